Background: an optimization exercise with open tools, aiming at small area, a short achievable clock period and few clock cycles. Do not read the settings as production practice. Only simulation tests tie the RTL to the original design; equivalence was not proved. Runs are listed by start time; runs that overlapped did not see each other's results, and the first one shown may already differ from the original design. Some runs may be left out. An edit can pass the tests and still lose a function that they never use.

File: flow/run.sh
#!/bin/bash
# synth_recipe.tcl (not shown) runs the flow's synth.tcl, then flattens the netlist and writes it again
# the make line also repeats each setting of config.mk as NAME=value (left out here)
make -C /OpenROAD-flow-scripts/flow DESIGN_CONFIG=/design/flow/config.mk WORK_HOME=/design/flow/orfs CLKGATE_MAP_FILE= SYNTH_SCRIPT=/design/flow/synth_recipe.tcl finish
File: flow/config.mk
export PLATFORM = sky130hd
export DESIGN_NAME = usb_uart_bridge
export DESIGN_NICKNAME = usb_uart_bridge
export VERILOG_FILES = /design/flow/design.v
export SDC_FILE = /design/flow/constraint.sdc
export NUM_CORES = 4
export LEC_CHECK = 0
export CAP_MARGIN = 20
export CORE_MARGIN = 2
export CORE_UTILIZATION = 40
export SLEW_MARGIN = 20
File: flow/constraint.sdc
create_clock -name core_clock -period 7.0 [get_ports {clk}]
set_input_delay 1.4000 -clock core_clock [delete_from_list [all_inputs] [get_ports {clk}]]
set_output_delay 1.4000 -clock core_clock [all_outputs]
set_load 0.01 [all_outputs]
File: flow/design.v
module ring_buffer #(
    parameter N  = 64,
    parameter AW = 6
) (
    input  wire          clk,
    input  wire          rst,
    input  wire          put,        
    input  wire [7:0]    put_data,
    input  wire          get,        
    output wire [7:0]    rd_data,    
    output wire          empty,
    output wire          full,
    output wire [AW-1:0] depth
);
    reg [7:0]    mem [0:N-1];
    reg [AW-1:0] rd;
    reg [AW-1:0] wr;
    localparam [AW-1:0] LAST = N - 1;
    localparam [AW:0]   SLOTS = N;
    wire [AW-1:0] wr_next = (wr == LAST) ? {AW{1'b0}} : wr + 1'b1;
    wire [AW-1:0] rd_next = (rd == LAST) ? {AW{1'b0}} : rd + 1'b1;
    wire [AW:0]   wrap_sum = SLOTS + {1'b0, wr} - {1'b0, rd};
    assign empty   = (rd == wr);
    assign full    = (wr_next == rd);
    assign depth   = (wr >= rd) ? (wr - rd) : wrap_sum[AW-1:0];
    assign rd_data = mem[rd];
    always @(posedge clk) begin
        if (put)
            mem[wr] <= put_data;
    end
    always @(posedge clk) begin
        if (rst) begin
            rd <= {AW{1'b0}};
            wr <= {AW{1'b0}};
        end else begin
            if (put) wr <= wr_next;
            if (get) rd <= rd_next;
        end
    end
endmodule
module usb_uart_bridge (
    input  wire        clk,
    input  wire        rst,
    input  wire        cmd_valid,
    input  wire [7:0]  cmd_data,
    output wire        cmd_ready,
    output reg         ev_valid,
    output reg  [3:0]  ev_code,
    output reg  [31:0] ev_data,
    input  wire        ev_ready
);
    localparam [3:0] EV_BRR      = 4'h0,
                     EV_SETCR    = 4'h1,
                     EV_CLRCR    = 4'h2,
                     EV_READDR   = 4'h3,
                     EV_WRITEDR  = 4'h4,
                     EV_NVIC     = 4'h5,
                     EV_REGOUT   = 4'h6,
                     EV_CFGEP    = 4'h7,
                     EV_USBREAD  = 4'h8,
                     EV_WDATA    = 4'h9,
                     EV_USBWRITE = 4'hA,
                     EV_CLEARNAK = 4'hB,
                     EV_RETURN   = 4'hC,
                     EV_RESULT   = 4'hD,
                     EV_LINEOUT  = 4'hE,
                     EV_HALT     = 4'hF;
    localparam [1:0] ST_OK = 2'd0, ST_UNHANDLED = 2'd1, ST_NAK = 2'd2;
    localparam [4:0] CR_RXNEIE = 5'b00001,
                     CR_UE     = 5'b00010,
                     CR_TE     = 5'b00100,
                     CR_RE     = 5'b01000,
                     CR_TXEIE  = 5'b10000;
    localparam [3:0] EP0 = 4'd0, EP_OUT = 4'd1, EP_IN = 4'd2;
    localparam [2:0] S_OP    = 3'd0,    
                     S_ARG   = 3'd1,    
                     S_LEN   = 3'd2,    
                     S_EXEC  = 3'd3,    
                     S_DATA  = 3'd4,    
                     S_PUT   = 3'd5,    
                     S_POST  = 3'd6,    
                     S_DRAIN = 3'd7;    
    reg [2:0]  state;
    reg [2:0]  step;
    reg [7:0]  op;
    reg [31:0] arg;
    reg [1:0]  arg_idx;
    reg [1:0]  arg_last;
    reg [7:0]  len;
    reg [7:0]  cnt;
    reg [7:0]  data_byte;
    reg        skip;        
    reg        pending;     
    reg        nakf;
    reg        halt;
    reg [31:0] baud;
    reg [4:0]  ucr;
    reg        nvic_en;
    reg        rxne;
    reg [7:0]  rdr;
    reg        txe;
    reg [7:0]  tdr;
    reg        rx_put, rx_get, tx_put, tx_get;
    reg [7:0]  rx_put_data, tx_put_data;
    wire [7:0] rx_rd_data, tx_rd_data;
    wire       rx_empty, rx_full, tx_empty, tx_full;
    wire [5:0] rx_depth;
    wire [6:0] tx_depth;
    ring_buffer #(.N(64), .AW(6)) u_rxrb (
        .clk(clk), .rst(rst),
        .put(rx_put), .put_data(rx_put_data), .get(rx_get),
        .rd_data(rx_rd_data), .empty(rx_empty), .full(rx_full), .depth(rx_depth)
    );
    ring_buffer #(.N(128), .AW(7)) u_txrb (
        .clk(clk), .rst(rst),
        .put(tx_put), .put_data(tx_put_data), .get(tx_get),
        .rd_data(tx_rd_data), .empty(tx_empty), .full(tx_full), .depth(tx_depth)
    );
    function [2:0] fmt_of;    
        input [7:0] o;
        begin
            case (o)
                8'h01, 8'h02, 8'h03, 8'h05, 8'h06, 8'h07,
                8'h10, 8'h13, 8'h50, 8'h61:       fmt_of = 3'd0;
                8'h00, 8'h04, 8'h42, 8'h60:       fmt_of = 3'd1;
                8'h40:                            fmt_of = 3'd2;
                8'h11:                            fmt_of = 3'd3;
                8'h12, 8'h41, 8'h43:              fmt_of = 3'd4;
                default:                          fmt_of = 3'd7;
            endcase
        end
    endfunction
    wire       is_env   = (op == 8'h60) || (op == 8'h61);
    wire       cmd_fire = cmd_valid && cmd_ready;
    wire       ev_free  = !ev_valid;
    wire [7:0] bulk_n   = (len > 8'd64) ? 8'd64 : len;
    wire [7:0] ctrl_n   = (len > 8'd7)  ? 8'd7  : len;
    wire       push_byte = !skip && ((op == 8'h12) || (op == 8'h43 && cnt < 8'd64));
    assign cmd_ready = (state == S_OP) || (state == S_ARG) ||
                       (state == S_LEN) || (state == S_DATA);
    reg        emit;
    reg [3:0]  emit_code;
    reg [31:0] emit_data;
    always @(posedge clk) begin
        if (rst)
            ev_valid <= 1'b0;
        else if (emit)
            ev_valid <= 1'b1;
        else if (ev_ready)
            ev_valid <= 1'b0;
    end
    always @(posedge clk) begin
        if (emit) begin
            ev_code <= emit_code;
            ev_data <= emit_data;
        end
    end
    always @(*) begin
        rx_put = 1'b0; rx_put_data = rdr;
        rx_get = 1'b0;
        tx_put = 1'b0; tx_put_data = data_byte;
        tx_get = 1'b0;
        emit = 1'b0; emit_code = 4'h0; emit_data = 32'h0;
        case (state)
            S_EXEC: begin
                if (halt && !is_env) begin
                end else begin
                    case (op)
                        8'h00: if (ev_free) begin
                            emit = 1'b1; emit_code = EV_RESULT;
                            emit_data = {31'h0, !rx_full};
                            rx_put = !rx_full; rx_put_data = arg[7:0];
                        end
                        8'h04: if (ev_free) begin
                            emit = 1'b1; emit_code = EV_RESULT;
                            emit_data = {31'h0, !tx_full};
                            tx_put = !tx_full; tx_put_data = arg[7:0];
                        end
                        8'h01: if (ev_free) begin
                            emit = 1'b1; emit_code = EV_RESULT;
                            emit_data = rx_empty ? 32'h0 : {23'h0, 1'b1, rx_rd_data};
                            rx_get = !rx_empty;
                        end
                        8'h05: if (ev_free) begin
                            emit = 1'b1; emit_code = EV_RESULT;
                            emit_data = tx_empty ? 32'h0 : {23'h0, 1'b1, tx_rd_data};
                            tx_get = !tx_empty;
                        end
                        8'h02: if (ev_free) begin
                            emit = 1'b1; emit_code = EV_RESULT;
                            emit_data = {26'h0, rx_depth};
                        end
                        8'h06: if (ev_free) begin
                            emit = 1'b1; emit_code = EV_RESULT;
                            emit_data = {25'h0, tx_depth};
                        end
                        8'h03: if (ev_free) begin
                            emit = 1'b1; emit_code = EV_RESULT;
                            emit_data = {31'h0, rx_empty};
                        end
                        8'h07: if (ev_free) begin
                            emit = 1'b1; emit_code = EV_RESULT;
                            emit_data = {31'h0, tx_empty};
                        end
                        8'h10: if (ev_free) begin    
                            emit = 1'b1;
                            case (step)
                                3'd0:    begin emit_code = EV_BRR;   emit_data = baud; end
                                3'd1:    begin emit_code = EV_SETCR;
                                               emit_data = {27'h0, CR_RXNEIE | CR_UE | CR_TE | CR_RE}; end
                                default: begin emit_code = EV_NVIC;  emit_data = 32'h0; end
                            endcase
                        end
                        8'h11: if (ev_free) begin    
                            emit = 1'b1; emit_code = EV_BRR; emit_data = arg;
                        end
                        8'h13: begin                 
                            case (step)
                                3'd0: if (rxne && ev_free) begin
                                    emit = 1'b1; emit_code = EV_READDR; emit_data = {24'h0, rdr};
                                    rx_put = !rx_full;
                                end
                                3'd1: if (ev_free) begin
                                    emit = 1'b1; emit_code = EV_HALT; emit_data = 32'd1;
                                end
                                default: if (txe && ev_free) begin
                                    emit = 1'b1;
                                    if (tx_empty) begin
                                        emit_code = EV_CLRCR; emit_data = {27'h0, CR_TXEIE};
                                    end else begin
                                        emit_code = EV_WRITEDR; emit_data = {24'h0, tx_rd_data};
                                        tx_get = 1'b1;
                                    end
                                end
                            endcase
                        end
                        8'h40: if (ev_free) begin    
                            emit = 1'b1; emit_code = EV_RETURN;
                            if (arg[7:0] == 8'h21 && arg[15:8] == 8'h20) begin
                                emit_data = {30'h0, ST_OK};
                            end else if (arg[7:0] == 8'h21 && arg[15:8] == 8'h22) begin
                                if (step == 3'd0) begin
                                    emit_code = EV_USBWRITE; emit_data = {28'h0, EP0};
                                end else begin
                                    emit_data = {30'h0, ST_OK};
                                end
                            end else begin
                                emit_data = {30'h0, ST_UNHANDLED};
                            end
                        end
                        8'h41: if (ev_free) begin    
                            emit = 1'b1;
                            if (pending) begin
                                emit_code = EV_USBREAD; emit_data = {16'h0, ctrl_n, 4'h0, EP0};
                            end else begin
                                emit_code = EV_RETURN;  emit_data = {30'h0, ST_UNHANDLED};
                            end
                        end
                        8'h42: begin                 
                            if (arg[7:0] != 8'h0 || step == 3'd0) if (ev_free) begin
                                emit = 1'b1;
                                if (arg[7:0] == 8'h0) begin
                                    emit_code = EV_RETURN; emit_data = {30'h0, ST_OK};
                                end else begin
                                    case (step)
                                        3'd0:    begin emit_code = EV_REGOUT; emit_data = {28'h0, EP_OUT}; end
                                        3'd1:    begin emit_code = EV_CFGEP;  emit_data = {27'h0, 1'b1, EP_IN}; end
                                        3'd2:    begin emit_code = EV_CFGEP;  emit_data = {27'h0, 1'b0, EP_OUT}; end
                                        default: begin emit_code = EV_RETURN; emit_data = {30'h0, ST_OK}; end
                                    endcase
                                end
                            end
                        end
                        8'h43: if (ev_free) begin    
                            emit = 1'b1; emit_code = EV_USBREAD;
                            emit_data = {16'h0, bulk_n, 4'h0, EP_OUT};
                        end
                        8'h50: begin                 
                            if (nakf && tx_depth < 7'd64 && ev_free) begin
                                emit = 1'b1; emit_code = EV_CLEARNAK; emit_data = {28'h0, EP_OUT};
                            end
                        end
                        8'h61: begin                 
                            if (ucr[1] && ucr[2] && !txe && ev_free) begin
                                emit = 1'b1; emit_code = EV_LINEOUT; emit_data = {24'h0, tdr};
                            end
                        end
                        default: ;
                    endcase
                end
            end
            S_PUT: if (ev_free) begin
                emit = 1'b1;
                if (tx_full) begin
                    emit_code = EV_HALT; emit_data = 32'd2;
                end else begin
                    emit_code = EV_SETCR; emit_data = {27'h0, CR_TXEIE};
                    tx_put = 1'b1;
                end
            end
            S_POST: if (!halt && ev_free) begin
                case (op)
                    8'h41: if (skip) begin
                    end else if (len == 8'd7) begin
                        emit = 1'b1;
                        case (step)
                            3'd0:    begin emit_code = EV_BRR;      emit_data = arg; end
                            3'd1:    begin emit_code = EV_USBWRITE; emit_data = {28'h0, EP0}; end
                            default: begin emit_code = EV_RETURN;   emit_data = {30'h0, ST_OK}; end
                        endcase
                    end else begin
                        emit = 1'b1; emit_code = EV_RETURN; emit_data = {30'h0, ST_UNHANDLED};
                    end
                    8'h43: begin
                        emit = 1'b1; emit_code = EV_RETURN;
                        emit_data = (tx_depth >= 7'd64) ? {30'h0, ST_NAK} : {30'h0, ST_OK};
                    end
                    default: ;
                endcase
            end
            S_DRAIN: if (ev_free) begin
                if (cnt < 8'd64 && !rx_empty) begin
                    emit = 1'b1; emit_code = EV_WDATA; emit_data = {24'h0, rx_rd_data};
                    rx_get = 1'b1;
                end else if (cnt != 8'd0) begin
                    emit = 1'b1; emit_code = EV_USBWRITE; emit_data = {16'h0, cnt, 4'h0, EP_IN};
                end
            end
            default: ;
        endcase
    end
    always @(posedge clk) begin
        if (rst) begin
            state    <= S_OP;
            step     <= 3'd0;
            op       <= 8'h0;
            arg      <= 32'h0;
            arg_idx  <= 2'd0;
            arg_last <= 2'd0;
            len      <= 8'h0;
            cnt      <= 8'h0;
            skip     <= 1'b0;
            pending  <= 1'b0;
            nakf     <= 1'b0;
            halt     <= 1'b0;
            baud     <= 32'd9600;
            ucr      <= 5'h0;
            nvic_en  <= 1'b0;
            rxne     <= 1'b0;
            rdr      <= 8'h0;
            txe      <= 1'b1;
            tdr      <= 8'h0;
            data_byte <= 8'h0;
        end else begin
            case (state)
                S_OP: if (cmd_fire) begin
                    op      <= cmd_data;
                    step    <= 3'd0;
                    arg_idx <= 2'd0;
                    cnt     <= 8'h0;
                    skip    <= 1'b0;
                    case (fmt_of(cmd_data))
                        3'd0: state <= S_EXEC;
                        3'd1: begin state <= S_ARG; arg_last <= 2'd0; end
                        3'd2: begin state <= S_ARG; arg_last <= 2'd1; end
                        3'd3: begin state <= S_ARG; arg_last <= 2'd3; end
                        3'd4: state <= S_LEN;
                        default: state <= S_OP;    
                    endcase
                end
                S_ARG: if (cmd_fire) begin
                    arg[8*arg_idx +: 8] <= cmd_data;
                    arg_idx <= arg_idx + 2'd1;
                    if (arg_idx == arg_last)
                        state <= S_EXEC;
                end
                S_LEN: if (cmd_fire) begin
                    len   <= cmd_data;
                    state <= S_EXEC;
                end
                S_EXEC: begin
                    if (halt && !is_env) begin
                        if (fmt_of(op) == 3'd4 && len != 8'h0) begin
                            skip  <= 1'b1;
                            state <= S_DATA;
                        end else begin
                            state <= S_OP;
                        end
                    end else begin
                        case (op)
                            8'h00, 8'h04, 8'h01, 8'h05,
                            8'h02, 8'h06, 8'h03, 8'h07,
                            8'h11: if (emit) begin
                                if (op == 8'h11) baud <= arg;
                                state <= S_OP;
                            end
                            8'h10: if (emit) begin
                                step <= step + 3'd1;
                                if (step == 3'd1) ucr <= ucr | CR_RXNEIE | CR_UE | CR_TE | CR_RE;
                                if (step == 3'd2) begin
                                    nvic_en <= 1'b1;
                                    state   <= S_OP;
                                end
                            end
                            8'h12: begin             
                                state <= (len == 8'h0) ? S_OP : S_DATA;
                            end
                            8'h13: begin             
                                case (step)
                                    3'd0: if (!rxne) begin
                                        step <= 3'd2;
                                    end else if (emit) begin
                                        rxne <= 1'b0;
                                        step <= rx_full ? 3'd1 : 3'd2;
                                    end
                                    3'd1: if (emit) begin
                                        halt  <= 1'b1;
                                        state <= S_OP;
                                    end
                                    default: if (!txe) begin
                                        state <= S_OP;
                                    end else if (emit) begin
                                        if (tx_empty) begin
                                            ucr[4] <= 1'b0;
                                        end else begin
                                            tdr <= tx_rd_data;
                                            txe <= 1'b0;
                                        end
                                        state <= S_OP;
                                    end
                                endcase
                            end
                            8'h40: if (emit) begin   
                                pending <= 1'b0;
                                if (arg[7:0] == 8'h21 && arg[15:8] == 8'h20) begin
                                    pending <= 1'b1;
                                    state   <= S_OP;
                                end else if (arg[7:0] == 8'h21 && arg[15:8] == 8'h22 && step == 3'd0) begin
                                    step <= 3'd1;
                                end else begin
                                    state <= S_OP;
                                end
                            end
                            8'h41: if (emit) begin   
                                pending <= 1'b0;
                                skip    <= !pending;
                                state   <= (len == 8'h0) ? S_POST : S_DATA;
                            end
                            8'h42: begin             
                                if (emit) begin
                                    step <= step + 3'd1;
                                    if (arg[7:0] == 8'h0 || step == 3'd3)
                                        state <= S_OP;
                                end
                            end
                            8'h43: if (emit) begin   
                                state <= (len == 8'h0) ? S_POST : S_DATA;
                            end
                            8'h50: begin             
                                if (!(nakf && tx_depth < 7'd64)) begin
                                    cnt   <= 8'h0;
                                    state <= S_DRAIN;
                                end else if (emit) begin
                                    nakf  <= 1'b0;
                                    cnt   <= 8'h0;
                                    state <= S_DRAIN;
                                end
                            end
                            8'h60: begin             
                                if (ucr[1] && ucr[3] && !rxne) begin
                                    rdr  <= arg[7:0];
                                    rxne <= 1'b1;
                                end
                                state <= S_OP;
                            end
                            8'h61: begin             
                                if (!(ucr[1] && ucr[2] && !txe)) begin
                                    state <= S_OP;
                                end else if (emit) begin
                                    txe   <= 1'b1;
                                    state <= S_OP;
                                end
                            end
                            default: state <= S_OP;
                        endcase
                    end
                end
                S_DATA: if (cmd_fire) begin
                    data_byte <= cmd_data;
                    cnt       <= cnt + 8'd1;
                    if (op == 8'h41 && cnt < 8'd4)
                        arg[8*cnt[1:0] +: 8] <= cmd_data;
                    if (push_byte)
                        state <= S_PUT;
                    else if (cnt + 8'd1 == len)
                        state <= (skip && op != 8'h41) ? S_OP : S_POST;
                end
                S_PUT: if (emit) begin
                    if (tx_full) begin
                        halt <= 1'b1;
                        skip <= 1'b1;
                        state <= (cnt == len) ? S_OP : S_DATA;
                    end else begin
                        ucr[4] <= 1'b1;
                        state <= (cnt == len) ? S_POST : S_DATA;
                    end
                end
                S_POST: begin
                    step <= step + 3'd1;
                    if (halt) begin
                        state <= S_OP;
                    end else begin
                        case (op)
                            8'h41: if (skip) begin
                                state <= S_OP;
                            end else if (len == 8'd7) begin
                                if (emit) begin
                                    if (step == 3'd0) baud <= arg;
                                    if (step == 3'd2) state <= S_OP;
                                end else begin
                                    step <= step;
                                end
                            end else if (emit) begin
                                state <= S_OP;
                            end else begin
                                step <= step;
                            end
                            8'h43: if (emit) begin
                                if (tx_depth >= 7'd64) nakf <= 1'b1;
                                state <= S_OP;
                            end else begin
                                step <= step;
                            end
                            default: state <= S_OP;
                        endcase
                    end
                end
                S_DRAIN: if (ev_free) begin
                    if (cnt < 8'd64 && !rx_empty) begin
                        cnt <= cnt + 8'd1;
                    end else begin
                        state <= S_OP;
                    end
                end
                default: state <= S_OP;
            endcase
        end
    end
endmodule
==> run_results.csv, run 1 <==
group,metric,value,unit
sta,holdWs,0.455,ns
yosys,synth_top_area_cell,"edfxtp_1",
min_path,hp-class,"reg2reg",
min_path,whs_path_depth,2,
sta,rsz0062_at_grt,"false",
floorplan,io_pins,50,
finish,final_util,45.5,%
clock_network,clkTransAtPathRegs,0.06,ns
setup_path,timing.rr.end,"u_txrb.mem[54][4]",
setup_path,crit_fanout,16,
routing,dr_wl_met3,13.2,mm
clock_network,numClockSinks,1741,
clock_network,cts.repair.resized,0,
sta,setup_viol,0,
routing,topRoutingLayerUsed,"met5",
yosys,synth-edff-count,1572,
run_status,outcome,"no timing/DRC/antenna violations",
yosys,syn_nets,4133,
clock_network,cts_setup_buffers,0,
yosys,netlist_instances,4089,
yosys,synth-async-reset-ratio,0,%
setup_path,cp-start-kind,"register",
floorplan,num_rows,154,
grt,grt_first_pass_wirelength,273,mm
setup_path,crit-reg2reg-launch,"state[0]",
yosys,yosys_warnings,3,
yosys,synth_seq_area_share,70.9,%
clock_network,holdBufCountCts,0,
routing,route.detailed.drc,0,
placement,hpwl,117,mm
sta,period_share,76.9,%
routing,firstDrtPassIters,6,
setup_path,crit_required,7.43,ns
floorplan,dieWidth,426,um
finish,fillers,14944,
yosys,yosysMostFrequentCell,"edfxtp_1",
floorplan,die_h,426,um
clock_network,clk_latency,0.83,ns
sta,fmax,186,MHz
min_path,min_to,"data_byte[6]",
setup_path,critPathLaunch,"state[0]",
finish,diodes,0,
yosys,synthTopCellsByArea,"edfxtp_1 66%, mux4_2 14%, dfxtp_1 4.7%, nor2_1 1.9%, nand2_1 1.5%",
run,drv_cap,0,
floorplan,initial_core_util,40.4,%
yosys,synth_area_per_cell,17.4,um^2
setup_path,r2r_slack,1.62,ns
grt,grt_max_degree,80,
routing,vias_per_cell,5.87,
sta,slew-limit-headroom,29.0,%
sta,tns,0,ns
clock_network,cts_tree,"built",
placement,gp_congestion,0.961,
yosys,ys_types,90,
routing,drt_iter0_drc,4570,
clock_network,cts_max_path_buffers,3,
sta,clock_skew,0.0339,ns
sta,worstMarginPinSlew,1.05,ns
finish,final_nets,4213,
routing,wl_met1,82.4,mm
yosys,synthesis.area,71300,um^2
grt,antenna_found_initial,2,
finish,drive_above_1_share,20.2,%
floorplan,dieArea,182000,um^2
sta,hold_viol,0,
sta,period_needed,5.38,ns
yosys,ys_seq_elements,1741,
clock_network,cts_max_level,4,
yosys,ys_top_cells_by_count,"1,572 x edfxtp_1, 451 x mux4_2, 363 x nor2_1, 280 x nand2_1, 172 x clkbuf_1",
setup_path,crit_type,"reg2reg",
clock_network,clockRootBuffer,"clkbuf_16",
setup_path,worstPathArrival,5.81,ns
sta,slew_viol_final,0,
grt,grtUsageTotal,20.5,%
routing,routed_wl,187,mm
grt,grt_pass1_vias,38289,
yosys,synth_top_area_share,66.2,%
setup_path,end_kind,"register",
yosys,synthFlopType,"edfxtp_1",
clock_network,numCtsBuffers,178,
routing,vias,39036,
routing,routedWlPerCell,28.1,um
finish,area_delta_synth_final,12.8,%
routing,wl_met2,86.7,mm
grt,grt_overflow,0,
placement,port-buffer-count,49,
min_path,hp-start,"data_byte[6]",
setup_path,r2r_cells,8,
floorplan,fp.coreArea,177000,um^2
routing,ant_nets,0,
layout make-up:
cell class / count / area, um^2 / area share (%)
Clock inverter: 98 / 1010 / 1.26
Tap cell: 2340 / 2930 / 3.64
Timing Repair Buffer: 142 / 1340 / 1.66
Clock buffer: 228 / 4710 / 5.86
Inverter: 39 / 146 / 0.182
Multi-Input combinational cell: 2067 / 19700 / 24.5
Sequential cell: 1741 / 50600 / 62.9
cell usage in the layout (no fill, tap or decap), types with 32 or more instances in the layout:
cell type        synthesis  routed
xnor2_1                 32      32
inv_1                   39      38
mux4_2                 451     451
clkbuf_16                0     180
nand2_1                280     279
clkdlybuf4s50_1          0      48
clkbuf_1               172      45
a22oi_1                 59      58
nor2_1                 363     363
nor3_1                  45      43
o21ai_0                 76      76
buf_4                    0      82
nand3_1                 48      47
a21oi_1                153     153
edfxtp_1              1572    1572
dfxtp_1                169     159
mux2i_1                 49      49
clkinv_1                 0      36
registers in the layout (all words and copies together) (netlist names), 2 cells and up, named ones only:
signal      flops
u_txrb.mem   1024
u_rxrb.mem    512
arg            32
baud           32
ev_data        32
cnt             8
data_byte       8
len             8
op              8
rdr             8
tdr             8
u_txrb.rd       7
u_txrb.wr       7
u_rxrb.rd       6
u_rxrb.wr       6
ev_code         4
state           3
step            3
arg_idx         2
arg_last        2
per-layer routing:
| metal | track usage, % | vias to the layer above |
|---|---|---|
| met3 | 3.66 | 283 |
| li1 | - | 16597 |
| met4 | 5.41 | 2 |
| met1 | 30.4 | 20637 |
| met2 | 31.5 | 1517 |
| met5 | 0 | - |
stage by stage:
step	setup slack (ns)	cell area (um^2)	cells
after floorplan	3.04	71300	4089
after global placement	1.89	74700	6329
after detailed placement	1.73	74700	6329
after CTS	1.69	80400	6655
after global routing	1.34	80500	6655
final	1.62	80500	6655
worst max-delay path: stages (launching register included):
cell and delay, ns:
dfxtp_1 0.54, and2_1 0.40, nand2b_1 0.31, or3_1 0.59, nor2_2 0.65, nor2_1 0.22, nor3_1 0.47, nand3_2 0.87
nor2_1 0.92
worst max-delay path by stage:
| stage | to | slack [ns] | cells past startpoint |
|---|---|---|---|
| floorplan | step[2] | 3.04 | 15 |
| global placement | u_txrb.mem[94][3] | 1.89 | 8 |
| detailed placement | u_txrb.mem[54][2] | 1.73 | 8 |
| CTS | u_txrb.mem[54][1] | 1.69 | 8 |
| global route | u_txrb.mem[54][4] | 1.34 | 8 |
| finish | u_txrb.mem[54][4] | 1.62 | 8 |
logic make-up (layout without fill, tap and decap cells):
kind of cell    count (synthesis)  after routing  share of synthesized area (%)
simple gates                  959            959                           6.29
fa+ha+maj                      32             32                          0.583
compound gates                500            500                           4.66
buf+inv                       281            507                           1.57
flops                        1741           1741                           70.9
xor+xnor                       50             50                          0.614
mux                           526            526                           15.3
Testbench counts, summed over its fixed seeds: cycles 81,866.
Power of run 1 is not shown: the default activity estimate is doubtful for this run.
==> inputs of run 2 (changes only) <==
==> flow/design.v (replaced) <==
module ring_buffer #(
    parameter N  = 64,
    parameter AW = 6
) (
    input  wire          clk,
    input  wire          rst,
    input  wire          put,        
    input  wire [7:0]    put_data,
    input  wire          get,        
    output reg  [7:0]    rd_data,    
    output wire          empty,
    output wire          full,
    output reg  [AW-1:0] depth
);
    reg [7:0]    mem [0:N-1];
    reg [AW-1:0] rn;                
    reg [AW-1:0] wr;
    reg          wb_v;
    reg [AW-1:0] wb_a;
    reg [7:0]    wb_d;
    assign empty = (depth == {AW{1'b0}});
    assign full  = (depth == {AW{1'b1}});
    wire one = (depth == {{(AW-1){1'b0}}, 1'b1});
    wire two = (depth == {{(AW-2){1'b0}}, 2'b10});
    always @(posedge clk) begin
        if (wb_v)
            mem[wb_a] <= wb_d;
    end
    always @(posedge clk) begin
        if (get) begin
            if (one)
                rd_data <= put_data;
            else if (two && wb_v)
                rd_data <= wb_d;
            else
                rd_data <= mem[rn];
        end else if (empty && put) begin
            rd_data <= put_data;
        end
    end
    always @(posedge clk) begin
        wb_a <= wr;
        wb_d <= put_data;
        if (rst) begin
            rn    <= {{(AW-1){1'b0}}, 1'b1};
            wr    <= {AW{1'b0}};
            depth <= {AW{1'b0}};
            wb_v  <= 1'b0;
        end else begin
            wb_v <= put;
            if (put) wr <= wr + 1'b1;
            if (get) rn <= rn + 1'b1;
            depth <= depth + {{(AW-1){1'b0}}, put} - {{(AW-1){1'b0}}, get};
        end
    end
endmodule
module usb_uart_bridge (
    input  wire        clk,
    input  wire        rst,
    input  wire        cmd_valid,
    input  wire [7:0]  cmd_data,
    output wire        cmd_ready,
    output reg         ev_valid,
    output reg  [3:0]  ev_code,
    output reg  [31:0] ev_data,
    input  wire        ev_ready
);
    localparam [3:0] EV_BRR      = 4'h0,
                     EV_SETCR    = 4'h1,
                     EV_CLRCR    = 4'h2,
                     EV_READDR   = 4'h3,
                     EV_WRITEDR  = 4'h4,
                     EV_NVIC     = 4'h5,
                     EV_REGOUT   = 4'h6,
                     EV_CFGEP    = 4'h7,
                     EV_USBREAD  = 4'h8,
                     EV_WDATA    = 4'h9,
                     EV_USBWRITE = 4'hA,
                     EV_CLEARNAK = 4'hB,
                     EV_RETURN   = 4'hC,
                     EV_RESULT   = 4'hD,
                     EV_LINEOUT  = 4'hE,
                     EV_HALT     = 4'hF;
    localparam [2:0] P_OP    = 3'd0,    
                     P_ARG   = 3'd1,    
                     P_LEN   = 3'd2,    
                     P_DATA  = 3'd3,    
                     P_MULTI = 3'd4,    
                     P_DRAIN = 3'd5;    
    localparam [3:0] M_INIT1 = 4'd0,    
                     M_INIT2 = 4'd1,    
                     M_IRQTX = 4'd2,    
                     M_HALT1 = 4'd3,    
                     M_CFG1  = 4'd4,    
                     M_CFG2  = 4'd5,    
                     M_RET0  = 4'd6,    
                     M_RET1  = 4'd7,    
                     M_BULK  = 4'd8;    
    function [2:0] fmt_of;
        input [7:0] o;
        begin
            case (o)
                8'h01, 8'h02, 8'h03, 8'h05, 8'h06, 8'h07,
                8'h10, 8'h13, 8'h50, 8'h61:       fmt_of = 3'd0;
                8'h00, 8'h04, 8'h42, 8'h60:       fmt_of = 3'd1;
                8'h40:                            fmt_of = 3'd2;
                8'h11:                            fmt_of = 3'd3;
                8'h12, 8'h41, 8'h43:              fmt_of = 3'd4;
                default:                          fmt_of = 3'd7;
            endcase
        end
    endfunction
    reg        hv, sv;           
    reg  [7:0] hb, sb;
    reg        crdy;
    assign cmd_ready = crdy;
    wire go     = !ev_valid || ev_ready;
    wire cmd_in = cmd_valid && crdy;
    reg [2:0]  ph;
    reg [3:0]  step;
    reg [7:0]  op;
    reg [1:0]  argc;
    reg [1:0]  alast;
    reg [7:0]  bm;
    reg [7:0]  len;
    reg [7:0]  cnt;
    reg        skip;
    reg        pending;
    reg        nakf;
    reg        halt;
    reg [31:0] baud;
    reg [4:0]  ucr;
    reg        nvic_en;
    reg        rxne;
    reg [7:0]  rdr;
    reg        txe;
    reg [7:0]  tdr;
    reg        rx_put, rx_get, tx_put, tx_get;
    reg  [7:0] rx_put_data;
    wire [7:0] rx_rd_data, tx_rd_data;
    wire       rx_empty, rx_full, tx_empty, tx_full;
    wire [5:0] rx_depth;
    wire [6:0] tx_depth;
    ring_buffer #(.N(64), .AW(6)) u_rxrb (
        .clk(clk), .rst(rst),
        .put(rx_put && go), .put_data(rx_put_data), .get(rx_get && go),
        .rd_data(rx_rd_data), .empty(rx_empty), .full(rx_full), .depth(rx_depth)
    );
    ring_buffer #(.N(128), .AW(7)) u_txrb (
        .clk(clk), .rst(rst),
        .put(tx_put && go), .put_data(hb), .get(tx_get && go),
        .rd_data(tx_rd_data), .empty(tx_empty), .full(tx_full), .depth(tx_depth)
    );
    reg        take, tail;
    reg        e_v;
    reg [3:0]  e_c;
    reg [31:0] e_d;
    reg [2:0]  n_ph;
    reg [3:0]  n_step;
    reg [7:0]  n_op;
    reg [1:0]  n_argc, n_alast;
    reg [7:0]  n_bm, n_len, n_cnt;
    reg        n_skip, n_pending, n_nakf, n_halt, n_nvic, n_rxne, n_txe;
    reg [31:0] n_baud;
    reg [4:0]  n_ucr;
    reg [7:0]  n_rdr, n_tdr;
    wire [7:0] bulk_n = (hb > 8'd64) ? 8'd64 : hb;
    wire [7:0] ctrl_n = (hb > 8'd7)  ? 8'd7  : hb;
    wire       last   = (cnt + 8'd1 == len);
    task start_cmd;
        begin
            n_op   = hb;
            n_argc = 2'd0;
            case (fmt_of(hb))
                3'd1: begin n_ph = P_ARG; n_alast = 2'd0; end
                3'd2: begin n_ph = P_ARG; n_alast = 2'd1; end
                3'd3: begin n_ph = P_ARG; n_alast = 2'd3; end
                3'd4: n_ph = P_LEN;
                default: n_ph = P_OP;
            endcase
        end
    endtask
    task irq_tx;
        begin
            e_v = 1'b1;
            if (tx_empty) begin
                e_c = EV_CLRCR; e_d = 32'h10;
                n_ucr[4] = 1'b0;
            end else begin
                e_c = EV_WRITEDR; e_d = {24'h0, tx_rd_data};
                tx_get = 1'b1;
                n_tdr = tx_rd_data;
                n_txe = 1'b0;
            end
        end
    endtask
    always @(*) begin
        take = 1'b0; tail = 1'b0;
        e_v = 1'b0; e_c = 4'h0; e_d = 32'h0;
        rx_put = 1'b0; rx_put_data = hb; rx_get = 1'b0;
        tx_put = 1'b0; tx_get = 1'b0;
        n_ph = ph; n_step = step; n_op = op; n_argc = argc; n_alast = alast;
        n_bm = bm; n_len = len; n_cnt = cnt; n_skip = skip;
        n_pending = pending; n_nakf = nakf; n_halt = halt; n_nvic = nvic_en;
        n_baud = baud; n_ucr = ucr; n_rxne = rxne; n_rdr = rdr;
        n_txe = txe; n_tdr = tdr;
        case (ph)
            P_OP: if (hv) begin
                take = 1'b1;
                n_op = hb;
                if (fmt_of(hb) != 3'd0) begin
                    start_cmd;
                end else if (!halt || hb == 8'h61) begin
                    case (hb)
                        8'h01: begin
                            e_v = 1'b1; e_c = EV_RESULT;
                            e_d = rx_empty ? 32'h0 : {23'h0, 1'b1, rx_rd_data};
                            rx_get = !rx_empty;
                        end
                        8'h05: begin
                            e_v = 1'b1; e_c = EV_RESULT;
                            e_d = tx_empty ? 32'h0 : {23'h0, 1'b1, tx_rd_data};
                            tx_get = !tx_empty;
                        end
                        8'h02: begin e_v = 1'b1; e_c = EV_RESULT; e_d = {26'h0, rx_depth}; end
                        8'h06: begin e_v = 1'b1; e_c = EV_RESULT; e_d = {25'h0, tx_depth}; end
                        8'h03: begin e_v = 1'b1; e_c = EV_RESULT; e_d = {31'h0, rx_empty}; end
                        8'h07: begin e_v = 1'b1; e_c = EV_RESULT; e_d = {31'h0, tx_empty}; end
                        8'h10: begin
                            e_v = 1'b1; e_c = EV_BRR; e_d = baud;
                            n_ph = P_MULTI; n_step = M_INIT1;
                        end
                        8'h13: begin
                            if (rxne) begin
                                e_v = 1'b1; e_c = EV_READDR; e_d = {24'h0, rdr};
                                n_rxne = 1'b0;
                                if (rx_full) begin
                                    n_ph = P_MULTI; n_step = M_HALT1;
                                end else begin
                                    rx_put = 1'b1; rx_put_data = rdr;
                                    if (txe) begin
                                        n_ph = P_MULTI; n_step = M_IRQTX;
                                    end
                                end
                            end else if (txe) begin
                                irq_tx;
                            end
                        end
                        8'h50: begin
                            n_cnt = 8'h0;
                            if (nakf && !tx_depth[6]) begin
                                e_v = 1'b1; e_c = EV_CLEARNAK; e_d = 32'h1;
                                n_nakf = 1'b0;
                                if (!rx_empty) n_ph = P_DRAIN;
                            end else if (!rx_empty) begin
                                e_v = 1'b1; e_c = EV_WDATA; e_d = {24'h0, rx_rd_data};
                                rx_get = 1'b1;
                                n_cnt = 8'h1;
                                n_ph = P_DRAIN;
                            end
                        end
                        8'h61: begin
                            if (ucr[1] && ucr[2] && !txe) begin
                                e_v = 1'b1; e_c = EV_LINEOUT; e_d = {24'h0, tdr};
                                n_txe = 1'b1;
                            end
                        end
                        default: ;
                    endcase
                end
            end
            P_ARG: if (hv) begin
                take = 1'b1;
                n_argc = argc + 2'd1;
                if (argc == 2'd0) n_bm = hb;
                if (op == 8'h11 && !halt) n_baud[8*argc +: 8] = hb;
                if (argc == alast) begin
                    n_ph = P_OP;
                    if (!halt || op == 8'h60) begin
                        case (op)
                            8'h00: begin
                                e_v = 1'b1; e_c = EV_RESULT; e_d = {31'h0, !rx_full};
                                rx_put = !rx_full;
                            end
                            8'h04: begin
                                e_v = 1'b1; e_c = EV_RESULT; e_d = {31'h0, !tx_full};
                                tx_put = !tx_full;
                            end
                            8'h42: begin
                                e_v = 1'b1;
                                if (hb == 8'h0) begin
                                    e_c = EV_RETURN; e_d = 32'h0;
                                end else begin
                                    e_c = EV_REGOUT; e_d = 32'h1;
                                    n_ph = P_MULTI; n_step = M_CFG1;
                                end
                            end
                            8'h60: begin
                                if (ucr[1] && ucr[3] && !rxne) begin
                                    n_rdr = hb;
                                    n_rxne = 1'b1;
                                end
                            end
                            8'h40: begin
                                e_v = 1'b1; e_c = EV_RETURN;
                                n_pending = 1'b0;
                                if (bm == 8'h21 && hb == 8'h20) begin
                                    n_pending = 1'b1;
                                    e_d = 32'h0;
                                end else if (bm == 8'h21 && hb == 8'h22) begin
                                    e_c = EV_USBWRITE; e_d = 32'h0;
                                    n_ph = P_MULTI; n_step = M_RET0;
                                end else begin
                                    e_d = 32'h1;
                                end
                            end
                            8'h11: begin
                                e_v = 1'b1; e_c = EV_BRR; e_d = {hb, baud[23:0]};
                            end
                            default: ;
                        endcase
                    end
                end
            end
            P_LEN: if (hv) begin
                take = 1'b1;
                n_len = hb;
                n_cnt = 8'h0;
                n_skip = 1'b0;
                n_ph = (hb == 8'h0) ? P_OP : P_DATA;
                if (halt) begin
                    n_skip = 1'b1;
                end else begin
                    case (op)
                        8'h41: begin
                            e_v = 1'b1;
                            if (!pending) begin
                                e_c = EV_RETURN; e_d = 32'h1;
                                n_skip = 1'b1;
                            end else begin
                                n_pending = 1'b0;
                                e_c = EV_USBREAD; e_d = {16'h0, ctrl_n, 8'h0};
                                if (hb == 8'h0) begin
                                    n_ph = P_MULTI; n_step = M_RET1;
                                end
                            end
                        end
                        8'h43: begin
                            e_v = 1'b1; e_c = EV_USBREAD; e_d = {16'h0, bulk_n, 8'h1};
                            if (hb == 8'h0) begin
                                n_ph = P_MULTI; n_step = M_BULK;
                            end
                        end
                        default: ;
                    endcase
                end
            end
            P_DATA: if (hv) begin
                take = 1'b1;
                n_cnt = cnt + 8'd1;
                if (last) n_ph = P_OP;
                if (!skip) begin
                    case (op)
                        8'h12, 8'h43: begin
                            if (op == 8'h12 || !cnt[7] && !cnt[6]) begin
                                e_v = 1'b1;
                                if (tx_full) begin
                                    e_c = EV_HALT; e_d = 32'd2;
                                    n_halt = 1'b1;
                                    n_skip = 1'b1;
                                end else begin
                                    e_c = EV_SETCR; e_d = 32'h10;
                                    tx_put = 1'b1;
                                    n_ucr[4] = 1'b1;
                                    if (last && op == 8'h43) begin
                                        n_ph = P_MULTI; n_step = M_BULK;
                                    end
                                end
                            end else if (last) begin
                                n_ph = P_MULTI; n_step = M_BULK;
                            end
                        end
                        8'h41: begin
                            if (len == 8'd7) begin
                                if (cnt < 8'd4) n_baud[8*cnt[1:0] +: 8] = hb;
                                if (cnt == 8'd4) begin
                                    e_v = 1'b1; e_c = EV_BRR; e_d = baud;
                                end
                                if (cnt == 8'd5) begin
                                    e_v = 1'b1; e_c = EV_USBWRITE; e_d = 32'h0;
                                end
                                if (cnt == 8'd6) begin
                                    e_v = 1'b1; e_c = EV_RETURN; e_d = 32'h0;
                                end
                            end else if (last) begin
                                e_v = 1'b1; e_c = EV_RETURN; e_d = 32'h1;
                            end
                        end
                        default: ;
                    endcase
                end
            end
            P_MULTI: begin
                e_v = 1'b1;
                tail = 1'b1;
                n_ph = P_OP;
                case (step)
                    M_INIT1: begin
                        e_c = EV_SETCR; e_d = 32'h0F;
                        n_ucr = ucr | 5'h0F;
                        n_ph = P_MULTI; n_step = M_INIT2;
                        tail = 1'b0;
                    end
                    M_INIT2: begin
                        e_c = EV_NVIC; e_d = 32'h0;
                        n_nvic = 1'b1;
                    end
                    M_IRQTX: irq_tx;
                    M_HALT1: begin
                        e_c = EV_HALT; e_d = 32'd1;
                        n_halt = 1'b1;
                    end
                    M_CFG1: begin
                        e_c = EV_CFGEP; e_d = 32'h12;
                        n_ph = P_MULTI; n_step = M_CFG2;
                        tail = 1'b0;
                    end
                    M_CFG2: begin
                        e_c = EV_CFGEP; e_d = 32'h01;
                        n_ph = P_MULTI; n_step = M_RET0;
                        tail = 1'b0;
                    end
                    M_RET0: begin e_c = EV_RETURN; e_d = 32'h0; end
                    M_RET1: begin e_c = EV_RETURN; e_d = 32'h1; end
                    default: begin    
                        e_c = EV_RETURN;
                        e_d = tx_depth[6] ? 32'h2 : 32'h0;
                        if (tx_depth[6]) n_nakf = 1'b1;
                    end
                endcase
            end
            P_DRAIN: begin
                e_v = 1'b1;
                if (!cnt[6] && !rx_empty) begin
                    e_c = EV_WDATA; e_d = {24'h0, rx_rd_data};
                    rx_get = 1'b1;
                    n_cnt = cnt + 8'd1;
                end else begin
                    e_c = EV_USBWRITE; e_d = {16'h0, cnt, 8'h2};
                    n_ph = P_OP;
                    tail = 1'b1;
                end
            end
            default: n_ph = P_OP;
        endcase
        if (tail && hv && fmt_of(hb) != 3'd0) begin
            take = 1'b1;
            start_cmd;
        end
    end
    wire take_g = take && go;
    always @(posedge clk) begin
        if (rst) begin
            hv   <= 1'b0;
            sv   <= 1'b0;
            crdy <= 1'b1;
        end else begin
            if (take_g) begin
                if (sv) begin
                    hb <= sb;
                    sv <= cmd_in;
                    sb <= cmd_data;
                end else begin
                    hv <= cmd_in;
                    hb <= cmd_data;
                end
            end else if (cmd_in) begin
                if (hv) begin
                    sv <= 1'b1;
                    sb <= cmd_data;
                end else begin
                    hv <= 1'b1;
                    hb <= cmd_data;
                end
            end
            crdy <= (({1'b0, hv} + {1'b0, sv} + {1'b0, cmd_in}) <= {1'b0, take_g} + 2'd1);
        end
    end
    always @(posedge clk) begin
        if (rst)
            ev_valid <= 1'b0;
        else if (go)
            ev_valid <= e_v;
    end
    always @(posedge clk) begin
        if (go) begin
            ev_code <= e_c;
            ev_data <= e_d;
        end
    end
    always @(posedge clk) begin
        if (rst) begin
            ph      <= P_OP;
            step    <= 4'd0;
            op      <= 8'h0;
            argc    <= 2'd0;
            alast   <= 2'd0;
            bm      <= 8'h0;
            len     <= 8'h0;
            cnt     <= 8'h0;
            skip    <= 1'b0;
            pending <= 1'b0;
            nakf    <= 1'b0;
            halt    <= 1'b0;
            baud    <= 32'd9600;
            ucr     <= 5'h0;
            nvic_en <= 1'b0;
            rxne    <= 1'b0;
            rdr     <= 8'h0;
            txe     <= 1'b1;
            tdr     <= 8'h0;
        end else if (go) begin
            ph      <= n_ph;
            step    <= n_step;
            op      <= n_op;
            argc    <= n_argc;
            alast   <= n_alast;
            bm      <= n_bm;
            len     <= n_len;
            cnt     <= n_cnt;
            skip    <= n_skip;
            pending <= n_pending;
            nakf    <= n_nakf;
            halt    <= n_halt;
            baud    <= n_baud;
            ucr     <= n_ucr;
            nvic_en <= n_nvic;
            rxne    <= n_rxne;
            rdr     <= n_rdr;
            txe     <= n_txe;
            tdr     <= n_tdr;
        end
    end
endmodule
==> run 2 against run 1 <==
  * Still clean
  * Non-clock buffer count down 9
  * Sequential share of layout area down 0.062 points
  * Via count up 5.7%
  * Synthesized area up 3.1%
==> run_results.csv, run 2 <==
group,metric,value,unit
yosys,synth_mux_area_share,13.0,%
floorplan,initial_core_util,40.2,%
clock_network,clockRootBuffer,"clkbuf_16",
finish,stdcell_area,82600,um^2
sta,slew_viol_final,0,
sta,slew-limit-headroom,21.2,%
yosys,syn_nets,4492,
floorplan,dieArea,187000,um^2
clock_network,numClockSinks,1789,
routing,ant_nets,0,
yosys,synthFlopType,"edfxtp_1",
sta,period_share,66.7,%
routing,vias_per_cell,5.80,
grt,grt_first_pass_wirelength,279,mm
sta,clock_skew,0.0533,ns
finish,drive_above_1_share,16.3,%
setup_path,cpMaxStageDelayCell,"nor4_1",
floorplan,die_h,433,um
sta,setup_viol,0,
sta,worstMarginPinSlew,1.17,ns
floorplan,io_pins,50,
setup_path,r2r_cells,15,
grt,grt_pass1_vias,40831,
run_status,outcome,"no timing/DRC/antenna violations",
sta,fmax,214,MHz
yosys,yosysMostFrequentCell,"edfxtp_1",
finish,fillers,15695,
yosys,synth_seq_area_share,70.5,%
sta,period_needed,4.67,ns
run,drv_cap,0,
placement,hpwl,117,mm
grt,antenna_found_initial,2,
setup_path,crit-reg2reg-launch,"hb[6]",
yosys,ys_types,101,
finish,final_nets,4545,
min_path,hp-class,"reg2reg",
clock_network,cts_setup_buffers,0,
routing,wl_met1,81.2,mm
finish,largestRegisters,"u_txrb.mem: 1024 flops, u_rxrb.mem: 512 flops",
min_path,min_to,"u_rxrb.wb_a[5]",
setup_path,r2r_slack,2.33,ns
floorplan,dieWidth,433,um
finish,final_common_cell,"edfxtp_1",
finish,top_register,"u_txrb.mem",
yosys,synth-edff-count,1604,
setup_path,timing.rr.end,"u_rxrb.depth[5]",
yosys,synth_top_area_cell,"edfxtp_1",
routing,topRoutingLayerUsed,"met5",
clock_network,cts.repair.resized,0,
yosys,yosys.area_share.simple,7.11,%
sta,hold_viol,0,
floorplan,num_rows,157,
placement,port-buffer-count,49,
yosys,yosys_warnings,3,
yosys,synthesis.area,73500,um^2
min_path,hp-start,"u_rxrb.wr[5]",
yosys,ys_seq_elements,1789,
finish,mostFrequentLayoutCells,"1,604 x edfxtp_1, 371 x nor2_1, 316 x mux4_2",
setup_path,path_delay_family,"compound AO/OA/AOI/OAI gates",
routing,route.detailed.drc,0,
setup_path,crit_required,7.68,ns
finish,diodes,0,
finish,largest_register_ffs,1024,
clock_network,numCtsBuffers,183,
routing,drt_iter0_drc,4384,
sta,tns,0,ns
yosys,synth_top_area_share,65.5,%
yosys,synth_xor_area_share,0.495,%
setup_path,worstPathArrival,5.35,ns
yosys,synthTopCellsByArea,"edfxtp_1 65%, mux4_2 9.7%, dfxtp_1 5.0%, mux2i_1 3.1%, nor2_1 1.9%",
routing,dr_wl_met3,13.3,mm
setup_path,critPathMaxStageDelay,0.82,ns
yosys,synth_area_per_cell,16.6,um^2
clock_network,cts_tree,"built",
min_path,whs_path_depth,0,
setup_path,crit_type,"reg2reg",
yosys,synth-async-reset-ratio,0,%
yosys,netlist_instances,4440,
grt,grtUsageTotal,20.0,%
setup_path,cp_num_buf_inv,2,
yosys,synth_comb_area_leader,"multiplexers",
clock_network,clkTransAtPathRegs,0.06,ns
grt,grt_overflow,0,
clock_network,holdBufCountCts,0,
finish,area_delta_synth_final,12.3,%
routing,routed_wl,189,mm
routing,wl_met2,89.2,mm
setup_path,crit_fanout,26,
routing,routedWlPerCell,26.6,um
placement,dpl-instance-area,76600,um^2
yosys,synth_compound_area_share,6.08,%
yosys,ys_top_cells_by_count,"1,604 x edfxtp_1, 372 x nor2_1, 316 x mux4_2, 226 x mux2i_1, 185 x dfxtp_1",
clock_network,cts_max_path_buffers,3,
clock_network,clk_latency,0.85,ns
setup_path,end_kind,"register",
setup_path,cp-start-kind,"register",
placement,gp_congestion,0.911,
floorplan,fp.coreArea,183000,um^2
yosys,yosys.area_share.adder,0.711,%
routing,firstDrtPassIters,6,
setup_path,path_cells,"buf_4, nor4_1, nand2_1, a21oi_2, a21oi_2, nor2_4, ha_1, inv_1, ha_1, a21o_1, a21oi_1, o21bai_1, a21oi_1, xnor2_1, nor2_1",
grt,grt_max_degree,129,
clock_network,cts_max_level,4,
sta,rsz0062_at_grt,"false",
routing,vias,41243,
-- run 2: changes by cell type in the layout (fill, tap and decap cells not counted), moves of 46 or more --
cell and delta:
mux2i_1 +177, mux4_2 -135, nand2_1 -102, nor3_1 +83
o221ai_1 +53, o22ai_1 +49, a221oi_1 +46
-- run 2: how the worst max path moves through the flow --
stage | cells past startpoint | endpoint | startpoint
2_1_floorplan | 20 | u_txrb.depth[6] | ev_ready
3_3_place_gp | 19 | u_txrb.depth[6] | ev_ready
3_5_place_dp | 19 | u_txrb.depth[6] | ev_ready
4_1_cts | 17 | u_rxrb.depth[4] | hb[6]
5_1_grt | 8 | sb[6] | hb[6]
6_report | 15 | u_rxrb.depth[5] | hb[6]
-- run 2: cell type report --
class,instances,area (um^2),area share (%)
Sequential cell,1789,51900,62.8
Tap cell,2464,3080,3.73
Multi-Input combinational cell,2338,20200,24.5
Inverter,48,180,0.218
Clock buffer,234,4830,5.85
Clock inverter,107,1180,1.43
Timing Repair Buffer,133,1190,1.44
-- run 2: per-layer routing --
metal,up-vias,GRT usage [%]
li1,17972,-
met3,302,3.51
met4,4,6.14
met1,21323,28.4
met5,-,0
met2,1642,31.6
-- run 2: logic make-up (layout without fill, tap and decap cells) --
family,count (synthesis),after routing
compound gates,641,641
simple gates,1057,1057
buf+inv,313,522
mux,560,560
flops,1789,1789
fa+ha+maj,40,40
xor+xnor,40,40
-- run 2: per-stage QoR --
stage / std cells / util, % / hold slack [ns] / setup WS (ns)
floorplan: 4440 / - / 0.339 / 1.73
global placement: 6771 / 41.9 / 0.353 / 1.57
detailed placement: 6771 / 41.9 / 0.356 / 1.57
CTS: 7112 / 45.2 / 0.372 / 2.43
global route: 7113 / 45.2 / 0.386 / 1.89
finish: 7113 / 45.2 / 0.367 / 2.33
Testbench counts for the RTL of run 2, summed over its fixed seeds: cycles 36,968.
Power of run 2 is not shown: the default activity estimate is doubtful for this run.
==> inputs of run 3 (changes only) <==
--- a/flow/design.v
+++ b/flow/design.v
@@ -1,5 +1,6 @@
 module ring_buffer #(
     parameter N  = 64,
-    parameter AW = 6
+    parameter AW = 6,
+    parameter LO = 3                
 ) (
     input  wire          clk,
@@ -9,21 +10,38 @@
     input  wire          get,        
     output reg  [7:0]    rd_data,    
-    output wire          empty,
-    output wire          full,
+    output reg           empty,
+    output reg           full,
     output reg  [AW-1:0] depth
 );
-    reg [7:0]    mem [0:N-1];
-    reg [AW-1:0] rn;                
-    reg [AW-1:0] wr;
-    reg          wb_v;
-    reg [AW-1:0] wb_a;
-    reg [7:0]    wb_d;
-    assign empty = (depth == {AW{1'b0}});
-    assign full  = (depth == {AW{1'b1}});
-    wire one = (depth == {{(AW-1){1'b0}}, 1'b1});
-    wire two = (depth == {{(AW-2){1'b0}}, 2'b10});
+    localparam NL = 1 << LO;
+    localparam NH = N >> LO;
+    reg [8*N-1:0] store;
+    reg [NL-1:0]  rs_lo;            
+    reg [NH-1:0]  rs_hi;
+    reg [AW-1:0]  wp;               
+    reg           wb_v;
+    reg [7:0]     wb_d;
+    reg [NL-1:0]  we_lo;            
+    reg [NH-1:0]  we_hi;            
+    reg           one, two;
+    integer i, j;
     always @(posedge clk) begin
-        if (wb_v)
-            mem[wb_a] <= wb_d;
+        for (j = 0; j < NH; j = j + 1)
+            for (i = 0; i < NL; i = i + 1)
+                if (we_hi[j] && we_lo[i])
+                    store[8*(NL*j+i) +: 8] <= wb_d;
+    end
+    wire [AW-1:0] wp1 = wp + 1'b1;
+    wire [NL-1:0] lo_sel = rs_lo;
+    wire [NH-1:0] hi_sel = rs_hi;
+    reg  [7:0]    grp, nxt;
+    always @(*) begin
+        nxt = 8'h0;
+        for (j = 0; j < NH; j = j + 1) begin
+            grp = 8'h0;
+            for (i = 0; i < NL; i = i + 1)
+                grp = grp | (store[8*(NL*j+i) +: 8] & {8{lo_sel[i]}});
+            nxt = nxt | (grp & {8{hi_sel[j]}});
+        end
     end
     always @(posedge clk) begin
@@ -34,22 +52,49 @@
                 rd_data <= wb_d;
             else
-                rd_data <= mem[rn];
+                rd_data <= nxt;
         end else if (empty && put) begin
             rd_data <= put_data;
         end
     end
+    wire [AW-1:0] dp1 = depth + 1'b1;
+    wire [AW-1:0] dm1 = depth - 1'b1;
+    wire          up  = put && !get;
+    wire          dn  = get && !put;
     always @(posedge clk) begin
-        wb_a <= wr;
-        wb_d <= put_data;
+        wb_d  <= put_data;
+        we_lo <= {{(NL-1){1'b0}}, 1'b1} << wp1[LO-1:0];
         if (rst) begin
-            rn    <= {{(AW-1){1'b0}}, 1'b1};
-            wr    <= {AW{1'b0}};
-            depth <= {AW{1'b0}};
+            we_hi <= {NH{1'b0}};
+            rs_lo <= {{(NL-2){1'b0}}, 2'b10};
+            rs_hi <= {{(NH-1){1'b0}}, 1'b1};
+            wp    <= {AW{1'b1}};
             wb_v  <= 1'b0;
+            depth <= {AW{1'b0}};
+            empty <= 1'b1;
+            one   <= 1'b0;
+            two   <= 1'b0;
+            full  <= 1'b0;
         end else begin
-            wb_v <= put;
-            if (put) wr <= wr + 1'b1;
-            if (get) rn <= rn + 1'b1;
-            depth <= depth + {{(AW-1){1'b0}}, put} - {{(AW-1){1'b0}}, get};
+            wb_v  <= put;
+            we_hi <= put ? ({{(NH-1){1'b0}}, 1'b1} << wp1[AW-1:LO]) : {NH{1'b0}};
+            if (put) wp <= wp1;
+            if (get) begin
+                rs_lo <= {rs_lo[NL-2:0], rs_lo[NL-1]};
+                if (rs_lo[NL-1])
+                    rs_hi <= {rs_hi[NH-2:0], rs_hi[NH-1]};
+            end
+            if (up) begin
+                depth <= dp1;
+                empty <= 1'b0;
+                one   <= empty;
+                two   <= one;
+                full  <= (dp1 == {AW{1'b1}});
+            end else if (dn) begin
+                depth <= dm1;
+                empty <= one;
+                one   <= two;
+                two   <= (depth == 3);
+                full  <= 1'b0;
+            end
         end
     end
@@ -113,4 +158,25 @@
     reg        hv, sv;           
     reg  [7:0] hb, sb;
+    localparam K_ZERO = 0, K_NZ = 1, K_01 = 2, K_02 = 3, K_03 = 4, K_05 = 5,
+               K_06 = 6, K_07 = 7, K_10 = 8, K_13 = 9, K_50 = 10, K_61 = 11;
+    reg  [11:0] hk;
+    function [11:0] kdec;
+        input [7:0] b;
+        begin
+            kdec = 12'h0;
+            kdec[K_ZERO] = (b == 8'h00);
+            kdec[K_NZ]   = (fmt_of(b) != 3'd0);
+            kdec[K_01]   = (b == 8'h01);
+            kdec[K_02]   = (b == 8'h02);
+            kdec[K_03]   = (b == 8'h03);
+            kdec[K_05]   = (b == 8'h05);
+            kdec[K_06]   = (b == 8'h06);
+            kdec[K_07]   = (b == 8'h07);
+            kdec[K_10]   = (b == 8'h10);
+            kdec[K_13]   = (b == 8'h13);
+            kdec[K_50]   = (b == 8'h50);
+            kdec[K_61]   = (b == 8'h61);
+        end
+    endfunction
     reg        crdy;
     assign cmd_ready = crdy;
@@ -123,5 +189,6 @@
     reg [1:0]  alast;
     reg [7:0]  bm;
-    reg [7:0]  len;
+    reg [7:0]  rem;         
+    reg        l7;          
     reg [7:0]  cnt;
     reg        skip;
@@ -160,5 +227,6 @@
     reg [7:0]  n_op;
     reg [1:0]  n_argc, n_alast;
-    reg [7:0]  n_bm, n_len, n_cnt;
+    reg [7:0]  n_bm, n_rem, n_cnt;
+    reg        n_l7;
     reg        n_skip, n_pending, n_nakf, n_halt, n_nvic, n_rxne, n_txe;
     reg [31:0] n_baud;
@@ -167,5 +235,5 @@
     wire [7:0] bulk_n = (hb > 8'd64) ? 8'd64 : hb;
     wire [7:0] ctrl_n = (hb > 8'd7)  ? 8'd7  : hb;
-    wire       last   = (cnt + 8'd1 == len);
+    wire       last   = (rem == 8'd1);
     task start_cmd;
         begin
@@ -201,5 +269,5 @@
         tx_put = 1'b0; tx_get = 1'b0;
         n_ph = ph; n_step = step; n_op = op; n_argc = argc; n_alast = alast;
-        n_bm = bm; n_len = len; n_cnt = cnt; n_skip = skip;
+        n_bm = bm; n_rem = rem; n_l7 = l7; n_cnt = cnt; n_skip = skip;
         n_pending = pending; n_nakf = nakf; n_halt = halt; n_nvic = nvic_en;
         n_baud = baud; n_ucr = ucr; n_rxne = rxne; n_rdr = rdr;
@@ -209,63 +277,60 @@
                 take = 1'b1;
                 n_op = hb;
-                if (fmt_of(hb) != 3'd0) begin
+                if (hk[K_NZ]) begin
                     start_cmd;
-                end else if (!halt || hb == 8'h61) begin
-                    case (hb)
-                        8'h01: begin
-                            e_v = 1'b1; e_c = EV_RESULT;
-                            e_d = rx_empty ? 32'h0 : {23'h0, 1'b1, rx_rd_data};
-                            rx_get = !rx_empty;
-                        end
-                        8'h05: begin
-                            e_v = 1'b1; e_c = EV_RESULT;
-                            e_d = tx_empty ? 32'h0 : {23'h0, 1'b1, tx_rd_data};
-                            tx_get = !tx_empty;
-                        end
-                        8'h02: begin e_v = 1'b1; e_c = EV_RESULT; e_d = {26'h0, rx_depth}; end
-                        8'h06: begin e_v = 1'b1; e_c = EV_RESULT; e_d = {25'h0, tx_depth}; end
-                        8'h03: begin e_v = 1'b1; e_c = EV_RESULT; e_d = {31'h0, rx_empty}; end
-                        8'h07: begin e_v = 1'b1; e_c = EV_RESULT; e_d = {31'h0, tx_empty}; end
-                        8'h10: begin
-                            e_v = 1'b1; e_c = EV_BRR; e_d = baud;
-                            n_ph = P_MULTI; n_step = M_INIT1;
-                        end
-                        8'h13: begin
-                            if (rxne) begin
-                                e_v = 1'b1; e_c = EV_READDR; e_d = {24'h0, rdr};
-                                n_rxne = 1'b0;
-                                if (rx_full) begin
-                                    n_ph = P_MULTI; n_step = M_HALT1;
-                                end else begin
-                                    rx_put = 1'b1; rx_put_data = rdr;
-                                    if (txe) begin
-                                        n_ph = P_MULTI; n_step = M_IRQTX;
-                                    end
+                end else if (!halt || hk[K_61]) begin
+                    if (hk[K_01]) begin
+                        e_v = 1'b1; e_c = EV_RESULT;
+                        e_d = rx_empty ? 32'h0 : {23'h0, 1'b1, rx_rd_data};
+                        rx_get = !rx_empty;
+                    end
+                    if (hk[K_05]) begin
+                        e_v = 1'b1; e_c = EV_RESULT;
+                        e_d = tx_empty ? 32'h0 : {23'h0, 1'b1, tx_rd_data};
+                        tx_get = !tx_empty;
+                    end
+                    if (hk[K_02]) begin e_v = 1'b1; e_c = EV_RESULT; e_d = {26'h0, rx_depth}; end
+                    if (hk[K_06]) begin e_v = 1'b1; e_c = EV_RESULT; e_d = {25'h0, tx_depth}; end
+                    if (hk[K_03]) begin e_v = 1'b1; e_c = EV_RESULT; e_d = {31'h0, rx_empty}; end
+                    if (hk[K_07]) begin e_v = 1'b1; e_c = EV_RESULT; e_d = {31'h0, tx_empty}; end
+                    if (hk[K_10]) begin
+                        e_v = 1'b1; e_c = EV_BRR; e_d = baud;
+                        n_ph = P_MULTI; n_step = M_INIT1;
+                    end
+                    if (hk[K_13]) begin
+                        if (rxne) begin
+                            e_v = 1'b1; e_c = EV_READDR; e_d = {24'h0, rdr};
+                            n_rxne = 1'b0;
+                            if (rx_full) begin
+                                n_ph = P_MULTI; n_step = M_HALT1;
+                            end else begin
+                                rx_put = 1'b1; rx_put_data = rdr;
+                                if (txe) begin
+                                    n_ph = P_MULTI; n_step = M_IRQTX;
                                 end
-                            end else if (txe) begin
-                                irq_tx;
                             end
+                        end else if (txe) begin
+                            irq_tx;
                         end
-                        8'h50: begin
-                            n_cnt = 8'h0;
-                            if (nakf && !tx_depth[6]) begin
-                                e_v = 1'b1; e_c = EV_CLEARNAK; e_d = 32'h1;
-                                n_nakf = 1'b0;
-                                if (!rx_empty) n_ph = P_DRAIN;
-                            end else if (!rx_empty) begin
-                                e_v = 1'b1; e_c = EV_WDATA; e_d = {24'h0, rx_rd_data};
-                                rx_get = 1'b1;
-                                n_cnt = 8'h1;
-                                n_ph = P_DRAIN;
-                            end
+                    end
+                    if (hk[K_50]) begin
+                        n_cnt = 8'h0;
+                        if (nakf && !tx_depth[6]) begin
+                            e_v = 1'b1; e_c = EV_CLEARNAK; e_d = 32'h1;
+                            n_nakf = 1'b0;
+                            if (!rx_empty) n_ph = P_DRAIN;
+                        end else if (!rx_empty) begin
+                            e_v = 1'b1; e_c = EV_WDATA; e_d = {24'h0, rx_rd_data};
+                            rx_get = 1'b1;
+                            n_cnt = 8'h1;
+                            n_ph = P_DRAIN;
                         end
-                        8'h61: begin
-                            if (ucr[1] && ucr[2] && !txe) begin
-                                e_v = 1'b1; e_c = EV_LINEOUT; e_d = {24'h0, tdr};
-                                n_txe = 1'b1;
-                            end
+                    end
+                    if (hk[K_61]) begin
+                        if (ucr[1] && ucr[2] && !txe) begin
+                            e_v = 1'b1; e_c = EV_LINEOUT; e_d = {24'h0, tdr};
+                            n_txe = 1'b1;
                         end
-                        default: ;
-                    endcase
+                    end
                 end
             end
@@ -289,5 +354,5 @@
                             8'h42: begin
                                 e_v = 1'b1;
-                                if (hb == 8'h0) begin
+                                if (hk[K_ZERO]) begin
                                     e_c = EV_RETURN; e_d = 32'h0;
                                 end else begin
@@ -325,8 +390,9 @@
             P_LEN: if (hv) begin
                 take = 1'b1;
-                n_len = hb;
+                n_rem = hb;
+                n_l7 = (hb == 8'd7);
                 n_cnt = 8'h0;
                 n_skip = 1'b0;
-                n_ph = (hb == 8'h0) ? P_OP : P_DATA;
+                n_ph = hk[K_ZERO] ? P_OP : P_DATA;
                 if (halt) begin
                     n_skip = 1'b1;
@@ -341,5 +407,5 @@
                                 n_pending = 1'b0;
                                 e_c = EV_USBREAD; e_d = {16'h0, ctrl_n, 8'h0};
-                                if (hb == 8'h0) begin
+                                if (hk[K_ZERO]) begin
                                     n_ph = P_MULTI; n_step = M_RET1;
                                 end
@@ -348,5 +414,5 @@
                         8'h43: begin
                             e_v = 1'b1; e_c = EV_USBREAD; e_d = {16'h0, bulk_n, 8'h1};
-                            if (hb == 8'h0) begin
+                            if (hk[K_ZERO]) begin
                                 n_ph = P_MULTI; n_step = M_BULK;
                             end
@@ -359,4 +425,5 @@
                 take = 1'b1;
                 n_cnt = cnt + 8'd1;
+                n_rem = rem - 8'd1;
                 if (last) n_ph = P_OP;
                 if (!skip) begin
@@ -382,5 +449,5 @@
                         end
                         8'h41: begin
-                            if (len == 8'd7) begin
+                            if (l7) begin
                                 if (cnt < 8'd4) n_baud[8*cnt[1:0] +: 8] = hb;
                                 if (cnt == 8'd4) begin
@@ -454,5 +521,5 @@
             default: n_ph = P_OP;
         endcase
-        if (tail && hv && fmt_of(hb) != 3'd0) begin
+        if (tail && hv && hk[K_NZ]) begin
             take = 1'b1;
             start_cmd;
@@ -469,4 +536,5 @@
                 if (sv) begin
                     hb <= sb;
+                    hk <= kdec(sb);
                     sv <= cmd_in;
                     sb <= cmd_data;
@@ -474,4 +542,5 @@
                     hv <= cmd_in;
                     hb <= cmd_data;
+                    hk <= kdec(cmd_data);
                 end
             end else if (cmd_in) begin
@@ -482,4 +551,5 @@
                     hv <= 1'b1;
                     hb <= cmd_data;
+                    hk <= kdec(cmd_data);
                 end
             end
@@ -507,5 +577,6 @@
             alast   <= 2'd0;
             bm      <= 8'h0;
-            len     <= 8'h0;
+            rem     <= 8'h0;
+            l7      <= 1'b0;
             cnt     <= 8'h0;
             skip    <= 1'b0;
@@ -527,5 +598,6 @@
             alast   <= n_alast;
             bm      <= n_bm;
-            len     <= n_len;
+            rem     <= n_rem;
+            l7      <= n_l7;
             cnt     <= n_cnt;
             skip    <= n_skip;
--- a/flow/config.mk
+++ b/flow/config.mk
@@ -6,6 +6,9 @@
 export NUM_CORES = 4
 export LEC_CHECK = 0
+export ABC_CLOCK_PERIOD_IN_PS = 3000
 export CAP_MARGIN = 20
 export CORE_MARGIN = 2
-export CORE_UTILIZATION = 40
+export CORE_UTILIZATION = 65
+export CTS_BUF_LIST = sky130_fd_sc_hd__clkbuf_4 sky130_fd_sc_hd__clkbuf_8
+export SETUP_SLACK_MARGIN = 4.0
 export SLEW_MARGIN = 20
==> run 3 against run 2 <==
  * Still clean
  * Worst hold slack gained 0.12 ns
  * Clock skew up 0.033 ns
  * Non-clock buffer count grew 20
  * Final cell count down 5.3%
  * Worst setup slack improved by 1.5 ns
  * Critical path depth is 8 lower
  * Largest cell class unchanged
==> run_results.csv, run 3 <==
group,metric,value,unit
run_status,outcome,"no timing/DRC/antenna violations",
min_path,hp-class,"reg2reg",
finish,multi_input_area,18300,um^2
grt,grt_max_degree,131,
sta,setup_viol,0,
floorplan,fp.coreArea,111000,um^2
yosys,synth_top_area_cell,"edfxtp_1",
setup_path,worstPathArrival,3.78,ns
finish,drive_above_1_share,14.6,%
placement,dpl-instance-area,74600,um^2
finish,area_delta_synth_final,11.2,%
clock_network,holdBufCountCts,0,
sta,slew-limit-headroom,26.7,%
setup_path,end_kind,"register",
clock_network,cts_tree,"built",
clock_network,clkTransAtPathRegs,0.06,ns
setup_path,cpMaxStageDelayCell,"dfxtp_4",
yosys,yosys_warnings,3,
finish,regArea,53300,um^2
routing,route.detailed.drc,0,
setup_path,critPathMaxStageDelay,0.52,ns
placement,gp_congestion,0.973,
yosys,ys_top_cells_by_count,"1,616 x edfxtp_1, 851 x a22oi_1, 284 x clkbuf_1, 240 x nor2_1, 235 x dfxtp_1",
clock_network,numClockSinks,1851,
routing,vias,46494,
clock_network,clk_latency,0.98,ns
setup_path,path_cells,"buf_16, a22oi_1, nand4_1, a22oi_1, nand4_1, nor2_1, a221oi_2",
yosys,synth_seq_area_share,73.1,%
finish,largestRegisters,"u_txrb.store: 1024 flops, u_rxrb.store: 512 flops",
routing,firstDrtPassIters,9,
placement,dp.cells,6178,
floorplan,dieWidth,339,um
finish,top_register,"u_txrb.store",
floorplan,die_h,339,um
sta,rsz0062_at_grt,"false",
yosys,yosysMostFrequentCell,"edfxtp_1",
sta,hold_viol,0,
yosys,ys_seq_elements,1851,
yosys,ys_types,100,
routing,drt_iter0_drc,6016,
setup_path,crit_required,7.65,ns
sta,period_share,44.6,%
floorplan,dieArea,115000,um^2
routing,routed_wl,199,mm
sta,slew_viol_final,0,
floorplan,initial_core_util,65.7,%
clock_network,clockRootBuffer,"clkbuf_8",
yosys,synth_comb_area_leader,"compound AO/OA/AOI/OAI gates",
setup_path,cp_num_buf_inv,1,
finish,fillers,7246,
yosys,synth_compound_area_share,13.3,%
grt,grt_pass1_vias,45115,
finish,final_util,73.0,%
routing,routedWlPerCell,29.6,um
finish,largest_register_ffs,1024,
yosys,synth_area_per_cell,14.8,um^2
clock_network,numCtsBuffers,302,
sta,tns,0,ns
finish,instances_no_fill,6733,
yosys,synth-async-reset-ratio,0,%
placement,hpwl,111,mm
setup_path,cp-start-kind,"register",
yosys,netlist_instances,4914,
finish,stdcell_area,80900,um^2
yosys,synthesis.area,72800,um^2
finish,final_common_cell,"edfxtp_1",
sta,clock_skew,0.0866,ns
setup_path,crit-reg2reg-launch,"u_txrb.rs_lo[7]",
floorplan,io_pins,50,
yosys,yosys.area_share.simple,8.92,%
grt,grtUsageTotal,34.2,%
setup_path,path_delay_family,"compound AO/OA/AOI/OAI gates",
yosys,synthTopCellsByArea,"edfxtp_1 67%, a22oi_1 8.8%, dfxtp_1 6.5%, nand4_1 2.0%, and2_1 1.9%",
placement,port-buffer-count,49,
setup_path,crit_type,"reg2reg",
run,drv_cap,0,
routing,vias_per_cell,6.91,
yosys,yosys.area_share.adder,0.543,%
sta,fmax,320,MHz
yosys,synth-edff-count,1616,
clock_network,cts_max_level,5,
yosys,synthFlopType,"edfxtp_1",
yosys,synth_mux_area_share,1.49,%
grt,antenna_found_initial,2,
sta,worstMarginPinSlew,1.10,ns
setup_path,critPathLaunch,"u_txrb.rs_lo[7]",
sta,period_needed,3.12,ns
yosys,synth_xor_area_share,0.421,%
grt,grt_overflow,0,
finish,final_nets,5066,
setup_path,crit_fanout,95,
routing,ant_nets,0,
floorplan,num_rows,122,
yosys,syn_nets,4957,
min_path,hp-start,"rem[1]",
finish,mostFrequentLayoutCells,"1,616 x edfxtp_1, 842 x a22oi_1, 319 x clkbuf_8",
grt,grt_first_pass_wirelength,293,mm
yosys,synth_top_area_share,66.7,%
clock_network,cts_max_path_buffers,4,
==> run 3: through the flow <==
step           setup slack [ns]  hold WS (ns)
3_3_place_gp               2.18         0.466
3_5_place_dp               2.15         0.476
5_1_grt                    3.99         0.517
6_report                   3.88         0.491
4_1_cts                    3.98         0.488
2_1_floorplan              3.85         0.346
==> run 3: metal layers <==
metal / wire [um] / GRT usage (%)
met5: 0 / 0
met4: 7830 / 14.1
met3: 20000 / 6.64
met2: 93200 / 53.3
met1: 77900 / 47.9
==> run 3: worst reg2reg max path, stage by stage (launching register included) <==
cell and delay (ns):
dfxtp_4 0.52, buf_16 0.39, a22oi_1 0.42, nand4_1 0.12, a22oi_1 0.52, nand4_1 0.35, nor2_1 0.44, a221oi_2 0.11
==> run 3: path summary, 6_finish.rpt <==
check / end / slack [ns] / cells after the start
max: u_txrb.rd_data[5] / 3.88 / 7
min: rem[1] / 0.49 / 2
max reg2reg: u_txrb.rd_data[5] / 3.88 / 7
min reg2reg: rem[1] / 0.49 / 2
==> run 3: layout make-up <==
| type | instances | area share, % |
|---|---|---|
| Timing Repair inverter | 1 | 0.0108 |
| Timing Repair Buffer | 153 | 1.71 |
| Clock inverter | 90 | 0.756 |
| Clock buffer | 429 | 6.45 |
| Antenna cell | 7 | 0.0217 |
| Tap cell | 1488 | 2.30 |
| Multi-Input combinational cell | 2672 | 22.6 |
| Inverter | 42 | 0.215 |
| Sequential cell | 1851 | 65.9 |
==> run 3: cell families (layout without fill, tap and decap cells) <==
family / after synthesis / count (layout)
AO/OA/AOI/OAI: 1327 / 1328
XOR/XNOR: 35 / 35
adder cells (fa/ha/maj): 31 / 31
buffers and inverters: 392 / 715
flip-flops: 1851 / 1851
multiplexers: 105 / 105
other: 0 / 7
AND/OR/NAND/NOR: 1173 / 1173
==> run 3: timing repair <==
action                     CTS  global route
pin swaps                   12            14
setup buffers               11            15
cloned                       1             2
setup endpoints to repair  232            55
resized for setup          172            38
Testbench counts for the RTL of run 3, summed over its fixed seeds: cycles 36,968.
Power of run 3 is not shown: the default activity estimate is doubtful for this run.
==> inputs of run 4 (changes only) <==
--- a/flow/design.v
+++ b/flow/design.v
@@ -120,5 +120,5 @@
                      EV_CFGEP    = 4'h7,
                      EV_USBREAD  = 4'h8,
-                     EV_WDATA    = 4'h9,
+                     EV_WDATA    = 4'h9,    
                      EV_USBWRITE = 4'hA,
                      EV_CLEARNAK = 4'hB,
@@ -131,6 +131,5 @@
                      P_LEN   = 3'd2,    
                      P_DATA  = 3'd3,    
-                     P_MULTI = 3'd4,    
-                     P_DRAIN = 3'd5;    
+                     P_MULTI = 3'd4;    
     localparam [3:0] M_INIT1 = 4'd0,    
                      M_INIT2 = 4'd1,    
@@ -141,5 +140,6 @@
                      M_RET0  = 4'd6,    
                      M_RET1  = 4'd7,    
-                     M_BULK  = 4'd8;    
+                     M_BULK  = 4'd8,    
+                     M_DRAIN = 4'd9;    
     function [2:0] fmt_of;
         input [7:0] o;
@@ -181,6 +181,12 @@
     reg        crdy;
     assign cmd_ready = crdy;
-    wire go     = !ev_valid || ev_ready;
     wire cmd_in = cmd_valid && crdy;
+    localparam QN = 4;
+    reg [3:0]  qc [0:QN-1];
+    reg [8:0]  qp [0:QN-1];
+    reg [QN-1:0] qv;
+    reg [1:0]  qw, qr;
+    reg        qok;              
+    reg [5:0]  dcnt;             
     reg [2:0]  ph;
     reg [3:0]  step;
@@ -203,4 +209,7 @@
     reg        txe;
     reg [7:0]  tdr;
+    reg [5:0]  rxa_depth;
+    wire       rxa_empty = (rxa_depth == 6'd0);
+    wire       rxa_full  = (rxa_depth == 6'd63);
     reg        rx_put, rx_get, tx_put, tx_get;
     reg  [7:0] rx_put_data;
@@ -209,12 +218,17 @@
     wire [5:0] rx_depth;
     wire [6:0] tx_depth;
+    wire       out_get;
+    wire       tok_q, brr_q;
+    reg        stall;
+    wire       act;
     ring_buffer #(.N(64), .AW(6)) u_rxrb (
         .clk(clk), .rst(rst),
-        .put(rx_put && go), .put_data(rx_put_data), .get(rx_get && go),
+        .put(rx_put && act), .put_data(rx_put_data),
+        .get((rx_get && act) || out_get),
         .rd_data(rx_rd_data), .empty(rx_empty), .full(rx_full), .depth(rx_depth)
     );
     ring_buffer #(.N(128), .AW(7)) u_txrb (
         .clk(clk), .rst(rst),
-        .put(tx_put && go), .put_data(hb), .get(tx_get && go),
+        .put(tx_put && act), .put_data(hb), .get(tx_get && act),
         .rd_data(tx_rd_data), .empty(tx_empty), .full(tx_full), .depth(tx_depth)
     );
@@ -222,5 +236,5 @@
     reg        e_v;
     reg [3:0]  e_c;
-    reg [31:0] e_d;
+    reg [8:0]  e_p;
     reg [2:0]  n_ph;
     reg [3:0]  n_step;
@@ -233,4 +247,5 @@
     reg [4:0]  n_ucr;
     reg [7:0]  n_rdr, n_tdr;
+    reg [5:0]  n_rxa;
     wire [7:0] bulk_n = (hb > 8'd64) ? 8'd64 : hb;
     wire [7:0] ctrl_n = (hb > 8'd7)  ? 8'd7  : hb;
@@ -253,8 +268,8 @@
             e_v = 1'b1;
             if (tx_empty) begin
-                e_c = EV_CLRCR; e_d = 32'h10;
+                e_c = EV_CLRCR; e_p = 9'h10;
                 n_ucr[4] = 1'b0;
             end else begin
-                e_c = EV_WRITEDR; e_d = {24'h0, tx_rd_data};
+                e_c = EV_WRITEDR; e_p = {1'b0, tx_rd_data};
                 tx_get = 1'b1;
                 n_tdr = tx_rd_data;
@@ -263,7 +278,15 @@
         end
     endtask
+    task rx_store;
+        input [7:0] b;
+        begin
+            rx_put = 1'b1; rx_put_data = b;
+            n_rxa = rxa_depth + 6'd1;
+            if (rx_full) stall = 1'b1;    
+        end
+    endtask
     always @(*) begin
-        take = 1'b0; tail = 1'b0;
-        e_v = 1'b0; e_c = 4'h0; e_d = 32'h0;
+        take = 1'b0; tail = 1'b0; stall = 1'b0;
+        e_v = 1'b0; e_c = 4'h0; e_p = 9'h0;
         rx_put = 1'b0; rx_put_data = hb; rx_get = 1'b0;
         tx_put = 1'b0; tx_get = 1'b0;
@@ -272,5 +295,5 @@
         n_pending = pending; n_nakf = nakf; n_halt = halt; n_nvic = nvic_en;
         n_baud = baud; n_ucr = ucr; n_rxne = rxne; n_rdr = rdr;
-        n_txe = txe; n_tdr = tdr;
+        n_txe = txe; n_tdr = tdr; n_rxa = rxa_depth;
         case (ph)
             P_OP: if (hv) begin
@@ -282,28 +305,30 @@
                     if (hk[K_01]) begin
                         e_v = 1'b1; e_c = EV_RESULT;
-                        e_d = rx_empty ? 32'h0 : {23'h0, 1'b1, rx_rd_data};
-                        rx_get = !rx_empty;
+                        e_p = rxa_empty ? 9'h0 : {1'b1, rx_rd_data};
+                        rx_get = !rxa_empty;
+                        n_rxa = rxa_empty ? rxa_depth : rxa_depth - 6'd1;
+                        if (tok_q) stall = 1'b1;    
                     end
                     if (hk[K_05]) begin
                         e_v = 1'b1; e_c = EV_RESULT;
-                        e_d = tx_empty ? 32'h0 : {23'h0, 1'b1, tx_rd_data};
+                        e_p = tx_empty ? 9'h0 : {1'b1, tx_rd_data};
                         tx_get = !tx_empty;
                     end
-                    if (hk[K_02]) begin e_v = 1'b1; e_c = EV_RESULT; e_d = {26'h0, rx_depth}; end
-                    if (hk[K_06]) begin e_v = 1'b1; e_c = EV_RESULT; e_d = {25'h0, tx_depth}; end
-                    if (hk[K_03]) begin e_v = 1'b1; e_c = EV_RESULT; e_d = {31'h0, rx_empty}; end
-                    if (hk[K_07]) begin e_v = 1'b1; e_c = EV_RESULT; e_d = {31'h0, tx_empty}; end
+                    if (hk[K_02]) begin e_v = 1'b1; e_c = EV_RESULT; e_p = {3'h0, rxa_depth}; end
+                    if (hk[K_06]) begin e_v = 1'b1; e_c = EV_RESULT; e_p = {2'h0, tx_depth}; end
+                    if (hk[K_03]) begin e_v = 1'b1; e_c = EV_RESULT; e_p = {8'h0, rxa_empty}; end
+                    if (hk[K_07]) begin e_v = 1'b1; e_c = EV_RESULT; e_p = {8'h0, tx_empty}; end
                     if (hk[K_10]) begin
-                        e_v = 1'b1; e_c = EV_BRR; e_d = baud;
+                        e_v = 1'b1; e_c = EV_BRR;
                         n_ph = P_MULTI; n_step = M_INIT1;
                     end
                     if (hk[K_13]) begin
                         if (rxne) begin
-                            e_v = 1'b1; e_c = EV_READDR; e_d = {24'h0, rdr};
+                            e_v = 1'b1; e_c = EV_READDR; e_p = {1'b0, rdr};
                             n_rxne = 1'b0;
-                            if (rx_full) begin
+                            if (rxa_full) begin
                                 n_ph = P_MULTI; n_step = M_HALT1;
                             end else begin
-                                rx_put = 1'b1; rx_put_data = rdr;
+                                rx_store(rdr);
                                 if (txe) begin
                                     n_ph = P_MULTI; n_step = M_IRQTX;
@@ -315,19 +340,18 @@
                     end
                     if (hk[K_50]) begin
-                        n_cnt = 8'h0;
                         if (nakf && !tx_depth[6]) begin
-                            e_v = 1'b1; e_c = EV_CLEARNAK; e_d = 32'h1;
+                            e_v = 1'b1; e_c = EV_CLEARNAK; e_p = 9'h1;
                             n_nakf = 1'b0;
-                            if (!rx_empty) n_ph = P_DRAIN;
-                        end else if (!rx_empty) begin
-                            e_v = 1'b1; e_c = EV_WDATA; e_d = {24'h0, rx_rd_data};
-                            rx_get = 1'b1;
-                            n_cnt = 8'h1;
-                            n_ph = P_DRAIN;
+                            if (!rxa_empty) begin
+                                n_ph = P_MULTI; n_step = M_DRAIN;
+                            end
+                        end else if (!rxa_empty) begin
+                            e_v = 1'b1; e_c = EV_WDATA; e_p = {3'h0, rxa_depth};
+                            n_rxa = 6'd0;
                         end
                     end
                     if (hk[K_61]) begin
                         if (ucr[1] && ucr[2] && !txe) begin
-                            e_v = 1'b1; e_c = EV_LINEOUT; e_d = {24'h0, tdr};
+                            e_v = 1'b1; e_c = EV_LINEOUT; e_p = {1'b0, tdr};
                             n_txe = 1'b1;
                         end
@@ -339,5 +363,8 @@
                 n_argc = argc + 2'd1;
                 if (argc == 2'd0) n_bm = hb;
-                if (op == 8'h11 && !halt) n_baud[8*argc +: 8] = hb;
+                if (op == 8'h11 && !halt) begin
+                    n_baud[8*argc +: 8] = hb;
+                    if (brr_q) stall = 1'b1;    
+                end
                 if (argc == alast) begin
                     n_ph = P_OP;
@@ -345,9 +372,9 @@
                         case (op)
                             8'h00: begin
-                                e_v = 1'b1; e_c = EV_RESULT; e_d = {31'h0, !rx_full};
-                                rx_put = !rx_full;
+                                e_v = 1'b1; e_c = EV_RESULT; e_p = {8'h0, !rxa_full};
+                                if (!rxa_full) rx_store(hb);
                             end
                             8'h04: begin
-                                e_v = 1'b1; e_c = EV_RESULT; e_d = {31'h0, !tx_full};
+                                e_v = 1'b1; e_c = EV_RESULT; e_p = {8'h0, !tx_full};
                                 tx_put = !tx_full;
                             end
@@ -355,7 +382,7 @@
                                 e_v = 1'b1;
                                 if (hk[K_ZERO]) begin
-                                    e_c = EV_RETURN; e_d = 32'h0;
+                                    e_c = EV_RETURN; e_p = 9'h0;
                                 end else begin
-                                    e_c = EV_REGOUT; e_d = 32'h1;
+                                    e_c = EV_REGOUT; e_p = 9'h1;
                                     n_ph = P_MULTI; n_step = M_CFG1;
                                 end
@@ -372,14 +399,14 @@
                                 if (bm == 8'h21 && hb == 8'h20) begin
                                     n_pending = 1'b1;
-                                    e_d = 32'h0;
+                                    e_p = 9'h0;
                                 end else if (bm == 8'h21 && hb == 8'h22) begin
-                                    e_c = EV_USBWRITE; e_d = 32'h0;
+                                    e_c = EV_USBWRITE; e_p = 9'h0;
                                     n_ph = P_MULTI; n_step = M_RET0;
                                 end else begin
-                                    e_d = 32'h1;
+                                    e_p = 9'h1;
                                 end
                             end
                             8'h11: begin
-                                e_v = 1'b1; e_c = EV_BRR; e_d = {hb, baud[23:0]};
+                                e_v = 1'b1; e_c = EV_BRR;
                             end
                             default: ;
@@ -402,9 +429,9 @@
                             e_v = 1'b1;
                             if (!pending) begin
-                                e_c = EV_RETURN; e_d = 32'h1;
+                                e_c = EV_RETURN; e_p = 9'h1;
                                 n_skip = 1'b1;
                             end else begin
                                 n_pending = 1'b0;
-                                e_c = EV_USBREAD; e_d = {16'h0, ctrl_n, 8'h0};
+                                e_c = EV_USBREAD; e_p = {2'b00, ctrl_n[6:0]};
                                 if (hk[K_ZERO]) begin
                                     n_ph = P_MULTI; n_step = M_RET1;
@@ -413,5 +440,5 @@
                         end
                         8'h43: begin
-                            e_v = 1'b1; e_c = EV_USBREAD; e_d = {16'h0, bulk_n, 8'h1};
+                            e_v = 1'b1; e_c = EV_USBREAD; e_p = {2'b01, bulk_n[6:0]};
                             if (hk[K_ZERO]) begin
                                 n_ph = P_MULTI; n_step = M_BULK;
@@ -433,9 +460,9 @@
                                 e_v = 1'b1;
                                 if (tx_full) begin
-                                    e_c = EV_HALT; e_d = 32'd2;
+                                    e_c = EV_HALT; e_p = 9'd2;
                                     n_halt = 1'b1;
                                     n_skip = 1'b1;
                                 end else begin
-                                    e_c = EV_SETCR; e_d = 32'h10;
+                                    e_c = EV_SETCR; e_p = 9'h10;
                                     tx_put = 1'b1;
                                     n_ucr[4] = 1'b1;
@@ -450,16 +477,19 @@
                         8'h41: begin
                             if (l7) begin
-                                if (cnt < 8'd4) n_baud[8*cnt[1:0] +: 8] = hb;
+                                if (cnt < 8'd4) begin
+                                    n_baud[8*cnt[1:0] +: 8] = hb;
+                                    if (brr_q) stall = 1'b1;
+                                end
                                 if (cnt == 8'd4) begin
-                                    e_v = 1'b1; e_c = EV_BRR; e_d = baud;
+                                    e_v = 1'b1; e_c = EV_BRR;
                                 end
                                 if (cnt == 8'd5) begin
-                                    e_v = 1'b1; e_c = EV_USBWRITE; e_d = 32'h0;
+                                    e_v = 1'b1; e_c = EV_USBWRITE; e_p = 9'h0;
                                 end
                                 if (cnt == 8'd6) begin
-                                    e_v = 1'b1; e_c = EV_RETURN; e_d = 32'h0;
+                                    e_v = 1'b1; e_c = EV_RETURN; e_p = 9'h0;
                                 end
                             end else if (last) begin
-                                e_v = 1'b1; e_c = EV_RETURN; e_d = 32'h1;
+                                e_v = 1'b1; e_c = EV_RETURN; e_p = 9'h1;
                             end
                         end
@@ -474,5 +504,5 @@
                 case (step)
                     M_INIT1: begin
-                        e_c = EV_SETCR; e_d = 32'h0F;
+                        e_c = EV_SETCR; e_p = 9'h0F;
                         n_ucr = ucr | 5'h0F;
                         n_ph = P_MULTI; n_step = M_INIT2;
@@ -480,43 +510,35 @@
                     end
                     M_INIT2: begin
-                        e_c = EV_NVIC; e_d = 32'h0;
+                        e_c = EV_NVIC; e_p = 9'h0;
                         n_nvic = 1'b1;
                     end
                     M_IRQTX: irq_tx;
                     M_HALT1: begin
-                        e_c = EV_HALT; e_d = 32'd1;
+                        e_c = EV_HALT; e_p = 9'd1;
                         n_halt = 1'b1;
                     end
                     M_CFG1: begin
-                        e_c = EV_CFGEP; e_d = 32'h12;
+                        e_c = EV_CFGEP; e_p = 9'h12;
                         n_ph = P_MULTI; n_step = M_CFG2;
                         tail = 1'b0;
                     end
                     M_CFG2: begin
-                        e_c = EV_CFGEP; e_d = 32'h01;
+                        e_c = EV_CFGEP; e_p = 9'h01;
                         n_ph = P_MULTI; n_step = M_RET0;
                         tail = 1'b0;
                     end
-                    M_RET0: begin e_c = EV_RETURN; e_d = 32'h0; end
-                    M_RET1: begin e_c = EV_RETURN; e_d = 32'h1; end
+                    M_RET0: begin e_c = EV_RETURN; e_p = 9'h0; end
+                    M_RET1: begin e_c = EV_RETURN; e_p = 9'h1; end
+                    M_DRAIN: begin
+                        e_c = EV_WDATA; e_p = {3'h0, rxa_depth};
+                        n_rxa = 6'd0;
+                    end
                     default: begin    
                         e_c = EV_RETURN;
-                        e_d = tx_depth[6] ? 32'h2 : 32'h0;
+                        e_p = tx_depth[6] ? 9'h2 : 9'h0;
                         if (tx_depth[6]) n_nakf = 1'b1;
                     end
                 endcase
             end
-            P_DRAIN: begin
-                e_v = 1'b1;
-                if (!cnt[6] && !rx_empty) begin
-                    e_c = EV_WDATA; e_d = {24'h0, rx_rd_data};
-                    rx_get = 1'b1;
-                    n_cnt = cnt + 8'd1;
-                end else begin
-                    e_c = EV_USBWRITE; e_d = {16'h0, cnt, 8'h2};
-                    n_ph = P_OP;
-                    tail = 1'b1;
-                end
-            end
             default: n_ph = P_OP;
         endcase
@@ -526,5 +548,6 @@
         end
     end
-    wire take_g = take && go;
+    assign act = qok && !stall;
+    wire take_g = take && act;
     always @(posedge clk) begin
         if (rst) begin
@@ -557,59 +580,107 @@
         end
     end
+    wire       push = e_v && act;
+    wire       oload = !ev_valid || ev_ready;
+    wire [3:0] hc = qc[qr];
+    wire [8:0] hp = qp[qr];
+    wire       hvq = qv[qr];
+    wire       htok = (hc == EV_WDATA);
+    wire       dlast = (dcnt == hp[5:0]);
+    wire       pop = oload && hvq && (!htok || dlast);
+    assign     out_get = oload && hvq && htok && !dlast;
+    assign tok_q = (qv[0] && qc[0] == EV_WDATA) || (qv[1] && qc[1] == EV_WDATA) ||
+                   (qv[2] && qc[2] == EV_WDATA) || (qv[3] && qc[3] == EV_WDATA);
+    assign brr_q = (qv[0] && qc[0] == EV_BRR) || (qv[1] && qc[1] == EV_BRR) ||
+                   (qv[2] && qc[2] == EV_BRR) || (qv[3] && qc[3] == EV_BRR);
+    wire [2:0] qn_now  = {2'b0, qv[0]} + {2'b0, qv[1]} + {2'b0, qv[2]} + {2'b0, qv[3]};
+    wire [2:0] qn_next = qn_now + {2'b0, push} - {2'b0, pop};
+    integer k;
+    always @(posedge clk) begin
+        if (push) begin
+            qc[qw] <= e_c;
+            qp[qw] <= e_p;
+        end
+        if (rst) begin
+            qv   <= {QN{1'b0}};
+            qw   <= 2'd0;
+            qr   <= 2'd0;
+            qok  <= 1'b1;
+            dcnt <= 6'd0;
+        end else begin
+            for (k = 0; k < QN; k = k + 1) begin
+                if (push && qw == k) qv[k] <= 1'b1;
+                else if (pop && qr == k) qv[k] <= 1'b0;
+            end
+            if (push) qw <= qw + 2'd1;
+            if (pop)  qr <= qr + 2'd1;
+            qok <= (qn_next != 3'd4);
+            if (pop)          dcnt <= 6'd0;
+            else if (out_get) dcnt <= dcnt + 6'd1;
+        end
+    end
     always @(posedge clk) begin
         if (rst)
             ev_valid <= 1'b0;
-        else if (go)
-            ev_valid <= e_v;
+        else if (oload)
+            ev_valid <= hvq;
     end
     always @(posedge clk) begin
-        if (go) begin
-            ev_code <= e_c;
-            ev_data <= e_d;
+        if (oload) begin
+            ev_code <= (htok && dlast) ? EV_USBWRITE : hc;
+            if (htok)
+                ev_data <= dlast ? {16'h0, 2'b00, hp[5:0], 8'h02} : {24'h0, rx_rd_data};
+            else if (hc == EV_BRR)
+                ev_data <= baud;
+            else if (hc == EV_USBREAD)
+                ev_data <= {16'h0, 1'b0, hp[6:0], 7'h0, hp[7]};
+            else
+                ev_data <= {23'h0, hp};
         end
     end
     always @(posedge clk) begin
         if (rst) begin
-            ph      <= P_OP;
-            step    <= 4'd0;
-            op      <= 8'h0;
-            argc    <= 2'd0;
-            alast   <= 2'd0;
-            bm      <= 8'h0;
-            rem     <= 8'h0;
-            l7      <= 1'b0;
-            cnt     <= 8'h0;
-            skip    <= 1'b0;
-            pending <= 1'b0;
-            nakf    <= 1'b0;
-            halt    <= 1'b0;
-            baud    <= 32'd9600;
-            ucr     <= 5'h0;
-            nvic_en <= 1'b0;
-            rxne    <= 1'b0;
-            rdr     <= 8'h0;
-            txe     <= 1'b1;
-            tdr     <= 8'h0;
-        end else if (go) begin
-            ph      <= n_ph;
-            step    <= n_step;
-            op      <= n_op;
-            argc    <= n_argc;
-            alast   <= n_alast;
-            bm      <= n_bm;
-            rem     <= n_rem;
-            l7      <= n_l7;
-            cnt     <= n_cnt;
-            skip    <= n_skip;
-            pending <= n_pending;
-            nakf    <= n_nakf;
-            halt    <= n_halt;
-            baud    <= n_baud;
-            ucr     <= n_ucr;
-            nvic_en <= n_nvic;
-            rxne    <= n_rxne;
-            rdr     <= n_rdr;
-            txe     <= n_txe;
-            tdr     <= n_tdr;
+            ph        <= P_OP;
+            step      <= 4'd0;
+            op        <= 8'h0;
+            argc      <= 2'd0;
+            alast     <= 2'd0;
+            bm        <= 8'h0;
+            rem       <= 8'h0;
+            l7        <= 1'b0;
+            cnt       <= 8'h0;
+            skip      <= 1'b0;
+            pending   <= 1'b0;
+            nakf      <= 1'b0;
+            halt      <= 1'b0;
+            baud      <= 32'd9600;
+            ucr       <= 5'h0;
+            nvic_en   <= 1'b0;
+            rxne      <= 1'b0;
+            rdr       <= 8'h0;
+            txe       <= 1'b1;
+            tdr       <= 8'h0;
+            rxa_depth <= 6'd0;
+        end else if (act) begin
+            ph        <= n_ph;
+            step      <= n_step;
+            op        <= n_op;
+            argc      <= n_argc;
+            alast     <= n_alast;
+            bm        <= n_bm;
+            rem       <= n_rem;
+            l7        <= n_l7;
+            cnt       <= n_cnt;
+            skip      <= n_skip;
+            pending   <= n_pending;
+            nakf      <= n_nakf;
+            halt      <= n_halt;
+            baud      <= n_baud;
+            ucr       <= n_ucr;
+            nvic_en   <= n_nvic;
+            rxne      <= n_rxne;
+            rdr       <= n_rdr;
+            txe       <= n_txe;
+            tdr       <= n_tdr;
+            rxa_depth <= n_rxa;
         end
     end
==> run 4 against run 3 <==
  * Still clean
  * Fmax shrank 11%
  * Critical path depth grew 8
  * Register-to-register slack lost 0.41 ns
  * Count of clock-buffer cells in the layout grew 34
  * Die area grew 5.2%
  * Final cell count grew 7.0%
  * Worst hold slack lost 0.060 ns
  * Flip-flop and latch count grew 75
  * First-iteration DRC count grew 10%
  * Global-route usage grew 2.0 points
  * Synthesized area grew 5.3%
==> run_results.csv, run 4 <==
group,metric,value,unit
finish,fillers,7238,
yosys,syn_nets,5290,
grt,antenna_found_initial,6,
run,drv_cap,0,
routing,ant_nets,0,
sta,rsz0062_at_grt,"true",
clock_network,cts_tree,"built",
clock_network,cts_max_path_buffers,4,
min_path,min_to,"u_txrb.wb_d[6]",
clock_network,cts_max_level,5,
sta,setup_viol,0,
sta,clock_skew,0.0717,ns
routing,route.detailed.drc,0,
finish,drive_above_1_share,18.4,%
finish,area_delta_synth_final,13.4,%
run_status,outcome,"no timing/DRC/antenna violations",
yosys,synth-async-reset-ratio,0,%
sta,period_share,50.4,%
yosys,synth_compound_area_share,13.6,%
finish,final_nets,5514,
min_path,hp-class,"reg2reg",
grt,grt_overflow,0,
finish,largestRegisters,"u_txrb.store: 1024 flops, u_rxrb.store: 512 flops, qp: 36 flops",
yosys,netlist_instances,5231,
min_path,whs_path_depth,0,
yosys,ys_top_cells_by_count,"1,668 x edfxtp_1, 823 x a22oi_1, 258 x dfxtp_1, 254 x and2_1, 248 x clkbuf_1",
setup_path,worstPathArrival,4.47,ns
floorplan,dieArea,121000,um^2
yosys,synth-edff-count,1668,
grt,grt_first_pass_wirelength,321,mm
routing,routed_wl,223,mm
floorplan,num_rows,125,
yosys,synth_top_area_cell,"edfxtp_1",
clock_network,clkTransAtPathRegs,0.06,ns
finish,top_register,"u_txrb.store",
setup_path,timing.rr.end,"qok",
yosys,synth_comb_area_leader,"compound AO/OA/AOI/OAI gates",
grt,grt_pass1_vias,48158,
finish,regArea,55400,um^2
placement,gp_congestion,0.963,
yosys,yosys_warnings,3,
routing,vias_per_cell,7.01,
finish,multi_input_area,20800,um^2
yosys,synthTopCellsByArea,"edfxtp_1 65%, a22oi_1 8.1%, dfxtp_1 6.7%, and2_1 2.1%, nand4_1 2.0%",
floorplan,fp.coreArea,117000,um^2
sta,worstMarginPinSlew,1.06,ns
grt,grtUsageTotal,36.2,%
floorplan,initial_core_util,65.8,%
routing,drt_iter0_drc,6626,
finish,mostFrequentLayoutCells,"1,668 x edfxtp_1, 814 x a22oi_1, 327 x clkbuf_8",
placement,hpwl,128,mm
finish,largest_register_ffs,1024,
floorplan,die_h,347,um
sta,slew-limit-headroom,29.6,%
sta,period_needed,3.53,ns
routing,vias,50507,
yosys,yosys.area_share.adder,0.807,%
routing,routedWlPerCell,30.9,um
setup_path,crit_fanout,5,
yosys,synth_xor_area_share,0.457,%
yosys,yosysMostFrequentCell,"edfxtp_1",
yosys,synth_top_area_share,65.4,%
yosys,synth_area_per_cell,14.6,um^2
yosys,ys_types,108,
yosys,yosys.area_share.simple,9.14,%
setup_path,cp-start-kind,"register",
sta,tns,0,ns
placement,port-buffer-count,49,
yosys,synthesis.area,76600,um^2
floorplan,dieWidth,347,um
sta,hold_viol,0,
clock_network,clockRootBuffer,"clkbuf_8",
clock_network,clk_latency,1.04,ns
yosys,synth_seq_area_share,72.1,%
yosys,ys_seq_elements,1926,
setup_path,crit_type,"reg2reg",
min_path,hp-start,"hb[6]",
yosys,synthFlopType,"edfxtp_1",
clock_network,holdBufCountCts,0,
clock_network,numClockSinks,1926,
sta,fmax,284,MHz
floorplan,io_pins,50,
clock_network,numCtsBuffers,315,
setup_path,r2r_slack,3.47,ns
yosys,synth_mux_area_share,1.59,%
routing,firstDrtPassIters,8,
finish,final_common_cell,"edfxtp_1",
setup_path,end_kind,"register",
grt,grt_max_degree,105,
sta,slew_viol_final,0,
setup_path,r2r_cells,15,
setup_path,crit_required,7.95,ns
[run 4: changes by cell type in the layout (fill, tap and decap cells not counted), moves of 26 or more]
| cell | before | now |
|---|---|---|
| buf_4 | 79 | 139 |
| edfxtp_1 | 1616 | 1668 |
| clkbuf_4 | 110 | 136 |
| nor2_1 | 235 | 201 |
| and2_1 | 221 | 251 |
| nor3_1 | 48 | 76 |
| a22oi_1 | 842 | 814 |
[run 4: worst max path at each step]
stage / startpoint / endpoint / slack, ns / cells past startpoint
detailed placement: ev_ready / u_rxrb.depth[5] / 2.11 / 11
floorplan: ev_ready / qok / 3.07 / 12
global placement: ev_ready / u_rxrb.depth[5] / 2.16 / 11
finish: register / qok / 3.47 / 15
global route: register / qok / 3.38 / 15
CTS: ph[0] / qok / 3.49 / 15
[run 4: worst max-delay path, cell delays in order, from the launching register on]
cell	delay, ns
dfxtp_4	0.40
buf_12	0.12
mux4_2	0.55
xnor2_2	0.18
nand4_1	0.14
buf_6	0.16
o21ai_4	0.19
nand2_4	0.07
inv_2	0.06
ha_4	0.19
fa_1	0.49
inv_2	0.04
fa_2	0.33
inv_2	0.06
fa_2	0.42
nand3_2	0.07
[run 4: repair_timing]
item                       CTS  global route
pin swaps                   49            62
hold endpoints to repair     0             0
setup endpoints to repair  441           198
setup buffers               67            46
gates resized for setup    315           116
gates cloned                 9             3
[run 4: cell type report]
type                       instances  area share [%]
clock buffer                     463            6.36
inverter                          72           0.334
timing repair buffer             260            3.05
antenna                            4          0.0115
sequential                      1926            63.7
tap                             1524            2.19
clock inverter                    72           0.413
multi-input combinational       2880            23.9
[run 4: metal layers]
metal	wire length, um	vias to the layer above	GRT usage (%)
li1	-	21448	-
met1	83400	25206	49.4
met3	22600	633	7.09
met4	11100	2	16.8
met5	12	-	0
met2	105000	3218	57.0
[run 4: kinds of logic (layout without fill, tap and decap cells)]
group           after synthesis  count (layout)
buf+inv                     428             867
other cells                   0               4
xor+xnor                     40              40
fa+ha+maj                    47              47
flops                      1926            1926
mux                         103             103
compound gates             1426            1427
simple gates               1261            1263
[run 4: metrics by stage]
| step | setup slack (ns) | hold WS, ns | util, % | instance area (um^2) | instances |
|---|---|---|---|---|---|
| 3_3_place_gp | 2.16 | 0.423 | 67.4 | 78500 | 6536 |
| 6_report | 3.47 | 0.431 | 74.6 | 86900 | 7201 |
| 5_1_grt | 3.38 | 0.421 | 74.6 | 86900 | 7198 |
| 4_1_cts | 3.49 | 0.426 | 73.6 | 85800 | 7147 |
| 3_5_place_dp | 2.11 | 0.420 | 67.4 | 78500 | 6536 |
| 2_1_floorplan | 3.07 | 0.346 | - | 76900 | 5231 |
Testbench counts for the RTL of run 4, summed over its fixed seeds: cycles 34,587.
Power of run 4 is not shown: the default activity estimate is doubtful for this run.
==> inputs of run 5 (changes only) <==
--- a/flow/design.v
+++ b/flow/design.v
@@ -16,5 +16,6 @@
     localparam NL = 1 << LO;
     localparam NH = N >> LO;
-    reg [8*N-1:0] store;
+    localparam LAST = N - 2;        
+    reg [8*(N-1)-1:0] store;
     reg [NL-1:0]  rs_lo;            
     reg [NH-1:0]  rs_hi;
@@ -29,8 +30,8 @@
         for (j = 0; j < NH; j = j + 1)
             for (i = 0; i < NL; i = i + 1)
-                if (we_hi[j] && we_lo[i])
+                if (NL*j+i <= LAST && we_hi[j] && we_lo[i])
                     store[8*(NL*j+i) +: 8] <= wb_d;
     end
-    wire [AW-1:0] wp1 = wp + 1'b1;
+    wire [AW-1:0] wp1 = (wp == LAST) ? {AW{1'b0}} : wp + 1'b1;
     wire [NL-1:0] lo_sel = rs_lo;
     wire [NH-1:0] hi_sel = rs_hi;
@@ -41,5 +42,6 @@
             grp = 8'h0;
             for (i = 0; i < NL; i = i + 1)
-                grp = grp | (store[8*(NL*j+i) +: 8] & {8{lo_sel[i]}});
+                if (NL*j+i <= LAST)
+                    grp = grp | (store[8*(NL*j+i) +: 8] & {8{lo_sel[i]}});
             nxt = nxt | (grp & {8{hi_sel[j]}});
         end
@@ -68,5 +70,5 @@
             rs_lo <= {{(NL-2){1'b0}}, 2'b10};
             rs_hi <= {{(NH-1){1'b0}}, 1'b1};
-            wp    <= {AW{1'b1}};
+            wp    <= LAST;
             wb_v  <= 1'b0;
             depth <= {AW{1'b0}};
@@ -80,7 +82,12 @@
             if (put) wp <= wp1;
             if (get) begin
-                rs_lo <= {rs_lo[NL-2:0], rs_lo[NL-1]};
-                if (rs_lo[NL-1])
-                    rs_hi <= {rs_hi[NH-2:0], rs_hi[NH-1]};
+                if (rs_hi[NH-1] && rs_lo[NL-2]) begin
+                    rs_lo <= {{(NL-1){1'b0}}, 1'b1};
+                    rs_hi <= {{(NH-1){1'b0}}, 1'b1};
+                end else begin
+                    rs_lo <= {rs_lo[NL-2:0], rs_lo[NL-1]};
+                    if (rs_lo[NL-1])
+                        rs_hi <= {rs_hi[NH-2:0], rs_hi[NH-1]};
+                end
             end
             if (up) begin
@@ -194,5 +201,5 @@
     reg [1:0]  argc;
     reg [1:0]  alast;
-    reg [7:0]  bm;
+    reg        bm21;        
     reg [7:0]  rem;         
     reg        l7;          
@@ -210,6 +217,5 @@
     reg [7:0]  tdr;
     reg [5:0]  rxa_depth;
-    wire       rxa_empty = (rxa_depth == 6'd0);
-    wire       rxa_full  = (rxa_depth == 6'd63);
+    reg        rxa_empty, rxa_full;
     reg        rx_put, rx_get, tx_put, tx_get;
     reg  [7:0] rx_put_data;
@@ -241,5 +247,6 @@
     reg [7:0]  n_op;
     reg [1:0]  n_argc, n_alast;
-    reg [7:0]  n_bm, n_rem, n_cnt;
+    reg [7:0]  n_rem, n_cnt;
+    reg        n_bm21;
     reg        n_l7;
     reg        n_skip, n_pending, n_nakf, n_halt, n_nvic, n_rxne, n_txe;
@@ -283,14 +290,13 @@
             rx_put = 1'b1; rx_put_data = b;
             n_rxa = rxa_depth + 6'd1;
-            if (rx_full) stall = 1'b1;    
         end
     endtask
     always @(*) begin
-        take = 1'b0; tail = 1'b0; stall = 1'b0;
+        take = 1'b0; tail = 1'b0;
         e_v = 1'b0; e_c = 4'h0; e_p = 9'h0;
         rx_put = 1'b0; rx_put_data = hb; rx_get = 1'b0;
         tx_put = 1'b0; tx_get = 1'b0;
         n_ph = ph; n_step = step; n_op = op; n_argc = argc; n_alast = alast;
-        n_bm = bm; n_rem = rem; n_l7 = l7; n_cnt = cnt; n_skip = skip;
+        n_bm21 = bm21; n_rem = rem; n_l7 = l7; n_cnt = cnt; n_skip = skip;
         n_pending = pending; n_nakf = nakf; n_halt = halt; n_nvic = nvic_en;
         n_baud = baud; n_ucr = ucr; n_rxne = rxne; n_rdr = rdr;
@@ -308,5 +314,4 @@
                         rx_get = !rxa_empty;
                         n_rxa = rxa_empty ? rxa_depth : rxa_depth - 6'd1;
-                        if (tok_q) stall = 1'b1;    
                     end
                     if (hk[K_05]) begin
@@ -362,8 +367,7 @@
                 take = 1'b1;
                 n_argc = argc + 2'd1;
-                if (argc == 2'd0) n_bm = hb;
+                if (argc == 2'd0) n_bm21 = (hb == 8'h21);
                 if (op == 8'h11 && !halt) begin
                     n_baud[8*argc +: 8] = hb;
-                    if (brr_q) stall = 1'b1;    
                 end
                 if (argc == alast) begin
@@ -397,8 +401,8 @@
                                 e_v = 1'b1; e_c = EV_RETURN;
                                 n_pending = 1'b0;
-                                if (bm == 8'h21 && hb == 8'h20) begin
+                                if (bm21 && hb == 8'h20) begin
                                     n_pending = 1'b1;
                                     e_p = 9'h0;
-                                end else if (bm == 8'h21 && hb == 8'h22) begin
+                                end else if (bm21 && hb == 8'h22) begin
                                     e_c = EV_USBWRITE; e_p = 9'h0;
                                     n_ph = P_MULTI; n_step = M_RET0;
@@ -479,5 +483,4 @@
                                 if (cnt < 8'd4) begin
                                     n_baud[8*cnt[1:0] +: 8] = hb;
-                                    if (brr_q) stall = 1'b1;
                                 end
                                 if (cnt == 8'd4) begin
@@ -548,4 +551,23 @@
         end
     end
+    always @(*) begin
+        stall = 1'b0;
+        if (hv) begin
+            case (ph)
+                P_OP:
+                    if (!halt && ((hk[K_01] && tok_q) ||
+                                  (hk[K_13] && rxne && !rxa_full && rx_full)))
+                        stall = 1'b1;
+                P_ARG:
+                    if (!halt && ((op == 8'h00 && argc == alast && !rxa_full && rx_full) ||
+                                  (op == 8'h11 && brr_q)))
+                        stall = 1'b1;
+                P_DATA:
+                    if (!skip && op == 8'h41 && l7 && cnt < 8'd4 && brr_q)
+                        stall = 1'b1;
+                default: ;
+            endcase
+        end
+    end
     assign act = qok && !stall;
     wire take_g = take && act;
@@ -589,10 +611,11 @@
     wire       pop = oload && hvq && (!htok || dlast);
     assign     out_get = oload && hvq && htok && !dlast;
-    assign tok_q = (qv[0] && qc[0] == EV_WDATA) || (qv[1] && qc[1] == EV_WDATA) ||
-                   (qv[2] && qc[2] == EV_WDATA) || (qv[3] && qc[3] == EV_WDATA);
-    assign brr_q = (qv[0] && qc[0] == EV_BRR) || (qv[1] && qc[1] == EV_BRR) ||
-                   (qv[2] && qc[2] == EV_BRR) || (qv[3] && qc[3] == EV_BRR);
-    wire [2:0] qn_now  = {2'b0, qv[0]} + {2'b0, qv[1]} + {2'b0, qv[2]} + {2'b0, qv[3]};
-    wire [2:0] qn_next = qn_now + {2'b0, push} - {2'b0, pop};
+    reg  [2:0] qn, tq, bq;
+    assign tok_q = (tq != 3'd0);
+    assign brr_q = (bq != 3'd0);
+    wire       push_tok = push && (e_c == EV_WDATA);
+    wire       push_brr = push && (e_c == EV_BRR);
+    wire       pop_tok  = pop && htok;
+    wire       pop_brr  = pop && (hc == EV_BRR);
     integer k;
     always @(posedge clk) begin
@@ -606,4 +629,7 @@
             qr   <= 2'd0;
             qok  <= 1'b1;
+            qn   <= 3'd0;
+            tq   <= 3'd0;
+            bq   <= 3'd0;
             dcnt <= 6'd0;
         end else begin
@@ -614,5 +640,8 @@
             if (push) qw <= qw + 2'd1;
             if (pop)  qr <= qr + 2'd1;
-            qok <= (qn_next != 3'd4);
+            qn  <= qn + {2'b0, push} - {2'b0, pop};
+            tq  <= tq + {2'b0, push_tok} - {2'b0, pop_tok};
+            bq  <= bq + {2'b0, push_brr} - {2'b0, pop_brr};
+            qok <= pop || !((qn == 3'd4) || (qn == 3'd3 && push));
             if (pop)          dcnt <= 6'd0;
             else if (out_get) dcnt <= dcnt + 6'd1;
@@ -645,5 +674,5 @@
             argc      <= 2'd0;
             alast     <= 2'd0;
-            bm        <= 8'h0;
+            bm21      <= 1'b0;
             rem       <= 8'h0;
             l7        <= 1'b0;
@@ -661,4 +690,6 @@
             tdr       <= 8'h0;
             rxa_depth <= 6'd0;
+            rxa_empty <= 1'b1;
+            rxa_full  <= 1'b0;
         end else if (act) begin
             ph        <= n_ph;
@@ -667,5 +698,5 @@
             argc      <= n_argc;
             alast     <= n_alast;
-            bm        <= n_bm;
+            bm21      <= n_bm21;
             rem       <= n_rem;
             l7        <= n_l7;
@@ -683,4 +714,6 @@
             tdr       <= n_tdr;
             rxa_depth <= n_rxa;
+            rxa_empty <= (n_rxa == 6'd0);
+            rxa_full  <= (n_rxa == 6'd63);
         end
     end
==> run 5 against run 4 <==
  * Still clean
  * Flip-flop and latch count is 12 lower
  * Cell area fell by 0.92%
  * Worst setup slack improved by 0.086 ns
  * Critical path depth is 1 higher
  * Sequential share of layout area is 0.15 points higher
  * Register-to-register slack improved by 0.09 ns
  * Count of clock-buffer cells in the layout down 8
  * Fmax grew 2.5%
  * Largest cell class unchanged
==> run_results.csv, run 5 <==
group,metric,value,unit
sta,slew-limit-headroom,26.5,%
floorplan,io_pins,50,
placement,port-buffer-count,49,
clock_network,clockRootBuffer,"clkbuf_8",
setup_path,crit_type,"reg2reg",
grt,grt_pass1_vias,47397,
clock_network,clk_latency,1.03,ns
finish,fillers,7269,
setup_path,end_kind,"register",
run_status,outcome,"no timing/DRC/antenna violations",
finish,largestRegisters,"u_txrb.store: 1016 flops, u_rxrb.store: 504 flops, qp: 36 flops",
sta,period_share,49.1,%
setup_path,worstPathArrival,4.28,ns
yosys,yosysMostFrequentCell,"edfxtp_1",
sta,tns,0,ns
yosys,synth-async-reset-ratio,0,%
finish,area_delta_synth_final,13.8,%
placement,gp_congestion,0.971,
routing,vias,50148,
sta,period_needed,3.44,ns
setup_path,path_cells,"buf_4, nor3b_4, nand3_1, a211oi_4, a21oi_1, o21ai_2, and2_1, nand4_1, ha_1, inv_1, ha_1, inv_1, fa_2, xor2_2, xnor2_1, nor2_1",
clock_network,numClockSinks,1914,
grt,grt_first_pass_wirelength,316,mm
yosys,ys_types,90,
run,drv_cap,0,
sta,setup_viol,0,
finish,drive_above_1_share,18.1,%
setup_path,cp-start-kind,"register",
finish,regArea,55000,um^2
clock_network,clkTransAtPathRegs,0.06,ns
yosys,synth_top_area_share,65.6,%
grt,grt_overflow,0,
finish,final_nets,5537,
yosys,synthesis.area,75600,um^2
routing,routedWlPerCell,30.2,um
finish,top_register,"u_txrb.store",
routing,ant_nets,0,
clock_network,holdBufCountCts,0,
sta,clock_skew,0.0922,ns
clock_network,numCtsBuffers,312,
clock_network,cts_max_path_buffers,4,
yosys,synthFlopType,"edfxtp_1",
sta,hold_viol,0,
setup_path,cpMaxStageDelayCell,"a211oi_4",
yosys,ys_top_cells_by_count,"1,652 x edfxtp_1, 827 x a22oi_1, 283 x clkbuf_1, 265 x nand2_1, 262 x dfxtp_1",
setup_path,critPathMaxStageDelay,0.40,ns
finish,largest_register_ffs,1016,
yosys,synth-edff-count,1652,
routing,vias_per_cell,6.94,
grt,grt_max_degree,127,
min_path,hp-class,"reg2reg",
routing,firstDrtPassIters,6,
yosys,synth_area_per_cell,14.5,um^2
yosys,netlist_instances,5230,
routing,routed_wl,218,mm
yosys,synth_seq_area_share,72.5,%
yosys,ys_seq_elements,1914,
clock_network,cts_tree,"built",
placement,hpwl,127,mm
routing,route.detailed.drc,0,
sta,fmax,291,MHz
floorplan,die_h,345,um
routing,drt_iter0_drc,7314,
finish,multi_input_area,20300,um^2
yosys,synth_top_area_cell,"edfxtp_1",
finish,final_common_cell,"edfxtp_1",
floorplan,dieWidth,345,um
yosys,yosys_warnings,7,
yosys,synthTopCellsByArea,"edfxtp_1 66%, a22oi_1 8.2%, dfxtp_1 6.9%, and2_1 1.9%, nand4_1 1.8%",
floorplan,initial_core_util,65.3,%
grt,antenna_found_initial,8,
floorplan,dieArea,119000,um^2
setup_path,crit_required,7.84,ns
grt,grtUsageTotal,35.9,%
floorplan,fp.coreArea,116000,um^2
floorplan,num_rows,125,
yosys,syn_nets,5294,
sta,rsz0062_at_grt,"true",
sta,slew_viol_final,0,
clock_network,cts_max_level,5,
sta,worstMarginPinSlew,1.10,ns
setup_path,crit_fanout,6,
finish,mostFrequentLayoutCells,"1,652 x edfxtp_1, 807 x a22oi_1, 337 x clkbuf_8",
run 5: logic make-up after synthesis:
logic type                 after synthesis  synth area share [%]
xor gates and xnor gates                40                 0.463
DFF                                   1914                  72.5
AOI/OAI and AO/OA                     1435                  13.5
and+or+nand+nor                       1305                  9.36
buffers and inverters                  417                  2.13
muxes                                   66                  1.14
adders and majority gates               53                 0.913
run 5: per-stage QoR:
step | hold slack [ns] | std cells | worst slack (ns) | area, um^2 | utilization, %
2_1_floorplan | 0.346 | 5230 | 3.60 | 75900 | -
3_3_place_gp | 0.446 | 6536 | 2.71 | 77600 | 67.1
3_5_place_dp | 0.452 | 6536 | 2.59 | 77600 | 67.1
4_1_cts | 0.459 | 7164 | 3.57 | 85000 | 73.4
5_1_grt | 0.482 | 7225 | 3.37 | 86100 | 74.4
6_report | 0.465 | 7229 | 3.56 | 86100 | 74.4
run 5: routing by layer:
metal / global-route usage, % / share of wire [%] / vias up
met3: 7.17 / 11 / 597
met1: 51.3 / 39 / 24779
met4: 16.2 / 4.7 / 4
li1: - / - / 21429
met2: 54.2 / 46 / 3339
met5: 0 / 0.011 / -
run 5: path summary, 6_finish.rpt:
| kind | from | end | slack [ns] | cells after the start |
|---|---|---|---|---|
| worst max register to register | op[2] | tq[2] | 3.56 | 16 |
| worst min register to register | alast[1] | alast[1] | 0.47 | 2 |
| worst max-delay path | op[2] | tq[2] | 3.56 | 16 |
| worst min-delay path | alast[1] | alast[1] | 0.47 | 2 |
run 5: cell type report:
type	instances	share of cell area (%)
well taps	1524	2.22
clock inverters	85	0.525
inverters	69	0.326
repair buffers	270	3.02
multi-input cells	2905	23.6
clock buffers	455	6.42
repair inverters	1	0.00727
diodes	6	0.0174
flip-flops and latches	1914	63.9
run 5: repair_timing:
| action | 4_1_cts | 5_1_grt |
|---|---|---|
| gates resized for setup | 344 | 143 |
| endpoints found under the setup margin | 381 | 254 |
| gates cloned | 6 | 6 |
| pin swaps | 47 | 53 |
| setup buffers | 82 | 53 |
run 5: worst max-delay path: cells and delay by family, from the launching register on:
family | cells | cell delay (ns)
DFF | 1 | 0.37
xor gates and xnor gates | 2 | 0.29
AOI/OAI and AO/OA | 3 | 0.74
adders and majority gates | 3 | 0.79
and+or+nand+nor | 5 | 0.89
buffers and inverters | 3 | 0.25
Testbench counts for the RTL of run 5, summed over its fixed seeds: cycles 34,587.
Power of run 5 is not shown: the default activity estimate is doubtful for this run.
==> inputs of run 6 (changes only) <==
==> flow/design.v (replaced) <==
module ring_buffer #(
    parameter N  = 64,
    parameter AW = 6,
    parameter LO = 3                
) (
    input  wire          clk,
    input  wire          rst,
    input  wire          put,        
    input  wire [7:0]    put_data,
    input  wire          get,        
    output reg  [7:0]    rd_data,    
    output reg           empty,
    output reg           full,
    output reg  [AW-1:0] depth
);
    localparam NL = 1 << LO;
    localparam NH = N >> LO;
    localparam LAST = N - 2;        
    reg [8*(N-1)-1:0] store;
    reg [NL-1:0]  rs_lo;            
    reg [NL-1:0]  rs_lo_n;          
    reg [NH-1:0]  rs_hi;
    reg [AW-1:0]  wp;               
    reg           wb_v;
    reg [7:0]     wb_d;
    reg [NL-1:0]  we_lo;            
    reg [NH-1:0]  we_hi;            
    reg           one, two;
    integer i, j;
    always @(posedge clk) begin
        for (j = 0; j < NH; j = j + 1)
            for (i = 0; i < NL; i = i + 1)
                if (NL*j+i <= LAST && we_hi[j] && we_lo[i])
                    store[8*(NL*j+i) +: 8] <= wb_d;
    end
    wire [AW-1:0] wp1 = (wp == LAST) ? {AW{1'b0}} : wp + 1'b1;
    wire [NL-1:0] lo_sel_a = rs_lo;
    wire [NL-1:0] lo_sel_b = ~rs_lo_n;
    wire [NH-1:0] hi_sel   = rs_hi;
    reg  [7:0]    grp, nxt;
    always @(*) begin
        nxt = 8'h0;
        for (j = 0; j < NH; j = j + 1) begin
            grp = 8'h0;
            for (i = 0; i < NL; i = i + 1)
                if (NL*j+i <= LAST)
                    grp = grp | (store[8*(NL*j+i) +: 8] &
                                 {{4{lo_sel_b[i]}}, {4{lo_sel_a[i]}}});
            nxt = nxt | (grp & {8{hi_sel[j]}});
        end
    end
    always @(posedge clk) begin
        if (get) begin
            if (one)
                rd_data <= put_data;
            else if (two && wb_v)
                rd_data <= wb_d;
            else
                rd_data <= nxt;
        end else if (empty && put) begin
            rd_data <= put_data;
        end
    end
    wire [AW-1:0] dp1 = depth + 1'b1;
    wire [AW-1:0] dm1 = depth - 1'b1;
    wire          up  = put && !get;
    wire          dn  = get && !put;
    always @(posedge clk) begin
        wb_d  <= put_data;
        we_lo <= {{(NL-1){1'b0}}, 1'b1} << wp1[LO-1:0];
        if (rst) begin
            we_hi <= {NH{1'b0}};
            rs_lo <= {{(NL-2){1'b0}}, 2'b10};
            rs_lo_n <= ~{{(NL-2){1'b0}}, 2'b10};
            rs_hi <= {{(NH-1){1'b0}}, 1'b1};
            wp    <= LAST;
            wb_v  <= 1'b0;
            depth <= {AW{1'b0}};
            empty <= 1'b1;
            one   <= 1'b0;
            two   <= 1'b0;
            full  <= 1'b0;
        end else begin
            wb_v  <= put;
            we_hi <= put ? ({{(NH-1){1'b0}}, 1'b1} << wp1[AW-1:LO]) : {NH{1'b0}};
            if (put) wp <= wp1;
            if (get) begin
                if (rs_hi[NH-1] && rs_lo[NL-2]) begin
                    rs_lo <= {{(NL-1){1'b0}}, 1'b1};
                    rs_lo_n <= ~{{(NL-1){1'b0}}, 1'b1};
                    rs_hi <= {{(NH-1){1'b0}}, 1'b1};
                end else begin
                    rs_lo <= {rs_lo[NL-2:0], rs_lo[NL-1]};
                    rs_lo_n <= {rs_lo_n[NL-2:0], rs_lo_n[NL-1]};
                    if (rs_lo[NL-1])
                        rs_hi <= {rs_hi[NH-2:0], rs_hi[NH-1]};
                end
            end
            if (up) begin
                depth <= dp1;
                empty <= 1'b0;
                one   <= empty;
                two   <= one;
                full  <= (dp1 == {AW{1'b1}});
            end else if (dn) begin
                depth <= dm1;
                empty <= one;
                one   <= two;
                two   <= (depth == 3);
                full  <= 1'b0;
            end
        end
    end
endmodule
module usb_uart_bridge (
    input  wire        clk,
    input  wire        rst,
    input  wire        cmd_valid,
    input  wire [7:0]  cmd_data,
    output wire        cmd_ready,
    output reg         ev_valid,
    output reg  [3:0]  ev_code,
    output reg  [31:0] ev_data,
    input  wire        ev_ready
);
    localparam [3:0] EV_BRR      = 4'h0,
                     EV_SETCR    = 4'h1,
                     EV_CLRCR    = 4'h2,
                     EV_READDR   = 4'h3,
                     EV_WRITEDR  = 4'h4,
                     EV_NVIC     = 4'h5,
                     EV_REGOUT   = 4'h6,
                     EV_CFGEP    = 4'h7,
                     EV_USBREAD  = 4'h8,
                     EV_WDATA    = 4'h9,
                     EV_USBWRITE = 4'hA,
                     EV_CLEARNAK = 4'hB,
                     EV_RETURN   = 4'hC,
                     EV_RESULT   = 4'hD,
                     EV_LINEOUT  = 4'hE,
                     EV_HALT     = 4'hF;
    localparam [2:0] P_OP    = 3'd0,    
                     P_ARG   = 3'd1,    
                     P_LEN   = 3'd2,    
                     P_DATA  = 3'd3,    
                     P_MULTI = 3'd4,    
                     P_DRAIN = 3'd5;    
    localparam [3:0] M_INIT1 = 4'd0,    
                     M_INIT2 = 4'd1,    
                     M_IRQTX = 4'd2,    
                     M_HALT1 = 4'd3,    
                     M_CFG1  = 4'd4,    
                     M_CFG2  = 4'd5,    
                     M_RET0  = 4'd6,    
                     M_RET1  = 4'd7,    
                     M_BULK  = 4'd8;    
    function [2:0] fmt_of;
        input [7:0] o;
        begin
            case (o)
                8'h01, 8'h02, 8'h03, 8'h05, 8'h06, 8'h07,
                8'h10, 8'h13, 8'h50, 8'h61:       fmt_of = 3'd0;
                8'h00, 8'h04, 8'h42, 8'h60:       fmt_of = 3'd1;
                8'h40:                            fmt_of = 3'd2;
                8'h11:                            fmt_of = 3'd3;
                8'h12, 8'h41, 8'h43:              fmt_of = 3'd4;
                default:                          fmt_of = 3'd7;
            endcase
        end
    endfunction
    reg        hv, sv;           
    reg  [7:0] hb, sb;
    localparam K_ZERO = 0, K_NZ = 1, K_01 = 2, K_02 = 3, K_03 = 4, K_05 = 5,
               K_06 = 6, K_07 = 7, K_10 = 8, K_13 = 9, K_50 = 10, K_61 = 11;
    reg  [11:0] hk;
    function [11:0] kdec;
        input [7:0] b;
        begin
            kdec = 12'h0;
            kdec[K_ZERO] = (b == 8'h00);
            kdec[K_NZ]   = (fmt_of(b) != 3'd0);
            kdec[K_01]   = (b == 8'h01);
            kdec[K_02]   = (b == 8'h02);
            kdec[K_03]   = (b == 8'h03);
            kdec[K_05]   = (b == 8'h05);
            kdec[K_06]   = (b == 8'h06);
            kdec[K_07]   = (b == 8'h07);
            kdec[K_10]   = (b == 8'h10);
            kdec[K_13]   = (b == 8'h13);
            kdec[K_50]   = (b == 8'h50);
            kdec[K_61]   = (b == 8'h61);
        end
    endfunction
    reg        crdy;
    assign cmd_ready = crdy;
    wire go     = !ev_valid || ev_ready;
    wire cmd_in = cmd_valid && crdy;
    reg [2:0]  ph;
    reg [3:0]  step;
    reg [7:0]  op;
    reg [1:0]  argc;
    reg [1:0]  alast;
    reg [7:0]  bm;
    reg [7:0]  rem;         
    reg        l7;          
    reg [7:0]  cnt;
    reg        skip;
    reg        pending;
    reg        nakf;
    reg        halt;
    reg [31:0] baud;
    reg [4:0]  ucr;
    reg        nvic_en;
    reg        rxne;
    reg [7:0]  rdr;
    reg        txe;
    reg [7:0]  tdr;
    reg        rx_put, rx_get, tx_put, tx_get;
    reg  [7:0] rx_put_data;
    wire [7:0] rx_rd_data, tx_rd_data;
    wire       rx_empty, rx_full, tx_empty, tx_full;
    wire [5:0] rx_depth;
    wire [6:0] tx_depth;
    ring_buffer #(.N(64), .AW(6)) u_rxrb (
        .clk(clk), .rst(rst),
        .put(rx_put && go), .put_data(rx_put_data), .get(rx_get && go),
        .rd_data(rx_rd_data), .empty(rx_empty), .full(rx_full), .depth(rx_depth)
    );
    ring_buffer #(.N(128), .AW(7)) u_txrb (
        .clk(clk), .rst(rst),
        .put(tx_put && go), .put_data(hb), .get(tx_get && go),
        .rd_data(tx_rd_data), .empty(tx_empty), .full(tx_full), .depth(tx_depth)
    );
    reg        take, tail;
    reg        e_v;
    reg [3:0]  e_c;
    reg [31:0] e_d;
    reg [2:0]  n_ph;
    reg [3:0]  n_step;
    reg [7:0]  n_op;
    reg [1:0]  n_argc, n_alast;
    reg [7:0]  n_bm, n_rem, n_cnt;
    reg        n_l7;
    reg        n_skip, n_pending, n_nakf, n_halt, n_nvic, n_rxne, n_txe;
    reg [31:0] n_baud;
    reg [4:0]  n_ucr;
    reg [7:0]  n_rdr, n_tdr;
    wire [7:0] bulk_n = (hb > 8'd64) ? 8'd64 : hb;
    wire [7:0] ctrl_n = (hb > 8'd7)  ? 8'd7  : hb;
    wire       last   = (rem == 8'd1);
    task start_cmd;
        begin
            n_op   = hb;
            n_argc = 2'd0;
            case (fmt_of(hb))
                3'd1: begin n_ph = P_ARG; n_alast = 2'd0; end
                3'd2: begin n_ph = P_ARG; n_alast = 2'd1; end
                3'd3: begin n_ph = P_ARG; n_alast = 2'd3; end
                3'd4: n_ph = P_LEN;
                default: n_ph = P_OP;
            endcase
        end
    endtask
    task irq_tx;
        begin
            e_v = 1'b1;
            if (tx_empty) begin
                e_c = EV_CLRCR; e_d = 32'h10;
                n_ucr[4] = 1'b0;
            end else begin
                e_c = EV_WRITEDR; e_d = {24'h0, tx_rd_data};
                tx_get = 1'b1;
                n_tdr = tx_rd_data;
                n_txe = 1'b0;
            end
        end
    endtask
    always @(*) begin
        take = 1'b0; tail = 1'b0;
        e_v = 1'b0; e_c = 4'h0; e_d = 32'h0;
        rx_put = 1'b0; rx_put_data = hb; rx_get = 1'b0;
        tx_put = 1'b0; tx_get = 1'b0;
        n_ph = ph; n_step = step; n_op = op; n_argc = argc; n_alast = alast;
        n_bm = bm; n_rem = rem; n_l7 = l7; n_cnt = cnt; n_skip = skip;
        n_pending = pending; n_nakf = nakf; n_halt = halt; n_nvic = nvic_en;
        n_baud = baud; n_ucr = ucr; n_rxne = rxne; n_rdr = rdr;
        n_txe = txe; n_tdr = tdr;
        case (ph)
            P_OP: if (hv) begin
                take = 1'b1;
                n_op = hb;
                if (hk[K_NZ]) begin
                    start_cmd;
                end else if (!halt || hk[K_61]) begin
                    if (hk[K_01]) begin
                        e_v = 1'b1; e_c = EV_RESULT;
                        e_d = rx_empty ? 32'h0 : {23'h0, 1'b1, rx_rd_data};
                        rx_get = !rx_empty;
                    end
                    if (hk[K_05]) begin
                        e_v = 1'b1; e_c = EV_RESULT;
                        e_d = tx_empty ? 32'h0 : {23'h0, 1'b1, tx_rd_data};
                        tx_get = !tx_empty;
                    end
                    if (hk[K_02]) begin e_v = 1'b1; e_c = EV_RESULT; e_d = {26'h0, rx_depth}; end
                    if (hk[K_06]) begin e_v = 1'b1; e_c = EV_RESULT; e_d = {25'h0, tx_depth}; end
                    if (hk[K_03]) begin e_v = 1'b1; e_c = EV_RESULT; e_d = {31'h0, rx_empty}; end
                    if (hk[K_07]) begin e_v = 1'b1; e_c = EV_RESULT; e_d = {31'h0, tx_empty}; end
                    if (hk[K_10]) begin
                        e_v = 1'b1; e_c = EV_BRR; e_d = baud;
                        n_ph = P_MULTI; n_step = M_INIT1;
                    end
                    if (hk[K_13]) begin
                        if (rxne) begin
                            e_v = 1'b1; e_c = EV_READDR; e_d = {24'h0, rdr};
                            n_rxne = 1'b0;
                            if (rx_full) begin
                                n_ph = P_MULTI; n_step = M_HALT1;
                            end else begin
                                rx_put = 1'b1; rx_put_data = rdr;
                                if (txe) begin
                                    n_ph = P_MULTI; n_step = M_IRQTX;
                                end
                            end
                        end else if (txe) begin
                            irq_tx;
                        end
                    end
                    if (hk[K_50]) begin
                        n_cnt = 8'h0;
                        if (nakf && !tx_depth[6]) begin
                            e_v = 1'b1; e_c = EV_CLEARNAK; e_d = 32'h1;
                            n_nakf = 1'b0;
                            if (!rx_empty) n_ph = P_DRAIN;
                        end else if (!rx_empty) begin
                            e_v = 1'b1; e_c = EV_WDATA; e_d = {24'h0, rx_rd_data};
                            rx_get = 1'b1;
                            n_cnt = 8'h1;
                            n_ph = P_DRAIN;
                        end
                    end
                    if (hk[K_61]) begin
                        if (ucr[1] && ucr[2] && !txe) begin
                            e_v = 1'b1; e_c = EV_LINEOUT; e_d = {24'h0, tdr};
                            n_txe = 1'b1;
                        end
                    end
                end
            end
            P_ARG: if (hv) begin
                take = 1'b1;
                n_argc = argc + 2'd1;
                if (argc == 2'd0) n_bm = hb;
                if (op == 8'h11 && !halt) n_baud[8*argc +: 8] = hb;
                if (argc == alast) begin
                    n_ph = P_OP;
                    if (!halt || op == 8'h60) begin
                        case (op)
                            8'h00: begin
                                e_v = 1'b1; e_c = EV_RESULT; e_d = {31'h0, !rx_full};
                                rx_put = !rx_full;
                            end
                            8'h04: begin
                                e_v = 1'b1; e_c = EV_RESULT; e_d = {31'h0, !tx_full};
                                tx_put = !tx_full;
                            end
                            8'h42: begin
                                e_v = 1'b1;
                                if (hk[K_ZERO]) begin
                                    e_c = EV_RETURN; e_d = 32'h0;
                                end else begin
                                    e_c = EV_REGOUT; e_d = 32'h1;
                                    n_ph = P_MULTI; n_step = M_CFG1;
                                end
                            end
                            8'h60: begin
                                if (ucr[1] && ucr[3] && !rxne) begin
                                    n_rdr = hb;
                                    n_rxne = 1'b1;
                                end
                            end
                            8'h40: begin
                                e_v = 1'b1; e_c = EV_RETURN;
                                n_pending = 1'b0;
                                if (bm == 8'h21 && hb == 8'h20) begin
                                    n_pending = 1'b1;
                                    e_d = 32'h0;
                                end else if (bm == 8'h21 && hb == 8'h22) begin
                                    e_c = EV_USBWRITE; e_d = 32'h0;
                                    n_ph = P_MULTI; n_step = M_RET0;
                                end else begin
                                    e_d = 32'h1;
                                end
                            end
                            8'h11: begin
                                e_v = 1'b1; e_c = EV_BRR; e_d = {hb, baud[23:0]};
                            end
                            default: ;
                        endcase
                    end
                end
            end
            P_LEN: if (hv) begin
                take = 1'b1;
                n_rem = hb;
                n_l7 = (hb == 8'd7);
                n_cnt = 8'h0;
                n_skip = 1'b0;
                n_ph = hk[K_ZERO] ? P_OP : P_DATA;
                if (halt) begin
                    n_skip = 1'b1;
                end else begin
                    case (op)
                        8'h41: begin
                            e_v = 1'b1;
                            if (!pending) begin
                                e_c = EV_RETURN; e_d = 32'h1;
                                n_skip = 1'b1;
                            end else begin
                                n_pending = 1'b0;
                                e_c = EV_USBREAD; e_d = {16'h0, ctrl_n, 8'h0};
                                if (hk[K_ZERO]) begin
                                    n_ph = P_MULTI; n_step = M_RET1;
                                end
                            end
                        end
                        8'h43: begin
                            e_v = 1'b1; e_c = EV_USBREAD; e_d = {16'h0, bulk_n, 8'h1};
                            if (hk[K_ZERO]) begin
                                n_ph = P_MULTI; n_step = M_BULK;
                            end
                        end
                        default: ;
                    endcase
                end
            end
            P_DATA: if (hv) begin
                take = 1'b1;
                n_cnt = cnt + 8'd1;
                n_rem = rem - 8'd1;
                if (last) n_ph = P_OP;
                if (!skip) begin
                    case (op)
                        8'h12, 8'h43: begin
                            if (op == 8'h12 || !cnt[7] && !cnt[6]) begin
                                e_v = 1'b1;
                                if (tx_full) begin
                                    e_c = EV_HALT; e_d = 32'd2;
                                    n_halt = 1'b1;
                                    n_skip = 1'b1;
                                end else begin
                                    e_c = EV_SETCR; e_d = 32'h10;
                                    tx_put = 1'b1;
                                    n_ucr[4] = 1'b1;
                                    if (last && op == 8'h43) begin
                                        n_ph = P_MULTI; n_step = M_BULK;
                                    end
                                end
                            end else if (last) begin
                                n_ph = P_MULTI; n_step = M_BULK;
                            end
                        end
                        8'h41: begin
                            if (l7) begin
                                if (cnt < 8'd4) n_baud[8*cnt[1:0] +: 8] = hb;
                                if (cnt == 8'd4) begin
                                    e_v = 1'b1; e_c = EV_BRR; e_d = baud;
                                end
                                if (cnt == 8'd5) begin
                                    e_v = 1'b1; e_c = EV_USBWRITE; e_d = 32'h0;
                                end
                                if (cnt == 8'd6) begin
                                    e_v = 1'b1; e_c = EV_RETURN; e_d = 32'h0;
                                end
                            end else if (last) begin
                                e_v = 1'b1; e_c = EV_RETURN; e_d = 32'h1;
                            end
                        end
                        default: ;
                    endcase
                end
            end
            P_MULTI: begin
                e_v = 1'b1;
                tail = 1'b1;
                n_ph = P_OP;
                case (step)
                    M_INIT1: begin
                        e_c = EV_SETCR; e_d = 32'h0F;
                        n_ucr = ucr | 5'h0F;
                        n_ph = P_MULTI; n_step = M_INIT2;
                        tail = 1'b0;
                    end
                    M_INIT2: begin
                        e_c = EV_NVIC; e_d = 32'h0;
                        n_nvic = 1'b1;
                    end
                    M_IRQTX: irq_tx;
                    M_HALT1: begin
                        e_c = EV_HALT; e_d = 32'd1;
                        n_halt = 1'b1;
                    end
                    M_CFG1: begin
                        e_c = EV_CFGEP; e_d = 32'h12;
                        n_ph = P_MULTI; n_step = M_CFG2;
                        tail = 1'b0;
                    end
                    M_CFG2: begin
                        e_c = EV_CFGEP; e_d = 32'h01;
                        n_ph = P_MULTI; n_step = M_RET0;
                        tail = 1'b0;
                    end
                    M_RET0: begin e_c = EV_RETURN; e_d = 32'h0; end
                    M_RET1: begin e_c = EV_RETURN; e_d = 32'h1; end
                    default: begin    
                        e_c = EV_RETURN;
                        e_d = tx_depth[6] ? 32'h2 : 32'h0;
                        if (tx_depth[6]) n_nakf = 1'b1;
                    end
                endcase
            end
            P_DRAIN: begin
                e_v = 1'b1;
                if (!cnt[6] && !rx_empty) begin
                    e_c = EV_WDATA; e_d = {24'h0, rx_rd_data};
                    rx_get = 1'b1;
                    n_cnt = cnt + 8'd1;
                end else begin
                    e_c = EV_USBWRITE; e_d = {16'h0, cnt, 8'h2};
                    n_ph = P_OP;
                    tail = 1'b1;
                end
            end
            default: n_ph = P_OP;
        endcase
        if (tail && hv && hk[K_NZ]) begin
            take = 1'b1;
            start_cmd;
        end
    end
    wire take_g = take && go;
    always @(posedge clk) begin
        if (rst) begin
            hv   <= 1'b0;
            sv   <= 1'b0;
            crdy <= 1'b1;
        end else begin
            if (take_g) begin
                if (sv) begin
                    hb <= sb;
                    hk <= kdec(sb);
                    sv <= cmd_in;
                    sb <= cmd_data;
                end else begin
                    hv <= cmd_in;
                    hb <= cmd_data;
                    hk <= kdec(cmd_data);
                end
            end else if (cmd_in) begin
                if (hv) begin
                    sv <= 1'b1;
                    sb <= cmd_data;
                end else begin
                    hv <= 1'b1;
                    hb <= cmd_data;
                    hk <= kdec(cmd_data);
                end
            end
            crdy <= (({1'b0, hv} + {1'b0, sv} + {1'b0, cmd_in}) <= {1'b0, take_g} + 2'd1);
        end
    end
    always @(posedge clk) begin
        if (rst)
            ev_valid <= 1'b0;
        else if (go)
            ev_valid <= e_v;
    end
    always @(posedge clk) begin
        if (go) begin
            ev_code <= e_c;
            ev_data <= e_d;
        end
    end
    always @(posedge clk) begin
        if (rst) begin
            ph      <= P_OP;
            step    <= 4'd0;
            op      <= 8'h0;
            argc    <= 2'd0;
            alast   <= 2'd0;
            bm      <= 8'h0;
            rem     <= 8'h0;
            l7      <= 1'b0;
            cnt     <= 8'h0;
            skip    <= 1'b0;
            pending <= 1'b0;
            nakf    <= 1'b0;
            halt    <= 1'b0;
            baud    <= 32'd9600;
            ucr     <= 5'h0;
            nvic_en <= 1'b0;
            rxne    <= 1'b0;
            rdr     <= 8'h0;
            txe     <= 1'b1;
            tdr     <= 8'h0;
        end else if (go) begin
            ph      <= n_ph;
            step    <= n_step;
            op      <= n_op;
            argc    <= n_argc;
            alast   <= n_alast;
            bm      <= n_bm;
            rem     <= n_rem;
            l7      <= n_l7;
            cnt     <= n_cnt;
            skip    <= n_skip;
            pending <= n_pending;
            nakf    <= n_nakf;
            halt    <= n_halt;
            baud    <= n_baud;
            ucr     <= n_ucr;
            nvic_en <= n_nvic;
            rxne    <= n_rxne;
            rdr     <= n_rdr;
            txe     <= n_txe;
            tdr     <= n_tdr;
        end
    end
endmodule
==> run 6 against run 5 <==
  * Still clean on timing, DRC and antenna
  * Flip-flop and latch count is 63 lower
  * Synthesized cell count is 7.7% lower
  * Register-to-register slack better by 0.37 ns
  * Cell area is 6.3% lower
  * Via count is 6.1% lower
  * Synthesized area is 4.8% lower
  * Routed wire length is 3.2% lower
  * Count of clock-buffer cells in the layout is 48 lower
  * Final cell count is 7.2% lower
  * Non-clock buffer count is 89 lower
  * Critical path type unchanged
  * Critical endpoint is now u_txrb.rd_data[5]
  * Largest cell class unchanged
  * Highest routed layer unchanged
==> run_results.csv, run 6 <==
group,metric,value,unit
routing,vias,47081,
routing,firstDrtPassIters,9,
grt,grtUsageTotal,37.1,%
yosys,synth-async-reset-ratio,0,%
sta,setup_viol,0,
routing,topRoutingLayerUsed,"met5",
setup_path,r2r_cells,7,
yosys,ys_top_cells_by_count,"1,600 x edfxtp_1, 765 x a22oi_1, 274 x clkbuf_1, 251 x dfxtp_1, 229 x nor2_1",
yosys,netlist_instances,4827,
yosys,ys_seq_elements,1851,
yosys,synthesis.area,72000,um^2
finish,final_util,73.2,%
setup_path,crit_type,"reg2reg",
floorplan,io_pins,50,
yosys,synth-edff-count,1600,
routing,dr_wl_met3,22.5,mm
setup_path,critPathLaunch,"u_txrb.rs_lo_n[3]",
floorplan,die_h,337,um
placement,dp.cells,6154,
floorplan,dieArea,113000,um^2
finish,largest_register_ffs,1016,
clock_network,numCtsBuffers,307,
sta,fmax,326,MHz
clock_network,clkTransAtPathRegs,0.06,ns
clock_network,cts_max_level,5,
finish,largestRegisters,"u_txrb.store: 1016 flops, u_rxrb.store: 504 flops",
yosys,synth_top_area_share,66.7,%
run,drv_cap,0,
routing,routedWlPerCell,31.5,um
setup_path,path_cells,"inv_2, buf_6, a222oi_1, a31oi_1, nor4_2, and4_1, a221oi_1",
sta,period_needed,3.07,ns
sta,hold_viol,0,
finish,top_register,"u_txrb.store",
setup_path,crit_required,7.65,ns
sta,clock_skew,0.0658,ns
grt,grt_first_pass_wirelength,304,mm
routing,drt_iter0_drc,6902,
grt,antenna_found_initial,5,
floorplan,dieWidth,337,um
sta,holdWs,0.487,ns
setup_path,end_kind,"register",
yosys,synth_area_per_cell,14.9,um^2
placement,hpwl,125,mm
setup_path,cp-start-kind,"register",
setup_path,cpMaxStageDelayCell,"nor4_2",
setup_path,crit_fanout,34,
routing,route.detailed.drc,0,
clock_network,cts_max_path_buffers,4,
setup_path,timing.rr.end,"u_txrb.rd_data[5]",
setup_path,cp_num_buf_inv,2,
yosys,yosysMostFrequentCell,"edfxtp_1",
sta,rsz0062_at_grt,"true",
setup_path,worstPathArrival,3.72,ns
routing,wl_met2,96.9,mm
sta,slew_viol_final,0,
finish,final_nets,5044,
setup_path,r2r_slack,3.93,ns
sta,tns,0,ns
clock_network,clk_latency,0.97,ns
floorplan,num_rows,122,
routing,wl_met1,80.8,mm
clock_network,numClockSinks,1851,
yosys,synthTopCellsByArea,"edfxtp_1 67%, a22oi_1 8.0%, dfxtp_1 7.0%, and2_1 1.8%, a41oi_1 1.5%",
routing,routed_wl,211,mm
finish,mostFrequentLayoutCells,"1,600 x edfxtp_1, 765 x a22oi_1, 315 x clkbuf_8",
min_path,hp-class,"reg2reg",
yosys,synthFlopType,"edfxtp_1",
setup_path,crit-reg2reg-launch,"u_txrb.rs_lo_n[3]",
yosys,ys_types,93,
finish,drive_above_1_share,14.8,%
clock_network,clockRootBuffer,"clkbuf_8",
setup_path,path_depth,7,
finish,instances_no_fill,6710,
grt,grt_overflow,0,
clock_network,cts_tree,"built",
setup_path,path_delay_family,"simple AND/OR/NAND/NOR gates",
run_status,outcome,"no timing/DRC/antenna violations",
grt,grt_pass1_vias,44671,
yosys,synth_seq_area_share,73.7,%
routing,vias_per_cell,7.02,
sta,period_share,43.8,%
routing,ant_nets,0,
yosys,yosys_warnings,7,
yosys,synth_top_area_cell,"edfxtp_1",
sta,worstMarginPinSlew,1.04,ns
setup_path,critPathMaxStageDelay,0.57,ns
floorplan,fp.coreArea,110000,um^2
finish,final_common_cell,"edfxtp_1",
placement,gp_congestion,0.965,
placement,port-buffer-count,49,
floorplan,initial_core_util,65.3,%
yosys,syn_nets,4868,
finish,area_delta_synth_final,12.0,%
sta,slew-limit-headroom,30.2,%
grt,grt_max_degree,94,
setup_path,crit_path_end,"u_txrb.rd_data[5]",
## run 6: changes by cell type after synthesis, sizes merged, moves of 24 or more
cell,delta
o21ai,-50
a41oi,+107
nand4,-140
buf,-24
edfxtp,-52
a21oi,-62
a221o,+30
nand2,-102
a221oi,-25
a22oi,-62
## run 6: area by class of cell
class | count | area, um^2
Timing Repair Buffer | 181 | 1520
Multi-Input combinational cell | 2583 | 17900
Sequential cell | 1851 | 53200
Fill cell | 7188 | 29600
Tap cell | 1488 | 1860
Clock inverter | 112 | 734
Inverter | 79 | 410
Antenna cell | 9 | 22.5
Clock buffer | 407 | 5030
## run 6: cell families after synthesis
logic type	synth area share, %
adders and majority gates	0.514
and+or+nand+nor	7.71
AOI/OAI and AO/OA	14.7
buffers and inverters	2.10
DFF	73.7
xor gates and xnor gates	0.353
muxes	0.893
## run 6: worst register-to-register path, cell delays in order (launching register included)
cell and delay (ns):
dfxtp_1 0.39, inv_2 0.24, buf_6 0.35, a222oi_1 0.41, a31oi_1 0.31, nor4_2 0.57
and4_1 0.39, a221oi_1 0.12
## run 6: worst min-delay path by stage
stage | startpoint | endpoint | slack (ns) | cells past startpoint
floorplan | hb[2] | u_txrb.wb_d[2] | 0.35 | 0
global placement | rem[1] | rem[1] | 0.46 | 2
detailed placement | baud[13] | baud[13] | 0.47 | 1
CTS | baud[13] | baud[13] | 0.48 | 1
global route | baud[13] | baud[13] | 0.50 | 1
finish | bm[5] | bm[5] | 0.49 | 2
## run 6: layer usage
metal	track usage (%)	vias up
met1	52.2	23419
met2	56.1	3163
li1	-	19913
met3	7.25	584
met5	0	-
met4	18.8	2
## run 6: repair_timing
item                                    4_1_cts  5_1_grt
resized for setup                           180       59
hold buffers                                  0        0
pin swaps                                     9       16
endpoints found under the setup margin      198       73
setup buffers                                15       10
cloned                                        1        2
## run 6: stage by stage
| step | cell area [um^2] | setup WS (ns) |
|---|---|---|
| after floorplan | 72200 | 3.70 |
| after global placement | 74100 | 2.35 |
| after detailed placement | 74200 | 2.35 |
| after CTS | 80200 | 3.94 |
| after global routing | 80600 | 3.92 |
| final | 80600 | 3.93 |
Testbench counts for the RTL of run 6, summed over its fixed seeds: cycles 36,968.
Power of run 6 is not shown: the default activity estimate is doubtful for this run.
==> inputs of run 7 (changes only) <==
--- a/flow/config.mk
+++ b/flow/config.mk
@@ -11,4 +11,6 @@
 export CORE_UTILIZATION = 65
 export CTS_BUF_LIST = sky130_fd_sc_hd__clkbuf_4 sky130_fd_sc_hd__clkbuf_8
+export CTS_CLUSTER_DIAMETER = 50
+export CTS_CLUSTER_SIZE = 12
 export SETUP_SLACK_MARGIN = 4.0
 export SLEW_MARGIN = 20
==> run 7 against run 6 <==
  * Non-clock buffer count increased by 9
  * First-iteration DRC count up 0.84%
  * Count of clock-buffer cells in the layout shrank 158
  * Routed wire length shrank 1.2%
  * Synthesized area unchanged
  * Highest routed layer unchanged
==> run_results.csv, run 7 <==
group,metric,value,unit
floorplan,die_h,337,um
finish,area_delta_synth_final,8.87,%
finish,drive_above_1_share,11.4,%
min_path,hp-class,"reg2reg",
routing,ant_nets,0,
placement,port-buffer-count,49,
clock_network,cts_max_path_buffers,3,
setup_path,crit_type,"reg2reg",
yosys,synthesis.area,72000,um^2
floorplan,num_rows,122,
yosys,synth_area_per_cell,14.9,um^2
finish,final_nets,4925,
clock_network,clk_latency,0.92,ns
yosys,synthTopCellsByArea,"edfxtp_1 67%, a22oi_1 8.0%, dfxtp_1 7.0%, and2_1 1.8%, a41oi_1 1.5%",
sta,fmax,330,MHz
routing,dr_wl_met3,21.9,mm
setup_path,path_depth,6,
yosys,synth-async-reset-ratio,0,%
placement,gp_congestion,0.965,
run_status,outcome,"no timing/DRC/antenna violations",
routing,vias_per_cell,7.14,
run,drv_cap,0,
yosys,ys_types,93,
sta,period_needed,3.03,ns
yosys,synthFlopType,"edfxtp_1",
setup_path,path_cells,"buf_4, a22oi_1, a41oi_1, a2111oi_1, and4_1, a221oi_1",
min_path,whs_path_depth,2,
routing,routedWlPerCell,32.2,um
yosys,synth_top_area_cell,"edfxtp_1",
floorplan,dieWidth,337,um
floorplan,initial_core_util,65.3,%
setup_path,cpMaxStageDelayCell,"a2111oi_1",
floorplan,fp.coreArea,110000,um^2
grt,grt_first_pass_wirelength,301,mm
yosys,yosysMostFrequentCell,"edfxtp_1",
sta,slew_viol_final,0,
sta,slew-limit-headroom,34.1,%
grt,grt_max_degree,94,
finish,largest_register_ffs,1016,
sta,hold_viol,0,
floorplan,dieArea,113000,um^2
grt,antenna_found_initial,7,
sta,rsz0062_at_grt,"false",
sta,holdWs,0.485,ns
setup_path,r2r_cells,6,
finish,mostFrequentLayoutCells,"1,600 x edfxtp_1, 765 x a22oi_1, 226 x nor2_1",
yosys,ys_top_cells_by_count,"1,600 x edfxtp_1, 765 x a22oi_1, 274 x clkbuf_1, 251 x dfxtp_1, 229 x nor2_1",
finish,regArea,53200,um^2
floorplan,io_pins,50,
sta,clock_skew,0.0450,ns
grt,grtUsageTotal,36.8,%
setup_path,critPathMaxStageDelay,0.73,ns
clock_network,cts_max_level,4,
yosys,syn_nets,4868,
placement,hpwl,125,mm
finish,largestRegisters,"u_txrb.store: 1016 flops, u_rxrb.store: 504 flops",
sta,tns,0,ns
yosys,netlist_instances,4827,
routing,topRoutingLayerUsed,"met5",
setup_path,end_kind,"register",
finish,fillers,7358,
setup_path,crit_fanout,31,
routing,drt_iter0_drc,6960,
sta,setup_viol,0,
finish,multi_input_area,17900,um^2
clock_network,clockRootBuffer,"clkbuf_8",
yosys,synth_top_area_share,66.7,%
yosys,synth-edff-count,1600,
sta,period_share,43.2,%
setup_path,cp_num_buf_inv,1,
routing,vias,46277,
clock_network,numClockSinks,1851,
clock_network,clkTransAtPathRegs,0.08,ns
clock_network,cts_tree,"built",
grt,grt_pass1_vias,43453,
sta,worstMarginPinSlew,0.988,ns
setup_path,cp-start-kind,"register",
setup_path,crit_required,7.62,ns
yosys,yosys_warnings,7,
setup_path,path_delay_family,"compound AO/OA/AOI/OAI gates",
finish,top_register,"u_txrb.store",
clock_network,numCtsBuffers,179,
yosys,ys_seq_elements,1851,
setup_path,worstPathArrival,3.64,ns
finish,final_common_cell,"edfxtp_1",
routing,routed_wl,209,mm
routing,wl_met2,96.7,mm
routing,wl_met1,80.2,mm
routing,firstDrtPassIters,9,
routing,route.detailed.drc,0,
yosys,synth_seq_area_share,73.7,%
grt,grt_overflow,0,
run 7: cell count changes in the layout (fill, tap and decap cells not counted), moves of 5 or more:
cell / change
clkdlybuf4s15_1: +24
buf_2: -20
buf_4: +8
clkbuf_8: -132
clkdlybuf4s15_2: -5
clkbuf_4: -26
clkinv_1: -51
clkinv_2: -31
run 7: worst paths after layout:
| check | start | endpoint | slack (ns) |
|---|---|---|---|
| setup reg to reg | u_txrb.rs_lo[1] | u_txrb.rd_data[2] | 3.97 |
| hold reg to reg | alast[1] | alast[1] | 0.48 |
| hold / removal | alast[1] | alast[1] | 0.48 |
| setup / recovery | u_txrb.rs_lo[1] | u_txrb.rd_data[2] | 3.97 |
run 7: cell families (layout without fill, tap and decap cells):
kind of cell / after synthesis / in the layout / synth area share (%)
XOR/XNOR: 29 / 29 / 0.353
buffers and inverters: 395 / 549 / 2.10
other: 0 / 6 / 0
AO/OA/AOI/OAI: 1422 / 1422 / 14.7
flip-flops: 1851 / 1851 / 73.7
adder cells (fa/ha/maj): 29 / 29 / 0.514
AND/OR/NAND/NOR: 1039 / 1041 / 7.71
multiplexers: 62 / 62 / 0.893
run 7: what timing repair did:
action / in CTS / in global routing
gates cloned: 1 / 2
hold buffers: 0 / 0
setup buffers: 16 / 18
pin swaps: 6 / 20
setup endpoints to repair: 199 / 77
gates resized for setup: 135 / 55
run 7: tightest hold or removal path: cells and delay by family (launching register included):
| family | cells | cell delay (ns) |
|---|---|---|
| AO/OA/AOI/OAI | 2 | 0.11 |
| flip-flops | 1 | 0.32 |
run 7: layout make-up:
type | count | area share [%]
inverters | 79 | 0.506
multi-input cells | 2583 | 22.8
diodes | 6 | 0.0191
flip-flops and latches | 1851 | 67.8
repair buffers | 190 | 2.14
clock inverters | 31 | 0.498
clock buffers | 249 | 3.84
well taps | 1488 | 2.37
run 7: through the flow:
stage                     instance area [um^2]  utilization, %  instances  setup WS [ns]
final                                    78400            71.1       6477           3.97
after global placement                   74100            67.3       6153           2.35
after detailed placement                 74200            67.3       6154           2.35
after CTS                                78000            70.8       6451           3.90
after global routing                     78400            71.1       6475           3.94
after floorplan                          72200               -       4827           3.70
run 7: metal layers:
metal	vias up	global-route usage, %
li1	19526	-
met1	23205	52.5
met2	3040	56.0
met3	502	5.96
met4	4	17.5
met5	-	0
Power of run 7 is not shown: the default activity estimate is doubtful for this run.
==> inputs of run 8 (changes only) <==
--- a/flow/design.v
+++ b/flow/design.v
@@ -24,6 +24,6 @@
     reg           wb_v;
     reg [7:0]     wb_d;
-    reg [NL-1:0]  we_lo;            
     reg [NH-1:0]  we_hi;            
+    wire [NL-1:0] we_lo = {{(NL-1){1'b0}}, 1'b1} << wp[LO-1:0];
     reg           one, two;
     integer i, j;
@@ -68,5 +68,4 @@
     always @(posedge clk) begin
         wb_d  <= put_data;
-        we_lo <= {{(NL-1){1'b0}}, 1'b1} << wp1[LO-1:0];
         if (rst) begin
             we_hi <= {NH{1'b0}};
@@ -201,5 +200,5 @@
     reg [1:0]  argc;
     reg [1:0]  alast;
-    reg [7:0]  bm;
+    reg        bm21;        
     reg [7:0]  rem;         
     reg        l7;          
@@ -240,5 +239,6 @@
     reg [7:0]  n_op;
     reg [1:0]  n_argc, n_alast;
-    reg [7:0]  n_bm, n_rem, n_cnt;
+    reg [7:0]  n_rem, n_cnt;
+    reg        n_bm21;
     reg        n_l7;
     reg        n_skip, n_pending, n_nakf, n_halt, n_nvic, n_rxne, n_txe;
@@ -282,5 +282,5 @@
         tx_put = 1'b0; tx_get = 1'b0;
         n_ph = ph; n_step = step; n_op = op; n_argc = argc; n_alast = alast;
-        n_bm = bm; n_rem = rem; n_l7 = l7; n_cnt = cnt; n_skip = skip;
+        n_bm21 = bm21; n_rem = rem; n_l7 = l7; n_cnt = cnt; n_skip = skip;
         n_pending = pending; n_nakf = nakf; n_halt = halt; n_nvic = nvic_en;
         n_baud = baud; n_ucr = ucr; n_rxne = rxne; n_rdr = rdr;
@@ -351,5 +351,5 @@
                 take = 1'b1;
                 n_argc = argc + 2'd1;
-                if (argc == 2'd0) n_bm = hb;
+                if (argc == 2'd0) n_bm21 = (hb == 8'h21);
                 if (op == 8'h11 && !halt) n_baud[8*argc +: 8] = hb;
                 if (argc == alast) begin
@@ -383,8 +383,8 @@
                                 e_v = 1'b1; e_c = EV_RETURN;
                                 n_pending = 1'b0;
-                                if (bm == 8'h21 && hb == 8'h20) begin
+                                if (bm21 && hb == 8'h20) begin
                                     n_pending = 1'b1;
                                     e_d = 32'h0;
-                                end else if (bm == 8'h21 && hb == 8'h22) begin
+                                end else if (bm21 && hb == 8'h22) begin
                                     e_c = EV_USBWRITE; e_d = 32'h0;
                                     n_ph = P_MULTI; n_step = M_RET0;
@@ -589,5 +589,5 @@
             argc    <= 2'd0;
             alast   <= 2'd0;
-            bm      <= 8'h0;
+            bm21    <= 1'b0;
             rem     <= 8'h0;
             l7      <= 1'b0;
@@ -610,5 +610,5 @@
             argc    <= n_argc;
             alast   <= n_alast;
-            bm      <= n_bm;
+            bm21    <= n_bm21;
             rem     <= n_rem;
             l7      <= n_l7;
==> run 8 against run 7 <==
  * Register-to-register slack got worse by 0.12 ns
  * Fmax fell by 3.8%
  * Count of clock-buffer cells in the layout fell by 17
  * Still clean on timing, DRC and antenna
  * Critical endpoint is now u_rxrb.depth[5]
  * Utilization rose by 0.42 points
  * Largest cell class unchanged
==> run_results.csv, run 8 <==
group,metric,value,unit
yosys,synth_compound_area_share,13.2,%
setup_path,crit-reg2reg-launch,"op[2]",
clock_network,cts_max_level,4,
finish,area_delta_synth_final,9.25,%
sta,slew-limit-headroom,14.4,%
min_path,hp-start,"alast[1]",
setup_path,critPathLaunch,"op[2]",
clock_network,clk_latency,0.92,ns
clock_network,clkTransAtPathRegs,0.08,ns
routing,ant_nets,0,
routing,drt_iter0_drc,6777,
yosys,netlist_instances,5595,
yosys,ys_top_cells_by_count,"1,600 x edfxtp_1, 806 x inv_1, 443 x a22oi_1, 395 x o22ai_1, 306 x clkbuf_1",
yosys,synth_mux_area_share,0.649,%
sta,clock_skew,0.0422,ns
finish,instances_no_fill,7218,
finish,top_register,"u_txrb.store",
routing,routed_wl,209,mm
routing,route.detailed.drc,0,
sta,fmax,318,MHz
yosys,yosys.area_share.simple,7.89,%
routing,firstDrtPassIters,7,
sta,setup_viol,0,
floorplan,num_rows,123,
run_status,outcome,"no timing/DRC/antenna violations",
yosys,ys_seq_elements,1828,
finish,mostFrequentLayoutCells,"1,600 x edfxtp_1, 803 x inv_1, 434 x a22oi_1",
yosys,synth-async-reset-ratio,0,%
routing,vias_per_cell,6.67,
clock_network,numClockSinks,1828,
sta,tns,0,ns
yosys,yosysMostFrequentCell,"edfxtp_1",
floorplan,fp.coreArea,112000,um^2
sta,slew_viol_final,0,
placement,gp_congestion,0.957,
finish,largestRegisters,"u_txrb.store: 1016 flops, u_rxrb.store: 504 flops",
finish,final_util,71.6,%
finish,final_nets,5674,
finish,largest_register_ffs,1016,
floorplan,dieWidth,341,um
run,drv_cap,0,
setup_path,crit_required,7.81,ns
placement,dp.cells,6891,
clock_network,numCtsBuffers,183,
floorplan,die_h,341,um
yosys,synthTopCellsByArea,"edfxtp_1 65%, dfxtp_1 6.2%, a22oi_1 4.5%, inv_1 4.1%, o22ai_1 3.4%",
grt,grt_pass1_vias,45658,
routing,routedWlPerCell,29.0,um
sta,hold_viol,0,
yosys,synthFlopType,"edfxtp_1",
yosys,ys_types,83,
yosys,synthesis.area,73700,um^2
grt,antenna_found_initial,7,
yosys,synth_top_area_share,65.2,%
clock_network,clockRootBuffer,"clkbuf_8",
finish,drive_above_1_share,10.9,%
yosys,synth_area_per_cell,13.2,um^2
yosys,synth-edff-count,1600,
yosys,yosys.area_share.adder,0.604,%
clock_network,cts_max_path_buffers,3,
grt,grt_first_pass_wirelength,304,mm
yosys,synth_seq_area_share,71.4,%
yosys,syn_nets,5642,
grt,grtUsageTotal,35.7,%
setup_path,crit_type,"reg2reg",
floorplan,io_pins,50,
yosys,synth_xor_area_share,0.321,%
setup_path,end_kind,"register",
clock_network,cts_tree,"built",
sta,period_share,45.0,%
finish,final_common_cell,"edfxtp_1",
grt,grt_max_degree,101,
floorplan,initial_core_util,65.5,%
placement,hpwl,123,mm
sta,worstMarginPinSlew,1.28,ns
setup_path,worstPathArrival,3.95,ns
setup_path,crit_fanout,9,
setup_path,cp-start-kind,"register",
sta,rsz0062_at_grt,"true",
floorplan,dieArea,116000,um^2
placement,port-buffer-count,49,
grt,grt_overflow,0,
sta,period_needed,3.15,ns
yosys,synth_top_area_cell,"edfxtp_1",
yosys,yosys_warnings,7,
routing,vias,48149,
min_path,hp-class,"reg2reg",
clock_network,holdBufCountCts,0,
yosys,synth_comb_area_leader,"compound AO/OA/AOI/OAI gates",
[run 8: cell count changes in the layout (fill, tap and decap cells not counted), sizes merged, moves of 19 or more]
cell,previous run,this run
a221o,30,11
a22oi,765,443
a41oi,121,2
dfxtp,251,228
o41ai,4,102
o22ai,20,395
a31oi,31,11
nor2,230,249
and2,213,134
and3,26,87
nand4,83,139
inv,76,821
nor3,52,98
[run 8: area by class of cell]
class | count | area [um^2]
well taps | 1500 | 1880
inverters | 808 | 3050
multi-input cells | 2603 | 17600
diodes | 4 | 10.0
clock buffers | 232 | 2940
repair inverters | 2 | 17.5
clock inverters | 40 | 343
flip-flops and latches | 1828 | 52800
repair buffers | 201 | 1940
fillers | 7595 | 32000
[run 8: what timing repair did]
| action | in CTS | in global routing |
|---|---|---|
| hold endpoints to repair | 0 | 0 |
| gates resized for setup | 186 | 44 |
| setup endpoints to repair | 237 | 112 |
| pin swaps | 22 | 12 |
| gates cloned | 0 | 2 |
| setup buffers | 33 | 16 |
[run 8: critical path, stage by stage, from the launching register on]
cell       delay (ns)
dfxtp_4          0.38
or4_4            0.58
o21ai_4          0.16
nand3_2          0.09
or4_4            0.45
a2111oi_4        0.35
buf_4            0.20
ha_4             0.18
buf_6            0.11
a31oi_1          0.09
or3_1            0.34
a21oi_1          0.12
[run 8: cell families after synthesis]
kind of cell	count (synthesis)
flops	1828
simple gates	1107
compound gates	1388
buf+inv	1164
xor+xnor	27
mux	46
fa+ha+maj	35
[run 8: through the flow]
stage	setup WS, ns	hold WS [ns]	instance area (um^2)
global route	3.75	0.505	80500
CTS	3.86	0.477	80100
detailed placement	2.34	0.466	75800
finish	3.85	0.473	80500
global placement	2.36	0.457	75800
floorplan	3.39	0.346	74000
[run 8: path summary, 6_finish.rpt]
check / endpoint / slack, ns / depth (start not counted)
worst max-delay path: u_rxrb.depth[5] / 3.85 / 11
worst min-delay path: alast[1] / 0.47 / 2
worst max register to register: u_rxrb.depth[5] / 3.85 / 11
worst min register to register: alast[1] / 0.47 / 2
[run 8: metal layers]
metal / part of all wire (%) / vias up / track usage [%] / wire length [um]
met3: 10 / 559 / 5.70 / 21200
li1: - / 20963 / - / -
met2: 47 / 2956 / 56.3 / 97800
met1: 38 / 23667 / 49.2 / 79200
met5: 0.013 / - / 0 / 27
met4: 5.3 / 4 / 17.6 / 11200
Testbench counts for the RTL of run 8, summed over its fixed seeds: cycles 36,968.
Power of run 8 is not shown: the default activity estimate is doubtful for this run.
==> inputs of run 9 (changes only) <==
--- a/flow/config.mk
+++ b/flow/config.mk
@@ -9,8 +9,8 @@
 export CAP_MARGIN = 20
 export CORE_MARGIN = 2
-export CORE_UTILIZATION = 65
+export CORE_UTILIZATION = 70
 export CTS_BUF_LIST = sky130_fd_sc_hd__clkbuf_4 sky130_fd_sc_hd__clkbuf_8
 export CTS_CLUSTER_DIAMETER = 50
-export CTS_CLUSTER_SIZE = 12
+export CTS_CLUSTER_SIZE = 14
 export SETUP_SLACK_MARGIN = 4.0
 export SLEW_MARGIN = 20
==> run 9 against run 8 <==
  * Still clean
  * Synthesized area stayed put
  * Final cell count shrank 1.4%
  * Utilization rose by 5.1 points
  * Register-to-register slack lost 0.07 ns
  * Global-route usage up 1.7 points
==> run_results.csv, run 9 <==
group,metric,value,unit
sta,period_share,45.9,%
floorplan,io_pins,50,
finish,drive_above_1_share,10.9,%
grt,grt_max_degree,97,
sta,slew_viol_final,0,
routing,route.detailed.drc,0,
yosys,yosys_warnings,7,
yosys,netlist_instances,5595,
yosys,ys_top_cells_by_count,"1,600 x edfxtp_1, 806 x inv_1, 443 x a22oi_1, 395 x o22ai_1, 306 x clkbuf_1",
finish,largest_register_ffs,1016,
yosys,synthTopCellsByArea,"edfxtp_1 65%, dfxtp_1 6.2%, a22oi_1 4.5%, inv_1 4.1%, o22ai_1 3.4%",
finish,final_nets,5677,
placement,port-buffer-count,49,
setup_path,crit_type,"reg2reg",
setup_path,path_cells,"or4_4, o21ai_4, nand3_2, or4_4, a2111oi_4, buf_6, ha_4, buf_6, nand4_1, a21oi_2, xnor2_1, nor2_1",
floorplan,die_h,328,um
finish,final_util,76.6,%
yosys,synth_xor_area_share,0.321,%
grt,antenna_found_initial,2,
setup_path,worstPathArrival,3.96,ns
setup_path,end_kind,"register",
yosys,synth_area_per_cell,13.2,um^2
setup_path,cp-start-kind,"register",
routing,ant_nets,0,
setup_path,critPathMaxStageDelay,0.56,ns
yosys,ys_types,83,
setup_path,cp_num_buf_inv,2,
clock_network,cts_max_level,4,
min_path,hp-start,"alast[1]",
clock_network,holdBufCountCts,0,
finish,area_delta_synth_final,9.00,%
run,drv_cap,0,
clock_network,cts_max_path_buffers,3,
clock_network,clkTransAtPathRegs,0.09,ns
sta,tns,0,ns
setup_path,path_delay_family,"simple AND/OR/NAND/NOR gates",
yosys,synth_mux_area_share,0.649,%
yosys,synth-async-reset-ratio,0,%
routing,vias_per_cell,6.81,
grt,grt_overflow,0,
yosys,synth_top_area_cell,"edfxtp_1",
yosys,synth-edff-count,1600,
sta,worstMarginPinSlew,1.24,ns
grt,grtUsageTotal,37.4,%
finish,largestRegisters,"u_txrb.store: 1016 flops, u_rxrb.store: 504 flops",
floorplan,dieArea,108000,um^2
clock_network,clockRootBuffer,"clkbuf_8",
sta,fmax,311,MHz
yosys,synthFlopType,"edfxtp_1",
placement,hpwl,122,mm
clock_network,numClockSinks,1828,
sta,clock_skew,0.0420,ns
finish,top_register,"u_txrb.store",
routing,drt_iter0_drc,7050,
placement,dp.cells,6780,
routing,routed_wl,203,mm
min_path,hp-class,"reg2reg",
sta,hold_viol,0,
finish,final_common_cell,"edfxtp_1",
routing,firstDrtPassIters,8,
floorplan,dieWidth,328,um
yosys,syn_nets,5642,
yosys,synth_seq_area_share,71.4,%
setup_path,critPathLaunch,"op[2]",
yosys,synth_comb_area_leader,"compound AO/OA/AOI/OAI gates",
yosys,synth_compound_area_share,13.2,%
floorplan,fp.coreArea,105000,um^2
grt,grt_first_pass_wirelength,295,mm
sta,rsz0062_at_grt,"true",
yosys,yosys.area_share.adder,0.604,%
yosys,synth_top_area_share,65.2,%
sta,slew-limit-headroom,17.2,%
setup_path,crit_required,7.74,ns
yosys,synthesis.area,73700,um^2
run_status,outcome,"no timing/DRC/antenna violations",
routing,routedWlPerCell,28.6,um
sta,setup_viol,0,
setup_path,crit-reg2reg-launch,"op[2]",
finish,mostFrequentLayoutCells,"1,600 x edfxtp_1, 803 x inv_1, 438 x a22oi_1",
yosys,yosys.area_share.simple,7.89,%
yosys,ys_seq_elements,1828,
clock_network,numCtsBuffers,160,
placement,gp_congestion,0.943,
clock_network,cts_tree,"built",
clock_network,clk_latency,0.89,ns
routing,vias,48416,
sta,period_needed,3.22,ns
floorplan,initial_core_util,70.3,%
finish,instances_no_fill,7114,
sta,setup_ws,3.78,ns
grt,grt_pass1_vias,45686,
setup_path,cpMaxStageDelayCell,"or4_4",
floorplan,num_rows,119,
placement,dp_slack,2.14,ns
yosys,yosysMostFrequentCell,"edfxtp_1",
setup_path,crit_fanout,7,
## run 9: cell counts after synthesis
Identical to the previous run, type by type.
## run 9: path summary, 6_finish.rpt
path / endpoint / slack, ns / depth (start not counted)
hold / removal: alast[1] / 0.47 / 2
setup reg to reg: u_rxrb.depth[3] / 3.78 / 12
hold reg to reg: alast[1] / 0.47 / 2
setup / recovery: u_rxrb.depth[3] / 3.78 / 12
## run 9: tightest hold or removal path: stages, from the launching register on
cell and delay [ns]:
dfxtp_1 0.33, inv_1 0.05, a211oi_1 0.05
## run 9: layer usage
| layer | GRT usage, % | wire length (um) | part of all wire, % | vias up |
|---|---|---|---|---|
| met4 | 18.5 | 10400 | 5.1 | 2 |
| met1 | 51.7 | 75400 | 37 | 23644 |
| met5 | 0 | 8 | 0.0039 | - |
| met3 | 6.62 | 22000 | 11 | 626 |
| li1 | - | - | - | 20989 |
| met2 | 58.4 | 95400 | 47 | 3155 |
## run 9: timing repair
action | 4_1_cts | 5_1_grt
setup endpoints to repair | 361 | 121
resized for setup | 155 | 53
setup buffers | 52 | 25
pin swaps | 18 | 20
gates cloned | 2 | 0
## run 9: cells by family (layout without fill, tap and decap cells)
kind of cell,after synthesis,after routing
and+or+nand+nor,1107,1107
AOI/OAI and AO/OA,1388,1389
muxes,46,46
other,0,3
xor gates and xnor gates,27,27
DFF,1828,1828
buffers and inverters,1164,1288
adders and majority gates,35,35
## run 9: per-stage QoR
stage	hold WS [ns]	area [um^2]
after floorplan	0.346	74000
after global placement	0.457	75600
after detailed placement	0.459	75600
after CTS	0.475	79800
after global routing	0.496	80300
final	0.470	80300
## run 9: final cells by class
| class | count | area [um^2] |
|---|---|---|
| diodes | 3 | 7.51 |
| clock buffers | 214 | 2680 |
| clock inverters | 38 | 519 |
| fillers | 6447 | 24500 |
| inverters | 808 | 3060 |
| multi-input cells | 2604 | 17600 |
| flip-flops and latches | 1828 | 52800 |
| well taps | 1391 | 1740 |
| repair buffers | 227 | 1990 |
| repair inverters | 1 | 8.76 |
Power of run 9 is not shown: the default activity estimate is doubtful for this run.
==> inputs of run 10 (changes only) <==
--- a/flow/design.v
+++ b/flow/design.v
@@ -24,6 +24,6 @@
     reg           wb_v;
     reg [7:0]     wb_d;
+    reg [NL-1:0]  we_lo;            
     reg [NH-1:0]  we_hi;            
-    wire [NL-1:0] we_lo = {{(NL-1){1'b0}}, 1'b1} << wp[LO-1:0];
     reg           one, two;
     integer i, j;
@@ -68,4 +68,5 @@
     always @(posedge clk) begin
         wb_d  <= put_data;
+        we_lo <= {{(NL-1){1'b0}}, 1'b1} << wp1[LO-1:0];
         if (rst) begin
             we_hi <= {NH{1'b0}};
--- a/flow/config.mk
+++ b/flow/config.mk
@@ -9,8 +9,8 @@
 export CAP_MARGIN = 20
 export CORE_MARGIN = 2
-export CORE_UTILIZATION = 70
+export CORE_UTILIZATION = 65
 export CTS_BUF_LIST = sky130_fd_sc_hd__clkbuf_4 sky130_fd_sc_hd__clkbuf_8
 export CTS_CLUSTER_DIAMETER = 50
-export CTS_CLUSTER_SIZE = 14
+export CTS_CLUSTER_SIZE = 12
 export SETUP_SLACK_MARGIN = 4.0
 export SLEW_MARGIN = 20
==> run 10 against run 9 <==
  * Sequential share of layout area increased by 2.1 points
  * Non-clock buffer count decreased by 30
  * Critical path type unchanged
  * Still clean on timing, DRC and antenna
  * Global-route usage decreased by 1.6 points
  * Flip-flop and latch count increased by 16
  * Worst hold slack improved by 0.0030 ns
  * Fmax increased by 4.8%
==> run_results.csv, run 10 <==
group,metric,value,unit
sta,slew-limit-headroom,14.1,%
grt,met3_usage,8.24,%
routing,ant_nets,0,
setup_path,worstPathArrival,3.89,ns
yosys,yosys_warnings,7,
min_path,whs_path_depth,2,
finish,top_register,"u_txrb.store",
grt,grt_overflow,0,
grt,grtUsageMet1,53.3,%
placement,hpwl,120,mm
floorplan,dieWidth,336,um
clock_network,clk_latency,0.90,ns
sta,setup_viol,0,
grt,grt_max_degree,90,
setup_path,cp-start-kind,"register",
yosys,synth-edff-count,1600,
setup_path,timing.rr.end,"u_txrb.depth[6]",
run,drv_cap,0,
clock_network,cts_max_level,4,
yosys,ys_types,95,
sta,rsz0062_at_grt,"true",
yosys,ys_top_cells_by_count,"1,600 x edfxtp_1, 766 x a22oi_1, 247 x clkbuf_1, 244 x dfxtp_1, 234 x nor2_1",
sta,tns,0,ns
setup_path,crit_type,"reg2reg",
routing,routedWlPerCell,31.5,um
sta,period_needed,3.07,ns
clock_network,clockRootBuffer,"clkbuf_8",
min_path,hp-class,"reg2reg",
clock_network,numCtsBuffers,180,
routing,vias_per_cell,7.13,
setup_path,crit_fanout,6,
finish,drive_above_1_share,12.0,%
clock_network,holdBufCountCts,0,
sta,period_share,43.8,%
finish,largestRegisters,"u_txrb.store: 1016 flops, u_rxrb.store: 504 flops",
yosys,ys_seq_elements,1844,
placement,port-buffer-count,49,
placement,gp_congestion,1.02,
setup_path,cpMaxStageDelayCell,"or4_4",
setup_path,r2r_slack,3.93,ns
yosys,synth_seq_area_share,73.8,%
setup_path,end_kind,"register",
routing,route.detailed.drc,0,
sta,fmax,326,MHz
clock_network,numClockSinks,1844,
setup_path,crit_required,7.83,ns
yosys,synth_comb_area_leader,"compound AO/OA/AOI/OAI gates",
sta,hold_viol,0,
grt,top_usage_layer,"met1",
min_path,min_to,"nakf",
yosys,synth_area_per_cell,14.9,um^2
sta,clock_skew,0.0400,ns
finish,largest_register_ffs,1016,
yosys,synthFlopType,"edfxtp_1",
clock_network,cts_max_path_buffers,3,
routing,firstDrtPassIters,9,
yosys,synthesis.area,71700,um^2
yosys,yosys.area_share.simple,7.80,%
yosys,synth_top_area_cell,"edfxtp_1",
finish,final_common_cell,"edfxtp_1",
clock_network,clkTransAtPathRegs,0.08,ns
setup_path,r2r_cells,12,
grt,grt_util_met2,52.7,%
routing,routed_wl,203,mm
finish,area_delta_synth_final,9.04,%
yosys,synth_mux_area_share,0.797,%
yosys,synthTopCellsByArea,"edfxtp_1 67%, a22oi_1 8.0%, dfxtp_1 6.8%, and2_1 1.8%, a41oi_1 1.4%",
run_status,outcome,"no timing/DRC/antenna violations",
routing,drt_iter0_drc,6953,
clock_network,cts_tree,"built",
grt,antenna_found_initial,8,
yosys,syn_nets,4839,
floorplan,io_pins,50,
grt,grtUsageTotal,35.9,%
setup_path,path_cells,"or4_4, nor4_4, nand4_1, o21ai_4, nor2b_4, ha_4, and3_4, nand2_2, nor2_1, a31oi_1, or3_1, a21oi_1",
min_path,hp-start,"nakf",
sta,worstMarginPinSlew,1.29,ns
yosys,synth_compound_area_share,14.6,%
finish,mostFrequentLayoutCells,"1,600 x edfxtp_1, 766 x a22oi_1, 230 x nor2_1",
grt,grt_pass1_vias,43216,
grt,grt_first_pass_wirelength,293,mm
floorplan,fp.coreArea,109000,um^2
routing,vias,46013,
yosys,synth_xor_area_share,0.379,%
yosys,synth_top_area_share,67.0,%
floorplan,die_h,336,um
floorplan,dieArea,113000,um^2
yosys,yosysMostFrequentCell,"edfxtp_1",
setup_path,crit-reg2reg-launch,"op[6]",
yosys,netlist_instances,4798,
yosys,synth-async-reset-ratio,0,%
floorplan,num_rows,121,
sta,holdWs,0.473,ns
yosys,yosys.area_share.adder,0.517,%
floorplan,initial_core_util,65.7,%
finish,final_nets,4917,
setup_path,critPathMaxStageDelay,0.59,ns
sta,slew_viol_final,0,
## run 10: cell types whose count changed after synthesis, sizes merged, moves of 15 or more
cell     before  now
clkbuf      306  249
o22ai       395   22
dfxtp       228  244
a22oi       443  766
inv         808   73
o41ai       102    5
a2111oi       8   27
nand4       139   98
nor3         98   45
and2        134  210
nor2        249  234
and3         87   25
nand2       165  187
a41oi         2  112
## run 10: worst max path at each step
stage	startpoint	endpoint	slack, ns	depth (start not counted)
2_1_floorplan	ev_ready	u_txrb.depth[6]	3.65	14
3_3_place_gp	ev_ready	u_txrb.depth[6]	2.11	13
3_5_place_dp	ev_ready	u_txrb.depth[6]	1.98	13
4_1_cts	op[7]	u_txrb.depth[6]	3.90	12
5_1_grt	op[6]	u_txrb.depth[6]	3.83	12
6_report	op[6]	u_txrb.depth[6]	3.93	12
## run 10: metrics by stage
step           setup WS [ns]  util (%)  std cells  instance area [um^2]
6_report                3.93      71.6       6453                 78200
4_1_cts                 3.90      71.3       6419                 77800
3_5_place_dp            1.98      67.7       6122                 73800
5_1_grt                 3.83      71.6       6451                 78200
3_3_place_gp            2.11      67.7       6122                 73800
2_1_floorplan           3.65         -       4798                 71900
## run 10: repair_timing
item                       CTS  global route
cloned                       4             0
setup buffers               15            29
pin swaps                   14            16
setup endpoints to repair  278            92
resized for setup          144            54
## run 10: logic make-up (layout without fill, tap and decap cells)
group / after synthesis / after routing
DFF: 1844 / 1844
AOI/OAI and AO/OA: 1408 / 1409
and+or+nand+nor: 1050 / 1051
buffers and inverters: 381 / 553
muxes: 55 / 55
xor gates and xnor gates: 31 / 31
adders and majority gates: 29 / 29
other: 0 / 5
## run 10: critical path: cells and delay by family, from the launching register on
kind	cells	cell delay (ns)
flops	1	0.36
compound gates	3	0.42
fa+ha+maj	1	0.18
simple gates	8	2.03
## run 10: layer usage
layer,vias up,routed length [um]
met4,2,7060
met3,466,24800
li1,19439,-
met1,23064,80700
met2,3042,90600
met5,-,16
## run 10: area by class of cell
cell class	instances	area, um^2
antenna	5	12.5
clock buffer	248	3060
clock inverter	30	375
fill	7182	31000
inverter	76	318
multi-input combinational	2575	17900
sequential	1844	53000
tap	1476	1850
timing repair buffer	197	1660
timing repair inverter	2	17.5
Testbench counts for the RTL of run 10, summed over its fixed seeds: cycles 36,968.
Power of run 10 is not shown: the default activity estimate is doubtful for this run.
==> inputs of run 11 (changes only) <==
--- a/flow/config.mk
+++ b/flow/config.mk
@@ -6,5 +6,5 @@
 export NUM_CORES = 4
 export LEC_CHECK = 0
-export ABC_CLOCK_PERIOD_IN_PS = 3000
+export ABC_CLOCK_PERIOD_IN_PS = 2800
 export CAP_MARGIN = 20
 export CORE_MARGIN = 2
@@ -13,4 +13,4 @@
 export CTS_CLUSTER_DIAMETER = 50
 export CTS_CLUSTER_SIZE = 12
-export SETUP_SLACK_MARGIN = 4.0
+export SETUP_SLACK_MARGIN = 4.3
 export SLEW_MARGIN = 20
==> run 11 against run 10 <==
  * Global-route usage grew 0.87 points
  * Count of clock-buffer cells in the layout fell by 2
  * Sequential share of layout area fell by 0.90 points
  * Worst setup slack better by 0.15 ns
  * Via count is 1.5% higher
  * Synthesized area unchanged
  * Clock skew is 0.023 ns higher
  * Die area is the same
  * Cell area increased by 1.4%
  * Flip-flop and latch count did not move
  * Register-to-register slack improved by 0.15 ns
==> run_results.csv, run 11 <==
group,metric,value,unit
run_status,outcome,"no timing/DRC/antenna violations",
grt,grtUsageTotal,36.7,%
yosys,synthesis.area,71700,um^2
clock_network,cts_tree,"built",
finish,top_register,"u_txrb.store",
yosys,synth-async-reset-ratio,0,%
yosys,synth_top_area_cell,"edfxtp_1",
sta,period_needed,2.91,ns
yosys,synthFlopType,"edfxtp_1",
clock_network,cts_max_path_buffers,3,
sta,fmax,343,MHz
run,drv_cap,0,
setup_path,crit_type,"reg2reg",
sta,holdWs,0.485,ns
routing,topRoutingLayerUsed,"met5",
grt,grt_pass1_vias,43775,
yosys,netlist_instances,4798,
floorplan,dieWidth,336,um
routing,wl_met1,80.8,mm
floorplan,initial_core_util,65.7,%
routing,vias,46689,
yosys,synth_top_area_share,67.0,%
finish,fillers,6993,
sta,hold_viol,0,
setup_path,critPathLaunch,"ph[2]",
setup_path,r2r_cells,14,
clock_network,cts_max_level,4,
grt,grt_max_degree,118,
yosys,ys_types,95,
setup_path,worstPathArrival,3.65,ns
sta,slew-limit-headroom,32.0,%
setup_path,crit_fanout,16,
yosys,yosysMostFrequentCell,"edfxtp_1",
floorplan,dieArea,113000,um^2
routing,routed_wl,209,mm
clock_network,clockRootBuffer,"clkbuf_8",
routing,dr_wl_met3,26.9,mm
setup_path,cp-start-kind,"register",
finish,final_common_cell,"edfxtp_1",
grt,antenna_found_initial,9,
placement,dp.cells,6118,
setup_path,crit_path_end,"u_txrb.depth[4]",
setup_path,timing.rr.end,"u_txrb.depth[4]",
finish,mostFrequentLayoutCells,"1,600 x edfxtp_1, 757 x a22oi_1, 224 x nor2_1",
finish,drive_above_1_share,15.5,%
floorplan,num_rows,121,
yosys,yosys_warnings,7,
sta,clock_skew,0.0629,ns
floorplan,die_h,336,um
min_path,hp-class,"reg2reg",
sta,slew_viol_final,0,
setup_path,r2r_slack,4.09,ns
floorplan,io_pins,50,
yosys,ys_top_cells_by_count,"1,600 x edfxtp_1, 766 x a22oi_1, 247 x clkbuf_1, 244 x dfxtp_1, 234 x nor2_1",
yosys,ys_seq_elements,1844,
yosys,synth_area_per_cell,14.9,um^2
clock_network,numClockSinks,1844,
grt,grt_first_pass_wirelength,300,mm
routing,wl_met2,93.1,mm
sta,period_share,41.6,%
sta,rsz0062_at_grt,"true",
routing,drt_iter0_drc,7529,
placement,port-buffer-count,49,
routing,route.detailed.drc,0,
routing,vias_per_cell,7.19,
routing,routedWlPerCell,32.1,um
finish,instances_no_fill,6498,
yosys,synth-edff-count,1600,
yosys,synth_seq_area_share,73.8,%
sta,worstMarginPinSlew,1.01,ns
setup_path,crit_required,7.74,ns
finish,area_delta_synth_final,10.6,%
placement,gp_congestion,0.986,
clock_network,clk_latency,0.91,ns
finish,final_util,72.6,%
routing,firstDrtPassIters,8,
clock_network,numCtsBuffers,183,
finish,final_nets,4963,
grt,grt_overflow,0,
floorplan,fp.coreArea,109000,um^2
setup_path,end_kind,"register",
routing,ant_nets,0,
clock_network,holdBufCountCts,0,
sta,tns,0,ns
yosys,synthTopCellsByArea,"edfxtp_1 67%, a22oi_1 8.0%, dfxtp_1 6.8%, and2_1 1.8%, a41oi_1 1.4%",
yosys,syn_nets,4839,
sta,setup_viol,0,
placement,hpwl,125,mm
finish,largest_register_ffs,1016,
setup_path,crit-reg2reg-launch,"ph[2]",
clock_network,clkTransAtPathRegs,0.08,ns
finish,largestRegisters,"u_txrb.store: 1016 flops, u_rxrb.store: 504 flops",
run 11: cell counts after synthesis:
Identical to the previous run, type by type.
run 11: cell families after synthesis:
family / after synthesis / share of synthesized area, %
AND/OR/NAND/NOR: 1050 / 7.80
adder cells (fa/ha/maj): 29 / 0.517
XOR/XNOR: 31 / 0.379
flip-flops: 1844 / 73.8
AO/OA/AOI/OAI: 1408 / 14.6
buffers and inverters: 381 / 2.05
multiplexers: 55 / 0.797
run 11: routing by layer:
metal / vias up / global-route usage [%]
met1: 23282 / 53.7
met2: 3341 / 54.4
met3: 512 / 9.04
met5: - / 1.66
met4: 6 / 12.8
li1: 19548 / -
run 11: final cells by class:
type | count | area (um^2) | share of cell area (%)
Sequential cell | 1844 | 53100 | 66.9
Antenna cell | 7 | 17.5 | 0.0221
Clock buffer | 246 | 3070 | 3.87
Timing Repair inverter | 2 | 17.5 | 0.0221
Multi-Input combinational cell | 2575 | 18600 | 23.4
Timing Repair Buffer | 240 | 2080 | 2.63
Inverter | 76 | 355 | 0.448
Clock inverter | 32 | 277 | 0.349
Tap cell | 1476 | 1850 | 2.33
run 11: repair_timing:
item / 4_1_cts / 5_1_grt
pin swaps: 50 / 57
gates cloned: 3 / 3
setup endpoints to repair: 333 / 173
setup buffers: 45 / 44
gates resized for setup: 359 / 88
run 11: how the worst min path moves through the flow:
stage | startpoint | end | slack (ns) | cells past startpoint
finish | nakf | nakf | 0.49 | 2
global route | nakf | nakf | 0.51 | 2
CTS | nakf | nakf | 0.48 | 2
detailed placement | nakf | nakf | 0.47 | 2
global placement | nakf | nakf | 0.46 | 2
floorplan | hb[4] | u_txrb.wb_d[4] | 0.35 | 0
run 11: stage by stage:
stage	cell area, um^2	setup slack, ns
after detailed placement	73900	2.23
final	79300	4.09
after global placement	73900	2.25
after floorplan	72100	3.69
after CTS	78500	4.09
after global routing	79300	4.01
run 11: worst max-delay path, cell delays in order (launching register included):
cell and delay [ns]:
dfxtp_4 0.37, buf_8 0.16, nor4b_4 0.30, nand3_2 0.20, o31a_1 0.39, nor2_4 0.17
clkinvlp_4 0.12, ha_4 0.18, buf_4 0.14, inv_4 0.05, nand2_2 0.05, or3_4 0.33
a21oi_2 0.14, xnor2_1 0.13, nor2_1 0.05
Power of run 11 is not shown: the default activity estimate is doubtful for this run.
==> inputs of run 12 (changes only) <==
--- a/flow/design.v
+++ b/flow/design.v
@@ -198,5 +198,22 @@
     reg [2:0]  ph;
     reg [3:0]  step;
-    reg [7:0]  op;
+    reg [8:0]  ok;          
+    localparam O_00 = 0, O_04 = 1, O_42 = 2, O_60 = 3, O_40 = 4, O_11 = 5,
+               O_12 = 6, O_41 = 7, O_43 = 8;
+    function [8:0] okdec;
+        input [7:0] b;
+        begin
+            okdec = 9'h0;
+            okdec[O_00] = (b == 8'h00);
+            okdec[O_04] = (b == 8'h04);
+            okdec[O_42] = (b == 8'h42);
+            okdec[O_60] = (b == 8'h60);
+            okdec[O_40] = (b == 8'h40);
+            okdec[O_11] = (b == 8'h11);
+            okdec[O_12] = (b == 8'h12);
+            okdec[O_41] = (b == 8'h41);
+            okdec[O_43] = (b == 8'h43);
+        end
+    endfunction
     reg [1:0]  argc;
     reg [1:0]  alast;
@@ -238,5 +255,5 @@
     reg [2:0]  n_ph;
     reg [3:0]  n_step;
-    reg [7:0]  n_op;
+    reg [8:0]  n_ok;
     reg [1:0]  n_argc, n_alast;
     reg [7:0]  n_rem, n_cnt;
@@ -252,5 +269,5 @@
     task start_cmd;
         begin
-            n_op   = hb;
+            n_ok   = okdec(hb);
             n_argc = 2'd0;
             case (fmt_of(hb))
@@ -282,5 +299,5 @@
         rx_put = 1'b0; rx_put_data = hb; rx_get = 1'b0;
         tx_put = 1'b0; tx_get = 1'b0;
-        n_ph = ph; n_step = step; n_op = op; n_argc = argc; n_alast = alast;
+        n_ph = ph; n_step = step; n_ok = ok; n_argc = argc; n_alast = alast;
         n_bm21 = bm21; n_rem = rem; n_l7 = l7; n_cnt = cnt; n_skip = skip;
         n_pending = pending; n_nakf = nakf; n_halt = halt; n_nvic = nvic_en;
@@ -290,5 +307,5 @@
             P_OP: if (hv) begin
                 take = 1'b1;
-                n_op = hb;
+                n_ok = okdec(hb);
                 if (hk[K_NZ]) begin
                     start_cmd;
@@ -353,18 +370,18 @@
                 n_argc = argc + 2'd1;
                 if (argc == 2'd0) n_bm21 = (hb == 8'h21);
-                if (op == 8'h11 && !halt) n_baud[8*argc +: 8] = hb;
+                if (ok[O_11] && !halt) n_baud[8*argc +: 8] = hb;
                 if (argc == alast) begin
                     n_ph = P_OP;
-                    if (!halt || op == 8'h60) begin
-                        case (op)
-                            8'h00: begin
+                    if (!halt || ok[O_60]) begin
+                        case (1'b1)
+                            ok[O_00]: begin
                                 e_v = 1'b1; e_c = EV_RESULT; e_d = {31'h0, !rx_full};
                                 rx_put = !rx_full;
                             end
-                            8'h04: begin
+                            ok[O_04]: begin
                                 e_v = 1'b1; e_c = EV_RESULT; e_d = {31'h0, !tx_full};
                                 tx_put = !tx_full;
                             end
-                            8'h42: begin
+                            ok[O_42]: begin
                                 e_v = 1'b1;
                                 if (hk[K_ZERO]) begin
@@ -375,5 +392,5 @@
                                 end
                             end
-                            8'h60: begin
+                            ok[O_60]: begin
                                 if (ucr[1] && ucr[3] && !rxne) begin
                                     n_rdr = hb;
@@ -381,5 +398,5 @@
                                 end
                             end
-                            8'h40: begin
+                            ok[O_40]: begin
                                 e_v = 1'b1; e_c = EV_RETURN;
                                 n_pending = 1'b0;
@@ -394,5 +411,5 @@
                                 end
                             end
-                            8'h11: begin
+                            ok[O_11]: begin
                                 e_v = 1'b1; e_c = EV_BRR; e_d = {hb, baud[23:0]};
                             end
@@ -412,6 +429,6 @@
                     n_skip = 1'b1;
                 end else begin
-                    case (op)
-                        8'h41: begin
+                    case (1'b1)
+                        ok[O_41]: begin
                             e_v = 1'b1;
                             if (!pending) begin
@@ -426,5 +443,5 @@
                             end
                         end
-                        8'h43: begin
+                        ok[O_43]: begin
                             e_v = 1'b1; e_c = EV_USBREAD; e_d = {16'h0, bulk_n, 8'h1};
                             if (hk[K_ZERO]) begin
@@ -442,7 +459,7 @@
                 if (last) n_ph = P_OP;
                 if (!skip) begin
-                    case (op)
-                        8'h12, 8'h43: begin
-                            if (op == 8'h12 || !cnt[7] && !cnt[6]) begin
+                    case (1'b1)
+                        ok[O_12], ok[O_43]: begin
+                            if (ok[O_12] || !cnt[7] && !cnt[6]) begin
                                 e_v = 1'b1;
                                 if (tx_full) begin
@@ -454,5 +471,5 @@
                                     tx_put = 1'b1;
                                     n_ucr[4] = 1'b1;
-                                    if (last && op == 8'h43) begin
+                                    if (last && ok[O_43]) begin
                                         n_ph = P_MULTI; n_step = M_BULK;
                                     end
@@ -462,5 +479,5 @@
                             end
                         end
-                        8'h41: begin
+                        ok[O_41]: begin
                             if (l7) begin
                                 if (cnt < 8'd4) n_baud[8*cnt[1:0] +: 8] = hb;
@@ -587,5 +604,5 @@
             ph      <= P_OP;
             step    <= 4'd0;
-            op      <= 8'h0;
+            ok      <= 9'h0;
             argc    <= 2'd0;
             alast   <= 2'd0;
@@ -608,5 +625,5 @@
             ph      <= n_ph;
             step    <= n_step;
-            op      <= n_op;
+            ok      <= n_ok;
             argc    <= n_argc;
             alast   <= n_alast;
==> run 12 against run 11 <==
  * Worst setup slack better by 0.062 ns
  * Global-route usage up 0.75 points
  * Final cell count up 1.4%
  * Count of clock-buffer cells in the layout up 8
  * Synthesized area up 0.35%
  * Sequential share of layout area down 0.30 points
  * Fmax up 2.2%
  * Utilization down 0.36 points
  * Still clean
  * Via count up 1.5%
  * First-iteration DRC count up 4.2%
  * Register-to-register slack better by 0.08 ns
  * Cell area up 0.47%
==> run_results.csv, run 12 <==
group,metric,value,unit
finish,mostFrequentLayoutCells,"1,600 x edfxtp_1, 736 x a22oi_1, 208 x and2_1",
setup_path,crit_required,5.60,ns
finish,final_common_cell,"edfxtp_1",
yosys,ys_top_cells_by_count,"1,600 x edfxtp_1, 744 x a22oi_1, 250 x clkbuf_1, 245 x dfxtp_1, 212 x and2_1",
setup_path,r2r_cells,11,
setup_path,cpMaxStageDelayCell,"edfxtp_1",
clock_network,cts_tree,"built",
yosys,synthTopCellsByArea,"edfxtp_1 67%, a22oi_1 7.8%, dfxtp_1 6.8%, and2_1 1.8%, a41oi_1 1.5%",
clock_network,clockRootBuffer,"clkbuf_8",
run_status,outcome,"no timing/DRC/antenna violations",
yosys,synth_comb_area_leader,"compound AO/OA/AOI/OAI gates",
yosys,synth_seq_area_share,73.6,%
finish,top_register,"u_txrb.store",
clock_network,cts_max_path_buffers,3,
yosys,synth_top_area_share,66.8,%
yosys,synth_area_per_cell,14.8,um^2
clock_network,clkTransAtPathRegs,0.08,ns
sta,setup_viol,0,
setup_path,worstPathArrival,1.45,ns
placement,gp_congestion,0.978,
clock_network,numClockSinks,1845,
routing,vias_per_cell,7.20,
yosys,syn_nets,4907,
yosys,synth-edff-count,1600,
min_path,hp-start,"bm21",
setup_path,end_kind,"output pin",
routing,routed_wl,216,mm
setup_path,crit_fanout,1,
yosys,synth_xor_area_share,0.377,%
sta,fmax,351,MHz
clock_network,clk_latency,0.93,ns
routing,drt_iter0_drc,7848,
routing,route.detailed.drc,0,
yosys,synth_compound_area_share,15.0,%
finish,largestRegisters,"u_txrb.store: 1016 flops, u_rxrb.store: 504 flops",
yosys,synth_top_area_cell,"edfxtp_1",
placement,hpwl,119,mm
finish,fillers,7155,
routing,vias,47410,
setup_path,critPathMaxStageDelay,0.41,ns
finish,drive_above_1_share,15.1,%
sta,worstMarginPinSlew,1.16,ns
yosys,netlist_instances,4864,
finish,largest_register_ffs,1016,
sta,period_needed,2.85,ns
finish,area_delta_synth_final,10.7,%
sta,slew-limit-headroom,22.9,%
setup_path,cp-start-kind,"register",
floorplan,die_h,337,um
setup_path,r2r_slack,4.17,ns
grt,antenna_found_initial,6,
grt,grt_max_degree,121,
routing,routedWlPerCell,32.8,um
sta,holdWs,0.456,ns
yosys,synthesis.area,72000,um^2
grt,grt_overflow,0,
clock_network,numCtsBuffers,183,
yosys,yosys_warnings,7,
sta,clock_skew,0.0621,ns
min_path,whs_path_depth,2,
floorplan,dieWidth,337,um
setup_path,path_cells,"buf_2",
grt,grt_first_pass_wirelength,304,mm
yosys,ys_seq_elements,1845,
yosys,synth_mux_area_share,0.489,%
setup_path,path_delay_family,"flip-flops",
placement,port-buffer-count,49,
yosys,yosys.area_share.adder,0.550,%
setup_path,crit-reg2reg-launch,"step[3]",
sta,hold_viol,0,
floorplan,fp.coreArea,110000,um^2
sta,slew_viol_final,0,
yosys,synth-async-reset-ratio,0,%
yosys,yosysMostFrequentCell,"edfxtp_1",
min_path,min_to,"bm21",
floorplan,initial_core_util,65.3,%
sta,period_share,40.7,%
routing,firstDrtPassIters,8,
min_path,hp-class,"reg2reg",
routing,ant_nets,0,
finish,final_nets,5021,
setup_path,cp_num_buf_inv,1,
clock_network,cts_max_level,4,
floorplan,io_pins,50,
setup_path,timing.rr.end,"u_txrb.depth[5]",
setup_path,crit_type,"reg2out",
yosys,ys_types,94,
grt,grtUsageTotal,37.5,%
sta,rsz0062_at_grt,"true",
floorplan,num_rows,122,
finish,final_util,72.3,%
sta,tns,0,ns
run,drv_cap,0,
grt,grt_pass1_vias,43723,
floorplan,dieArea,113000,um^2
yosys,yosys.area_share.simple,7.78,%
yosys,synthFlopType,"edfxtp_1",
## run 12: changes by cell type in the layout (fill, tap and decap cells not counted), sizes merged, moves of 14 or more
cell	delta
nor2b	-21
nand2	+14
o21ai	+19
a221oi	+61
a22oi	-22
a21oi	+48
nor2	-26
or3	+37
o31ai	-16
## run 12: stage by stage
stage / cell area [um^2] / setup WS [ns] / cells
3_3_place_gp: 74000 / 2.13 / 6168
5_1_grt: 79700 / 4.11 / 6581
3_5_place_dp: 74000 / 2.06 / 6168
2_1_floorplan: 72300 / 3.70 / 4864
4_1_cts: 78600 / 4.09 / 6522
6_report: 79700 / 4.15 / 6587
## run 12: logic make-up after synthesis
| family | Yosys count |
|---|---|
| adders and majority gates | 31 |
| and+or+nand+nor | 1049 |
| buffers and inverters | 406 |
| xor gates and xnor gates | 31 |
| AOI/OAI and AO/OA | 1468 |
| muxes | 34 |
| DFF | 1845 |
## run 12: area by class of cell
type | count | area [um^2] | share of cell area [%]
flip-flops and latches | 1845 | 53100 | 66.6
multi-input cells | 2615 | 18400 | 23.1
clock buffers | 254 | 3080 | 3.86
repair buffers | 241 | 2380 | 2.99
well taps | 1488 | 1860 | 2.34
inverters | 89 | 405 | 0.509
clock inverters | 43 | 383 | 0.481
repair inverters | 3 | 22.5 | 0.0283
diodes | 9 | 22.5 | 0.0283
## run 12: worst max-delay path by stage
stage                start               to  slack (ns)  cells past startpoint
2_1_floorplan     ev_ready      u_txrb.full        3.70                     12
3_3_place_gp      ev_ready  u_rxrb.depth[4]        2.13                     11
3_5_place_dp      ev_ready  u_rxrb.depth[4]        2.06                     11
4_1_cts        ev_data[24]      ev_data[24]        4.09                      1
5_1_grt        ev_data[24]      ev_data[24]        4.11                      1
6_report       ev_data[31]      ev_data[31]        4.15                      1
## run 12: per-layer routing
metal	part of all wire, %	routed length [um]	global-route usage, %
met1	38	82300	54.8
met2	44	95300	54.6
met3	14	29600	9.68
met4	4.1	8770	14.6
met5	0.0042	9	0
## run 12: repair_timing
item | 4_1_cts | 5_1_grt
hold buffers | 0 | 0
resized for setup | 314 | 110
pin swaps | 25 | 33
gates cloned | 8 | 5
setup buffers | 49 | 51
endpoints found under the setup margin | 310 | 158
Testbench counts for the RTL of run 12, summed over its fixed seeds: cycles 36,968.
Power of run 12 is not shown: the default activity estimate is doubtful for this run.
==> inputs of run 13 (changes only) <==
==> flow/design.v: back to that of run 10 <==
--- a/flow/config.mk
+++ b/flow/config.mk
@@ -6,5 +6,5 @@
 export NUM_CORES = 4
 export LEC_CHECK = 0
-export ABC_CLOCK_PERIOD_IN_PS = 2800
+export ABC_CLOCK_PERIOD_IN_PS = 2600
 export CAP_MARGIN = 20
 export CORE_MARGIN = 2
@@ -13,4 +13,4 @@
 export CTS_CLUSTER_DIAMETER = 50
 export CTS_CLUSTER_SIZE = 12
-export SETUP_SLACK_MARGIN = 4.3
+export SETUP_SLACK_MARGIN = 4.5
 export SLEW_MARGIN = 20
==> run 13 against run 12 <==
  * Worst setup slack got worse by 0.062 ns
  * Largest cell class unchanged
  * Global-route usage fell by 0.23 points
  * First-iteration DRC count rose by 0.34%
  * Critical path depth rose by 11
  * Worst hold slack improved by 0.033 ns
==> run_results.csv, run 13 <==
group,metric,value,unit
routing,route.detailed.drc,0,
clock_network,numCtsBuffers,180,
finish,final_common_cell,"edfxtp_1",
floorplan,dieArea,113000,um^2
setup_path,r2r_slack,4.09,ns
routing,ant_nets,0,
sta,period_share,41.6,%
yosys,synth_compound_area_share,14.6,%
yosys,synth_comb_area_leader,"compound AO/OA/AOI/OAI gates",
finish,largestRegisters,"u_txrb.store: 1016 flops, u_rxrb.store: 504 flops",
clock_network,clk_latency,0.94,ns
setup_path,cp-start-kind,"register",
yosys,ys_seq_elements,1844,
yosys,synth_top_area_cell,"edfxtp_1",
grt,grt_first_pass_wirelength,303,mm
setup_path,crit_required,7.83,ns
placement,gp_congestion,0.970,
grt,grt_max_degree,96,
sta,period_needed,2.91,ns
sta,tns,0,ns
placement,port-buffer-count,49,
sta,clock_skew,0.0611,ns
placement,hpwl,120,mm
yosys,netlist_instances,4798,
routing,routedWlPerCell,32.5,um
finish,final_util,73.9,%
finish,multi_input_area,19000,um^2
yosys,yosys.area_share.adder,0.517,%
clock_network,cts_tree,"built",
setup_path,end_kind,"register",
clock_network,cts_max_path_buffers,3,
floorplan,dieWidth,336,um
setup_path,crit_fanout,4,
floorplan,fp.coreArea,109000,um^2
sta,hold_viol,0,
yosys,synth-async-reset-ratio,0,%
yosys,synthesis.area,71700,um^2
floorplan,num_rows,121,
grt,antenna_found_initial,10,
sta,slew-limit-headroom,31.4,%
clock_network,clkTransAtPathRegs,0.07,ns
finish,final_nets,5022,
routing,routed_wl,213,mm
yosys,ys_types,95,
finish,top_register,"u_txrb.store",
finish,fillers,6789,
yosys,synth_top_area_share,67.0,%
sta,slew_viol_final,0,
yosys,synthFlopType,"edfxtp_1",
min_path,hp-class,"reg2reg",
run,drv_cap,0,
yosys,yosys_warnings,7,
setup_path,timing.rr.end,"u_txrb.depth[6]",
min_path,hp-start,"nakf",
clock_network,clockRootBuffer,"clkbuf_8",
grt,grt_overflow,0,
min_path,whs_path_depth,2,
finish,largest_register_ffs,1016,
setup_path,crit-reg2reg-launch,"op[6]",
floorplan,die_h,336,um
yosys,ys_top_cells_by_count,"1,600 x edfxtp_1, 766 x a22oi_1, 247 x clkbuf_1, 244 x dfxtp_1, 234 x nor2_1",
clock_network,numClockSinks,1844,
yosys,yosys.area_share.simple,7.80,%
setup_path,r2r_cells,12,
yosys,synthTopCellsByArea,"edfxtp_1 67%, a22oi_1 8.0%, dfxtp_1 6.8%, and2_1 1.8%, a41oi_1 1.4%",
finish,mostFrequentLayoutCells,"1,600 x edfxtp_1, 747 x a22oi_1, 219 x nor2_1",
routing,firstDrtPassIters,8,
yosys,syn_nets,4839,
setup_path,worstPathArrival,3.75,ns
routing,drt_iter0_drc,7875,
finish,area_delta_synth_final,12.6,%
yosys,yosysMostFrequentCell,"edfxtp_1",
finish,regArea,53100,um^2
sta,worstMarginPinSlew,1.03,ns
routing,vias,47148,
yosys,synth_mux_area_share,0.797,%
sta,fmax,343,MHz
grt,grtUsageTotal,37.3,%
floorplan,initial_core_util,65.7,%
setup_path,crit_type,"reg2reg",
min_path,min_to,"nakf",
yosys,synth-edff-count,1600,
finish,drive_above_1_share,17.7,%
clock_network,cts_max_level,4,
floorplan,io_pins,50,
yosys,synth_xor_area_share,0.379,%
sta,rsz0062_at_grt,"true",
grt,grt_pass1_vias,43660,
sta,setup_viol,0,
routing,vias_per_cell,7.20,
run_status,outcome,"no timing/DRC/antenna violations",
clock_network,holdBufCountCts,0,
yosys,synth_area_per_cell,14.9,um^2
yosys,synth_seq_area_share,73.8,%
-- run 13: changes by cell type in the layout (fill, tap and decap cells not counted), moves of 13 or more --
cell,delta
clkbuf_4,-19
buf_6,+35
o21ai_1,+13
a221oi_1,-70
o21ai_0,-33
o31ai_1,+13
or3_1,-35
nor2_1,+24
a21oi_1,-52
mux2i_1,+14
nor2b_1,+19
nand2_1,-27
-- run 13: layer usage --
layer / up-vias / GRT usage (%) / wire length [um]
li1: 19661 / - / -
met1: 23462 / 54.8 / 81100
met2: 3518 / 54.0 / 93900
met3: 505 / 9.55 / 29800
met4: 2 / 14.4 / 8030
met5: - / 0 / 13
-- run 13: critical path, stage by stage, from the launching register on --
cell and delay, ns:
dfxtp_4 0.35, or4_4 0.58, nor4_4 0.30, nand4_1 0.21
o21ai_4 0.19, nor2b_4 0.20, ha_4 0.19, and3_4 0.19
nand2_2 0.06, nor2_1 0.10, a31oi_1 0.05, or3_1 0.32
a21oi_1 0.12
-- run 13: area by class of cell --
class                      instances  area share, %
timing repair inverter             5         0.0527
clock inverter                    35          0.459
clock buffer                     233           3.60
timing repair buffer             296           3.76
tap                             1476           2.29
inverter                          76          0.460
sequential                      1844           65.8
multi-input combinational       2578           23.6
antenna                            7         0.0217
-- run 13: kinds of logic (layout without fill, tap and decap cells) --
logic type                 after synthesis  after routing
DFF                                   1844           1844
AOI/OAI and AO/OA                     1408           1409
and+or+nand+nor                       1050           1054
buffers and inverters                  381            645
muxes                                   55             55
xor gates and xnor gates                31             31
adders and majority gates               29             29
other                                    0              7
-- run 13: worst max-delay path by stage --
| stage | startpoint | endpoint | slack, ns | depth (start not counted) |
|---|---|---|---|---|
| floorplan | ev_ready | u_txrb.depth[6] | 3.69 | 14 |
| global placement | ev_ready | u_txrb.depth[4] | 2.40 | 13 |
| detailed placement | ev_ready | u_txrb.depth[4] | 2.31 | 13 |
| CTS | ev_data[11] | ev_data[11] | 4.06 | 1 |
| global route | op[6] | u_txrb.depth[6] | 3.94 | 12 |
| finish | op[6] | u_txrb.depth[6] | 4.09 | 12 |
-- run 13: through the flow --
step / std cells / instance area, um^2 / setup WS (ns) / hold slack [ns]
after detailed placement: 6119 / 74100 / 2.31 / 0.473
after floorplan: 4798 / 72200 / 3.69 / 0.346
after CTS: 6481 / 79400 / 4.06 / 0.484
final: 6550 / 80700 / 4.09 / 0.489
after global placement: 6118 / 74100 / 2.40 / 0.456
after global routing: 6545 / 80700 / 3.94 / 0.507
-- run 13: repair_timing --
item,4_1_cts,5_1_grt
cloned,12,6
pin swaps,72,82
endpoints found under the setup margin,342,236
gates resized for setup,412,182
setup buffers,82,56
Testbench counts for the RTL of run 13, summed over its fixed seeds: cycles 36,968.
Power of run 13 is not shown: the default activity estimate is doubtful for this run.
==> inputs of run 14 (changes only) <==
--- a/flow/design.v
+++ b/flow/design.v
@@ -140,10 +140,10 @@
                      EV_LINEOUT  = 4'hE,
                      EV_HALT     = 4'hF;
-    localparam [2:0] P_OP    = 3'd0,    
-                     P_ARG   = 3'd1,    
-                     P_LEN   = 3'd2,    
-                     P_DATA  = 3'd3,    
-                     P_MULTI = 3'd4,    
-                     P_DRAIN = 3'd5;    
+    localparam [5:0] P_OP    = 6'b000001,    
+                     P_ARG   = 6'b000010,    
+                     P_LEN   = 6'b000100,    
+                     P_DATA  = 6'b001000,    
+                     P_MULTI = 6'b010000,    
+                     P_DRAIN = 6'b100000;    
     localparam [3:0] M_INIT1 = 4'd0,    
                      M_INIT2 = 4'd1,    
@@ -196,7 +196,24 @@
     wire go     = !ev_valid || ev_ready;
     wire cmd_in = cmd_valid && crdy;
-    reg [2:0]  ph;
+    reg [5:0]  ph;
     reg [3:0]  step;
-    reg [7:0]  op;
+    reg [8:0]  ok;          
+    localparam O_00 = 0, O_04 = 1, O_42 = 2, O_60 = 3, O_40 = 4, O_11 = 5,
+               O_12 = 6, O_41 = 7, O_43 = 8;
+    function [8:0] okdec;
+        input [7:0] b;
+        begin
+            okdec = 9'h0;
+            okdec[O_00] = (b == 8'h00);
+            okdec[O_04] = (b == 8'h04);
+            okdec[O_42] = (b == 8'h42);
+            okdec[O_60] = (b == 8'h60);
+            okdec[O_40] = (b == 8'h40);
+            okdec[O_11] = (b == 8'h11);
+            okdec[O_12] = (b == 8'h12);
+            okdec[O_41] = (b == 8'h41);
+            okdec[O_43] = (b == 8'h43);
+        end
+    endfunction
     reg [1:0]  argc;
     reg [1:0]  alast;
@@ -236,7 +253,7 @@
     reg [3:0]  e_c;
     reg [31:0] e_d;
-    reg [2:0]  n_ph;
+    reg [5:0]  n_ph;
     reg [3:0]  n_step;
-    reg [7:0]  n_op;
+    reg [8:0]  n_ok;
     reg [1:0]  n_argc, n_alast;
     reg [7:0]  n_rem, n_cnt;
@@ -252,5 +269,5 @@
     task start_cmd;
         begin
-            n_op   = hb;
+            n_ok   = okdec(hb);
             n_argc = 2'd0;
             case (fmt_of(hb))
@@ -282,13 +299,13 @@
         rx_put = 1'b0; rx_put_data = hb; rx_get = 1'b0;
         tx_put = 1'b0; tx_get = 1'b0;
-        n_ph = ph; n_step = step; n_op = op; n_argc = argc; n_alast = alast;
+        n_ph = ph; n_step = step; n_ok = ok; n_argc = argc; n_alast = alast;
         n_bm21 = bm21; n_rem = rem; n_l7 = l7; n_cnt = cnt; n_skip = skip;
         n_pending = pending; n_nakf = nakf; n_halt = halt; n_nvic = nvic_en;
         n_baud = baud; n_ucr = ucr; n_rxne = rxne; n_rdr = rdr;
         n_txe = txe; n_tdr = tdr;
-        case (ph)
-            P_OP: if (hv) begin
+        case (1'b1)
+            ph[0]: if (hv) begin
                 take = 1'b1;
-                n_op = hb;
+                n_ok = okdec(hb);
                 if (hk[K_NZ]) begin
                     start_cmd;
@@ -349,22 +366,22 @@
                 end
             end
-            P_ARG: if (hv) begin
+            ph[1]: if (hv) begin
                 take = 1'b1;
                 n_argc = argc + 2'd1;
                 if (argc == 2'd0) n_bm21 = (hb == 8'h21);
-                if (op == 8'h11 && !halt) n_baud[8*argc +: 8] = hb;
+                if (ok[O_11] && !halt) n_baud[8*argc +: 8] = hb;
                 if (argc == alast) begin
                     n_ph = P_OP;
-                    if (!halt || op == 8'h60) begin
-                        case (op)
-                            8'h00: begin
+                    if (!halt || ok[O_60]) begin
+                        case (1'b1)
+                            ok[O_00]: begin
                                 e_v = 1'b1; e_c = EV_RESULT; e_d = {31'h0, !rx_full};
                                 rx_put = !rx_full;
                             end
-                            8'h04: begin
+                            ok[O_04]: begin
                                 e_v = 1'b1; e_c = EV_RESULT; e_d = {31'h0, !tx_full};
                                 tx_put = !tx_full;
                             end
-                            8'h42: begin
+                            ok[O_42]: begin
                                 e_v = 1'b1;
                                 if (hk[K_ZERO]) begin
@@ -375,5 +392,5 @@
                                 end
                             end
-                            8'h60: begin
+                            ok[O_60]: begin
                                 if (ucr[1] && ucr[3] && !rxne) begin
                                     n_rdr = hb;
@@ -381,5 +398,5 @@
                                 end
                             end
-                            8'h40: begin
+                            ok[O_40]: begin
                                 e_v = 1'b1; e_c = EV_RETURN;
                                 n_pending = 1'b0;
@@ -394,5 +411,5 @@
                                 end
                             end
-                            8'h11: begin
+                            ok[O_11]: begin
                                 e_v = 1'b1; e_c = EV_BRR; e_d = {hb, baud[23:0]};
                             end
@@ -402,5 +419,5 @@
                 end
             end
-            P_LEN: if (hv) begin
+            ph[2]: if (hv) begin
                 take = 1'b1;
                 n_rem = hb;
@@ -412,6 +429,6 @@
                     n_skip = 1'b1;
                 end else begin
-                    case (op)
-                        8'h41: begin
+                    case (1'b1)
+                        ok[O_41]: begin
                             e_v = 1'b1;
                             if (!pending) begin
@@ -426,5 +443,5 @@
                             end
                         end
-                        8'h43: begin
+                        ok[O_43]: begin
                             e_v = 1'b1; e_c = EV_USBREAD; e_d = {16'h0, bulk_n, 8'h1};
                             if (hk[K_ZERO]) begin
@@ -436,5 +453,5 @@
                 end
             end
-            P_DATA: if (hv) begin
+            ph[3]: if (hv) begin
                 take = 1'b1;
                 n_cnt = cnt + 8'd1;
@@ -442,7 +459,7 @@
                 if (last) n_ph = P_OP;
                 if (!skip) begin
-                    case (op)
-                        8'h12, 8'h43: begin
-                            if (op == 8'h12 || !cnt[7] && !cnt[6]) begin
+                    case (1'b1)
+                        ok[O_12], ok[O_43]: begin
+                            if (ok[O_12] || !cnt[7] && !cnt[6]) begin
                                 e_v = 1'b1;
                                 if (tx_full) begin
@@ -454,5 +471,5 @@
                                     tx_put = 1'b1;
                                     n_ucr[4] = 1'b1;
-                                    if (last && op == 8'h43) begin
+                                    if (last && ok[O_43]) begin
                                         n_ph = P_MULTI; n_step = M_BULK;
                                     end
@@ -462,5 +479,5 @@
                             end
                         end
-                        8'h41: begin
+                        ok[O_41]: begin
                             if (l7) begin
                                 if (cnt < 8'd4) n_baud[8*cnt[1:0] +: 8] = hb;
@@ -482,5 +499,5 @@
                 end
             end
-            P_MULTI: begin
+            ph[4]: begin
                 e_v = 1'b1;
                 tail = 1'b1;
@@ -521,5 +538,5 @@
                 endcase
             end
-            P_DRAIN: begin
+            ph[5]: begin
                 e_v = 1'b1;
                 if (!cnt[6] && !rx_empty) begin
@@ -587,5 +604,5 @@
             ph      <= P_OP;
             step    <= 4'd0;
-            op      <= 8'h0;
+            ok      <= 9'h0;
             argc    <= 2'd0;
             alast   <= 2'd0;
@@ -608,5 +625,5 @@
             ph      <= n_ph;
             step    <= n_step;
-            op      <= n_op;
+            ok      <= n_ok;
             argc    <= n_argc;
             alast   <= n_alast;
--- a/flow/config.mk
+++ b/flow/config.mk
@@ -6,5 +6,5 @@
 export NUM_CORES = 4
 export LEC_CHECK = 0
-export ABC_CLOCK_PERIOD_IN_PS = 2600
+export ABC_CLOCK_PERIOD_IN_PS = 2800
 export CAP_MARGIN = 20
 export CORE_MARGIN = 2
@@ -13,4 +13,4 @@
 export CTS_CLUSTER_DIAMETER = 50
 export CTS_CLUSTER_SIZE = 12
-export SETUP_SLACK_MARGIN = 4.5
+export SETUP_SLACK_MARGIN = 4.3
 export SLEW_MARGIN = 20
==> run 14 against run 13 <==
  * Sequential share of layout area rose by 0.24 points
  * Worst hold slack improved by 0.0057 ns
  * Worst setup slack got worse by 0.022 ns
  * Count of clock-buffer cells in the layout rose by 25
  * Die area rose by 0.81%
==> run_results.csv, run 14 <==
group,metric,value,unit
sta,slew-limit-headroom,26.1,%
sta,rsz0062_at_grt,"true",
setup_path,critPathMaxStageDelay,0.46,ns
run,drv_cap,0,
grt,grt_pass1_vias,44055,
finish,fillers,7157,
sta,fmax,341,MHz
sta,setup_ws,4.07,ns
run_status,outcome,"no timing/DRC/antenna violations",
setup_path,worstPathArrival,1.53,ns
yosys,ys_seq_elements,1848,
sta,clock_skew,0.0539,ns
setup_path,cpMaxStageDelayCell,"edfxtp_1",
setup_path,path_depth,1,
setup_path,crit_required,5.60,ns
floorplan,num_rows,122,
clock_network,cts_max_level,4,
placement,port-buffer-count,49,
grt,antenna_found_initial,10,
routing,drt_iter0_drc,7795,
setup_path,cp-start-kind,"register",
yosys,synth-async-reset-ratio,0,%
finish,area_delta_synth_final,11.4,%
floorplan,dieArea,114000,um^2
yosys,synth_area_per_cell,14.7,um^2
yosys,syn_nets,4964,
placement,dpl-instance-area,74500,um^2
sta,period_share,41.9,%
clock_network,clockRootBuffer,"clkbuf_8",
yosys,synthTopCellsByArea,"edfxtp_1 66%, a22oi_1 8.1%, dfxtp_1 6.9%, and2_1 1.7%, nor2_1 1.4%",
clock_network,numCtsBuffers,183,
min_path,whs_path_depth,1,
setup_path,crit_type,"reg2out",
grt,grt_max_degree,105,
finish,final_common_cell,"edfxtp_1",
setup_path,crit_fanout,1,
yosys,ys_top_cells_by_count,"1,600 x edfxtp_1, 781 x a22oi_1, 272 x nor2_1, 260 x clkbuf_1, 248 x dfxtp_1",
finish,instances_no_fill,6692,
setup_path,cp_num_buf_inv,1,
placement,dp_slack,2.24,ns
min_path,hp-class,"reg2reg",
setup_path,end_kind,"output pin",
grt,grt_overflow,0,
finish,stdcell_area,80500,um^2
yosys,synth-edff-count,1600,
floorplan,fp.coreArea,111000,um^2
floorplan,io_pins,50,
routing,route.detailed.drc,0,
finish,final_nets,5124,
routing,vias,47731,
routing,firstDrtPassIters,9,
clock_network,clk_latency,0.92,ns
clock_network,cts_tree,"built",
finish,largestRegisters,"u_txrb.store: 1016 flops, u_rxrb.store: 504 flops",
floorplan,die_h,337,um
grt,grtUsageTotal,37.2,%
clock_network,holdBufCountCts,0,
grt,grt_first_pass_wirelength,305,mm
yosys,synthFlopType,"edfxtp_1",
placement,gp_congestion,0.971,
floorplan,initial_core_util,65.4,%
routing,routed_wl,214,mm
routing,vias_per_cell,7.13,
placement,hpwl,125,mm
setup_path,path_cells,"buf_2",
clock_network,clkTransAtPathRegs,0.08,ns
yosys,ys_types,94,
yosys,netlist_instances,4922,
yosys,synth_seq_area_share,73.3,%
routing,routedWlPerCell,32.0,um
sta,period_needed,2.93,ns
yosys,synth_top_area_share,66.5,%
finish,top_register,"u_txrb.store",
sta,slew_viol_final,0,
finish,mostFrequentLayoutCells,"1,600 x edfxtp_1, 774 x a22oi_1, 262 x nor2_1",
yosys,yosysMostFrequentCell,"edfxtp_1",
placement,dp.cells,6250,
sta,hold_viol,0,
clock_network,cts_max_path_buffers,3,
setup_path,r2r_cells,12,
floorplan,dieWidth,337,um
finish,largest_register_ffs,1016,
sta,worstMarginPinSlew,1.11,ns
yosys,synth_top_area_cell,"edfxtp_1",
routing,ant_nets,0,
yosys,yosys_warnings,7,
yosys,synthesis.area,72300,um^2
clock_network,numClockSinks,1848,
sta,setup_viol,0,
setup_path,path_delay_family,"flip-flops",
finish,drive_above_1_share,16.0,%
sta,tns,0,ns
[run 14: timing repair]
item,4_1_cts,5_1_grt
setup buffers,56,65
gates cloned,8,5
gates resized for setup,342,132
setup endpoints to repair,329,163
pin swaps,29,60
[run 14: layout make-up]
| cell class | instances | area [um^2] | share of cell area (%) |
|---|---|---|---|
| antenna | 10 | 25.0 | 0.0311 |
| clock buffer | 258 | 3130 | 3.88 |
| clock inverter | 39 | 408 | 0.506 |
| inverter | 94 | 478 | 0.593 |
| multi-input combinational | 2675 | 18900 | 23.5 |
| sequential | 1848 | 53200 | 66.0 |
| tap | 1488 | 1860 | 2.31 |
| timing repair buffer | 274 | 2490 | 3.10 |
| timing repair inverter | 6 | 52.6 | 0.0653 |
[run 14: per-layer routing]
metal | global-route usage, % | up-vias | wire [um] | part of all wire, %
li1 | - | 20062 | - | -
met1 | 55.0 | 23771 | 82800 | 39
met2 | 54.2 | 3360 | 94600 | 44
met3 | 8.87 | 534 | 27800 | 13
met4 | 14.1 | 4 | 8720 | 4.1
met5 | 0 | - | 27 | 0.013
[run 14: cell families (layout without fill, tap and decap cells)]
group	Yosys count	in the layout	synth area share, %
AO/OA/AOI/OAI	1442	1443	14.7
XOR/XNOR	28	28	0.339
adder cells (fa/ha/maj)	30	30	0.530
buffers and inverters	402	671	2.16
flip-flops	1848	1848	73.3
multiplexers	55	55	0.777
other	0	10	0
AND/OR/NAND/NOR	1117	1119	8.19
[run 14: path summary, 6_finish.rpt]
kind / from / endpoint / slack, ns
worst max-delay path: ev_code[1] / ev_code[1] / 4.07
worst min-delay path: baud[10] / baud[10] / 0.49
worst max register to register: ph[0] / u_txrb.depth[5] / 4.19
worst min register to register: baud[10] / baud[10] / 0.49
[run 14: per-stage QoR]
stage / hold WS, ns / utilization, %
after global placement: 0.470 / 67.4
after floorplan: 0.346 / -
after CTS: 0.493 / 71.8
after global routing: 0.510 / 72.9
after detailed placement: 0.475 / 67.4
final: 0.494 / 72.9
Testbench counts for the RTL of run 14, summed over its fixed seeds: cycles 36,968.
Power of run 14 is not shown: the default activity estimate is doubtful for this run.
==> inputs of run 15 (changes only) <==
--- a/flow/design.v
+++ b/flow/design.v
@@ -140,10 +140,10 @@
                      EV_LINEOUT  = 4'hE,
                      EV_HALT     = 4'hF;
-    localparam [5:0] P_OP    = 6'b000001,    
-                     P_ARG   = 6'b000010,    
-                     P_LEN   = 6'b000100,    
-                     P_DATA  = 6'b001000,    
-                     P_MULTI = 6'b010000,    
-                     P_DRAIN = 6'b100000;    
+    localparam [2:0] P_OP    = 3'd0,    
+                     P_ARG   = 3'd1,    
+                     P_LEN   = 3'd2,    
+                     P_DATA  = 3'd3,    
+                     P_MULTI = 3'd4,    
+                     P_DRAIN = 3'd5;    
     localparam [3:0] M_INIT1 = 4'd0,    
                      M_INIT2 = 4'd1,    
@@ -196,5 +196,5 @@
     wire go     = !ev_valid || ev_ready;
     wire cmd_in = cmd_valid && crdy;
-    reg [5:0]  ph;
+    reg [2:0]  ph;
     reg [3:0]  step;
     reg [8:0]  ok;          
@@ -253,5 +253,5 @@
     reg [3:0]  e_c;
     reg [31:0] e_d;
-    reg [5:0]  n_ph;
+    reg [2:0]  n_ph;
     reg [3:0]  n_step;
     reg [8:0]  n_ok;
@@ -304,6 +304,6 @@
         n_baud = baud; n_ucr = ucr; n_rxne = rxne; n_rdr = rdr;
         n_txe = txe; n_tdr = tdr;
-        case (1'b1)
-            ph[0]: if (hv) begin
+        case (ph)
+            P_OP: if (hv) begin
                 take = 1'b1;
                 n_ok = okdec(hb);
@@ -366,5 +366,5 @@
                 end
             end
-            ph[1]: if (hv) begin
+            P_ARG: if (hv) begin
                 take = 1'b1;
                 n_argc = argc + 2'd1;
@@ -419,5 +419,5 @@
                 end
             end
-            ph[2]: if (hv) begin
+            P_LEN: if (hv) begin
                 take = 1'b1;
                 n_rem = hb;
@@ -453,5 +453,5 @@
                 end
             end
-            ph[3]: if (hv) begin
+            P_DATA: if (hv) begin
                 take = 1'b1;
                 n_cnt = cnt + 8'd1;
@@ -499,5 +499,5 @@
                 end
             end
-            ph[4]: begin
+            P_MULTI: begin
                 e_v = 1'b1;
                 tail = 1'b1;
@@ -538,5 +538,5 @@
                 endcase
             end
-            ph[5]: begin
+            P_DRAIN: begin
                 e_v = 1'b1;
                 if (!cnt[6] && !rx_empty) begin
--- a/flow/config.mk
+++ b/flow/config.mk
@@ -6,5 +6,5 @@
 export NUM_CORES = 4
 export LEC_CHECK = 0
-export ABC_CLOCK_PERIOD_IN_PS = 2800
+export ABC_CLOCK_PERIOD_IN_PS = 3000
 export CAP_MARGIN = 20
 export CORE_MARGIN = 2
==> run 15 against run 14 <==
  * Still clean
  * Sequential share of layout area is 0.61 points higher
  * Final cell count is 1.6% lower
  * Synthesized area is 0.47% lower
  * Flip-flop and latch count is 3 lower
  * Routed wire length is 0.96% higher
  * Critical path depth stayed put
  * Worst hold slack worse by 0.039 ns
  * Clock skew is 0.0082 ns higher
  * Count of clock-buffer cells in the layout is 4 lower
  * Via count is 0.67% lower
  * Synthesized cell count is 1.2% lower
  * Worst setup slack better by 0.083 ns
  * Critical path type unchanged
  * Highest routed layer unchanged
==> run_results.csv, run 15 <==
group,metric,value,unit
sta,fmax,351,MHz
sta,setup_viol,0,
finish,largest_register_ffs,1016,
placement,hpwl,119,mm
routing,route.detailed.drc,0,
routing,ant_nets,0,
setup_path,worstPathArrival,1.45,ns
yosys,synth_xor_area_share,0.377,%
sta,period_needed,2.85,ns
yosys,synth_compound_area_share,15.0,%
floorplan,dieArea,113000,um^2
sta,rsz0062_at_grt,"true",
setup_path,crit_fanout,1,
yosys,synthesis.area,72000,um^2
yosys,yosys_warnings,7,
setup_path,critPathMaxStageDelay,0.41,ns
routing,routedWlPerCell,32.8,um
yosys,yosys.area_share.adder,0.550,%
routing,vias,47410,
yosys,yosysMostFrequentCell,"edfxtp_1",
grt,grt_first_pass_wirelength,304,mm
clock_network,clkTransAtPathRegs,0.08,ns
clock_network,cts_max_level,4,
sta,clock_skew,0.0621,ns
run,drv_cap,0,
finish,final_common_cell,"edfxtp_1",
yosys,synth-async-reset-ratio,0,%
yosys,ys_types,94,
setup_path,path_depth,1,
grt,antenna_found_initial,6,
setup_path,crit_required,5.60,ns
setup_path,crit_type,"reg2out",
setup_path,r2r_cells,11,
floorplan,fp.coreArea,110000,um^2
finish,final_nets,5021,
placement,gp_congestion,0.978,
yosys,synth_mux_area_share,0.489,%
yosys,synth_seq_area_share,73.6,%
routing,firstDrtPassIters,8,
clock_network,numCtsBuffers,183,
sta,worstMarginPinSlew,1.16,ns
setup_path,cp_num_buf_inv,1,
grt,grtUsageTotal,37.5,%
finish,top_register,"u_txrb.store",
yosys,synth_top_area_share,66.8,%
sta,hold_viol,0,
clock_network,numClockSinks,1845,
grt,grt_pass1_vias,43723,
yosys,synthFlopType,"edfxtp_1",
grt,grt_overflow,0,
finish,mostFrequentLayoutCells,"1,600 x edfxtp_1, 736 x a22oi_1, 208 x and2_1",
yosys,synth_comb_area_leader,"compound AO/OA/AOI/OAI gates",
finish,fillers,7155,
sta,slew-limit-headroom,22.9,%
routing,routed_wl,216,mm
yosys,synthTopCellsByArea,"edfxtp_1 67%, a22oi_1 7.8%, dfxtp_1 6.8%, and2_1 1.8%, a41oi_1 1.5%",
yosys,synth_area_per_cell,14.8,um^2
yosys,netlist_instances,4864,
floorplan,initial_core_util,65.3,%
routing,vias_per_cell,7.20,
run_status,outcome,"no timing/DRC/antenna violations",
yosys,syn_nets,4907,
finish,drive_above_1_share,15.1,%
setup_path,cpMaxStageDelayCell,"edfxtp_1",
setup_path,end_kind,"output pin",
min_path,hp-class,"reg2reg",
yosys,synth-edff-count,1600,
sta,slew_viol_final,0,
yosys,ys_seq_elements,1845,
sta,tns,0,ns
routing,drt_iter0_drc,7848,
min_path,whs_path_depth,2,
sta,period_share,40.7,%
setup_path,cp-start-kind,"register",
floorplan,die_h,337,um
clock_network,clockRootBuffer,"clkbuf_8",
finish,largestRegisters,"u_txrb.store: 1016 flops, u_rxrb.store: 504 flops",
floorplan,dieWidth,337,um
finish,area_delta_synth_final,10.7,%
placement,port-buffer-count,49,
grt,grt_max_degree,121,
yosys,yosys.area_share.simple,7.78,%
finish,final_util,72.3,%
floorplan,io_pins,50,
clock_network,cts_tree,"built",
floorplan,num_rows,122,
yosys,synth_top_area_cell,"edfxtp_1",
yosys,ys_top_cells_by_count,"1,600 x edfxtp_1, 744 x a22oi_1, 250 x clkbuf_1, 245 x dfxtp_1, 212 x and2_1",
clock_network,holdBufCountCts,0,
setup_path,path_delay_family,"flip-flops",
setup_path,path_cells,"buf_2",
clock_network,clk_latency,0.93,ns
clock_network,cts_max_path_buffers,3,
[run 15: path summary, 6_finish.rpt]
| path | to | from | slack [ns] |
|---|---|---|---|
| setup / recovery | ev_data[31] | ev_data[31] | 4.15 |
| hold / removal | bm21 | bm21 | 0.46 |
| setup reg to reg | u_txrb.depth[5] | step[3] | 4.17 |
| hold reg to reg | bm21 | bm21 | 0.46 |
[run 15: per-layer routing]
metal  GRT usage [%]  share of wire (%)
met5               0             0.0042
met4            14.6                4.1
met3            9.68                 14
met2            54.6                 44
met1            54.8                 38
[run 15: through the flow]
step | instance area, um^2 | worst slack, ns | instances | hold slack, ns
finish | 79700 | 4.15 | 6587 | 0.456
global route | 79700 | 4.11 | 6581 | 0.497
CTS | 78600 | 4.09 | 6522 | 0.459
detailed placement | 74000 | 2.06 | 6168 | 0.450
global placement | 74000 | 2.13 | 6168 | 0.438
floorplan | 72300 | 3.70 | 4864 | 0.346
[run 15: area by class of cell]
class / instances / area [um^2] / share of cell area [%]
Inverter: 89 / 405 / 0.509
Clock inverter: 43 / 383 / 0.481
Timing Repair Buffer: 241 / 2380 / 2.99
Antenna cell: 9 / 22.5 / 0.0283
Clock buffer: 254 / 3080 / 3.86
Timing Repair inverter: 3 / 22.5 / 0.0283
Multi-Input combinational cell: 2615 / 18400 / 23.1
Sequential cell: 1845 / 53100 / 66.6
Tap cell: 1488 / 1860 / 2.34
[run 15: repair_timing]
| item | CTS | global route |
|---|---|---|
| cloned | 8 | 5 |
| pin swaps | 25 | 33 |
| gates resized for setup | 314 | 110 |
| endpoints found under the setup margin | 310 | 158 |
| setup buffers | 49 | 51 |
[run 15: worst reg2reg max path: stages, from the launching register on]
cell        delay, ns
dfxtp_1          0.48
nor3_4           0.36
nor3b_4          0.29
a21o_4           0.15
and2_4           0.16
clkinvlp_4       0.11
ha_4             0.19
or4_4            0.42
o22ai_1          0.16
nor2b_2          0.17
xnor2_1          0.12
nor2_1           0.05
[run 15: logic make-up after synthesis]
| kind of cell | count (synthesis) |
|---|---|
| flip-flops | 1845 |
| AO/OA/AOI/OAI | 1468 |
| AND/OR/NAND/NOR | 1049 |
| buffers and inverters | 406 |
| multiplexers | 34 |
| XOR/XNOR | 31 |
| adder cells (fa/ha/maj) | 31 |
Testbench counts for the RTL of run 15, summed over its fixed seeds: cycles 36,968.
Power of run 15 is not shown: the default activity estimate is doubtful for this run.
==> inputs of run 16 (changes only) <==
--- a/flow/config.mk
+++ b/flow/config.mk
@@ -6,5 +6,5 @@
 export NUM_CORES = 4
 export LEC_CHECK = 0
-export ABC_CLOCK_PERIOD_IN_PS = 3000
+export ABC_CLOCK_PERIOD_IN_PS = 2800
 export CAP_MARGIN = 20
 export CORE_MARGIN = 2
@@ -12,5 +12,5 @@
 export CTS_BUF_LIST = sky130_fd_sc_hd__clkbuf_4 sky130_fd_sc_hd__clkbuf_8
 export CTS_CLUSTER_DIAMETER = 50
-export CTS_CLUSTER_SIZE = 12
+export CTS_CLUSTER_SIZE = 15
 export SETUP_SLACK_MARGIN = 4.3
 export SLEW_MARGIN = 20
==> run 16 against run 15 <==
  * Still clean
  * Critical path depth did not move
  * Clock skew fell by 0.0093 ns
  * Sequential share of layout area barely moved
  * Flip-flop and latch count did not move
  * Worst setup slack improved by 0.010 ns
  * Critical endpoint is now ev_data[27]
==> run_results.csv, run 16 <==
group,metric,value,unit
sta,setup_viol,0,
finish,final_common_cell,"edfxtp_1",
setup_path,cp_num_buf_inv,1,
sta,period_needed,2.84,ns
finish,drive_above_1_share,14.4,%
floorplan,dieArea,113000,um^2
floorplan,io_pins,50,
sta,tns,0,ns
sta,hold_viol,0,
setup_path,crit-reg2reg-launch,"ph[0]",
sta,fmax,352,MHz
setup_path,cpMaxStageDelayCell,"edfxtp_1",
setup_path,r2r_slack,4.18,ns
yosys,ys_seq_elements,1845,
grt,antenna_found_initial,9,
yosys,synthFlopType,"edfxtp_1",
clock_network,clockRootBuffer,"clkbuf_8",
routing,route.detailed.drc,0,
routing,firstDrtPassIters,6,
yosys,synth_xor_area_share,0.377,%
finish,instances_no_fill,6557,
floorplan,dieWidth,337,um
grt,grt_overflow,0,
finish,largest_register_ffs,1016,
setup_path,critPathMaxStageDelay,0.41,ns
run_status,outcome,"no timing/DRC/antenna violations",
finish,mostFrequentLayoutCells,"1,600 x edfxtp_1, 736 x a22oi_1, 208 x and2_1",
yosys,synth_top_area_share,66.8,%
floorplan,die_h,337,um
grt,grt_first_pass_wirelength,303,mm
sta,clock_skew,0.0528,ns
yosys,synth_top_area_cell,"edfxtp_1",
routing,vias,47271,
yosys,yosysMostFrequentCell,"edfxtp_1",
finish,area_delta_synth_final,10.6,%
floorplan,num_rows,122,
yosys,synth_seq_area_share,73.6,%
floorplan,fp.coreArea,110000,um^2
finish,top_register,"u_txrb.store",
grt,grtUsageTotal,37.3,%
min_path,hp-start,"bm21",
yosys,synth_area_per_cell,14.8,um^2
routing,drt_iter0_drc,7930,
clock_network,cts_max_path_buffers,3,
yosys,yosys.area_share.simple,7.78,%
sta,rsz0062_at_grt,"true",
placement,port-buffer-count,49,
sta,slew_viol_final,0,
yosys,yosys.area_share.adder,0.550,%
setup_path,cp-start-kind,"register",
yosys,synth-edff-count,1600,
yosys,ys_top_cells_by_count,"1,600 x edfxtp_1, 744 x a22oi_1, 250 x clkbuf_1, 245 x dfxtp_1, 212 x and2_1",
routing,vias_per_cell,7.21,
grt,grt_max_degree,121,
setup_path,timing.rr.end,"u_txrb.depth[5]",
run,drv_cap,0,
finish,final_util,72.2,%
setup_path,path_delay_family,"flip-flops",
floorplan,initial_core_util,65.3,%
sta,slew-limit-headroom,21.7,%
finish,largestRegisters,"u_txrb.store: 1016 flops, u_rxrb.store: 504 flops",
yosys,synthTopCellsByArea,"edfxtp_1 67%, a22oi_1 7.8%, dfxtp_1 6.8%, and2_1 1.8%, a41oi_1 1.5%",
placement,dp.cells,6168,
placement,gp_congestion,0.978,
routing,ant_nets,0,
clock_network,clkTransAtPathRegs,0.08,ns
min_path,whs_path_depth,2,
yosys,yosys_warnings,7,
setup_path,crit_required,5.60,ns
clock_network,numCtsBuffers,164,
min_path,hp-class,"reg2reg",
setup_path,r2r_cells,13,
yosys,synth_compound_area_share,15.0,%
sta,worstMarginPinSlew,1.17,ns
yosys,synth_mux_area_share,0.489,%
placement,hpwl,119,mm
clock_network,cts_tree,"built",
min_path,min_to,"bm21",
grt,grt_pass1_vias,43441,
finish,final_nets,4995,
yosys,ys_types,94,
yosys,synthesis.area,72000,um^2
routing,routedWlPerCell,32.7,um
yosys,synth_comb_area_leader,"compound AO/OA/AOI/OAI gates",
setup_path,end_kind,"output pin",
setup_path,worstPathArrival,1.44,ns
sta,period_share,40.6,%
setup_path,crit_fanout,1,
routing,routed_wl,215,mm
clock_network,cts_max_level,4,
setup_path,path_cells,"buf_2",
yosys,synth-async-reset-ratio,0,%
yosys,syn_nets,4907,
setup_path,crit_type,"reg2out",
clock_network,clk_latency,0.91,ns
clock_network,numClockSinks,1845,
yosys,netlist_instances,4864,
-- run 16: cell counts after synthesis --
No cell type changed its count.
-- run 16: cell families (layout without fill, tap and decap cells) --
kind of cell             Yosys count  in the layout
XOR/XNOR                          31             31
flip-flops                      1845           1845
AO/OA/AOI/OAI                   1468           1469
other                              0              6
multiplexers                      34             34
AND/OR/NAND/NOR                 1049           1050
adder cells (fa/ha/maj)           31             31
buffers and inverters            406            603
-- run 16: area by class of cell --
cell class | count | area [um^2]
tap | 1488 | 1860
inverter | 89 | 403
clock buffer | 207 | 2640
timing repair buffer | 234 | 2320
timing repair inverter | 3 | 22.5
clock inverter | 70 | 830
antenna | 6 | 15.0
multi-input combinational | 2615 | 18400
sequential | 1845 | 53100
fill | 7141 | 30600
-- run 16: timing repair --
action / in CTS / in global routing
resized for setup: 310 / 104
gates cloned: 7 / 4
setup buffers: 53 / 42
setup endpoints to repair: 310 / 161
hold buffers: 0 / 0
pin swaps: 29 / 38
-- run 16: worst max path at each step --
stage | from | end | cells past startpoint
floorplan | ev_ready | u_txrb.full | 12
global placement | ev_ready | u_rxrb.depth[4] | 11
detailed placement | ev_ready | u_rxrb.depth[4] | 11
CTS | ev_data[24] | ev_data[24] | 1
global route | ev_data[25] | ev_data[25] | 1
finish | ev_data[27] | ev_data[27] | 1
-- run 16: per-layer routing --
metal / wire (um) / GRT usage (%)
met5: 13 / 0
met4: 8010 / 13.3
met3: 27600 / 8.65
met2: 95800 / 55.0
met1: 83100 / 55.0
-- run 16: tightest hold or removal path: stages (launching register included) --
cell     delay [ns]
dfxtp_1        0.32
nand2_1        0.05
a21oi_1        0.05
-- run 16: per-stage QoR --
stage	setup WS [ns]	area (um^2)	hold slack, ns
2_1_floorplan	3.70	72300	0.346
3_3_place_gp	2.13	74000	0.438
3_5_place_dp	2.06	74000	0.450
4_1_cts	4.11	78700	0.460
5_1_grt	4.12	79600	0.497
6_report	4.16	79600	0.457
Power of run 16 is not shown: the default activity estimate is doubtful for this run.

## separate check: timing with driven ports
No port has a modelled driver above. Below, the same layouts with a new extraction and two added sets of constraints.
Step 1 (the two cells are an assumption about what drives the block):
set clk [get_ports {clk}]
set_driving_cell -lib_cell sky130_fd_sc_hd__clkbuf_16 $clk
set_driving_cell -lib_cell sky130_fd_sc_hd__buf_2 [delete_from_list [all_inputs] $clk]
Step 2, shift: input delay + t, output delay - t, t = (earliest + latest rising clock arrival at the registers) / 2. This alone moves slack from input paths to output paths.
a / b / c = ideal / step 1 / step 2; a / b = the first two.
run | shift t [ns] | slack for setup (ns) | worst setup path after step 2 | latest minus earliest clock arrival (ns)
run 1 | 0.883 | 1.617 / 1.617 / 1.617 | register to register | 0.034 / 0.035
run 2 | 0.904 | 2.334 / 2.334 / 1.500 | input to register | 0.053 / 0.054
run 3 | 1.015 | 3.879 / 3.879 / 3.085 | input to register | 0.087 / 0.088
run 4 | 1.066 | 3.474 / 3.474 / 2.549 | input to register | 0.079 / 0.078
run 5 | 1.055 | 3.560 / 3.560 / 2.801 | input to register | 0.093 / 0.092
run 6 | 1.015 | 3.934 / 3.934 / 3.120 | input to register | 0.072 / 0.072
run 7 | 0.969 | 3.974 / 3.974 / 3.159 | input to register | 0.046 / 0.046
run 8 | 0.966 | 3.853 / 3.853 / 3.036 | input to register | 0.047 / 0.048
run 9 | 0.946 | 3.785 / 3.785 / 3.014 | input to register | 0.046 / 0.046
run 10 | 0.954 | 3.933 / 3.933 / 3.116 | input to register | 0.041 / 0.041
run 11 | 0.950 | 4.087 / 4.087 / 3.204 | input to register | 0.065 / 0.064
run 12 | 0.973 | 4.149 / 4.072 / 3.359 | input to register | 0.064 / 0.064
run 13 | 0.975 | 4.087 / 4.054 / 3.371 | input to register | 0.068 / 0.068
run 14 | 0.959 | 4.065 / 3.996 / 3.542 | input to register | 0.054 / 0.054
run 15 | 0.973 | 4.149 / 4.072 / 3.359 | input to register | 0.064 / 0.064
run 16 | 0.954 | 4.159 / 4.087 / 3.354 | input to register | 0.054 / 0.054
After both steps setup and hold are still met in every run listed. The setup slack of run 4, which loses most, moves by 0.000 ns with the drivers and by -0.925 ns with both steps.
